What follows belongs to an exercise in optimizing a design on an open flow for small area; a production flow would make more cautious choices. At most, simulation tests tie the RTL to the original design; equivalence was not proved. Order is by start time. A run may have started before the one above it ended, and the first run may already hold edits. The series may have gaps, and a smaller design here may also do less where the tests do not look. The RTL of runs 3 and 12 was laid out without a check of its function. The flow treats the clock pin as an ideal source, which a real chip does not have.

--- design/flow/run.sh ---
#!/bin/bash
# synth_recipe.tcl (not shown) runs the flow's synth.tcl, then flattens the netlist and writes it again
# the make line also repeats each setting of config.mk as NAME=value (left out here)
make -C /OpenROAD-flow-scripts/flow DESIGN_CONFIG=/design/flow/config.mk WORK_HOME=/design/flow/orfs CLKGATE_MAP_FILE= SYNTH_SCRIPT=/design/flow/synth_recipe.tcl finish
--- design/flow/config.mk ---
export PLATFORM = sky130hd
export DESIGN_NAME = pfrb
export DESIGN_NICKNAME = pfrb
export VERILOG_FILES = /design/flow/design.v
export SDC_FILE = /design/flow/constraint.sdc
export NUM_CORES = 8
export LEC_CHECK = 0
export CAP_MARGIN = 20
export CORE_MARGIN = 2
export CORE_UTILIZATION = 40
export PLACE_DENSITY = 0.6
export SLEW_MARGIN = 20
--- design/flow/constraint.sdc ---
create_clock -name core_clock -period 10.0 [get_ports {clk}]
set_input_delay 2.0000 -clock core_clock [delete_from_list [all_inputs] [get_ports {clk}]]
set_output_delay 2.0000 -clock core_clock [all_outputs]
set_load 0.01 [all_outputs]
--- design/flow/design.v ---
module pfrb #(
    parameter CAPACITY = 48,
    parameter MIRRORED = 1
) (
    input  wire        clk,
    input  wire        rst,
    input  wire        in_valid,
    input  wire [7:0]  in_data,
    output wire        in_ready,
    input  wire        rx_fault,
    input  wire        cmd_valid,
    input  wire [8:0]  cmd,
    output reg         resp_valid,
    output reg  [46:0] resp
);
    localparam IDX_W = 6;
    localparam [1:0] PH_IDLE   = 2'd0;
    localparam [1:0] PH_HUNT   = 2'd1;
    localparam [1:0] PH_BODY   = 2'd2;
    localparam [1:0] PH_HALTED = 2'd3;
    localparam [2:0] OP_READY  = 3'd0;
    localparam [2:0] OP_SNAP   = 3'd1;
    localparam [2:0] OP_RDSNAP = 3'd2;
    localparam [2:0] OP_RPM    = 3'd3;
    localparam [2:0] OP_START  = 3'd4;
    localparam [1:0] ST_OK        = 2'd0;
    localparam [1:0] ST_ERR_OP    = 2'd1;
    localparam [1:0] ST_ERR_INDEX = 2'd2;
    reg [1:0]        phase;
    reg [1:0]        mpos;
    reg [4:0]        bcnt;
    reg [7:0]        bodyreg [0:31];
    reg [20:0]       ring_ang  [0:CAPACITY-1];
    reg [15:0]       ring_dist [0:CAPACITY-1];
    reg [7:0]        ring_int  [0:CAPACITY-1];
    reg [20:0]       snap_ang  [0:CAPACITY-1];
    reg [15:0]       snap_dist [0:CAPACITY-1];
    reg [7:0]        snap_int  [0:CAPACITY-1];
    reg [IDX_W-1:0]  wcur;
    reg              rotc;
    reg [15:0]       prev_start;
    reg [15:0]       rpm_raw;
    reg [15:0]       cksum;
    wire [2:0]       op  = cmd[2:0];
    wire [IDX_W-1:0] idx = cmd[IDX_W+2:3];
    wire cmd_snap  = cmd_valid && (op == OP_SNAP);
    wire cmd_start = cmd_valid && (op == OP_START);
    assign in_ready = (phase == PH_HUNT) || (phase == PH_BODY);
    wire accept = in_valid && in_ready && !rx_fault;
    reg [7:0] marker_byte;
    always @(*) begin
        case (mpos)
            2'd0:    marker_byte = 8'h55;
            2'd1:    marker_byte = 8'hAA;
            2'd2:    marker_byte = 8'h03;
            default: marker_byte = 8'h08;
        endcase
    end
    reg [2:0] m_next;
    always @(*) begin
        if (in_data == marker_byte)
            m_next = {1'b0, mpos} + 3'd1;
        else if (in_data == 8'h55)
            m_next = 3'd1;
        else
            m_next = 3'd0;
    end
    wire commit = accept && (phase == PH_BODY) && (bcnt == 5'd31);
    wire [15:0] raw_speed = {bodyreg[1],  bodyreg[0]};
    wire [15:0] raw_start = {bodyreg[3],  bodyreg[2]};
    wire [15:0] raw_end   = {bodyreg[29], bodyreg[28]};
    wire [15:0] raw_cks   = {in_data,     bodyreg[30]};
    wire signed [23:0] s_ang = $signed({8'd0, raw_start}) - 24'sd40960;
    wire signed [23:0] sweep = $signed({8'd0, raw_end}) - $signed({8'd0, raw_start})
                             + ((raw_end < raw_start) ? 24'sd23040 : 24'sd0);
    reg signed [23:0] lane_ang [0:7];
    integer li;
    always @(*) begin
        for (li = 0; li < 8; li = li + 1) begin
            lane_ang[li] = (s_ang * 24'sd8) + (sweep * $signed(li[23:0]));
            if (MIRRORED != 0)
                lane_ang[li] = -lane_ang[li];
        end
    end
    wire [15:0] lane_dist [0:7];
    wire [7:0]  lane_int  [0:7];
    genvar gl;
    generate
        for (gl = 0; gl < 8; gl = gl + 1) begin : g_lane
            assign lane_dist[gl] = {bodyreg[5 + 3*gl], bodyreg[4 + 3*gl]};
            assign lane_int[gl]  = bodyreg[6 + 3*gl];
        end
    endgenerate
    reg [IDX_W-1:0] lane_slot [0:7];
    integer ls;
    always @(*) begin
        for (ls = 0; ls < 8; ls = ls + 1)
            lane_slot[ls] = ({26'd0, wcur} + ls) % CAPACITY;
    end
    always @(posedge clk) begin
        if (rst) begin
            phase      <= PH_IDLE;
            mpos       <= 2'd0;
            bcnt       <= 5'd0;
            wcur       <= {IDX_W{1'b0}};
            rotc       <= 1'b0;
            prev_start <= 16'd0;
            rpm_raw    <= 16'd0;
            cksum      <= 16'd0;
        end else begin
            if (cmd_start && phase == PH_IDLE)
                phase <= PH_HUNT;
            if (cmd_snap)
                rotc <= 1'b0;
            if (accept) begin
                if (phase == PH_HUNT) begin
                    if (m_next == 3'd4) begin
                        phase <= PH_BODY;
                        bcnt  <= 5'd0;
                        mpos  <= 2'd0;
                    end else begin
                        mpos  <= m_next[1:0];
                    end
                end else begin
                    if (bcnt == 5'd31) begin
                        bcnt  <= 5'd0;
                        phase <= PH_HUNT;
                        mpos  <= 2'd0;
                    end else begin
                        bcnt  <= bcnt + 5'd1;
                    end
                end
            end
            if (commit) begin
                wcur       <= (wcur + 8) % CAPACITY;
                if (raw_start < prev_start)
                    rotc   <= 1'b1;
                prev_start <= raw_start;
                rpm_raw    <= raw_speed;
                cksum      <= raw_cks;
            end
            if (rx_fault && phase != PH_HALTED)
                phase <= PH_HALTED;
        end
    end
    always @(posedge clk) begin
        if (accept && phase == PH_BODY)
            bodyreg[bcnt] <= in_data;
    end
    genvar gs;
    generate
        for (gs = 0; gs < CAPACITY; gs = gs + 1) begin : g_slot
            integer wi;
            always @(posedge clk) begin
                if (rst) begin
                    ring_ang[gs]  <= 21'd0;
                    ring_dist[gs] <= 16'd0;
                    ring_int[gs]  <= 8'd0;
                end else if (commit) begin
                    for (wi = 0; wi < 8; wi = wi + 1) begin
                        if (lane_slot[wi] == gs) begin
                            ring_ang[gs]  <= lane_ang[wi][20:0];
                            ring_dist[gs] <= lane_dist[wi];
                            ring_int[gs]  <= lane_int[wi];
                        end
                    end
                end
            end
            always @(posedge clk) begin
                if (rst) begin
                    snap_ang[gs]  <= 21'd0;
                    snap_dist[gs] <= 16'd0;
                    snap_int[gs]  <= 8'd0;
                end else if (cmd_snap) begin
                    snap_ang[gs]  <= ring_ang[gs];
                    snap_dist[gs] <= ring_dist[gs];
                    snap_int[gs]  <= ring_int[gs];
                end
            end
        end
    endgenerate
    always @(posedge clk) begin
        if (rst) begin
            resp_valid <= 1'b0;
        end else begin
            resp_valid <= cmd_valid;
        end
    end
    always @(posedge clk) begin
        if (cmd_valid) begin
            case (op)
                OP_READY:  resp <= {ST_OK, 44'd0, rotc};
                OP_SNAP:   resp <= {ST_OK, 45'd0};
                OP_RDSNAP: begin
                    if (idx >= CAPACITY)
                        resp <= {ST_ERR_INDEX, 45'd0};
                    else
                        resp <= {ST_OK, snap_ang[idx], snap_dist[idx], snap_int[idx]};
                end
                OP_RPM:    resp <= {ST_OK, 29'd0, rpm_raw};
                OP_START:  resp <= {ST_OK, 45'd0};
                default:   resp <= {ST_ERR_OP, 45'd0};
            endcase
        end
    end
endmodule
==> results of run 1 <==
## cells by family after synthesis
family / synth area share (%)
AND/OR/NAND/NOR: 20.3
AO/OA/AOI/OAI: 18.8
flip-flops: 52.7
buffers and inverters: 4.02
adder cells (fa/ha/maj): 3.33
XOR/XNOR: 0.800
multiplexers: 0.0584
other: 0.00412
## metrics by stage
| stage | cell area (um2) | worst slack (ns) | util (%) | hold slack [ns] |
|---|---|---|---|---|
| after floorplan | 182000 | 1.97 | - | 0.427 |
| after global placement | 190000 | 1.05 | 41.8 | 0.432 |
| after detailed placement | 190000 | 0.924 | 41.8 | 0.440 |
| after CTS | 205000 | 0.792 | 45.3 | 0.373 |
| after global routing | 205000 | 0.0974 | 45.3 | 0.408 |
| final | 205000 | 0.757 | 45.3 | 0.355 |
## state kept, by name, indices dropped and copies added, names as in the netlist
signal / count
bodyreg: 240
snap_ang: 1008
phase: 2
resp: 47
rotc: 1
prev_start: 16
ring_dist: 768
snap_int: 384
rpm_raw: 16
ring_ang: 1008
mpos: 2
bcnt: 5
snap_dist: 768
ring_int: 384
resp_valid: 1
wcur: 3
## routing by layer
| layer | up-vias | track usage [%] | share of wire [%] |
|---|---|---|---|
| met5 | - | 0 | 0.053 |
| met4 | 24 | 16.9 | 5.5 |
| met3 | 2037 | 7.75 | 13 |
| met2 | 11000 | 49.9 | 42 |
| met1 | 82400 | 46.7 | 39 |
| li1 | 74400 | - | - |
## area by class of cell
type / count / area, um2 / share of cell area, %
diodes: 55 / 138 / 0.0671
clock buffers: 721 / 13800 / 6.75
clock inverters: 138 / 1640 / 0.798
inverters: 286 / 1070 / 0.523
multi-input cells: 15900 / 80000 / 39.0
flip-flops and latches: 4653 / 96000 / 46.8
well taps: 5976 / 7480 / 3.64
repair buffers: 533 / 5050 / 2.46
## worst max-delay path, delay by kind of cell (launching register included)
kind	cells	cell delay, ns
xor+xnor	1	0.48
mux	1	0.60
fa+ha+maj	8	2.82
compound gates	11	2.66
buf+inv	5	0.64
flops	1	0.59
simple gates	4	1.18
## how the worst max path moves through the flow
stage                            startpoint                       endpoint  cells after the start  slack [ns]
floorplan           bodyreg[2][4]$_DFFE_PP_  ring_ang[39][20]$_SDFFE_PP0P_                     31        1.97
global placement    bodyreg[2][2]$_DFFE_PP_  ring_ang[39][20]$_SDFFE_PP0P_                     30        1.05
detailed placement  bodyreg[2][2]$_DFFE_PP_  ring_ang[15][20]$_SDFFE_PP0P_                     30        0.92
CTS                 bodyreg[2][2]$_DFFE_PP_  ring_ang[31][20]$_SDFFE_PP0P_                     30        0.79
global route        bodyreg[2][2]$_DFFE_PP_  ring_ang[39][20]$_SDFFE_PP0P_                     30         0.1
finish              bodyreg[2][2]$_DFFE_PP_  ring_ang[31][20]$_SDFFE_PP0P_                     30        0.76
## placed cells by master, fill, tap and decap left out, types with 287 or more instances in the layout
cell type  instances
nor2_1           798
clkbuf_16        470
a21oi_1         4244
buf_4            392
ha_1             383
edfxtp_1         287
a22o_1           447
a221oi_1         457
nand2_1         7913
dfxtp_1         4366
==> impl_metrics.json, run 1 <==
{
  "status": "finished clean",
  "drtIter0Drc": 29400,
  "critPathKind": "flip-flop to flip-flop",
  "vias": 170000,
  "numCtsBuffers": 460,
  "whs_path_depth": 2,
  "io_buffers": 70,
  "holdBufCountCts": 0,
  "remaining_drc_errors": 0,
  "cts_sinks": 4653,
  "core_mm2": 0.453,
  "area_growth_syn_to_layout_pct": 12.6,
  "grt_pass1_wl_um": 1140000,
  "grt_pass1_vias": 148000,
  "setup_viol": 0,
  "worst_slew_pin_slew_ns": 1.26,
  "fin_nets": 22300,
  "reg2regPathDepth": 30,
  "clk_pin_slew_ns": 0.06,
  "place_inst": 27400,
  "period_needed_ns": 9.24,
  "wl_per_cell_um": 29.1,
  "drive_gt1_share_pct": 6.21,
  "timing.rr.end": "ring_ang[31][20]$_SDFFE_PP0P_",
  "max_freq_ghz": 0.108,
  "cp.arrival_ns": 10.05,
  "fill_cells": 44900,
  "slowest_delay_ns": 0.60,
  "maxCapViolCount": 0,
  "hold_start": "ring_ang[31][20]$_SDFFE_PP0P_",
  "ys_ff_latch": 4653,
  "synth_cell_types": 87,
  "ctsResizeCount": 0,
  "rsz0062_at_grt": "no",
  "setup_tns_ns": 0,
  "ys_seq_area_share_pct": 52.7,
  "post_drt_via_cell_ratio": 6.00,
  "antenna_found_initial": 101,
  "crit_path_frequent_cell": "ha_1",
  "synth_edf_count": 287,
  "cts.path.max_buffers": 4,
  "wl_um": 822000,
  "synthFlopType": "dfxtp_1",
  "gp_congestion": 0.962,
  "fin_cells": 28300,
  "relSlewSlack_pct": 15.3,
  "cp_data_required_time_ns": 10.80,
  "post_cts_buffers": 0,
  "ys_warn_count": 9,
  "cts_tree": "built",
  "grt_max_degree": 217,
  "reg2reg_slack_ns": 0.76,
  "gr-total-overflow": 0,
  "maxSlewViolCount": 0,
  "cp-start-kind": "flip-flop",
  "die-area_mm2": 0.461,
  "drtPass1Iterations": 6,
  "synth_area_leaders": "dfxtp_1 (48%), nand2_1 (16%), a21oi_1 (12%), edfxtp_1 (4.7%), clkbuf_1 (3.2%)",
  "initial_core_util_pct": 40.2,
  "die_h_um": 679,
  "cp-end-kind": "flip-flop",
  "min_to": "snap_ang[31][20]$_SDFFE_PP0P_",
  "io_pins": 71,
  "syn_area_mm2": 0.182,
  "timing.rr.start": "bodyreg[2][2]$_DFFE_PP_",
  "fin_worst_skew_ns": 0.120,
  "row_count": 247,
  "grt.total_usage_pct": 34.0,
  "cpMaxStageDelayCell": "mux2i_1",
  "fin_crit_sh_pct": 92.4,
  "finalHoldViolations": 0,
  "die_x_um": 679,
  "synthArstFlopShare_pct": 0,
  "clock-root-buffer": "clkbuf_16",
  "synth_common_cells": "nand2_1 (7925), dfxtp_1 (4366), a21oi_1 (4247)",
  "drt.antenna.violating_nets": 0,
  "clk_latency_ns": 1.08,
  "synthMostInstantiatedCell": "nand2_1",
  "cp_max_fo": 9,
  "htreeDepth": 5,
  "synth_top_area_share_pct": 48.0,
  "dp_hpwl_um": 476000,
  "postSynthCellCount": 22500,
  "syn_area_per_cell_um2": 8.09,
  "holdCritPathClass": "flip-flop to flip-flop",
  "synth_top_cell_by_area": "dfxtp_1"
}
Power of run 1 is not shown: the default activity estimate is doubtful for this run.
==> inputs of run 2 (changes only) <==
==> design/flow/design.v (replaced) <==
module pfrb (
    input  wire        clk,
    input  wire        rst,
    input  wire        in_valid,
    input  wire [7:0]  in_data,
    output wire        in_ready,
    input  wire        rx_fault,
    input  wire        cmd_valid,
    input  wire [8:0]  cmd,
    output reg         resp_valid,
    output reg  [46:0] resp
);
    localparam BW = 224;    
    localparam [1:0] PH_IDLE   = 2'b00;
    localparam [1:0] PH_HUNT   = 2'b10;
    localparam [1:0] PH_BODY   = 2'b11;
    localparam [1:0] PH_HALTED = 2'b01;
    reg [1:0]  phase;
    reg [4:0]  cnt;           
    reg [15:0] spd;           
    reg [15:0] prev_start;
    reg        ltf;           
    reg [207:0] sr;           
    reg [2:0]  wblk;          
    reg        rotc;
    reg [15:0] rpm_raw;
    reg        commit_q;      
    reg [5:0]  ring_z;
    reg [5:0]  snap_z;
    reg [BW*6-1:0] ring;
    reg [BW*6-1:0] snap;
    wire [2:0] op  = cmd[2:0];
    wire cmd_snap = cmd_valid && (op == 3'd1);
    assign in_ready = phase[1];
    wire accept  = in_valid && in_ready && !rx_fault;
    wire in_body = phase[0];
    wire acc_body = accept && in_body;
    wire acc_hunt = accept && !in_body;
    wire commit  = acc_body && (cnt == 5'd31);
    reg [7:0] marker_byte;
    always @(*) begin
        case (cnt[1:0])
            2'd0:    marker_byte = 8'h55;
            2'd1:    marker_byte = 8'hAA;
            2'd2:    marker_byte = 8'h03;
            default: marker_byte = 8'h08;
        endcase
    end
    wire match  = (in_data == marker_byte);
    wire is55   = (in_data == 8'h55);
    wire [7:0] cmp_p = cnt[0] ? prev_start[15:8] : prev_start[7:0];
    wire       cmp_f = cnt[0] ? ltf : 1'b0;
    wire [8:0] cmp_d = {1'b0, in_data} - {1'b0, cmp_p} - {8'd0, cmp_f};
    wire       cmp_lt = cmp_d[8];
    always @(posedge clk) begin
        if (rst) begin
            phase   <= PH_IDLE;
            cnt     <= 5'd0;
            wblk    <= 3'd0;
            rotc    <= 1'b0;
            prev_start <= 16'd0;
            rpm_raw <= 16'd0;
            ring_z  <= 6'h3f;
            snap_z  <= 6'h3f;
            commit_q <= 1'b0;
        end else begin
            commit_q <= commit;
            if (commit_q)
                rpm_raw <= spd;
            if (cmd_valid && op == 3'd4 && phase == PH_IDLE)
                phase <= PH_HUNT;
            if (cmd_snap)
                snap_z <= ring_z;
            if (acc_hunt) begin
                if (match && cnt[1:0] == 2'd3) begin
                    phase <= PH_BODY;
                    cnt   <= 5'd0;
                end else if (match) begin
                    cnt   <= cnt + 5'd1;
                end else begin
                    cnt   <= {4'd0, is55};
                end
            end
            if (acc_body) begin
                cnt <= cnt + 5'd1;
                if (cnt == 5'd2) prev_start[7:0]  <= in_data;
                if (cnt == 5'd3) prev_start[15:8] <= in_data;
            end
            if (commit) begin
                phase   <= PH_HUNT;
                wblk    <= (wblk == 3'd5) ? 3'd0 : wblk + 3'd1;
            end
            rotc <= (rotc && !cmd_snap) || (commit && ltf);
            if (commit)
                ring_z[wblk] <= 1'b0;
            if (rx_fault && phase != PH_HALTED)
                phase <= PH_HALTED;
        end
    end
    always @(posedge clk) begin
        if (acc_body && cnt[4:1] == 4'd1)
            ltf <= cmp_lt;
        if (acc_body && cnt == 5'd0) spd[7:0]  <= in_data;
        if (acc_body && cnt == 5'd1) spd[15:8] <= in_data;
        if (acc_body && cnt >= 5'd4 && cnt <= 5'd29)
            sr <= {in_data, sr[207:8]};
    end
    genvar b;
    generate
        for (b = 0; b < 6; b = b + 1) begin : g_blk
            always @(posedge clk) begin
                if (commit && wblk == b)
                    ring[BW*b +: BW] <= {sr, prev_start};
                if (cmd_snap)
                    snap[BW*b +: BW] <= ring[BW*b +: BW];
            end
        end
    endgenerate
    reg [8:0] cmd_q;
    reg       rotc_q;
    always @(posedge clk) begin
        if (rst)
            resp_valid <= 1'b0;
        else
            resp_valid <= cmd_valid;
        cmd_q  <= cmd;
        rotc_q <= rotc;
    end
    wire [2:0] q_op  = cmd_q[2:0];
    wire [2:0] rb = cmd_q[8:6];
    wire [2:0] ri = cmd_q[5:3];
    wire [47:0] sel;
    wire [5:0]  bsel;
    genvar g, h;
    generate
        for (g = 0; g < 6; g = g + 1) begin : g_bsel
            assign bsel[g] = (rb == g);
            for (h = 0; h < 8; h = h + 1) begin : g_sel
                assign sel[g*8+h] = bsel[g] && (ri == h);
            end
        end
    endgenerate
    reg [23:0] smp;       
    reg [31:0] raw;       
    reg        blk_z;
    integer k;
    always @(*) begin
        smp   = 24'd0;
        raw   = 32'd0;
        blk_z = 1'b0;
        for (k = 0; k < 48; k = k + 1)
            smp = smp | ({24{sel[k]}} & snap[BW*(k/8) + 16 + 24*(k%8) +: 24]);
        for (k = 0; k < 6; k = k + 1) begin
            raw   = raw | ({32{bsel[k]}} & {snap[BW*k+208 +: 16], snap[BW*k +: 16]});
            blk_z = blk_z | (bsel[k] & snap_z[k]);
        end
    end
    wire [15:0] r_start = raw[15:0];
    wire [15:0] r_end   = raw[31:16];
    wire [16:0] dd    = {1'b0, r_end} - {1'b0, r_start};
    wire [20:0] d_ang = {{4{dd[16]}}, dd} + (dd[16] ? 21'd23040 : 21'd0);
    wire [20:0] s8    = {2'b0, r_start, 3'b0} - 21'd327680;
    wire [20:0] ang   = 21'd0 - (s8 + d_ang * {18'd0, ri});
    wire [44:0] sdata = {ang, smp[15:0], smp[23:16]};
    always @(*) begin
        case (q_op)
            3'd0: resp = {2'd0, 44'd0, rotc_q};
            3'd2: begin
                if (rb[2:1] == 2'b11)
                    resp = {2'd2, 45'd0};
                else if (blk_z)
                    resp = 47'd0;
                else
                    resp = {2'd0, sdata};
            end
            3'd3: resp = {2'd0, 29'd0, rpm_raw};
            3'd5, 3'd6, 3'd7: resp = {2'd1, 45'd0};
            default: resp = 47'd0;
        endcase
    end
endmodule
==> run 2 against run 1 <==
Net effect:
- the layout now fails its checks (negative setup slack)
- clock skew shrank 0.051 ns
- first-iteration DRC count shrank 77%
- area after synthesis shrank 44%
- register-to-register slack gained 4.5 ns
- synthesized cell count shrank 79%
- core utilization grew 1.8 points
- via count shrank 71%
- final area shrank 42%
- worst setup slack lost 0.88 ns
- worst hold slack is essentially flat
- count of clock-buffer cells in the layout shrank 362
- largest cell class unchanged
==> impl_metrics.json, run 2 <==
{
  "synth_top_cell_by_area": "edfxtp_1",
  "worst_slack_ns": -0.125,
  "status": "failed layout checks",
  "gp_congestion": 0.849,
  "cp_max_fo": 6,
  "synthXorXnorAreaFrac_pct": 0.311,
  "synthFlopType": "edfxtp_1",
  "synth_fa_ha_area_share_pct": 1.78,
  "grt_max_degree": 176,
  "so_faults": "negative setup slack",
  "top_regs": "ring: 1344 flops, snap: 1344 flops, sr: 208 flops",
  "synth_cell_types": 63,
  "holdBufCountCts": 0,
  "setup_viol": 2,
  "dp_hpwl_um": 151000,
  "numCtsBuffers": 298,
  "yosys.area_share.simple_pct": 2.60,
  "ys_warn_count": 1,
  "max_freq_ghz": 0.0988,
  "fin_nets": 5398,
  "synthMuxAreaShare_pct": 0.274,
  "remaining_drc_errors": 0,
  "cp-start-kind": "flip-flop",
  "syn_area_mm2": 0.101,
  "synth-compound-area-share_pct": 6.62,
  "clock-root-buffer": "clkbuf_16",
  "vias": 50000,
  "cpMaxStageDelayCell": "fa_1",
  "grt.total_usage_pct": 20.7,
  "cts_tree": "built",
  "relSlewSlack_pct": 18.8,
  "clk_pin_slew_ns": 0.06,
  "drtPass1Iterations": 6,
  "postSynthCellCount": 4759,
  "synthMostInstantiatedCell": "edfxtp_1",
  "synth_common_cells": "edfxtp_1 (2913), a22o_1 (241), a221oi_1 (239)",
  "gr-total-overflow": 0,
  "io_buffers": 70,
  "area_growth_syn_to_layout_pct": 16.9,
  "grt_pass1_wl_um": 376000,
  "slowest_delay_ns": 0.58,
  "grt_pass1_vias": 48300,
  "clk_latency_ns": 0.94,
  "maxCapViolCount": 0,
  "worst_slew_pin_slew_ns": 1.22,
  "antenna_found_initial": 13,
  "finalHoldViolations": 0,
  "maxSlewViolCount": 0,
  "holdCritPathClass": "flip-flop to flip-flop",
  "synth_top_area_share_pct": 86.2,
  "die_x_um": 508,
  "synthArstFlopShare_pct": 0,
  "fin_worst_skew_ns": 0.0682,
  "die-area_mm2": 0.258,
  "io_pins": 71,
  "cts.path.max_buffers": 4,
  "synth_area_leaders": "edfxtp_1 (86%), a22o_1 (2.1%), a221oi_1 (2.1%), dfxtp_1 (1.3%), a22oi_1 (1.3%)",
  "post_drt_via_cell_ratio": 5.68,
  "final_common_cell": "edfxtp_1",
  "drive_gt1_share_pct": 15.7,
  "cp-end-kind": "primary output",
  "drtIter0Drc": 6811,
  "die_h_um": 508,
  "crit_path_frequent_cell": "ha_4",
  "synth_edf_count": 2913,
  "fin_area_mm2": 0.119,
  "cp_data_required_time_ns": 8.00,
  "wl_per_cell_um": 30.8,
  "fill_cells": 20500,
  "ys_ff_latch": 2980,
  "synth_comb_area_leader": "compound AO/OA/AOI/OAI gates",
  "period_needed_ns": 10.12,
  "dpl_cell_area_mm2": 0.108,
  "drt.antenna.violating_nets": 0,
  "syn_area_per_cell_um2": 21.3,
  "mostFrequentLayoutCells": "edfxtp_1 (2913), clkbuf_16 (306), a22o_1 (241)",
  "cp.arrival_ns": 8.12,
  "critPathKind": "flip-flop to primary output",
  "cts_sinks": 2980,
  "fin_crit_sh_pct": 101,
  "wl_um": 272000,
  "initial_core_util_pct": 40.3,
  "rsz0062_at_grt": "yes",
  "row_count": 184,
  "core_mm2": 0.252,
  "ys_seq_area_share_pct": 87.5,
  "htreeDepth": 5
}
-- run 2: final timing paths --
path | start | endpoint | slack (ns) | depth (start not counted)
setup reg to reg | cnt[0]$_SDFFE_PP0P_ | ring[304]$_DFFE_PP_ | 5.21 | 7
setup / recovery | cmd_q[7]$_DFF_P_ | resp[44] | -0.12 | 40
hold reg to reg | rotc$_SDFF_PP0_ | rotc_q$_DFF_P_ | 0.36 | 0
hold / removal | rotc$_SDFF_PP0_ | rotc_q$_DFF_P_ | 0.36 | 0
-- run 2: area by class of cell --
| type | count | area, um2 | share of cell area (%) |
|---|---|---|---|
| antenna | 4 | 10.0 | 0.00844 |
| clock buffer | 359 | 7890 | 6.65 |
| clock inverter | 149 | 1410 | 1.19 |
| inverter | 87 | 329 | 0.277 |
| multi-input combinational | 1541 | 12900 | 10.9 |
| sequential | 2980 | 88800 | 74.9 |
| tap | 3348 | 4190 | 3.53 |
| timing repair buffer | 345 | 3100 | 2.61 |
-- run 2: metrics by stage --
| step | utilization [%] | setup TNS [ns] | setup slack (ns) | instances | hold slack [ns] |
|---|---|---|---|---|---|
| 6_report | 47.1 | -0.176 | -0.125 | 8813 | 0.355 |
| 5_1_grt | 47.1 | -1.27 | -0.541 | 8809 | 0.357 |
| 4_1_cts | 46.9 | -0.456 | -0.262 | 8798 | 0.353 |
| 3_5_place_dp | 43.0 | -0.279 | -0.239 | 8270 | 0.337 |
| 3_3_place_gp | 43.0 | -0.234 | -0.234 | 8268 | 0.335 |
| 2_1_floorplan | - | -254.23 | -1.22 | 4759 | 0.324 |
-- run 2: kinds of logic (layout without fill, tap and decap cells) --
group	count (synthesis)	after routing
AO/OA/AOI/OAI	833	833
XOR/XNOR	36	36
adder cells (fa/ha/maj)	123	123
buffers and inverters	238	940
flip-flops	2980	2980
multiplexers	27	27
other	0	4
AND/OR/NAND/NOR	522	522
-- run 2: routing by layer --
layer	vias up	global-route usage, %	part of all wire (%)
li1	20600	-	-
met1	26400	28.8	41
met2	2615	33.6	48
met3	451	3.46	8.4
met4	6	6.07	2.8
met5	-	0	0.014
-- run 2: critical path, delay by kind of cell (launching register included) --
| family | cells | cell delay (ns) |
|---|---|---|
| xor gates and xnor gates | 2 | 0.30 |
| and+or+nand+nor | 12 | 1.30 |
| buffers and inverters | 7 | 0.88 |
| adders and majority gates | 7 | 2.07 |
| DFF | 1 | 0.43 |
| AOI/OAI and AO/OA | 11 | 1.99 |
| muxes | 1 | 0.18 |
-- run 2: repair_timing --
| action | in CTS | in global routing |
|---|---|---|
| setup endpoints to repair | 8 | 8 |
| gates cloned | 0 | 0 |
| setup buffers | 20 | 12 |
| pin swaps | 49 | 44 |
| hold endpoints to repair | 0 | 0 |
| resized for setup | 106 | 74 |
Power of run 2 is not shown: the default activity estimate is doubtful for this run.
==> inputs of run 3 (changes only) <==
--- a/design/flow/design.v
+++ b/design/flow/design.v
@@ -140,28 +140,51 @@
             end
         end
     endgenerate
+    wire [2:0] in_rb = cmd[8:6];
+    wire [2:0] in_ri = cmd[5:3];
+    reg [31:0] raw;       
+    integer kr;
+    always @(*) begin
+        raw = 32'd0;
+        for (kr = 0; kr < 6; kr = kr + 1)
+            raw = raw | ({32{in_rb == kr}} & {snap[BW*kr+208 +: 16], snap[BW*kr +: 16]});
+    end
+    wire [15:0] r_start = raw[15:0];
+    wire [15:0] r_end   = raw[31:16];
+    wire        wrap    = (r_end < r_start);
+    wire [15:0] m0 = in_ri[0] ? r_end : r_start;
+    wire [15:0] m1 = in_ri[1] ? r_end : r_start;
+    wire [15:0] m2 = in_ri[2] ? r_end : r_start;
+    wire [18:0] q  = {3'b0, r_start} + {3'b0, m0} + {2'b0, m1, 1'b0} + {1'b0, m2, 2'b0};
+    reg  [20:0] c_wi;
+    always @(*) begin
+        case ({wrap, in_ri})
+            4'b1001: c_wi = 21'd327680 - 21'd23040;
+            4'b1010: c_wi = 21'd327680 - 21'd46080;
+            4'b1011: c_wi = 21'd327680 - 21'd69120;
+            4'b1100: c_wi = 21'd327680 - 21'd92160;
+            4'b1101: c_wi = 21'd327680 - 21'd115200;
+            4'b1110: c_wi = 21'd327680 - 21'd138240;
+            4'b1111: c_wi = 21'd327680 - 21'd161280;
+            default: c_wi = 21'd327680;
+        endcase
+    end
+    reg [20:0] ang_q;
+    always @(posedge clk)
+        ang_q <= c_wi - {2'b0, q};
     reg [23:0] smp;       
-    reg [31:0] raw;       
     reg        blk_z;
     integer k;
     always @(*) begin
         smp   = 24'd0;
-        raw   = 32'd0;
         blk_z = 1'b0;
         for (k = 0; k < 48; k = k + 1)
             smp = smp | ({24{sel[k]}} & snap[BW*(k/8) + 16 + 24*(k%8) +: 24]);
         for (k = 0; k < 6; k = k + 1) begin
-            raw   = raw | ({32{bsel[k]}} & {snap[BW*k+208 +: 16], snap[BW*k +: 16]});
             blk_z = blk_z | (bsel[k] & snap_z[k]);
         end
     end
-    wire [15:0] r_start = raw[15:0];
-    wire [15:0] r_end   = raw[31:16];
-    wire [16:0] dd    = {1'b0, r_end} - {1'b0, r_start};
-    wire [20:0] d_ang = {{4{dd[16]}}, dd} + (dd[16] ? 21'd23040 : 21'd0);
-    wire [20:0] s8    = {2'b0, r_start, 3'b0} - 21'd327680;
-    wire [20:0] ang   = 21'd0 - (s8 + d_ang * {18'd0, ri});
-    wire [44:0] sdata = {ang, smp[15:0], smp[23:16]};
+    wire [44:0] sdata = {ang_q, smp[15:0], smp[23:16]};
     always @(*) begin
         case (q_op)
             3'd0: resp = {2'd0, 44'd0, rotc_q};
--- a/design/flow/config.mk
+++ b/design/flow/config.mk
@@ -7,6 +7,9 @@
 export LEC_CHECK = 0
 export CAP_MARGIN = 20
 export CORE_MARGIN = 2
-export CORE_UTILIZATION = 40
-export PLACE_DENSITY = 0.6
+export CORE_UTILIZATION = 70
+export CTS_BUF_LIST = sky130_fd_sc_hd__clkbuf_8
+export CTS_CLUSTER_DIAMETER = 50
+export CTS_CLUSTER_SIZE = 16
+export PLACE_DENSITY = 0.8
 export SLEW_MARGIN = 20
==> run 3 against run 2 <==
Net effect:
- now clean on timing, DRC and antenna
- wire length decreased by 9.0%
- cell count down 19%
- die area decreased by 42%
- global-route usage up 13 points
- worst setup slack improved by 2.2 ns
- core utilization increased by 28 points
- synthesized cell count up 3.1%
- non-clock buffer count fell by 185
- fmax rose by 28%
- flip-flop and latch count is 21 higher
- first-iteration DRC count grew 37%
- critical path depth fell by 31
- critical endpoint is now resp[9]
==> impl_metrics.json, run 3 <==
{
  "status": "finished clean",
  "grt_max_degree": 192,
  "gp_congestion": 0.821,
  "initial_core_util_pct": 70.3,
  "numCtsBuffers": 215,
  "cp-start-kind": "flip-flop",
  "post_cts_buffers": 0,
  "dp_hpwl_um": 136000,
  "synth_top_cell_by_area": "edfxtp_1",
  "synth_edf_count": 2913,
  "holdCritPathClass": "flip-flop to flip-flop",
  "finalHoldViolations": 0,
  "htreeDepth": 4,
  "die_x_um": 386,
  "cp_data_required_time_ns": 8.00,
  "cp.arrival_ns": 5.91,
  "remaining_drc_errors": 0,
  "holdBufCountCts": 0,
  "drtIter0Drc": 9312,
  "grt_pass1_wl_um": 345000,
  "syn_area_mm2": 0.102,
  "synthArstFlopShare_pct": 0,
  "critPathKind": "flip-flop to primary output",
  "postSynthCellCount": 4905,
  "ys_seq_area_share_pct": 87.6,
  "grt_pass1_vias": 48000,
  "final_common_cell": "edfxtp_1",
  "die-area_mm2": 0.149,
  "cp-end-kind": "primary output",
  "clock-root-buffer": "clkbuf_8",
  "top_regs": "ring: 1344 flops, snap: 1344 flops, sr: 208 flops",
  "row_count": 140,
  "drive_gt1_share_pct": 8.28,
  "fin_worst_skew_ns": 0.0462,
  "area_growth_syn_to_layout_pct": 7.18,
  "relSlewSlack_pct": 20.1,
  "syn_area_per_cell_um2": 20.8,
  "cts.path.max_buffers": 3,
  "post_drt_via_cell_ratio": 6.95,
  "use_met3_pct": 8.13,
  "drt.antenna.violating_nets": 0,
  "io_pins": 71,
  "maxSlewViolCount": 0,
  "maxCapViolCount": 0,
  "synth_top_area_share_pct": 85.8,
  "grt_use_met2_pct": 51.6,
  "fin_crit_sh_pct": 79.1,
  "vias": 49500,
  "use_met1_pct": 47.4,
  "worst_slew_pin_slew_ns": 1.20,
  "drtPass1Iterations": 8,
  "busiest_layer": "met2",
  "grt.total_usage_pct": 33.7,
  "synthMostInstantiatedCell": "edfxtp_1",
  "die_h_um": 386,
  "hold_ws_ns": 0.404,
  "mostFrequentLayoutCells": "edfxtp_1 (2913), a22oi_1 (622), nand2_1 (315)",
  "ys_warn_count": 1,
  "cp_max_fo": 13,
  "wl_per_cell_um": 34.7,
  "ys_ff_latch": 3001,
  "synthFlopType": "edfxtp_1",
  "synth_area_leaders": "edfxtp_1 (86%), a22oi_1 (4.6%), dfxtp_1 (1.7%), nand2_1 (1.2%), ha_1 (0.90%)",
  "io_buffers": 70,
  "setup_viol": 0,
  "cts_tree": "built",
  "rsz0062_at_grt": "no",
  "max_freq_ghz": 0.126,
  "period_needed_ns": 7.91,
  "fin_nets": 5259,
  "wl_um": 247000,
  "gr-total-overflow": 0,
  "clk_latency_ns": 1.01,
  "ctsResizeCount": 0,
  "clk_pin_slew_ns": 0.12,
  "cts_sinks": 3001,
  "antenna_found_initial": 9,
  "synth_cell_types": 64,
  "synth_common_cells": "edfxtp_1 (2913), a22oi_1 (622), nand2_1 (315)",
  "core_mm2": 0.145,
  "setup_tns_ns": 0
}
[run 3: critical path: stages (launching register included)]
cell	delay, ns
dfxtp_1	0.74
nand3b_1	0.76
nor2_4	1.16
buf_4	0.50
a22oi_1	0.11
nand2_1	0.13
nor4_1	0.07
nand3_1	0.57
a22o_1	0.26
clkdlybuf4s50_1	0.56
[run 3: cell type report]
type	instances	area, um2
Inverter	82	308
Clock inverter	78	518
Antenna cell	5	12.5
Sequential cell	3001	89200
Fill cell	7327	35800
Timing Repair Buffer	160	1580
Clock buffer	220	3030
Multi-Input combinational cell	1666	12100
Tap cell	1917	2400
[run 3: metal layers]
layer	part of all wire (%)	wire length, um	up-vias
met5	0.041	102	-
met4	5.1	12700	8
met3	14	35700	673
met2	46	114000	4260
met1	34	84400	24600
li1	-	-	20000
[run 3: stage by stage]
step / util, % / worst slack (ns) / cell area (um2) / cells
after global routing: 75.3 / 1.99 / 109000 / 7125
after global placement: 72.8 / 1.82 / 106000 / 6825
after CTS: 75.3 / 2.12 / 109000 / 7123
final: 75.3 / 2.09 / 109000 / 7129
after detailed placement: 72.8 / 1.48 / 106000 / 6825
after floorplan: - / -1.23 / 102000 / 4905
[run 3: cell families (layout without fill, tap and decap cells)]
| group | Yosys count | in the layout | synth area share, % |
|---|---|---|---|
| other | 0 | 5 | 0 |
| buffers and inverters | 238 | 540 | 0.954 |
| DFF | 3001 | 3001 | 87.6 |
| muxes | 80 | 80 | 0.813 |
| adders and majority gates | 111 | 111 | 1.64 |
| and+or+nand+nor | 652 | 652 | 2.93 |
| xor gates and xnor gates | 22 | 22 | 0.189 |
| AOI/OAI and AO/OA | 801 | 801 | 5.90 |
[run 3: final timing paths]
path	startpoint	to	slack, ns	cells after the start
max	cmd_q[8]$_DFF_P_	resp[9]	2.09	9
min	ring[1268]$_DFFE_PP_	snap[1268]$_DFFE_PP_	0.40	0
max reg2reg	snap[442]$_DFFE_PP_	ang_q[19]$_DFF_P_	4.48	19
min reg2reg	ring[1268]$_DFFE_PP_	snap[1268]$_DFFE_PP_	0.40	0
Power of run 3 is not shown: the default activity estimate is doubtful for this run.
==> inputs of run 4 (changes only) <==
--- a/design/flow/design.v
+++ b/design/flow/design.v
@@ -25,12 +25,20 @@
     reg        rotc;
     reg [15:0] rpm_raw;
     reg        commit_q;      
-    reg [5:0]  ring_z;
+    reg        rfull;         
+    reg        rpm_ok;        
     reg [5:0]  snap_z;
     reg [BW*6-1:0] ring;
     reg [BW*6-1:0] snap;
     wire [2:0] op  = cmd[2:0];
     wire cmd_snap = cmd_valid && (op == 3'd1);
+    wire [5:0] ring_z;
+    genvar zb;
+    generate
+        for (zb = 0; zb < 6; zb = zb + 1) begin : g_rz
+            assign ring_z[zb] = !rfull && (wblk <= zb);
+        end
+    endgenerate
     assign in_ready = phase[1];
     wire accept  = in_valid && in_ready && !rx_fault;
     wire in_body = phase[0];
@@ -58,15 +66,14 @@
             cnt     <= 5'd0;
             wblk    <= 3'd0;
             rotc    <= 1'b0;
-            prev_start <= 16'd0;
-            rpm_raw <= 16'd0;
-            ring_z  <= 6'h3f;
+            rfull   <= 1'b0;
+            rpm_ok  <= 1'b0;
             snap_z  <= 6'h3f;
             commit_q <= 1'b0;
         end else begin
             commit_q <= commit;
             if (commit_q)
-                rpm_raw <= spd;
+                rpm_ok <= 1'b1;
             if (cmd_valid && op == 3'd4 && phase == PH_IDLE)
                 phase <= PH_HUNT;
             if (cmd_snap)
@@ -83,23 +90,24 @@
             end
             if (acc_body) begin
                 cnt <= cnt + 5'd1;
-                if (cnt == 5'd2) prev_start[7:0]  <= in_data;
-                if (cnt == 5'd3) prev_start[15:8] <= in_data;
             end
             if (commit) begin
                 phase   <= PH_HUNT;
                 wblk    <= (wblk == 3'd5) ? 3'd0 : wblk + 3'd1;
+                if (wblk == 3'd5)
+                    rfull <= 1'b1;
             end
             rotc <= (rotc && !cmd_snap) || (commit && ltf);
-            if (commit)
-                ring_z[wblk] <= 1'b0;
             if (rx_fault && phase != PH_HALTED)
                 phase <= PH_HALTED;
         end
     end
     always @(posedge clk) begin
         if (acc_body && cnt[4:1] == 4'd1)
-            ltf <= cmp_lt;
+            ltf <= cmp_lt && !ring_z[0];
+        if (acc_body && cnt == 5'd2) prev_start[7:0]  <= in_data;
+        if (acc_body && cnt == 5'd3) prev_start[15:8] <= in_data;
+        if (commit_q) rpm_raw <= spd;
         if (acc_body && cnt == 5'd0) spd[7:0]  <= in_data;
         if (acc_body && cnt == 5'd1) spd[15:8] <= in_data;
         if (acc_body && cnt >= 5'd4 && cnt <= 5'd29)
@@ -196,7 +204,7 @@
                 else
                     resp = {2'd0, sdata};
             end
-            3'd3: resp = {2'd0, 29'd0, rpm_raw};
+            3'd3: resp = {2'd0, 29'd0, rpm_ok ? rpm_raw : 16'd0};
             3'd5, 3'd6, 3'd7: resp = {2'd1, 45'd0};
             default: resp = 47'd0;
         endcase
==> run 4 against run 3 <==
Net effect:
- global-route usage down 0.63 points
- first-iteration DRC count down 6.6%
- via count is 3.0% lower
- fmax is 0.23% lower
- core utilization up 0.46 points
- clock skew decreased by 0.0084 ns
- worst hold slack got worse by 0.035 ns
- area after synthesis shrank 0.58%
- critical path type unchanged
- largest cell class unchanged
- highest routed layer unchanged
==> impl_metrics.json, run 4 <==
{
  "fin_nets": 4974,
  "post_drt_via_cell_ratio": 7.04,
  "finalHoldViolations": 0,
  "maxSlewViolCount": 0,
  "die_h_um": 384,
  "drtIter0Drc": 8698,
  "io_buffers": 70,
  "cp-end-kind": "primary output",
  "die_x_um": 384,
  "synth_common_cells": "edfxtp_1 (2945), a221oi_1 (263), a22o_1 (242)",
  "synth_edf_count": 2945,
  "maxCapViolCount": 0,
  "clk_pin_slew_ns": 0.10,
  "synth_top_cell_by_area": "edfxtp_1",
  "wl_um": 241000,
  "clk_latency_ns": 1.00,
  "cp.depth": 9,
  "top_regs": "ring: 1344 flops, snap: 1344 flops, sr: 208 flops",
  "row_count": 139,
  "max_freq_ghz": 0.126,
  "ys_seq_area_share_pct": 88.3,
  "remaining_drc_errors": 0,
  "core_mm2": 0.144,
  "reg2regPathDepth": 19,
  "syn_area_mm2": 0.101,
  "ys_warn_count": 1,
  "setup_tns_ns": 0,
  "synth_cell_types": 59,
  "grt.total_usage_pct": 33.1,
  "synthArstFlopShare_pct": 0,
  "synth_area_leaders": "edfxtp_1 (87%), a221oi_1 (2.3%), a22o_1 (2.1%), a22oi_1 (1.2%), dfxtp_1 (1.0%)",
  "critical_path.startpoint": "cmd_q[6]$_DFF_P_",
  "period_needed_ns": 7.92,
  "antenna_found_initial": 9,
  "drtPass1Iterations": 22,
  "worst_slew_pin_slew_ns": 1.26,
  "ctsResizeCount": 0,
  "grt_pass1_vias": 46900,
  "synth_top_area_share_pct": 87.3,
  "timing.rr.start": "snap[9]$_DFFE_PP_",
  "slowest_delay_ns": 1.03,
  "ys_ff_latch": 2997,
  "synthFlopType": "edfxtp_1",
  "crit_path_cell_trace": "or3_1, nor2_4, buf_4, a22o_1, a221oi_1, nand4_1, nor3_1, o22ai_1, clkdlybuf4s50_1",
  "relSlewSlack_pct": 15.4,
  "fin_cells": 6833,
  "final_common_cell": "edfxtp_1",
  "fin_crit_sh_pct": 79.2,
  "cts.path.max_buffers": 3,
  "synthMostInstantiatedCell": "edfxtp_1",
  "setup_viol": 0,
  "fin_worst_skew_ns": 0.0378,
  "status": "finished clean",
  "crit_path_end": "resp[0]",
  "cp_max_fo": 15,
  "vias": 48100,
  "wl_per_cell_um": 35.3,
  "postSynthCellCount": 4593,
  "gr-total-overflow": 0,
  "numCtsBuffers": 214,
  "grt_pass1_wl_um": 337000,
  "cpMaxStageDelayCell": "nor3_1",
  "hold_ws_ns": 0.369,
  "dp_hpwl_um": 135000,
  "cp_data_required_time_ns": 8.00,
  "critPathBufInv": 2,
  "syn_area_per_cell_um2": 22.1,
  "reg2reg_slack_ns": 4.28,
  "critPathKind": "flip-flop to primary output",
  "drt.antenna.violating_nets": 0,
  "rsz0062_at_grt": "no",
  "cts_tree": "built",
  "htreeDepth": 4,
  "grt_max_degree": 201,
  "gp_congestion": 0.848,
  "cp-start-kind": "flip-flop",
  "cp.arrival_ns": 5.92,
  "holdBufCountCts": 0,
  "cp_top_family": "simple AND/OR/NAND/NOR gates",
  "place_inst": 6529,
  "clock-root-buffer": "clkbuf_8",
  "mostFrequentLayoutCells": "edfxtp_1 (2945), a221oi_1 (263), a22o_1 (242)",
  "initial_core_util_pct": 70.5,
  "area_growth_syn_to_layout_pct": 7.42,
  "drive_gt1_share_pct": 9.24,
  "die-area_mm2": 0.148,
  "timing.rr.end": "ang_q[19]$_DFF_P_",
  "post_cts_buffers": 0,
  "cts_sinks": 2997,
  "holdCritPathClass": "flip-flop to flip-flop",
  "io_pins": 71
}
[run 4: cell types whose count changed in the layout (fill, tap and decap cells not counted), moves of 19 or more]
cell	delta
nor4_1	-47
a22o_1	+219
o21ai_0	+20
buf_4	+21
nand4_1	+56
nand2_1	-253
dfxtp_1	-36
edfxtp_1	+32
a221oi_1	+232
nand3_1	-19
mux2i_1	-21
a22oi_1	-465
[run 4: logic make-up (layout without fill, tap and decap cells)]
kind of cell	count (synthesis)	after routing	synth area share, %
simple gates	386	386	1.97
fa+ha+maj	105	105	1.58
flops	2997	2997	88.3
buf+inv	232	564	0.961
xor+xnor	20	20	0.173
compound gates	790	790	6.36
mux	63	63	0.643
other cells	0	5	0
[run 4: metrics by stage]
stage	setup slack [ns]	instance area, um2	util [%]
after floorplan	-13.11	101000	-
after global placement	1.55	105000	73.2
after detailed placement	1.45	105000	73.2
after CTS	2.12	109000	75.7
after global routing	2.03	109000	75.8
final	2.08	109000	75.8
[run 4: worst min-delay path by stage]
stage | from | endpoint | slack (ns) | cells past startpoint
floorplan | rotc$_SDFF_PP0_ | rotc_q$_DFF_P_ | 0.33 | 0
global placement | rotc$_SDFF_PP0_ | rotc_q$_DFF_P_ | 0.35 | 0
detailed placement | rotc$_SDFF_PP0_ | rotc_q$_DFF_P_ | 0.35 | 0
CTS | rotc$_SDFF_PP0_ | rotc_q$_DFF_P_ | 0.37 | 0
global route | rotc$_SDFF_PP0_ | rotc_q$_DFF_P_ | 0.37 | 0
finish | rotc$_SDFF_PP0_ | rotc_q$_DFF_P_ | 0.37 | 0
[run 4: per-layer routing]
metal	routed length [um]	track usage, %	share of wire, %	vias up
li1	-	-	-	19300
met1	83600	46.4	35	24000
met2	111000	50.3	46	4059
met3	33800	8.16	14	669
met4	12800	15.1	5.3	6
met5	45	0	0.019	-
[run 4: area by class of cell]
| type | count | area (um2) |
|---|---|---|
| Timing Repair Buffer | 185 | 1780 |
| Sequential cell | 2997 | 89500 |
| Inverter | 85 | 323 |
| Clock inverter | 76 | 543 |
| Multi-Input combinational cell | 1364 | 11300 |
| Antenna cell | 5 | 12.5 |
| Clock buffer | 218 | 3000 |
| Tap cell | 1903 | 2380 |
| Fill cell | 7082 | 34800 |
[run 4: worst register-to-register path, cell delays in order (launching register included)]
cell       delay [ns]
edfxtp_1         0.42
a22o_1           0.22
a221o_1          0.25
a221oi_1         0.78
ha_1             0.29
a21o_1           0.12
a21o_1           0.11
a21oi_1          0.06
o211ai_1         0.64
nor2_1           0.16
fa_1             0.51
ha_1             0.37
and3_1           0.21
and3_1           0.19
a211oi_2         0.25
a21oi_1          0.18
a2111oi_0        0.40
o21bai_1         0.14
a21oi_1          0.19
xor2_1           0.15
Power of run 4 is not shown: the default activity estimate is doubtful for this run.
==> inputs of run 5 (changes only) <==
--- a/design/flow/config.mk
+++ b/design/flow/config.mk
@@ -8,8 +8,8 @@
 export CAP_MARGIN = 20
 export CORE_MARGIN = 2
 export CORE_UTILIZATION = 70
-export CTS_BUF_LIST = sky130_fd_sc_hd__clkbuf_8
-export CTS_CLUSTER_DIAMETER = 50
-export CTS_CLUSTER_SIZE = 16
+export CTS_BUF_LIST = sky130_fd_sc_hd__clkbuf_16
+export CTS_CLUSTER_DIAMETER = 60
+export CTS_CLUSTER_SIZE = 24
 export PLACE_DENSITY = 0.8
 export SLEW_MARGIN = 20
==> run 5 against run 4 <==
Net effect:
- global-route usage increased by 2.5 points
- clock skew increased by 0.0024 ns
- wire length increased by 7.4%
- final area increased by 0.98%
- fmax decreased by 1.5%
- register-to-register slack improved by 0.03 ns
- worst hold slack improved by 0.013 ns
- critical path depth unchanged
- critical path type unchanged
==> impl_metrics.json, run 5 <==
{
  "status": "finished clean",
  "gp_congestion": 0.848,
  "synth_top_area_share_pct": 87.3,
  "synth-compound-area-share_pct": 6.36,
  "fin_nets": 4911,
  "top_regs": "ring: 1344 flops, snap: 1344 flops, sr: 208 flops",
  "holdBufCountCts": 0,
  "setup_tns_ns": 0,
  "timing.rr.start": "snap[9]$_DFFE_PP_",
  "holdCritPathClass": "flip-flop to flip-flop",
  "hold_start": "rotc$_SDFF_PP0_",
  "numCtsBuffers": 153,
  "drtPass1Iterations": 24,
  "cpMaxStageDelayCell": "nor3_1",
  "grt_pass1_wl_um": 361000,
  "synth_area_leaders": "edfxtp_1 (87%), a221oi_1 (2.3%), a22o_1 (2.1%), a22oi_1 (1.2%), dfxtp_1 (1.0%)",
  "fin_worst_skew_ns": 0.0402,
  "ys_seq_area_share_pct": 88.3,
  "drt.antenna.violating_nets": 0,
  "gr-total-overflow": 0,
  "wl_per_cell_um": 38.3,
  "reg2regPathDepth": 19,
  "row_count": 139,
  "syn_area_mm2": 0.101,
  "ys_warn_count": 1,
  "ctsResizeCount": 0,
  "crit_path_cell_trace": "or3_1, nor2_4, buf_4, a22o_1, a221oi_1, nand4_1, nor3_1, o22ai_1, clkdlybuf4s50_1",
  "fin_crit_sh_pct": 80.5,
  "critPathBufInv": 2,
  "io_pins": 71,
  "rsz0062_at_grt": "no",
  "yosys.area_share.simple_pct": 1.97,
  "slowest_delay_ns": 1.05,
  "maxCapViolCount": 0,
  "io_buffers": 70,
  "cp_data_required_time_ns": 8.00,
  "grt.total_usage_pct": 35.6,
  "dp_hpwl_um": 135000,
  "area_growth_syn_to_layout_pct": 8.47,
  "mostFrequentLayoutCells": "edfxtp_1 (2945), a221oi_1 (263), a22o_1 (242)",
  "finalHoldViolations": 0,
  "cp-start-kind": "flip-flop",
  "drive_gt1_share_pct": 8.28,
  "synth_fa_ha_area_share_pct": 1.58,
  "hold_ws_ns": 0.382,
  "cts.path.max_buffers": 3,
  "min_to": "rotc_q$_DFF_P_",
  "ys_ff_latch": 2997,
  "cp-end-kind": "primary output",
  "core_mm2": 0.144,
  "synth_common_cells": "edfxtp_1 (2945), a221oi_1 (263), a22o_1 (242)",
  "synthMuxAreaShare_pct": 0.643,
  "synthArstFlopShare_pct": 0,
  "post_drt_via_cell_ratio": 7.36,
  "critPathKind": "flip-flop to primary output",
  "postSynthCellCount": 4593,
  "syn_area_per_cell_um2": 22.1,
  "synth_top_cell_by_area": "edfxtp_1",
  "antenna_found_initial": 10,
  "final_util_pct": 76.5,
  "grt_pass1_vias": 48700,
  "die_x_um": 384,
  "setup_viol": 0,
  "final_common_cell": "edfxtp_1",
  "initial_core_util_pct": 70.5,
  "fin_area_mm2": 0.110,
  "synthMostInstantiatedCell": "edfxtp_1",
  "die_h_um": 384,
  "fill_cells": 6876,
  "synth_cell_types": 59,
  "cp_top_family": "simple AND/OR/NAND/NOR gates",
  "synthFlopType": "edfxtp_1",
  "cts_tree": "built",
  "wl_um": 259000,
  "reg2reg_slack_ns": 4.31,
  "timing.rr.end": "ang_q[19]$_DFF_P_",
  "worst_slew_pin_slew_ns": 1.30,
  "vias": 49800,
  "relSlewSlack_pct": 12.5,
  "maxSlewViolCount": 0,
  "remaining_drc_errors": 0,
  "cp_max_fo": 16,
  "clock-root-buffer": "clkbuf_16",
  "whs_path_depth": 0,
  "clk_latency_ns": 0.84,
  "htreeDepth": 4,
  "drtIter0Drc": 9085,
  "period_needed_ns": 8.05,
  "clk_pin_slew_ns": 0.09,
  "grt_max_degree": 201,
  "synth_edf_count": 2945,
  "post_cts_buffers": 0,
  "cp.arrival_ns": 6.05,
  "max_freq_ghz": 0.124,
  "dpl_cell_area_mm2": 0.105,
  "cts_sinks": 2997,
  "synth_comb_area_leader": "compound AO/OA/AOI/OAI gates",
  "synthXorXnorAreaFrac_pct": 0.173,
  "die-area_mm2": 0.148
}
run 5: per-stage QoR:
stage | worst slack [ns] | std cells
2_1_floorplan | -13.11 | 4593
3_3_place_gp | 1.55 | 6529
3_5_place_dp | 1.45 | 6529
4_1_cts | 2.20 | 6753
5_1_grt | 1.73 | 6756
6_report | 1.95 | 6768
run 5: final cells by class:
class | instances | area, um2 | area share (%)
Antenna cell | 12 | 30.0 | 0.0273
Clock buffer | 161 | 4030 | 3.67
Timing Repair Buffer | 183 | 1740 | 1.59
Multi-Input combinational cell | 1364 | 11300 | 10.3
Sequential cell | 2997 | 89500 | 81.4
Tap cell | 1903 | 2380 | 2.17
Inverter | 85 | 323 | 0.294
Clock inverter | 63 | 578 | 0.526
run 5: per-layer routing:
layer / GRT usage, % / part of all wire, % / wire [um]
met1: 48.0 / 33 / 85100
met2: 54.2 / 47 / 120000
met3: 9.67 / 14 / 37400
met4: 18.9 / 6.2 / 16000
met5: 0 / 0.035 / 90
run 5: cell families after synthesis:
logic type                 Yosys count
AOI/OAI and AO/OA                  790
xor gates and xnor gates            20
adders and majority gates          105
buffers and inverters              232
DFF                               2997
muxes                               63
and+or+nand+nor                    386
run 5: worst max path at each step:
| stage | startpoint | end | slack, ns | depth (start not counted) |
|---|---|---|---|---|
| final | cmd_q[8]$_DFF_P_ | resp[0] | 1.95 | 9 |
| after global placement | cmd[7] | ang_q[19]$_DFF_P_ | 1.55 | 22 |
| after floorplan | cmd_valid | snap[0]$_DFFE_PP_ | -13.11 | 4 |
| after detailed placement | cmd[7] | ang_q[19]$_DFF_P_ | 1.45 | 22 |
| after CTS | cmd[7] | ang_q[19]$_DFF_P_ | 2.20 | 22 |
| after global routing | cmd[7] | ang_q[19]$_DFF_P_ | 1.73 | 22 |
Power of run 5 is not shown: the default activity estimate is doubtful for this run.
==> inputs of run 6 (changes only) <==
--- a/design/flow/config.mk
+++ b/design/flow/config.mk
@@ -8,8 +8,8 @@
 export CAP_MARGIN = 20
 export CORE_MARGIN = 2
 export CORE_UTILIZATION = 70
-export CTS_BUF_LIST = sky130_fd_sc_hd__clkbuf_16
-export CTS_CLUSTER_DIAMETER = 60
-export CTS_CLUSTER_SIZE = 24
+export CTS_BUF_LIST = sky130_fd_sc_hd__clkbuf_8
+export CTS_CLUSTER_DIAMETER = 50
+export CTS_CLUSTER_SIZE = 20
 export PLACE_DENSITY = 0.8
 export SLEW_MARGIN = 20
==> run 6 against run 5 <==
Net effect:
- still clean on timing, DRC and antenna
- area after synthesis unchanged
- wire length fell by 6.2%
- worst hold slack got worse by 0.0064 ns
- core utilization is 0.72 points lower
- first-iteration DRC count decreased by 3.2%
- worst setup slack improved by 0.091 ns
- critical path type unchanged
==> impl_metrics.json, run 6 <==
{
  "drive_gt1_share_pct": 9.38,
  "whs_path_depth": 0,
  "timing.rr.start": "snap[9]$_DFFE_PP_",
  "ys_warn_count": 1,
  "reg2regPathDepth": 19,
  "grt_max_degree": 201,
  "postSynthCellCount": 4593,
  "crit_path_cell_trace": "or3_1, nor2_4, buf_4, a22o_1, a221oi_1, nand4_1, nor4_2, o21ai_0, clkdlybuf4s50_1",
  "ys_ff_latch": 2997,
  "holdCritPathClass": "flip-flop to flip-flop",
  "wl_per_cell_um": 35.5,
  "synthArstFlopShare_pct": 0,
  "numCtsBuffers": 187,
  "period_needed_ns": 7.96,
  "hold_ws_ns": 0.376,
  "htreeDepth": 4,
  "clk_pin_slew_ns": 0.11,
  "synth_common_cells": "edfxtp_1 (2945), a221oi_1 (263), a22o_1 (242)",
  "dp_hpwl_um": 135000,
  "maxSlewViolCount": 0,
  "cp-start-kind": "flip-flop",
  "die_x_um": 384,
  "grt_pass1_vias": 46400,
  "reg2reg_slack_ns": 4.24,
  "post_drt_via_cell_ratio": 7.07,
  "grt_pass1_wl_um": 338000,
  "fin_crit_sh_pct": 79.6,
  "status": "finished clean",
  "hold_start": "rotc$_SDFF_PP0_",
  "initial_core_util_pct": 70.5,
  "final_common_cell": "edfxtp_1",
  "ctsResizeCount": 0,
  "top_regs": "ring: 1344 flops, snap: 1344 flops, sr: 208 flops",
  "synth_top_area_share_pct": 87.3,
  "rsz0062_at_grt": "no",
  "setup_viol": 0,
  "vias": 48400,
  "syn_area_per_cell_um2": 22.1,
  "worst_slew_pin_slew_ns": 1.21,
  "slowest_delay_ns": 0.99,
  "synth_top_cell_by_area": "edfxtp_1",
  "remaining_drc_errors": 0,
  "drtIter0Drc": 8797,
  "die-area_mm2": 0.148,
  "drt.antenna.violating_nets": 0,
  "maxCapViolCount": 0,
  "holdBufCountCts": 0,
  "clk_latency_ns": 1.00,
  "cp-end-kind": "primary output",
  "ys_seq_area_share_pct": 88.3,
  "cts_tree": "built",
  "fin_worst_skew_ns": 0.0575,
  "max_freq_ghz": 0.126,
  "die_h_um": 384,
  "grt.total_usage_pct": 33.3,
  "synth_area_leaders": "edfxtp_1 (87%), a221oi_1 (2.3%), a22o_1 (2.1%), a22oi_1 (1.2%), dfxtp_1 (1.0%)",
  "final_util_pct": 75.8,
  "gr-total-overflow": 0,
  "mostFrequentLayoutCells": "edfxtp_1 (2945), a221oi_1 (263), a22o_1 (242)",
  "syn_area_mm2": 0.101,
  "critPathKind": "flip-flop to primary output",
  "antenna_found_initial": 7,
  "wl_um": 243000,
  "relSlewSlack_pct": 19.1,
  "io_buffers": 70,
  "drtPass1Iterations": 23,
  "synthMostInstantiatedCell": "edfxtp_1",
  "row_count": 139,
  "cts_sinks": 2997,
  "fin_nets": 4946,
  "area_growth_syn_to_layout_pct": 7.45,
  "synth_cell_types": 59,
  "cts.path.max_buffers": 3,
  "cp_data_required_time_ns": 8.00,
  "cp.arrival_ns": 5.96,
  "min_to": "rotc_q$_DFF_P_",
  "setup_tns_ns": 0,
  "synthFlopType": "edfxtp_1",
  "cp_max_fo": 21,
  "synth_edf_count": 2945,
  "post_cts_buffers": 0,
  "clock-root-buffer": "clkbuf_8",
  "core_mm2": 0.144,
  "gp_congestion": 0.848,
  "io_pins": 71,
  "cpMaxStageDelayCell": "nor4_2",
  "timing.rr.end": "ang_q[19]$_DFF_P_",
  "finalHoldViolations": 0
}
-- run 6: worst max-delay path by stage --
stage	cells after the start	endpoint	from
floorplan	4	snap[0]$_DFFE_PP_	cmd_valid
global placement	22	ang_q[19]$_DFF_P_	cmd[7]
detailed placement	22	ang_q[19]$_DFF_P_	cmd[7]
CTS	9	resp[8]	cmd_q[7]$_DFF_P_
global route	22	ang_q[19]$_DFF_P_	cmd[7]
finish	9	resp[8]	cmd_q[8]$_DFF_P_
-- run 6: cell type report --
type                            count  area [um2]
Multi-Input combinational cell   1364       11300
Sequential cell                  2997       89500
Clock inverter                    104         920
Antenna cell                        8        20.0
Timing Repair Buffer              184        1770
Fill cell                        7109       34800
Clock buffer                      193        2660
Inverter                           85         323
Tap cell                         1903        2380
-- run 6: logic make-up after synthesis --
logic type      synth area share [%]
simple gates                    1.97
buf+inv                        0.961
xor+xnor                       0.173
fa+ha+maj                       1.58
flops                           88.3
mux                            0.643
compound gates                  6.36
-- run 6: through the flow --
step	std cells	worst slack (ns)	cell area [um2]
floorplan	4593	-13.11	101000
global placement	6529	1.55	105000
detailed placement	6529	1.45	105000
CTS	6826	2.11	109000
global route	6831	2.00	109000
finish	6838	2.04	109000
-- run 6: metal layers --
metal	wire length, um	share of wire [%]	vias to the layer above	GRT usage [%]
met5	27	0.011	-	0
met4	12500	5.1	4	14.9
met3	34100	14	696	8.50
met2	113000	46	4145	51.0
met1	83600	34	24200	46.3
li1	-	-	19300	-
-- run 6: critical path, delay by kind of cell (launching register included) --
kind | cells | cell delay (ns)
AND/OR/NAND/NOR | 4 | 2.26
buffers and inverters | 2 | 1.00
flip-flops | 1 | 0.67
AO/OA/AOI/OAI | 3 | 0.99
Power of run 6 is not shown: the default activity estimate is doubtful for this run.
==> inputs of run 7 (changes only) <==
==> design/flow/flow/run.sh (new file) <==
#!/bin/bash
# Own flow: the standard layout, with one change in synthesis: the
# combinational logic is mapped by ABC with an area-oriented script
# (flow/area.abc) instead of ORFS's abc_speed.script. Flip-flop mapping
# (dfflibmap) runs before ABC and is unchanged, so the registers, their
# names and cell types are those of the standard synthesis.
set -euo pipefail
here=$(pwd)
export MY_ABC_SCRIPT="$here/flow/area.abc"
{
  echo 'proc abc {args} {'
  echo '  set i [lsearch -exact $args -script]'
  echo '  if { $i >= 0 } { lset args [expr {$i + 1}] $::env(MY_ABC_SCRIPT) }'
  echo '  yosys abc {*}$args'
  echo '}'
  cat synth_recipe.tcl
} > my_synth.tcl
sed "s#SYNTH_SCRIPT=[^ ]*synth_recipe.tcl#SYNTH_SCRIPT=$here/my_synth.tcl#" standard.sh > my_standard.sh
grep -q "SYNTH_SCRIPT=$here/my_synth.tcl" my_standard.sh
bash my_standard.sh > flow_make.log 2>&1
==> design/flow/flow/area.abc (new file) <==
strash
dc2
&get -n
&st
&dch -f
&nf -R 1000 -a -p
&put
==> design/flow/standard.sh (new file) <==
#!/bin/bash
# synth_recipe.tcl (not shown) runs the flow's synth.tcl, then flattens the netlist and writes it again
# the make line also repeats each setting of config.mk as NAME=value (left out here)
make -C /OpenROAD-flow-scripts/flow DESIGN_CONFIG=/design/flow/config.mk WORK_HOME=/design/flow/orfs CLKGATE_MAP_FILE= SYNTH_SCRIPT=/design/flow/synth_recipe.tcl "${@:-finish}"
--- a/design/flow/config.mk
+++ b/design/flow/config.mk
@@ -9,7 +9,7 @@
 export CORE_MARGIN = 2
 export CORE_UTILIZATION = 70
 export CTS_BUF_LIST = sky130_fd_sc_hd__clkbuf_8
-export CTS_CLUSTER_DIAMETER = 50
-export CTS_CLUSTER_SIZE = 20
+export CTS_CLUSTER_DIAMETER = 30
+export CTS_CLUSTER_SIZE = 16
 export PLACE_DENSITY = 0.8
 export SLEW_MARGIN = 20
removed: design/flow/run.sh
==> run 7 against run 6 <==
Net effect:
- non-clock buffer count grew 4
- area after synthesis decreased by 1.8%
- via count increased by 6.1%
- largest cell class unchanged
- clock skew is 0.028 ns higher
- critical path type unchanged
- highest routed layer unchanged
- still clean
- worst hold slack got worse by 0.021 ns
- fmax decreased by 2.0%
- critical endpoint is now resp[3]
- synthesized cell count down 6.4%
- core utilization is 4.9 points higher
==> impl_metrics.json, run 7 <==
{
  "vias": 51300,
  "cp.arrival_ns": 6.12,
  "antenna_found_initial": 11,
  "setup_viol": 0,
  "worst_slew_pin_slew_ns": 1.27,
  "ys_ff_latch": 2997,
  "grt_max_degree": 190,
  "wl_um": 263000,
  "hold_start": "ring[805]$_DFFE_PP_",
  "die_h_um": 381,
  "wl_per_cell_um": 36.6,
  "cts_sinks": 2997,
  "synth_common_cells": "edfxtp_1 (2945), a222oi_1 (336), nand2_1 (109)",
  "holdCritPathClass": "flip-flop to flip-flop",
  "clk_pin_slew_ns": 0.08,
  "ys_warn_count": 1,
  "slowest_delay_ns": 0.75,
  "max_freq_ghz": 0.123,
  "drive_gt1_share_pct": 17.6,
  "relSlewSlack_pct": 15.1,
  "register_area_mm2": 0.0895,
  "cp_max_fo": 17,
  "die-area_mm2": 0.145,
  "synth_top_cell_by_area": "edfxtp_1",
  "cp_top_family": "simple AND/OR/NAND/NOR gates",
  "ctsResizeCount": 0,
  "drt.antenna.violating_nets": 0,
  "row_count": 138,
  "htreeDepth": 5,
  "die_x_um": 381,
  "fin_nets": 5057,
  "mostFrequentLayoutCells": "edfxtp_1 (2945), clkbuf_8 (449), a222oi_1 (336)",
  "use_met3_pct": 11.1,
  "drtPass1Iterations": 8,
  "clock-root-buffer": "clkbuf_8",
  "dp_slack_ns": 1.28,
  "use_met1_pct": 48.2,
  "maxSlewViolCount": 0,
  "rsz0062_at_grt": "no",
  "status": "finished clean",
  "cpMaxStageDelayCell": "nor2_4",
  "io_buffers": 70,
  "initial_core_util_pct": 70.5,
  "synth_cell_types": 47,
  "post_drt_via_cell_ratio": 7.14,
  "cp-end-kind": "primary output",
  "numCtsBuffers": 441,
  "synth_edf_count": 2945,
  "synthFlopType": "edfxtp_1",
  "syn_area_per_cell_um2": 23.1,
  "cts_tree": "built",
  "top_regs": "ring: 1344 flops, snap: 1344 flops, sr: 208 flops",
  "final_common_cell": "edfxtp_1",
  "ys_seq_area_share_pct": 89.9,
  "crit_path_cell_trace": "nand3b_1, nor2_4, buf_4, a221oi_1, nand4_1, a211oi_1, nand2_1, a221oi_1, buf_2, o21ai_0, clkdlybuf4s50_1",
  "synth_area_leaders": "edfxtp_1 (89%), a222oi_1 (3.4%), dfxtp_1 (1.0%), ha_1 (0.84%), fa_1 (0.76%)",
  "gp_congestion": 0.867,
  "fin_worst_skew_ns": 0.0853,
  "dp_hpwl_um": 135000,
  "multi_input_area_mm2": 0.0102,
  "cp-start-kind": "flip-flop",
  "fin_area_mm2": 0.114,
  "grt_use_met2_pct": 55.2,
  "worst_slack_ns": 1.88,
  "clk_latency_ns": 1.12,
  "postSynthCellCount": 4299,
  "period_needed_ns": 8.12,
  "syn_area_mm2": 0.0995,
  "hold_ws_ns": 0.355,
  "cts.path.max_buffers": 4,
  "grt_pass1_vias": 50300,
  "synthArstFlopShare_pct": 0,
  "grt_pass1_wl_um": 366000,
  "holdBufCountCts": 0,
  "grt.total_usage_pct": 36.5,
  "post_cts_buffers": 0,
  "synthMostInstantiatedCell": "edfxtp_1",
  "critPathBufInv": 3,
  "timing.rr.start": "snap[1121]$_DFFE_PP_",
  "core_mm2": 0.141,
  "critical_path.startpoint": "cmd_q[5]$_DFF_P_",
  "synth_top_area_share_pct": 88.9,
  "cp_data_required_time_ns": 8.00,
  "area_growth_syn_to_layout_pct": 14.5,
  "critPathKind": "flip-flop to primary output",
  "fill_cells": 5934,
  "crit_path_frequent_cell": "a221oi_1",
  "drtIter0Drc": 11500,
  "finalHoldViolations": 0,
  "io_pins": 71,
  "fin_crit_sh_pct": 81.2,
  "maxCapViolCount": 0,
  "dpl_cell_area_mm2": 0.104,
  "gr-total-overflow": 0,
  "remaining_drc_errors": 0,
  "busiest_layer": "met2"
}
==> run 7: cell types whose count changed after synthesis, moves of 17 or more <==
cell | previous run | this run
mux2i_1 | 46 | 2
buf_2 | 61 | 0
clkbuf_1 | 74 | 0
and2_0 | 0 | 38
a222oi_1 | 0 | 336
a22o_1 | 242 | 44
a22oi_1 | 157 | 94
nand2_1 | 62 | 109
clkinv_1 | 0 | 70
o21ai_0 | 30 | 60
a221oi_1 | 263 | 37
mux2_2 | 17 | 0
inv_1 | 85 | 0
and2_1 | 29 | 0
==> run 7: final cells by class <==
type | count | share of cell area, %
inverters | 70 | 0.254
diodes | 4 | 0.00878
multi-input cells | 1232 | 8.98
well taps | 1890 | 2.07
flip-flops and latches | 2997 | 78.5
clock inverters | 355 | 3.26
repair buffers | 188 | 1.50
clock buffers | 449 | 5.42
==> run 7: cell families after synthesis <==
family	Yosys count	share of synthesized area, %
buffers and inverters	70	0.264
xor gates and xnor gates	21	0.185
and+or+nand+nor	441	2.29
muxes	8	0.0880
DFF	2997	89.9
AOI/OAI and AO/OA	657	5.65
adders and majority gates	105	1.61
==> run 7: final timing paths <==
path / to / cells after the start / slack [ns]
setup / recovery: resp[3] / 11 / 1.88
hold / removal: snap[805]$_DFFE_PP_ / 0 / 0.35
setup reg to reg: ang_q[20]$_DFF_P_ / 29 / 4.12
hold reg to reg: snap[805]$_DFFE_PP_ / 0 / 0.35
==> run 7: through the flow <==
step                      instances   TNS, ns  util (%)
after CTS                      7180         0      80.7
after global routing           7182         0      80.7
final                          7185         0      80.7
after detailed placement       6376         0      73.7
after floorplan                4299  -1335.27         -
after global placement         6375         0      73.7
==> run 7: layer usage <==
metal	up-vias	share of wire [%]
li1	19800	-
met1	25000	32
met2	5507	46
met3	1025	16
met4	8	6.5
met5	-	0.019
Power of run 7 is not shown: the default activity estimate is doubtful for this run.
==> inputs of run 8 (changes only) <==
--- a/design/flow/config.mk
+++ b/design/flow/config.mk
@@ -9,7 +9,7 @@
 export CORE_MARGIN = 2
 export CORE_UTILIZATION = 70
 export CTS_BUF_LIST = sky130_fd_sc_hd__clkbuf_8
-export CTS_CLUSTER_DIAMETER = 30
-export CTS_CLUSTER_SIZE = 16
+export CTS_CLUSTER_DIAMETER = 40
+export CTS_CLUSTER_SIZE = 14
 export PLACE_DENSITY = 0.8
 export SLEW_MARGIN = 20
==> run 8 against run 7 <==
Net effect:
- still clean on timing, DRC and antenna
- global-route usage shrank 2.4 points
- fmax is 2.6% higher
- final area decreased by 3.8%
- clock skew fell by 0.033 ns
- first-iteration DRC count decreased by 7.1%
- area after synthesis unchanged
- via count is 5.3% lower
- flip-flop and latch count is the same
- die area is the same
- critical path type unchanged
- critical endpoint is now resp[11]
- highest routed layer unchanged
==> impl_metrics.json, run 8 <==
{
  "maxCapViolCount": 0,
  "syn_area_per_cell_um2": 23.1,
  "multi_input_area_mm2": 0.0102,
  "remaining_drc_errors": 0,
  "ys_ff_latch": 2997,
  "critical_path.startpoint": "cmd_q[7]$_DFF_P_",
  "cp_data_required_time_ns": 8.00,
  "hold_start": "rotc$_SDFF_PP0_",
  "grt_pass1_wl_um": 342000,
  "cts.path.max_buffers": 4,
  "area_growth_syn_to_layout_pct": 10.1,
  "fill_cells": 6697,
  "status": "finished clean",
  "wl_per_cell_um": 35.9,
  "synthFlopType": "edfxtp_1",
  "cp-start-kind": "flip-flop",
  "antenna_found_initial": 8,
  "cts_tree": "built",
  "max_freq_ghz": 0.126,
  "ys_warn_count": 1,
  "synthMostInstantiatedCell": "edfxtp_1",
  "setup_tns_ns": 0,
  "critPathKind": "flip-flop to primary output",
  "die_h_um": 381,
  "cts_sinks": 2997,
  "core_mm2": 0.141,
  "grt.total_usage_pct": 34.1,
  "io_buffers": 70,
  "synth_edf_count": 2945,
  "grt_pass1_vias": 47300,
  "fin_crit_sh_pct": 79.2,
  "syn_area_mm2": 0.0995,
  "die-area_mm2": 0.145,
  "fin_worst_skew_ns": 0.0523,
  "gr-total-overflow": 0,
  "post_drt_via_cell_ratio": 7.12,
  "synth_cell_types": 47,
  "rsz0062_at_grt": "no",
  "synthArstFlopShare_pct": 0,
  "cp.arrival_ns": 5.92,
  "numCtsBuffers": 297,
  "clk_latency_ns": 1.07,
  "timing.rr.start": "snap[1121]$_DFFE_PP_",
  "holdBufCountCts": 0,
  "worst_slack_ns": 2.08,
  "initial_core_util_pct": 70.5,
  "ys_seq_area_share_pct": 89.9,
  "clk_pin_slew_ns": 0.08,
  "drive_gt1_share_pct": 11.5,
  "die_x_um": 381,
  "mostFrequentLayoutCells": "edfxtp_1 (2945), a222oi_1 (336), clkbuf_8 (306)",
  "dp_hpwl_um": 135000,
  "worst_slew_pin_slew_ns": 1.19,
  "postSynthCellCount": 4299,
  "holdCritPathClass": "flip-flop to flip-flop",
  "grt_max_degree": 190,
  "synth_area_leaders": "edfxtp_1 (89%), a222oi_1 (3.4%), dfxtp_1 (1.0%), ha_1 (0.84%), fa_1 (0.76%)",
  "ctsResizeCount": 0,
  "dpl_cell_area_mm2": 0.104,
  "gp_congestion": 0.867,
  "fin_nets": 4912,
  "synth_top_area_share_pct": 88.9,
  "vias": 48600,
  "drtPass1Iterations": 10,
  "htreeDepth": 5,
  "dp_slack_ns": 1.28,
  "wl_um": 245000,
  "drtIter0Drc": 10700,
  "register_area_mm2": 0.0895,
  "drt.antenna.violating_nets": 0,
  "period_needed_ns": 7.92,
  "synth_common_cells": "edfxtp_1 (2945), a222oi_1 (336), nand2_1 (109)",
  "final_common_cell": "edfxtp_1",
  "top_regs": "ring: 1344 flops, snap: 1344 flops, sr: 208 flops",
  "clock-root-buffer": "clkbuf_8",
  "hold_ws_ns": 0.372,
  "maxSlewViolCount": 0,
  "io_pins": 71,
  "relSlewSlack_pct": 20.7,
  "setup_viol": 0,
  "row_count": 138,
  "finalHoldViolations": 0,
  "synth_top_cell_by_area": "edfxtp_1",
  "post_cts_buffers": 0,
  "cp-end-kind": "primary output",
  "cp_max_fo": 16,
  "fin_area_mm2": 0.110
}
## run 8: changes by cell type in the layout (fill, tap and decap cells not counted), sizes merged
cell,change
inv,-54
clkbuf,-143
clkinv,-83
diode,+8
buf,-1
bufinv,-27
clkinvlp,-61
## run 8: layout make-up
cell class                      instances  share of cell area [%]
Sequential cell                      2997                    81.6
Antenna cell                           12                  0.0274
Inverter                               70                   0.264
Clock buffer                          306                    3.84
Multi-Input combinational cell       1232                    9.34
Tap cell                             1890                    2.16
Timing Repair Buffer                  187                    1.55
Clock inverter                        130                    1.19
## run 8: logic make-up after synthesis
| kind of cell | synth area share, % |
|---|---|
| adder cells (fa/ha/maj) | 1.61 |
| AND/OR/NAND/NOR | 2.29 |
| AO/OA/AOI/OAI | 5.65 |
| flip-flops | 89.9 |
| XOR/XNOR | 0.185 |
| buffers and inverters | 0.264 |
| multiplexers | 0.0880 |
## run 8: worst paths after layout
| check | slack, ns | end | depth (start not counted) |
|---|---|---|---|
| min reg2reg | 0.37 | rotc_q$_DFF_P_ | 0 |
| max reg2reg | 4.18 | ang_q[20]$_DFF_P_ | 29 |
| max | 2.08 | resp[11] | 10 |
| min | 0.37 | rotc_q$_DFF_P_ | 0 |
## run 8: layer usage
layer | GRT usage [%] | wire length, um
met4 | 16.6 | 13000
met5 | 0.430 | 111
met2 | 52.0 | 114000
met1 | 46.5 | 80500
met3 | 9.36 | 37300
## run 8: critical path: stages (launching register included)
cell and delay (ns):
dfxtp_1 0.52, nand3b_1 0.86, nor2_4 1.00, buf_4 0.61, a222oi_1 0.26, nand4_1 0.15, a211oi_1 0.06, nand2_1 0.13
a221oi_1 0.06, o21ai_0 0.53, clkdlybuf4s50_1 0.65
## run 8: through the flow
stage                     utilization [%]  std cells
after detailed placement             73.7       6376
final                                77.6       6824
after global routing                 77.6       6813
after floorplan                         -       4299
after global placement               73.7       6375
after CTS                            77.6       6812
Power of run 8 is not shown: the default activity estimate is doubtful for this run.
==> inputs of run 9 (changes only) <==
==> design/flow/flow/run.sh (replaced) <==
#!/bin/bash
# Own flow: the standard layout (standard.sh, all steps to finish) with
# these changes:
#  - synthesis: the combinational logic is mapped by ABC with an
#    area-oriented script (flow/area.abc) instead of ORFS's
#    abc_speed.script. Flip-flop mapping (dfflibmap) runs before ABC and is
#    unchanged, so the registers, their names and cell types are those of
#    the standard synthesis.
#  - CTS: the same clock_tree_synthesis call as ORFS makes from the
#    CTS_* settings, plus -dont_use_dummy_load.
#  - after global route (flow/clkfix.tcl): clock buffers whose flip-flop
#    clock pins would see a slew above 115 ps are upsized to clkbuf_16.
# Each step's full output is in orfs/logs/...; make's output in flow_make.log.
set -euo pipefail
here=$(pwd)
export MY_ABC_SCRIPT="$here/flow/area.abc"
{
  echo 'proc abc {args} {'
  echo '  set i [lsearch -exact $args -script]'
  echo '  if { $i >= 0 } { lset args [expr {$i + 1}] $::env(MY_ABC_SCRIPT) }'
  echo '  yosys abc {*}$args'
  echo '}'
  cat synth_recipe.tcl
} > my_synth.tcl
sed "s#SYNTH_SCRIPT=[^ ]*synth_recipe.tcl#SYNTH_SCRIPT=$here/my_synth.tcl#" standard.sh > my_standard.sh
grep -q "SYNTH_SCRIPT=$here/my_synth.tcl" my_standard.sh
CTS_SIZE=$(sed -n 's/^export CTS_CLUSTER_SIZE = //p' config.mk)
CTS_DIAM=$(sed -n 's/^export CTS_CLUSTER_DIAMETER = //p' config.mk)
CTS_BUFS=$(sed -n 's/^export CTS_BUF_LIST = //p' config.mk)
bash my_standard.sh \
  "CTS_ARGS=-sink_clustering_enable -repair_clock_nets -sink_clustering_size $CTS_SIZE -sink_clustering_max_diameter $CTS_DIAM -buf_list $CTS_BUFS -dont_use_dummy_load" \
  "POST_GLOBAL_ROUTE_TCL=$here/flow/clkfix.tcl" \
  finish > flow_make.log 2>&1
==> design/flow/flow/clkfix.tcl (new file) <==
proc clkfix_worst_slews {} {
  set worst [dict create]
  foreach pin [get_pins -hierarchical */CLK] {
    set w 0
    foreach e {rise fall} {
      set s [get_property $pin slew_max_$e]
      if {$s > $w} { set w $s }
    }
    set net [get_nets -of_objects $pin]
    foreach d [get_pins -of_objects $net -filter "direction==output"] {
      set inst [get_full_name [get_cells -of_objects $d]]
      if {![dict exists $worst $inst] || [dict get $worst $inst] < $w} { dict set worst $inst $w }
    }
  }
  return $worst
}
set clkfix_limit [expr {[info exists ::env(CLKFIX_LIMIT)] ? $::env(CLKFIX_LIMIT) : 0.115}]
estimate_parasitics -global_routing
set clkfix_list {}
dict for {inst w} [clkfix_worst_slews] {
  set master [get_property [get_cells $inst] ref_name]
  if {$w > $clkfix_limit && [string match sky130_fd_sc_hd__clkbuf_* $master] && $master ne "sky130_fd_sc_hd__clkbuf_16"} {
    lappend clkfix_list $inst
    puts "clkfix: $inst ($master) worst sink slew [format %.1f [expr {$w * 1000}]] ps"
  }
}
if {[llength $clkfix_list]} {
  global_route -start_incremental
  foreach inst $clkfix_list { replace_cell $inst sky130_fd_sc_hd__clkbuf_16 }
  detailed_placement
  global_route -end_incremental
  estimate_parasitics -global_routing
  dict for {inst w} [clkfix_worst_slews] {
    if {$w > $clkfix_limit} { puts "clkfix: still $inst [format %.1f [expr {$w * 1000}]] ps" }
  }
  write_guides $::env(RESULTS_DIR)/route.guide
}
puts "clkfix: upsized [llength $clkfix_list] clock buffers"
==> design/flow/config.mk (replaced) <==
export PLATFORM = sky130hd
export DESIGN_NAME = pfrb
export DESIGN_NICKNAME = pfrb
export VERILOG_FILES = /design/flow/design.v
export SDC_FILE = /design/flow/constraint.sdc
export NUM_CORES = 8
export LEC_CHECK = 0
export CAP_MARGIN = 20
export CORE_MARGIN = 2
export CORE_UTILIZATION = 60
export CTS_BUF_LIST = sky130_fd_sc_hd__clkbuf_8
export CTS_CLUSTER_DIAMETER = 50
export CTS_CLUSTER_SIZE = 16
export PLACE_DENSITY = 0.7
export SLEW_MARGIN = 20
==> run 9 against run 8 <==
Net effect:
- area after synthesis unchanged
- worst setup slack got worse by 0.27 ns
- final area decreased by 1.9%
- still clean
- sequential share of layout area increased by 1.6 points
- cell count increased by 1.0%
==> impl_metrics.json, run 9 <==
{
  "drive_gt1_share_pct": 8.38,
  "antenna_found_initial": 10,
  "period_needed_ns": 8.19,
  "area_growth_syn_to_layout_pct": 8.02,
  "drt.antenna.violating_nets": 0,
  "synth_common_cells": "edfxtp_1 (2945), a222oi_1 (336), nand2_1 (109)",
  "ys_seq_area_share_pct": 89.9,
  "synth_edf_count": 2945,
  "dp_hpwl_um": 135000,
  "synthMostInstantiatedCell": "edfxtp_1",
  "final_util_pct": 65.2,
  "die_h_um": 411,
  "maxSlewViolCount": 0,
  "row_count": 149,
  "die-area_mm2": 0.169,
  "min_to": "rpm_raw[2]$_DFFE_PP_",
  "worst_slack_ns": 1.81,
  "holdCritPathClass": "flip-flop to flip-flop",
  "synth_top_area_share_pct": 88.9,
  "core_mm2": 0.165,
  "final_common_cell": "edfxtp_1",
  "cp-start-kind": "flip-flop",
  "grt_pass1_vias": 44400,
  "place_inst": 6671,
  "ys_warn_count": 1,
  "drtIter0Drc": 9613,
  "mostFrequentLayoutCells": "edfxtp_1 (2945), a222oi_1 (336), clkbuf_8 (218)",
  "top_regs": "ring: 1344 flops, snap: 1344 flops, sr: 208 flops",
  "gp_congestion": 0.853,
  "wl_um": 242000,
  "setup_viol": 0,
  "reg2regPathDepth": 24,
  "maxCapViolCount": 0,
  "max_freq_ghz": 0.122,
  "grt.total_usage_pct": 28.8,
  "fin_crit_sh_pct": 81.9,
  "worst_slew_pin_slew_ns": 1.14,
  "cp_data_required_time_ns": 8.00,
  "clk_pin_slew_ns": 0.09,
  "ys_ff_latch": 2997,
  "cts_sinks": 2997,
  "initial_core_util_pct": 60.4,
  "cp_max_fo": 14,
  "post_drt_via_cell_ratio": 6.74,
  "wl_per_cell_um": 35.2,
  "grt_max_degree": 185,
  "cp.arrival_ns": 6.19,
  "io_pins": 71,
  "synth_area_leaders": "edfxtp_1 (89%), a222oi_1 (3.4%), dfxtp_1 (1.0%), ha_1 (0.84%), fa_1 (0.76%)",
  "fill_cells": 10400,
  "cp-end-kind": "primary output",
  "io_buffers": 70,
  "reg2reg_slack_ns": 4.13,
  "ctsResizeCount": 0,
  "vias": 46400,
  "timing.rr.end": "ang_q[19]$_DFF_P_",
  "fin_worst_skew_ns": 0.0662,
  "clk_latency_ns": 0.99,
  "gr-total-overflow": 0,
  "postSynthCellCount": 4299,
  "cts_tree": "built",
  "fin_nets": 4829,
  "timing.rr.start": "snap[225]$_DFFE_PP_",
  "relSlewSlack_pct": 23.9,
  "holdBufCountCts": 0,
  "status": "finished clean",
  "synthArstFlopShare_pct": 0,
  "post_cts_buffers": 0,
  "finalHoldViolations": 0,
  "synth_top_cell_by_area": "edfxtp_1",
  "whs_path_depth": 0,
  "hold_start": "spd[2]$_DFFE_PP_",
  "dp_slack_ns": 1.29,
  "numCtsBuffers": 218,
  "fin_cells": 6892,
  "die_x_um": 411,
  "synthFlopType": "edfxtp_1",
  "grt_pass1_wl_um": 336000,
  "hold_ws_ns": 0.378,
  "synth_cell_types": 47,
  "critPathKind": "flip-flop to primary output",
  "syn_area_mm2": 0.0995,
  "drtPass1Iterations": 10,
  "remaining_drc_errors": 0,
  "syn_area_per_cell_um2": 23.1
}
-- run 9: final cells by class --
class	instances	area (um2)	area share [%]
inverter	70	289	0.269
antenna	3	7.51	0.00698
timing repair buffer	183	1750	1.62
clock buffer	218	3000	2.79
multi-input combinational	1232	10200	9.52
tap	2189	2740	2.55
sequential	2997	89500	83.2
-- run 9: logic make-up after synthesis --
family	count (synthesis)	share of synthesized area, %
AO/OA/AOI/OAI	657	5.65
XOR/XNOR	21	0.185
adder cells (fa/ha/maj)	105	1.61
buffers and inverters	70	0.264
flip-flops	2997	89.9
multiplexers	8	0.0880
AND/OR/NAND/NOR	441	2.29
-- run 9: worst max path at each step --
| stage | from | to | slack (ns) | cells after the start |
|---|---|---|---|---|
| 2_1_floorplan | in_valid | ring[1000]$_DFFE_PP_ | -2.12 | 5 |
| 3_3_place_gp | cmd[7] | ang_q[19]$_DFF_P_ | 1.53 | 26 |
| 3_5_place_dp | cmd[7] | ang_q[19]$_DFF_P_ | 1.29 | 26 |
| 4_1_cts | cmd_q[8]$_DFF_P_ | resp[3] | 1.95 | 10 |
| 6_report | cmd_q[8]$_DFF_P_ | resp[3] | 1.81 | 10 |
-- run 9: per-stage QoR --
stage               setup TNS, ns  area [um2]
floorplan                -1335.27       99600
global placement                0      104000
detailed placement              0      104000
CTS                             0      107000
finish                          0      107000
-- run 9: per-layer routing --
layer	track usage [%]	vias to the layer above	part of all wire, %	wire length (um)
met3	6.03	479	13	30500
li1	-	18900	-	-
met4	10.3	6	3.6	8820
met1	42.1	23700	37	90700
met2	43.9	3394	46	112000
met5	0	-	0.017	41
-- run 9: critical path, cell delays in order (launching register included) --
cell	delay, ns
dfxtp_1	0.55
nand3b_1	0.84
nor2_4	1.18
buf_4	0.49
a222oi_1	0.17
nand4_1	0.15
a211oi_1	0.06
nand2_1	0.10
a221oi_1	0.13
o21ai_0	0.80
clkdlybuf4s50_1	0.69
Power of run 9 is not shown: the default activity estimate is doubtful for this run.
==> inputs of run 10 (changes only) <==
--- a/design/flow/config.mk
+++ b/design/flow/config.mk
@@ -7,9 +7,9 @@
 export LEC_CHECK = 0
 export CAP_MARGIN = 20
 export CORE_MARGIN = 2
-export CORE_UTILIZATION = 60
+export CORE_UTILIZATION = 70
 export CTS_BUF_LIST = sky130_fd_sc_hd__clkbuf_8
 export CTS_CLUSTER_DIAMETER = 50
 export CTS_CLUSTER_SIZE = 16
-export PLACE_DENSITY = 0.7
+export PLACE_DENSITY = 0.8
 export SLEW_MARGIN = 20
==> run 10 against run 9 <==
Net effect:
- first-iteration DRC count increased by 9.9%
- sequential share of layout area increased by 0.32 points
- count of clock-buffer cells in the layout decreased by 2
- die area decreased by 14%
- via count increased by 2.5%
- register-to-register slack about the same
- worst setup slack improved by 0.39 ns
- clock skew increased by 0.018 ns
- largest cell class unchanged
==> impl_metrics.json, run 10 <==
{
  "area_growth_syn_to_layout_pct": 7.61,
  "grt_pass1_wl_um": 335000,
  "max_freq_ghz": 0.128,
  "synth_edf_count": 2945,
  "fill_cells": 7045,
  "grt_max_degree": 190,
  "syn_area_mm2": 0.0995,
  "synth-compound-area-share_pct": 5.65,
  "syn_area_per_cell_um2": 23.1,
  "die_h_um": 381,
  "setup_viol": 0,
  "clk_latency_ns": 1.02,
  "numCtsBuffers": 216,
  "finalHoldViolations": 0,
  "hold_ws_ns": 0.356,
  "synth_top_area_share_pct": 88.9,
  "dp_hpwl_um": 135000,
  "synthMuxAreaShare_pct": 0.0880,
  "top_regs": "ring: 1344 flops, snap: 1344 flops, sr: 208 flops",
  "critPathKind": "flip-flop to primary output",
  "cts_sinks": 2997,
  "ys_ff_latch": 2997,
  "fin_nets": 4832,
  "post_cts_buffers": 0,
  "synthXorXnorAreaFrac_pct": 0.185,
  "post_drt_via_cell_ratio": 7.21,
  "holdBufCountCts": 0,
  "dpl_cell_area_mm2": 0.104,
  "synthArstFlopShare_pct": 0,
  "ys_warn_count": 1,
  "cp-start-kind": "flip-flop",
  "maxCapViolCount": 0,
  "core_mm2": 0.141,
  "antenna_found_initial": 15,
  "slowest_delay_ns": 1.02,
  "clk_pin_slew_ns": 0.10,
  "maxSlewViolCount": 0,
  "status": "finished clean",
  "cpMaxStageDelayCell": "nor2_4",
  "ctsResizeCount": 0,
  "synth_top_cell_by_area": "edfxtp_1",
  "fin_crit_sh_pct": 78.0,
  "remaining_drc_errors": 0,
  "synth_fa_ha_area_share_pct": 1.61,
  "cp.arrival_ns": 5.80,
  "critical_path.startpoint": "cmd_q[5]$_DFF_P_",
  "postSynthCellCount": 4299,
  "drtPass1Iterations": 10,
  "setup_tns_ns": 0,
  "synthFlopType": "edfxtp_1",
  "cp_max_fo": 14,
  "vias": 47600,
  "cp_top_family": "simple AND/OR/NAND/NOR gates",
  "synth_comb_area_leader": "compound AO/OA/AOI/OAI gates",
  "die-area_mm2": 0.145,
  "period_needed_ns": 7.80,
  "grt_pass1_vias": 46000,
  "cp-end-kind": "primary output",
  "holdCritPathClass": "flip-flop to flip-flop",
  "wl_per_cell_um": 36.4,
  "synth_common_cells": "edfxtp_1 (2945), a222oi_1 (336), nand2_1 (109)",
  "io_buffers": 70,
  "cp_data_required_time_ns": 8.00,
  "io_pins": 71,
  "synth_cell_types": 47,
  "drtIter0Drc": 10600,
  "yosys.area_share.simple_pct": 2.29,
  "fin_worst_skew_ns": 0.0846,
  "grt.total_usage_pct": 33.4,
  "ys_seq_area_share_pct": 89.9,
  "gr-total-overflow": 0,
  "crit_path_cell_trace": "nand3b_1, nor2_4, buf_4, a222oi_1, nand4_1, nor2_1, nand2_1, a221oi_1, buf_2, o21ai_0, clkdlybuf4s50_1",
  "mostFrequentLayoutCells": "edfxtp_1 (2945), a222oi_1 (336), clkbuf_8 (215)",
  "synth_area_leaders": "edfxtp_1 (89%), a222oi_1 (3.4%), dfxtp_1 (1.0%), ha_1 (0.84%), fa_1 (0.76%)",
  "worst_slew_pin_slew_ns": 1.10,
  "relSlewSlack_pct": 26.2,
  "fin_area_mm2": 0.107,
  "gp_congestion": 0.867,
  "row_count": 138,
  "initial_core_util_pct": 70.5,
  "final_common_cell": "edfxtp_1",
  "critPathBufInv": 3,
  "wl_um": 241000,
  "drt.antenna.violating_nets": 0,
  "cts_tree": "built",
  "synthMostInstantiatedCell": "edfxtp_1",
  "drive_gt1_share_pct": 8.42,
  "hold_start": "ring[132]$_DFFE_PP_",
  "die_x_um": 381,
  "timing.rr.start": "snap[1121]$_DFFE_PP_"
}
-- run 10: cell families (layout without fill, tap and decap cells) --
| logic type | Yosys count | in the layout |
|---|---|---|
| adders and majority gates | 105 | 105 |
| AOI/OAI and AO/OA | 657 | 657 |
| DFF | 2997 | 2997 |
| and+or+nand+nor | 441 | 441 |
| xor gates and xnor gates | 21 | 21 |
| buffers and inverters | 70 | 474 |
| muxes | 8 | 8 |
| other | 0 | 9 |
-- run 10: final cells by class --
cell class	instances	area, um2	share of cell area (%)
Antenna cell	9	22.5	0.0210
Clock buffer	216	2980	2.79
Inverter	70	289	0.270
Multi-Input combinational cell	1232	10200	9.56
Sequential cell	2997	89500	83.6
Tap cell	1890	2360	2.21
Timing Repair Buffer	188	1710	1.60
-- run 10: final timing paths --
kind,endpoint,slack [ns],cells after the start
min,snap[132]$_DFFE_PP_,0.36,0
max reg2reg,ang_q[20]$_DFF_P_,4.13,29
min reg2reg,snap[132]$_DFFE_PP_,0.36,0
max,resp[3],2.20,11
-- run 10: worst register-to-register path: cells and delay by family (launching register included) --
family | cells | cell delay [ns]
AOI/OAI and AO/OA | 15 | 2.12
adders and majority gates | 5 | 1.92
and+or+nand+nor | 6 | 1.05
DFF | 1 | 0.40
buffers and inverters | 3 | 0.23
-- run 10: layer usage --
layer | GRT usage (%) | routed length, um
met5 | 0 | 26
met4 | 15.4 | 12100
met3 | 8.20 | 35400
met2 | 51.5 | 113000
met1 | 46.2 | 80100
-- run 10: metrics by stage --
| step | instances | util [%] | worst slack (ns) |
|---|---|---|---|
| final | 6602 | 75.8 | 2.20 |
| after CTS | 6592 | 75.8 | 2.21 |
| after global placement | 6375 | 73.7 | 1.44 |
| after detailed placement | 6376 | 73.7 | 1.28 |
| after floorplan | 4299 | - | -2.12 |
Power of run 10 is not shown: the default activity estimate is doubtful for this run.
==> inputs of run 11 (changes only) <==
--- a/design/flow/flow/run.sh
+++ b/design/flow/flow/run.sh
@@ -30,4 +30,5 @@
 bash my_standard.sh \
   "CTS_ARGS=-sink_clustering_enable -repair_clock_nets -sink_clustering_size $CTS_SIZE -sink_clustering_max_diameter $CTS_DIAM -buf_list $CTS_BUFS -dont_use_dummy_load" \
   "POST_GLOBAL_ROUTE_TCL=$here/flow/clkfix.tcl" \
+  RECOVER_POWER=100 \
   finish > flow_make.log 2>&1
==> design/flow/config.mk (replaced) <==
export PLATFORM = sky130hd
export DESIGN_NAME = pfrb
export DESIGN_NICKNAME = pfrb
export VERILOG_FILES = /design/flow/design.v
export SDC_FILE = /design/flow/constraint.sdc
export NUM_CORES = 8
export LEC_CHECK = 0
export CAP_MARGIN = 10
export CORE_MARGIN = 2
export CORE_UTILIZATION = 70
export CTS_BUF_LIST = sky130_fd_sc_hd__clkbuf_8
export CTS_CLUSTER_DIAMETER = 50
export CTS_CLUSTER_SIZE = 16
export PLACE_DENSITY = 0.8
export SLEW_MARGIN = 10
==> run 11 against run 10 <==
Net effect:
- the layout now fails its checks (max-capacitance violations, max-slew violations)
- count of clock-buffer cells in the layout down 2
- flip-flop and latch count is the same
- fmax decreased by 14%
- clock skew increased by 0.020 ns
- critical path depth is 1 lower
- via count is 0.19% higher
- die area did not move
- final area down 0.33%
- first-iteration DRC count grew 0.62%
- cell count barely moved
- synthesized cell count is the same
- worst hold slack got worse by 0.0020 ns
- critical path type unchanged
- critical endpoint is now resp[11]
- largest cell class unchanged
- highest routed layer unchanged
==> impl_metrics.json, run 11 <==
{
  "max_freq_ghz": 0.110,
  "cp_data_required_time_ns": 8.00,
  "final_util_pct": 75.6,
  "post_drt_via_cell_ratio": 7.23,
  "relSlewSlack_pct": -212,
  "top_regs": "ring: 1344 flops, snap: 1344 flops, sr: 208 flops",
  "drt.antenna.violating_nets": 0,
  "syn_area_mm2": 0.0995,
  "cp-start-kind": "flip-flop",
  "synth_top_cell_by_area": "edfxtp_1",
  "synth_area_leaders": "edfxtp_1 (89%), a222oi_1 (3.4%), dfxtp_1 (1.0%), ha_1 (0.84%), fa_1 (0.76%)",
  "dpl_cell_area_mm2": 0.104,
  "cp.arrival_ns": 7.08,
  "holdCritPathClass": "flip-flop to flip-flop",
  "vias": 47700,
  "synth_top_area_share_pct": 88.9,
  "clk_pin_slew_ns": 0.10,
  "period_needed_ns": 9.08,
  "die-area_mm2": 0.145,
  "synthArstFlopShare_pct": 0,
  "maxCapViolCount": 38,
  "ctsResizeCount": 0,
  "fin_worst_skew_ns": 0.104,
  "mostFrequentLayoutCells": "edfxtp_1 (2945), a222oi_1 (336), clkbuf_8 (214)",
  "crit_path_cell_trace": "nand3b_1, nor2_1, buf_4, a222oi_1, nand4_1, a211oi_1, nand2_1, a221oi_1, o21ai_0, dlygate4sd3_1",
  "remaining_drc_errors": 0,
  "synthMostInstantiatedCell": "edfxtp_1",
  "io_buffers": 70,
  "grt.total_usage_pct": 33.4,
  "cpMaxStageDelayCell": "nor2_1",
  "fin_area_mm2": 0.107,
  "clk_latency_ns": 1.02,
  "setup_viol": 0,
  "die_h_um": 381,
  "post_cts_buffers": 0,
  "cp-end-kind": "primary output",
  "fin_crit_sh_pct": 90.8,
  "so_faults": "max-capacitance violations, max-slew violations",
  "fin_nets": 4828,
  "cts_sinks": 2997,
  "area_growth_syn_to_layout_pct": 7.25,
  "ys_seq_area_share_pct": 89.9,
  "io_pins": 71,
  "row_count": 138,
  "drtPass1Iterations": 9,
  "slowest_delay_ns": 2.14,
  "synthFlopType": "edfxtp_1",
  "core_mm2": 0.141,
  "die_x_um": 381,
  "cts_tree": "built",
  "ys_ff_latch": 2997,
  "finalHoldViolations": 0,
  "postSynthCellCount": 4299,
  "final_common_cell": "edfxtp_1",
  "grt_max_degree": 190,
  "ys_warn_count": 1,
  "wl_um": 241000,
  "holdBufCountCts": 0,
  "worst_slew_pin_slew_ns": 4.68,
  "synth_common_cells": "edfxtp_1 (2945), a222oi_1 (336), nand2_1 (109)",
  "gr-total-overflow": 0,
  "gp_congestion": 0.867,
  "numCtsBuffers": 214,
  "grt_pass1_vias": 46100,
  "critPathKind": "flip-flop to primary output",
  "drive_gt1_share_pct": 7.70,
  "status": "failed layout checks",
  "initial_core_util_pct": 70.5,
  "maxSlewViolCount": 2881,
  "syn_area_per_cell_um2": 23.1,
  "synth_edf_count": 2945,
  "synth_cell_types": 47,
  "grt_pass1_wl_um": 335000,
  "dp_hpwl_um": 135000,
  "drtIter0Drc": 10600,
  "antenna_found_initial": 10,
  "wl_per_cell_um": 36.5,
  "cp_max_fo": 16
}
[run 11: changes by cell type in the layout (fill, tap and decap cells not counted), moves of 10 or more]
cell / previous run / this run
buf_12: 10 / 0
buf_4: 106 / 79
clkbuf_1: 0 / 25
clkbuf_2: 0 / 10
clkdlybuf4s50_1: 69 / 7
dlygate4sd3_1: 0 / 62
[run 11: kinds of logic (layout without fill, tap and decap cells)]
kind of cell / count (synthesis) / count (layout) / synth area share, %
buffers and inverters: 70 / 470 / 0.264
XOR/XNOR: 21 / 21 / 0.185
other: 0 / 8 / 0
adder cells (fa/ha/maj): 105 / 105 / 1.61
flip-flops: 2997 / 2997 / 89.9
AO/OA/AOI/OAI: 657 / 657 / 5.65
multiplexers: 8 / 8 / 0.0880
AND/OR/NAND/NOR: 441 / 441 / 2.29
[run 11: worst paths after layout]
path	slack (ns)	startpoint	end	depth (start not counted)
min	0.35	rotc$_SDFF_PP0_	rotc_q$_DFF_P_	0
min reg2reg	0.35	rotc$_SDFF_PP0_	rotc_q$_DFF_P_	0
max reg2reg	2.03	cnt[0]$_SDFFE_PP0P_	ring[91]$_DFFE_PP_	7
max	0.92	cmd_q[7]$_DFF_P_	resp[11]	10
[run 11: worst max-delay path, delay by kind of cell (launching register included)]
kind                   cells  cell delay, ns
DFF                        1            0.52
buffers and inverters      2            1.43
AOI/OAI and AO/OA          4            0.88
and+or+nand+nor            4            3.25
[run 11: area by class of cell]
| cell class | count | area [um2] |
|---|---|---|
| diodes | 8 | 20.0 |
| clock buffers | 214 | 2950 |
| fillers | 7098 | 34500 |
| inverters | 70 | 289 |
| multi-input cells | 1232 | 10200 |
| flip-flops and latches | 2997 | 89500 |
| well taps | 1890 | 2360 |
| repair buffers | 186 | 1450 |
[run 11: metal layers]
layer	vias to the layer above	GRT usage, %	wire length, um
li1	18900	-	-
met1	23600	46.7	79600
met2	4438	51.2	112000
met3	690	8.07	36700
met4	8	15.4	12100
met5	-	0	45
[run 11: per-stage QoR]
stage               hold WS, ns  setup WS [ns]  cells  setup TNS, ns
floorplan                 0.331          -2.12   4299       -1335.27
global placement          0.340           1.44   6375              0
detailed placement        0.358           1.22   6375              0
CTS                       0.356           1.75   6589              0
finish                    0.354          0.924   6597              0
Power of run 11 is not shown: the default activity estimate is doubtful for this run.
==> inputs of run 12 (changes only) <==
--- a/design/flow/design.v
+++ b/design/flow/design.v
@@ -28,7 +28,11 @@
     reg        rfull;         
     reg        rpm_ok;        
     reg [5:0]  snap_z;
-    reg [BW*6-1:0] ring;
+    reg [2:0]  ph;            
+    reg        wpend;         
+    reg [5:0]  pc;            
+    reg        cn;            
+    reg [BW*6-1:0] ring;      
     reg [BW*6-1:0] snap;
     wire [2:0] op  = cmd[2:0];
     wire cmd_snap = cmd_valid && (op == 3'd1);
@@ -60,6 +64,51 @@
     wire       cmp_f = cnt[0] ? ltf : 1'b0;
     wire [8:0] cmp_d = {1'b0, in_data} - {1'b0, cmp_p} - {8'd0, cmp_f};
     wire       cmp_lt = cmp_d[8];
+    reg [2:0] sport;
+    always @(*) begin
+        case (ph)
+            3'd0:    sport = 3'd5;
+            3'd1:    sport = 3'd4;
+            3'd2:    sport = 3'd3;
+            3'd3:    sport = 3'd2;
+            3'd4:    sport = 3'd1;
+            default: sport = 3'd0;
+        endcase
+    end
+    wire [2:0] wtgt = (wblk == 3'd0) ? 3'd5 : wblk - 3'd1;
+    wire wr_now  = (commit && sport == wblk) || (wpend && sport == wtgt);
+    wire new_blk = wpend && cn;                        
+    wire cp_now  = cmd_snap ? !(wpend && sport == wtgt)
+                            : pc[sport] && !(new_blk && sport == wtgt);
+    wire [BW-1:0] nblk  = {sr, prev_start};           
+    wire [BW-1:0] r_out = ring[BW*5 +: BW];
+    wire [BW-1:0] s_out = snap[BW*5 +: BW];
+    always @(posedge clk) begin
+        ring <= {ring[0 +: BW*5], wr_now ? nblk : r_out};
+        snap <= {snap[0 +: BW*5], cp_now ? r_out : s_out};
+    end
+    always @(posedge clk) begin
+        if (rst) begin
+            ph    <= 3'd0;
+            wpend <= 1'b0;
+            pc    <= 6'd0;
+            cn    <= 1'b0;
+        end else begin
+            ph <= (ph == 3'd5) ? 3'd0 : ph + 3'd1;
+            if (commit && sport != wblk)
+                wpend <= 1'b1;
+            else if (wpend && sport == wtgt)
+                wpend <= 1'b0;
+            if (cmd_snap)
+                pc <= 6'h3f;
+            if (cp_now)
+                pc[sport] <= 1'b0;
+            if (wpend && sport == wtgt)
+                cn <= 1'b0;
+            else if (cmd_snap)
+                cn <= wpend;
+        end
+    end
     always @(posedge clk) begin
         if (rst) begin
             phase   <= PH_IDLE;
@@ -113,49 +162,29 @@
         if (acc_body && cnt >= 5'd4 && cnt <= 5'd29)
             sr <= {in_data, sr[207:8]};
     end
-    genvar b;
-    generate
-        for (b = 0; b < 6; b = b + 1) begin : g_blk
-            always @(posedge clk) begin
-                if (commit && wblk == b)
-                    ring[BW*b +: BW] <= {sr, prev_start};
-                if (cmd_snap)
-                    snap[BW*b +: BW] <= ring[BW*b +: BW];
-            end
-        end
-    endgenerate
-    reg [8:0] cmd_q;
-    reg       rotc_q;
-    always @(posedge clk) begin
-        if (rst)
-            resp_valid <= 1'b0;
-        else
-            resp_valid <= cmd_valid;
-        cmd_q  <= cmd;
-        rotc_q <= rotc;
-    end
-    wire [2:0] q_op  = cmd_q[2:0];
-    wire [2:0] rb = cmd_q[8:6];
-    wire [2:0] ri = cmd_q[5:3];
-    wire [47:0] sel;
-    wire [5:0]  bsel;
-    genvar g, h;
-    generate
-        for (g = 0; g < 6; g = g + 1) begin : g_bsel
-            assign bsel[g] = (rb == g);
-            for (h = 0; h < 8; h = h + 1) begin : g_sel
-                assign sel[g*8+h] = bsel[g] && (ri == h);
-            end
-        end
-    endgenerate
+    function [2:0] posof;
+        input [2:0] b;
+        input [2:0] p;
+        reg   [3:0] s;
+        begin
+            s = {1'b0, b} + {1'b0, p};
+            posof = (s >= 4'd6) ? s[2:0] - 3'd6 : s[2:0];
+        end
+    endfunction
     wire [2:0] in_rb = cmd[8:6];
     wire [2:0] in_ri = cmd[5:3];
+    wire [2:0] in_pos = posof(in_rb, ph);
+    wire       in_new  = new_blk && (in_rb == wtgt);
+    wire       in_ring = pc[in_rb] && !in_new;
+    wire       in_snap = !pc[in_rb];
     reg [31:0] raw;       
     integer kr;
     always @(*) begin
-        raw = 32'd0;
+        raw = {32{in_new}} & {nblk[BW-1 -: 16], nblk[15:0]};
         for (kr = 0; kr < 6; kr = kr + 1)
-            raw = raw | ({32{in_rb == kr}} & {snap[BW*kr+208 +: 16], snap[BW*kr +: 16]});
+            raw = raw
+                | ({32{in_snap && in_pos == kr}} & {snap[BW*kr+208 +: 16], snap[BW*kr +: 16]})
+                | ({32{in_ring && in_pos == kr}} & {ring[BW*kr+208 +: 16], ring[BW*kr +: 16]});
     end
     wire [15:0] r_start = raw[15:0];
     wire [15:0] r_end   = raw[31:16];
@@ -180,18 +209,49 @@
     reg [20:0] ang_q;
     always @(posedge clk)
         ang_q <= c_wi - {2'b0, q};
+    reg [8:0] cmd_q;
+    reg       rotc_q;
+    always @(posedge clk) begin
+        if (rst)
+            resp_valid <= 1'b0;
+        else
+            resp_valid <= cmd_valid;
+        cmd_q  <= cmd;
+        rotc_q <= rotc;
+    end
+    wire [2:0] q_op  = cmd_q[2:0];
+    wire [2:0] rb    = cmd_q[8:6];
+    wire [2:0] ri    = cmd_q[5:3];
+    wire [2:0] q_pos = posof(rb, ph);
+    wire       q_new  = new_blk && (rb == wtgt);
+    wire       q_ring = pc[rb] && !q_new;
+    wire       q_snap = !pc[rb];
+    wire [47:0] ssel, rsel;
+    wire [7:0]  nsel;
+    genvar g, h;
+    generate
+        for (h = 0; h < 8; h = h + 1) begin : g_nsel
+            assign nsel[h] = q_new && (ri == h);
+        end
+        for (g = 0; g < 6; g = g + 1) begin : g_psel
+            for (h = 0; h < 8; h = h + 1) begin : g_sel
+                assign ssel[g*8+h] = q_snap && (q_pos == g) && (ri == h);
+                assign rsel[g*8+h] = q_ring && (q_pos == g) && (ri == h);
+            end
+        end
+    endgenerate
     reg [23:0] smp;       
-    reg        blk_z;
     integer k;
     always @(*) begin
-        smp   = 24'd0;
-        blk_z = 1'b0;
+        smp = 24'd0;
+        for (k = 0; k < 8; k = k + 1)
+            smp = smp | ({24{nsel[k]}} & nblk[16 + 24*k +: 24]);
         for (k = 0; k < 48; k = k + 1)
-            smp = smp | ({24{sel[k]}} & snap[BW*(k/8) + 16 + 24*(k%8) +: 24]);
-        for (k = 0; k < 6; k = k + 1) begin
-            blk_z = blk_z | (bsel[k] & snap_z[k]);
-        end
-    end
+            smp = smp
+                | ({24{ssel[k]}} & snap[BW*(k/8) + 16 + 24*(k%8) +: 24])
+                | ({24{rsel[k]}} & ring[BW*(k/8) + 16 + 24*(k%8) +: 24]);
+    end
+    wire blk_z = snap_z[rb];
     wire [44:0] sdata = {ang_q, smp[15:0], smp[23:16]};
     always @(*) begin
         case (q_op)
--- a/design/flow/flow/run.sh
+++ b/design/flow/flow/run.sh
@@ -30,5 +30,4 @@
 bash my_standard.sh \
   "CTS_ARGS=-sink_clustering_enable -repair_clock_nets -sink_clustering_size $CTS_SIZE -sink_clustering_max_diameter $CTS_DIAM -buf_list $CTS_BUFS -dont_use_dummy_load" \
   "POST_GLOBAL_ROUTE_TCL=$here/flow/clkfix.tcl" \
-  RECOVER_POWER=100 \
   finish > flow_make.log 2>&1
==> design/flow/config.mk (replaced) <==
export PLATFORM = sky130hd
export DESIGN_NAME = pfrb
export DESIGN_NICKNAME = pfrb
export VERILOG_FILES = /design/flow/design.v
export SDC_FILE = /design/flow/constraint.sdc
export NUM_CORES = 8
export LEC_CHECK = 0
export CAP_MARGIN = 20
export CORE_MARGIN = 2
export CORE_UTILIZATION = 70
export CTS_BUF_LIST = sky130_fd_sc_hd__clkbuf_8
export CTS_CLUSTER_DIAMETER = 50
export CTS_CLUSTER_SIZE = 16
export PLACE_DENSITY = 0.8
export SLEW_MARGIN = 20
==> run 12 against run 11 <==
Net effect:
- the run now finishes clean
- via count grew 34%
- area after synthesis shrank 13%
- worst setup slack lost 0.79 ns
- clock skew shrank 0.020 ns
- synthesized cell count grew 38%
- register-to-register slack lost 0.16 ns
- worst hold slack lost 0.070 ns
- cell count grew 24%
- critical path type unchanged
- largest cell class unchanged
==> impl_metrics.json, run 12 <==
{
  "syn_area_mm2": 0.0862,
  "die-area_mm2": 0.126,
  "holdCritPathClass": "flip-flop to flip-flop",
  "holdBufCountCts": 0,
  "dp_hpwl_um": 219000,
  "fin_worst_skew_ns": 0.0840,
  "cp.depth": 16,
  "synth_edf_count": 257,
  "syn_area_per_cell_um2": 14.5,
  "fin_nets": 6640,
  "cp-start-kind": "flip-flop",
  "crit_path_end": "resp[6]",
  "core_mm2": 0.122,
  "reg2reg_slack_ns": 1.87,
  "ys_seq_area_share_pct": 72.9,
  "status": "finished clean",
  "synth_top_cell_by_area": "dfxtp_1",
  "grt.total_usage_pct": 52.8,
  "synthMostInstantiatedCell": "dfxtp_1",
  "io_pins": 71,
  "area_growth_syn_to_layout_pct": 10.3,
  "gp_congestion": 1.02,
  "post_cts_buffers": 0,
  "dp_slack_ns": 0.0205,
  "grt_max_degree": 137,
  "period_needed_ns": 9.87,
  "synth_cell_types": 52,
  "synthFlopType": "dfxtp_1",
  "timing.rr.end": "ang_q[20]$_DFF_P_",
  "worst_slack_ns": 0.134,
  "final_common_cell": "dfxtp_1",
  "grt_pass1_vias": 60400,
  "maxSlewViolCount": 0,
  "crit_path_cell_trace": "ha_1, fa_1, xor2_1, a21oi_1, a21oi_1, nand3_1, nor2_4, buf_4, a221oi_1, nand4_1, a221oi_1, nand2_1, a2111oi_0, nand3_1, a22o_1, clkdlybuf4s50_1",
  "antenna_found_initial": 33,
  "synth_common_cells": "dfxtp_1 (2751), a222oi_1 (636), mux2_1 (455)",
  "setup_viol": 0,
  "critical_path.startpoint": "cmd_q[6]$_DFF_P_",
  "critPathBufInv": 2,
  "synthArstFlopShare_pct": 0,
  "maxCapViolCount": 0,
  "cp.arrival_ns": 7.87,
  "critPathKind": "flip-flop to primary output",
  "initial_core_util_pct": 70.6,
  "setup_tns_ns": 0,
  "post_drt_via_cell_ratio": 7.84,
  "cpMaxStageDelayCell": "nor2_4",
  "relSlewSlack_pct": 8.90,
  "worst_slew_pin_slew_ns": 1.36,
  "remaining_drc_errors": 0,
  "row_count": 128,
  "mostFrequentLayoutCells": "dfxtp_1 (2751), a222oi_1 (636), mux2_1 (455)",
  "hold_ws_ns": 0.284,
  "numCtsBuffers": 213,
  "top_regs": "ring: 1344 flops, snap: 1344 flops, sr: 208 flops",
  "drtIter0Drc": 16900,
  "gr-total-overflow": 0,
  "fin_crit_sh_pct": 98.7,
  "die_h_um": 355,
  "cp_top_family": "simple AND/OR/NAND/NOR gates",
  "max_freq_ghz": 0.101,
  "vias": 63900,
  "grt_pass1_wl_um": 460000,
  "cts_tree": "built",
  "clk_pin_slew_ns": 0.10,
  "drt.antenna.violating_nets": 0,
  "drive_gt1_share_pct": 9.28,
  "wl_um": 340000,
  "cp-end-kind": "primary output",
  "clk_latency_ns": 1.01,
  "slowest_delay_ns": 1.26,
  "fin_cells": 8151,
  "timing.rr.start": "wblk[0]$_SDFFE_PP0P_",
  "ys_warn_count": 1,
  "ys_ff_latch": 3008,
  "drtPass1Iterations": 17,
  "cp_data_required_time_ns": 8.00,
  "die_x_um": 355,
  "reg2regPathDepth": 36,
  "ctsResizeCount": 0,
  "fill_cells": 7527,
  "place_inst": 7906,
  "synth_top_area_share_pct": 63.9,
  "finalHoldViolations": 0,
  "postSynthCellCount": 5949,
  "cts_sinks": 3008,
  "io_buffers": 70,
  "wl_per_cell_um": 41.7,
  "synth_area_leaders": "dfxtp_1 (64%), edfxtp_1 (9.0%), a222oi_1 (7.4%), mux2_1 (5.9%), a22oi_1 (2.4%)",
  "cp_max_fo": 13
}
==> run 12: cell type report <==
class | instances | area (um2) | area share, %
Multi-Input combinational cell | 2849 | 24000 | 25.2
Inverter | 92 | 345 | 0.363
Clock buffer | 213 | 2930 | 3.08
Timing Repair Buffer | 335 | 2900 | 3.05
Antenna cell | 29 | 72.6 | 0.0764
Sequential cell | 3008 | 62800 | 66.1
Tap cell | 1625 | 2030 | 2.14
==> run 12: cells by family (layout without fill, tap and decap cells) <==
family / after synthesis / after routing / synth area share, %
buffers and inverters: 92 / 640 / 0.401
XOR/XNOR: 33 / 33 / 0.335
adder cells (fa/ha/maj): 119 / 119 / 2.08
multiplexers: 473 / 473 / 6.20
AND/OR/NAND/NOR: 950 / 950 / 5.31
flip-flops: 3008 / 3008 / 72.9
AO/OA/AOI/OAI: 1274 / 1274 / 12.8
other: 0 / 29 / 0
==> run 12: per-layer routing <==
layer	track usage [%]	part of all wire (%)	wire length, um	vias to the layer above
met1	64.1	32	110000	30600
li1	-	-	-	24300
met5	0.0755	0.10	345	-
met2	72.7	40	135000	6883
met3	25.5	18	61600	2071
met4	39.5	9.7	32900	34
==> run 12: worst min path at each step <==
stage	from	end	slack, ns	cells past startpoint
after floorplan	ring[774]$_DFF_P_	ring[998]$_DFF_P_	0.33	0
after global placement	ring[181]$_DFF_P_	ring[405]$_DFF_P_	0.33	0
after detailed placement	ring[734]$_DFF_P_	ring[958]$_DFF_P_	0.33	0
after CTS	ring[945]$_DFF_P_	ring[1169]$_DFF_P_	0.27	0
final	ring[945]$_DFF_P_	ring[1169]$_DFF_P_	0.28	0
==> run 12: stage by stage <==
step	area, um2	utilization, %
global placement	91900	75.3
finish	95000	77.9
CTS	94900	77.7
floorplan	86200	-
detailed placement	92000	75.3
Power of run 12 is not shown: the default activity estimate is doubtful for this run.
==> inputs of run 13 (changes only) <==
--- a/design/flow/design.v
+++ b/design/flow/design.v
@@ -28,7 +28,8 @@
     reg        rfull;         
     reg        rpm_ok;        
     reg [5:0]  snap_z;
-    reg [2:0]  ph;            
+    reg [5:0]  ph;            
+    reg [2:0]  wtgt;          
     reg        wpend;         
     reg [5:0]  pc;            
     reg        cn;            
@@ -64,22 +65,19 @@
     wire       cmp_f = cnt[0] ? ltf : 1'b0;
     wire [8:0] cmp_d = {1'b0, in_data} - {1'b0, cmp_p} - {8'd0, cmp_f};
     wire       cmp_lt = cmp_d[8];
-    reg [2:0] sport;
-    always @(*) begin
-        case (ph)
-            3'd0:    sport = 3'd5;
-            3'd1:    sport = 3'd4;
-            3'd2:    sport = 3'd3;
-            3'd3:    sport = 3'd2;
-            3'd4:    sport = 3'd1;
-            default: sport = 3'd0;
-        endcase
-    end
-    wire [2:0] wtgt = (wblk == 3'd0) ? 3'd5 : wblk - 3'd1;
+    wire [5:0] sport1h = {ph[0], ph[1], ph[2], ph[3], ph[4], ph[5]};
+    reg  [2:0] sport;
+    integer ks;
+    always @(*) begin
+        sport = 3'd0;
+        for (ks = 0; ks < 6; ks = ks + 1)
+            if (sport1h[ks]) sport = sport | ks[2:0];
+    end
+    wire pc_port = |(pc & sport1h);
     wire wr_now  = (commit && sport == wblk) || (wpend && sport == wtgt);
     wire new_blk = wpend && cn;                        
     wire cp_now  = cmd_snap ? !(wpend && sport == wtgt)
-                            : pc[sport] && !(new_blk && sport == wtgt);
+                            : pc_port && !(new_blk && sport == wtgt);
     wire [BW-1:0] nblk  = {sr, prev_start};           
     wire [BW-1:0] r_out = ring[BW*5 +: BW];
     wire [BW-1:0] s_out = snap[BW*5 +: BW];
@@ -89,12 +87,15 @@
     end
     always @(posedge clk) begin
         if (rst) begin
-            ph    <= 3'd0;
+            ph    <= 6'd1;
             wpend <= 1'b0;
+            wtgt  <= 3'd0;
             pc    <= 6'd0;
             cn    <= 1'b0;
         end else begin
-            ph <= (ph == 3'd5) ? 3'd0 : ph + 3'd1;
+            ph <= {ph[4:0], ph[5]};
+            if (commit)
+                wtgt <= wblk;
             if (commit && sport != wblk)
                 wpend <= 1'b1;
             else if (wpend && sport == wtgt)
@@ -162,29 +163,41 @@
         if (acc_body && cnt >= 5'd4 && cnt <= 5'd29)
             sr <= {in_data, sr[207:8]};
     end
-    function [2:0] posof;
-        input [2:0] b;
-        input [2:0] p;
-        reg   [3:0] s;
+    function [5:0] posof;
+        input [5:0] b1h;
+        input [5:0] p1h;
+        integer pp, bb;
         begin
-            s = {1'b0, b} + {1'b0, p};
-            posof = (s >= 4'd6) ? s[2:0] - 3'd6 : s[2:0];
+            posof = 6'd0;
+            for (pp = 0; pp < 6; pp = pp + 1)
+                for (bb = 0; bb < 6; bb = bb + 1)
+                    if (p1h[(pp - bb + 6) % 6] && b1h[bb]) posof[pp] = 1'b1;
         end
     endfunction
+    function [5:0] dec6;
+        input [2:0] v;
+        integer i;
+        begin
+            for (i = 0; i < 6; i = i + 1) dec6[i] = (v == i);
+        end
+    endfunction
+    wire [5:0] ncn1h = (wpend && cn) ? dec6(wtgt) : 6'd0;    
     wire [2:0] in_rb = cmd[8:6];
     wire [2:0] in_ri = cmd[5:3];
-    wire [2:0] in_pos = posof(in_rb, ph);
-    wire       in_new  = new_blk && (in_rb == wtgt);
-    wire       in_ring = pc[in_rb] && !in_new;
-    wire       in_snap = !pc[in_rb];
+    wire [5:0] in_b1h  = dec6(in_rb);
+    wire [5:0] in_hit  = posof(in_b1h, ph);
+    wire       in_new  = |(in_b1h & ncn1h);
+    wire       in_pend = |(in_b1h & pc);
+    wire       in_ring = in_pend && !in_new;
+    wire       in_snap = !in_pend;
     reg [31:0] raw;       
     integer kr;
     always @(*) begin
         raw = {32{in_new}} & {nblk[BW-1 -: 16], nblk[15:0]};
         for (kr = 0; kr < 6; kr = kr + 1)
             raw = raw
-                | ({32{in_snap && in_pos == kr}} & {snap[BW*kr+208 +: 16], snap[BW*kr +: 16]})
-                | ({32{in_ring && in_pos == kr}} & {ring[BW*kr+208 +: 16], ring[BW*kr +: 16]});
+                | ({32{in_snap && in_hit[kr]}} & {snap[BW*kr+208 +: 16], snap[BW*kr +: 16]})
+                | ({32{in_ring && in_hit[kr]}} & {ring[BW*kr+208 +: 16], ring[BW*kr +: 16]});
     end
     wire [15:0] r_start = raw[15:0];
     wire [15:0] r_end   = raw[31:16];
@@ -222,10 +235,12 @@
     wire [2:0] q_op  = cmd_q[2:0];
     wire [2:0] rb    = cmd_q[8:6];
     wire [2:0] ri    = cmd_q[5:3];
-    wire [2:0] q_pos = posof(rb, ph);
-    wire       q_new  = new_blk && (rb == wtgt);
-    wire       q_ring = pc[rb] && !q_new;
-    wire       q_snap = !pc[rb];
+    wire [5:0] q_b1h  = dec6(rb);
+    wire [5:0] q_hit  = posof(q_b1h, ph);
+    wire       q_new  = |(q_b1h & ncn1h);
+    wire       q_pend = |(q_b1h & pc);
+    wire       q_ring = q_pend && !q_new;
+    wire       q_snap = !q_pend;
     wire [47:0] ssel, rsel;
     wire [7:0]  nsel;
     genvar g, h;
@@ -235,8 +250,8 @@
         end
         for (g = 0; g < 6; g = g + 1) begin : g_psel
             for (h = 0; h < 8; h = h + 1) begin : g_sel
-                assign ssel[g*8+h] = q_snap && (q_pos == g) && (ri == h);
-                assign rsel[g*8+h] = q_ring && (q_pos == g) && (ri == h);
+                assign ssel[g*8+h] = q_snap && q_hit[g] && (ri == h);
+                assign rsel[g*8+h] = q_ring && q_hit[g] && (ri == h);
             end
         end
     endgenerate
--- a/design/flow/config.mk
+++ b/design/flow/config.mk
@@ -7,9 +7,9 @@
 export LEC_CHECK = 0
 export CAP_MARGIN = 20
 export CORE_MARGIN = 2
-export CORE_UTILIZATION = 70
+export CORE_UTILIZATION = 55
 export CTS_BUF_LIST = sky130_fd_sc_hd__clkbuf_8
 export CTS_CLUSTER_DIAMETER = 50
 export CTS_CLUSTER_SIZE = 16
-export PLACE_DENSITY = 0.8
+export PLACE_DENSITY = 0.65
 export SLEW_MARGIN = 20
==> run 13 against run 12 <==
Net effect:
- critical path type unchanged
- register-to-register slack better by 0.37 ns
- first-iteration DRC count down 9.7%
- final area up 0.61%
==> impl_metrics.json, run 13 <==
{
  "fin_crit_sh_pct": 97.3,
  "slowest_delay_ns": 1.12,
  "synth_edf_count": 257,
  "cp.arrival_ns": 7.73,
  "cpMaxStageDelayCell": "nor2_4",
  "cp-start-kind": "flip-flop",
  "io_buffers": 70,
  "synth_cell_types": 53,
  "wl_um": 350000,
  "initial_core_util_pct": 55.3,
  "finalHoldViolations": 0,
  "setup_tns_ns": 0,
  "post_cts_buffers": 0,
  "vias": 62200,
  "synth_area_leaders": "dfxtp_1 (64%), edfxtp_1 (8.9%), a222oi_1 (8.2%), mux2_1 (5.9%), a22oi_1 (2.1%)",
  "cts_tree": "built",
  "die_h_um": 400,
  "numCtsBuffers": 221,
  "fin_nets": 6570,
  "synth_top_cell_by_area": "dfxtp_1",
  "maxCapViolCount": 0,
  "area_growth_syn_to_layout_pct": 10.9,
  "yosys.area_share.simple_pct": 5.25,
  "crit_path_cell_trace": "nor2b_1, and2_0, a22o_1, a21oi_1, and3_1, nor2b_1, nand2_1, nor2_4, buf_4, a222oi_1, nand2_1, nor3_1, nand3_1, a22o_1, clkdlybuf4s50_1",
  "holdBufCountCts": 0,
  "synth_top_area_share_pct": 64.0,
  "grt_max_degree": 148,
  "drive_gt1_share_pct": 9.04,
  "fin_worst_skew_ns": 0.134,
  "period_needed_ns": 9.73,
  "grt_pass1_vias": 59200,
  "synthMuxAreaShare_pct": 6.28,
  "synth_common_cells": "dfxtp_1 (2757), a222oi_1 (703), mux2_1 (454)",
  "synthMostInstantiatedCell": "dfxtp_1",
  "dp_hpwl_um": 227000,
  "synth_fa_ha_area_share_pct": 1.91,
  "ctsResizeCount": 0,
  "ys_warn_count": 1,
  "dr.max_layer_used": "met5",
  "postSynthCellCount": 5905,
  "die_x_um": 400,
  "cp_max_fo": 14,
  "mostFrequentLayoutCells": "dfxtp_1 (2757), a222oi_1 (703), mux2_1 (454)",
  "dr_wl_met2_um": 147000,
  "final_util_pct": 61.3,
  "remaining_drc_errors": 0,
  "synthXorXnorAreaFrac_pct": 0.295,
  "core_mm2": 0.156,
  "wl_met3_um": 53100,
  "clk_latency_ns": 1.06,
  "row_count": 145,
  "final_common_cell": "dfxtp_1",
  "syn_area_per_cell_um2": 14.6,
  "max_freq_ghz": 0.103,
  "status": "finished clean",
  "cp_data_required_time_ns": 8.00,
  "ys_seq_area_share_pct": 73.0,
  "relSlewSlack_pct": 9.53,
  "critPathKind": "flip-flop to primary output",
  "gp_congestion": 0.986,
  "top_regs": "ring: 1344 flops, snap: 1344 flops, sr: 208 flops",
  "drtPass1Iterations": 14,
  "post_drt_via_cell_ratio": 7.30,
  "synth_comb_area_leader": "compound AO/OA/AOI/OAI gates",
  "cts_sinks": 3014,
  "io_pins": 71,
  "gr-total-overflow": 0,
  "drtIter0Drc": 15200,
  "grt_pass1_wl_um": 470000,
  "synthArstFlopShare_pct": 0,
  "synthFlopType": "dfxtp_1",
  "grt.total_usage_pct": 42.7,
  "antenna_found_initial": 23,
  "maxSlewViolCount": 0,
  "wl_met1_um": 122000,
  "die-area_mm2": 0.160,
  "holdCritPathClass": "flip-flop to flip-flop",
  "worst_slew_pin_slew_ns": 1.35,
  "drt.antenna.violating_nets": 0,
  "syn_area_mm2": 0.0862,
  "clk_pin_slew_ns": 0.09,
  "wl_per_cell_um": 41.0,
  "cp-end-kind": "primary output",
  "ys_ff_latch": 3014,
  "synth-compound-area-share_pct": 12.9,
  "setup_viol": 0
}
run 13: cell types whose count changed in the layout (fill, tap and decap cells not counted), sizes merged, moves of 10 or more:
cell	change
a22oi	-33
a222oi	+67
nor4	-10
nand4	+25
buf	-24
nand3	-38
mux2i	+15
a21oi	-22
nor2	-14
o21ai	-21
and3	+13
a22o	-12
run 13: logic make-up after synthesis:
family | after synthesis
muxes | 484
buffers and inverters | 84
AOI/OAI and AO/OA | 1259
DFF | 3014
adders and majority gates | 109
and+or+nand+nor | 926
xor gates and xnor gates | 29
run 13: final timing paths:
path / cells after the start / end / startpoint / slack, ns
max: 15 / resp[8] / cmd_q[7]$_DFF_P_ / 0.27
min: 0 / ring[1159]$_DFF_P_ / ring[935]$_DFF_P_ / 0.26
max reg2reg: 37 / ang_q[20]$_DFF_P_ / wpend$_SDFFE_PP0P_ / 2.24
min reg2reg: 0 / ring[1159]$_DFF_P_ / ring[935]$_DFF_P_ / 0.26
run 13: through the flow:
| stage | setup slack (ns) | cell area [um2] | std cells | hold WS [ns] |
|---|---|---|---|---|
| 6_report | 0.269 | 95600 | 8520 | 0.262 |
| 4_1_cts | 0.585 | 95500 | 8491 | 0.275 |
| 3_5_place_dp | 0.183 | 92400 | 8270 | 0.333 |
| 3_3_place_gp | 0.299 | 92400 | 8269 | 0.331 |
| 2_1_floorplan | 0.379 | 86300 | 5905 | 0.326 |
run 13: metal layers:
layer,vias up,global-route usage [%]
met5,-,0
met4,14,28.0
met3,1454,15.2
met2,5953,62.3
met1,30400,53.7
li1,24300,-
run 13: layout make-up:
class | instances | area, um2
Multi-Input combinational cell | 2807 | 23900
Fill cell | 12100 | 60400
Timing Repair Buffer | 311 | 2770
Inverter | 84 | 315
Clock buffer | 221 | 3050
Tap cell | 2058 | 2570
Antenna cell | 25 | 62.6
Sequential cell | 3014 | 62900
run 13: critical path: cells and delay by family (launching register included):
family | cells | cell delay [ns]
AND/OR/NAND/NOR | 9 | 4.21
buffers and inverters | 2 | 1.18
AO/OA/AOI/OAI | 4 | 0.87
flip-flops | 1 | 0.46
Power of run 13 is not shown: the default activity estimate is doubtful for this run.
==> inputs of run 14 (changes only) <==
--- a/design/flow/config.mk
+++ b/design/flow/config.mk
@@ -7,9 +7,9 @@
 export LEC_CHECK = 0
 export CAP_MARGIN = 20
 export CORE_MARGIN = 2
-export CORE_UTILIZATION = 55
+export CORE_UTILIZATION = 45
 export CTS_BUF_LIST = sky130_fd_sc_hd__clkbuf_8
 export CTS_CLUSTER_DIAMETER = 50
 export CTS_CLUSTER_SIZE = 16
-export PLACE_DENSITY = 0.65
+export PLACE_DENSITY = 0.55
 export SLEW_MARGIN = 20
==> run 14 against run 13 <==
Net effect:
- critical path depth decreased by 2
- area after synthesis stayed put
- non-clock buffer count fell by 9
- via count down 1.9%
- fmax grew 3.9%
- die area increased by 22%
- wire length up 3.8%
==> impl_metrics.json, run 14 <==
{
  "dp_hpwl_um": 236000,
  "synth_common_cells": "dfxtp_1 (2757), a222oi_1 (703), mux2_1 (454)",
  "multi_input_area_mm2": 0.0239,
  "finalHoldViolations": 0,
  "syn_area_per_cell_um2": 14.6,
  "synth_area_leaders": "dfxtp_1 (64%), edfxtp_1 (8.9%), a222oi_1 (8.2%), mux2_1 (5.9%), a22oi_1 (2.1%)",
  "wl_per_cell_um": 40.5,
  "synthMostInstantiatedCell": "dfxtp_1",
  "wl_um": 363000,
  "die_x_um": 442,
  "cp-end-kind": "primary output",
  "ys_seq_area_share_pct": 73.0,
  "relSlewSlack_pct": 13.8,
  "core_mm2": 0.190,
  "io_pins": 71,
  "grt.total_usage_pct": 36.0,
  "cp-start-kind": "flip-flop",
  "fin_cells": 8968,
  "fin_nets": 6571,
  "drt.antenna.violating_nets": 0,
  "io_buffers": 70,
  "cts_sinks": 3014,
  "gp_congestion": 0.947,
  "critPathKind": "flip-flop to primary output",
  "maxCapViolCount": 0,
  "fin_area_mm2": 0.0963,
  "synthFlopType": "dfxtp_1",
  "synthArstFlopShare_pct": 0,
  "status": "finished clean",
  "fin_crit_sh_pct": 93.7,
  "worst_slew_pin_slew_ns": 1.29,
  "top_regs": "ring: 1344 flops, snap: 1344 flops, sr: 208 flops",
  "initial_core_util_pct": 45.3,
  "numCtsBuffers": 231,
  "register_area_mm2": 0.0629,
  "clk_latency_ns": 1.06,
  "area_growth_syn_to_layout_pct": 11.6,
  "row_count": 160,
  "gr-total-overflow": 0,
  "holdCritPathClass": "flip-flop to flip-flop",
  "ys_ff_latch": 3014,
  "setup_viol": 0,
  "setup_tns_ns": 0,
  "vias": 61000,
  "cp_data_required_time_ns": 8.00,
  "cp_max_fo": 17,
  "max_freq_ghz": 0.107,
  "syn_area_mm2": 0.0862,
  "die-area_mm2": 0.195,
  "final_common_cell": "dfxtp_1",
  "drive_gt1_share_pct": 9.07,
  "place_inst": 8718,
  "postSynthCellCount": 5905,
  "period_needed_ns": 9.37,
  "drtPass1Iterations": 15,
  "post_drt_via_cell_ratio": 6.80,
  "grt_pass1_vias": 59500,
  "grt_max_degree": 131,
  "clk_pin_slew_ns": 0.09,
  "ys_warn_count": 1,
  "dpl_cell_area_mm2": 0.0930,
  "post_cts_buffers": 0,
  "grt_pass1_wl_um": 489000,
  "cts_tree": "built",
  "die_h_um": 442,
  "synth_edf_count": 257,
  "ctsResizeCount": 0,
  "fill_cells": 16300,
  "synth_top_cell_by_area": "dfxtp_1",
  "holdBufCountCts": 0,
  "synth_cell_types": 53,
  "fin_worst_skew_ns": 0.156,
  "cp.arrival_ns": 7.37,
  "antenna_found_initial": 30,
  "synth_top_area_share_pct": 64.0,
  "drtIter0Drc": 13800,
  "mostFrequentLayoutCells": "dfxtp_1 (2757), a222oi_1 (703), mux2_1 (454)",
  "remaining_drc_errors": 0,
  "maxSlewViolCount": 0
}
==> run 14: area by class of cell <==
cell class                 count  share of cell area, %
inverter                      84                  0.328
multi-input combinational   2807                   24.8
sequential                  3014                   65.4
clock buffer                 231                   3.35
antenna                       19                 0.0494
timing repair buffer         302                   2.81
tap                         2511                   3.26
==> run 14: critical path, stage by stage (launching register included) <==
cell	delay (ns)
dfxtp_1	0.45
nor3b_1	0.87
a222oi_1	0.14
and2_0	0.54
nor2b_1	0.49
nand2_1	0.60
nor2_4	0.76
buf_4	0.68
a222oi_1	0.19
nand4_1	0.15
nor4_1	0.06
nand2_1	0.41
a22o_1	0.39
clkdlybuf4s50_1	0.61
==> run 14: metrics by stage <==
stage          hold slack (ns)  setup slack [ns]  util [%]
6_report                 0.233             0.631      50.6
3_5_place_dp             0.333            0.0851      48.9
2_1_floorplan            0.326             0.379         -
3_3_place_gp             0.331             0.203      48.8
4_1_cts                  0.247             0.486      50.6
==> run 14: worst paths after layout <==
check	start	to	slack (ns)	cells after the start
setup / recovery	cmd_q[7]$_DFF_P_	resp[13]	0.63	13
hold / removal	ring[633]$_DFF_P_	ring[857]$_DFF_P_	0.23	0
setup reg to reg	wtgt[1]$_SDFFE_PP0P_	ang_q[20]$_DFF_P_	2.29	35
hold reg to reg	ring[633]$_DFF_P_	ring[857]$_DFF_P_	0.23	0
==> run 14: cell families after synthesis <==
family                   Yosys count  synth area share, %
AO/OA/AOI/OAI                   1259                 12.9
flip-flops                      3014                 73.0
AND/OR/NAND/NOR                  926                 5.25
adder cells (fa/ha/maj)          109                 1.91
buffers and inverters             84                0.366
XOR/XNOR                          29                0.295
multiplexers                     484                 6.28
==> run 14: metal layers <==
layer	GRT usage, %	share of wire, %
met4	21.7	6.8
met3	10.7	13
met5	0	0.048
met2	53.9	43
met1	46.0	37
Power of run 14 is not shown: the default activity estimate is doubtful for this run.
==> inputs of run 15 (changes only) <==
--- a/design/flow/config.mk
+++ b/design/flow/config.mk
@@ -7,9 +7,9 @@
 export LEC_CHECK = 0
 export CAP_MARGIN = 20
 export CORE_MARGIN = 2
-export CORE_UTILIZATION = 45
+export CORE_UTILIZATION = 65
 export CTS_BUF_LIST = sky130_fd_sc_hd__clkbuf_8
 export CTS_CLUSTER_DIAMETER = 50
 export CTS_CLUSTER_SIZE = 16
-export PLACE_DENSITY = 0.55
+export PLACE_DENSITY = 0.75
 export SLEW_MARGIN = 20
==> run 15 against run 14 <==
Net effect:
- still clean on timing, DRC and antenna
- synthesized cell count unchanged
- final area is 1.4% lower
- non-clock buffer count is 14 lower
- sequential share of layout area grew 0.90 points
- register-to-register slack gained 0.16 ns
- worst setup slack got worse by 0.032 ns
- largest cell class unchanged
- highest routed layer unchanged
==> impl_metrics.json, run 15 <==
{
  "use_met1_pct": 58.3,
  "synth_area_leaders": "dfxtp_1 (64%), edfxtp_1 (8.9%), a222oi_1 (8.2%), mux2_1 (5.9%), a22oi_1 (2.1%)",
  "die_x_um": 368,
  "multi_input_area_mm2": 0.0239,
  "syn_area_per_cell_um2": 14.6,
  "critPathKind": "flip-flop to primary output",
  "cp.arrival_ns": 7.40,
  "synth_top_area_share_pct": 64.0,
  "die-area_mm2": 0.136,
  "status": "finished clean",
  "max_freq_ghz": 0.106,
  "drtPass1Iterations": 13,
  "cts_tree": "built",
  "fill_cells": 8809,
  "post_cts_buffers": 0,
  "drive_gt1_share_pct": 8.62,
  "cp_data_required_time_ns": 8.00,
  "synthArstFlopShare_pct": 0,
  "synth_edf_count": 257,
  "antenna_found_initial": 33,
  "cp_max_fo": 12,
  "io_pins": 71,
  "cp-start-kind": "flip-flop",
  "gp_congestion": 1.02,
  "finalHoldViolations": 0,
  "area_growth_syn_to_layout_pct": 10.1,
  "synth_cell_types": 53,
  "core_mm2": 0.132,
  "vias": 62900,
  "synthFlopType": "dfxtp_1",
  "clk_latency_ns": 1.02,
  "wl_per_cell_um": 40.9,
  "busiest_layer": "met2",
  "holdBufCountCts": 0,
  "period_needed_ns": 9.40,
  "maxSlewViolCount": 0,
  "worst_slew_pin_slew_ns": 1.39,
  "maxCapViolCount": 0,
  "remaining_drc_errors": 0,
  "place_inst": 7944,
  "synth_common_cells": "dfxtp_1 (2757), a222oi_1 (703), mux2_1 (454)",
  "cp-end-kind": "primary output",
  "fin_nets": 6540,
  "top_regs": "ring: 1344 flops, snap: 1344 flops, sr: 208 flops",
  "ys_ff_latch": 3014,
  "synth_top_cell_by_area": "dfxtp_1",
  "holdCritPathClass": "flip-flop to flip-flop",
  "cts_sinks": 3014,
  "setup_viol": 0,
  "mostFrequentLayoutCells": "dfxtp_1 (2757), a222oi_1 (703), mux2_1 (454)",
  "grt_pass1_vias": 60100,
  "grt_pass1_wl_um": 454000,
  "grt.total_usage_pct": 48.2,
  "fin_worst_skew_ns": 0.101,
  "dp_hpwl_um": 217000,
  "synthMostInstantiatedCell": "dfxtp_1",
  "clk_pin_slew_ns": 0.11,
  "grt_use_met2_pct": 67.8,
  "drtIter0Drc": 16300,
  "ys_seq_area_share_pct": 73.0,
  "numCtsBuffers": 214,
  "wl_um": 335000,
  "fin_crit_sh_pct": 94.0,
  "fin_cells": 8192,
  "relSlewSlack_pct": 7.13,
  "register_area_mm2": 0.0629,
  "io_buffers": 70,
  "ctsResizeCount": 0,
  "initial_core_util_pct": 65.5,
  "gr-total-overflow": 0,
  "postSynthCellCount": 5905,
  "use_met3_pct": 20.8,
  "drt.antenna.violating_nets": 0,
  "row_count": 133,
  "die_h_um": 368,
  "grt_max_degree": 124,
  "hold_ws_ns": 0.277,
  "final_common_cell": "dfxtp_1",
  "ys_warn_count": 1,
  "syn_area_mm2": 0.0862,
  "post_drt_via_cell_ratio": 7.68
}
[run 15: cell counts after synthesis]
No cell type changed its count.
[run 15: worst paths after layout]
path                           start                 to  slack (ns)  cells past startpoint
setup / recovery    cmd_q[7]$_DFF_P_            resp[8]        0.60                     14
hold / removal     ring[731]$_DFF_P_  ring[955]$_DFF_P_        0.28                      0
hold reg to reg    ring[731]$_DFF_P_  ring[955]$_DFF_P_        0.28                      0
setup reg to reg  wpend$_SDFFE_PP0P_  ang_q[20]$_DFF_P_        2.45                     38
[run 15: kinds of logic after synthesis]
group | share of synthesized area [%]
buf+inv | 0.366
fa+ha+maj | 1.91
simple gates | 5.25
mux | 6.28
compound gates | 12.9
flops | 73.0
xor+xnor | 0.295
[run 15: metal layers]
metal  wire [um]  vias to the layer above
li1            -                    24200
met1      110000                    30400
met2      137000                     6421
met3       56500                     1841
met4       30900                       32
met5         246                        -
[run 15: cell type report]
type	instances	share of cell area, %
Inverter	84	0.332
Multi-Input combinational cell	2807	25.2
Tap cell	1755	2.31
Antenna cell	30	0.0791
Timing Repair Buffer	288	2.73
Sequential cell	3014	66.3
Clock buffer	214	3.10
[run 15: worst max-delay path, cell delays in order, from the launching register on]
cell and delay, ns:
dfxtp_1 0.51, nor2b_1 0.14, and2_0 0.38, a222oi_1 0.41, and2_0 0.59, nor2b_1 0.23
nand2_1 0.70, nor2_4 0.37, buf_4 0.35, a222oi_1 0.35, nand4_1 0.18, a2111oi_0 0.63
nand3_1 0.67, a22o_1 0.40, clkdlybuf4s50_1 0.49
[run 15: stage by stage]
step	TNS, ns	setup slack [ns]	utilization, %	instance area, um2
4_1_cts	0	0.887	72.0	94800
3_3_place_gp	0	0.139	69.7	91800
2_1_floorplan	0	0.379	-	86300
3_5_place_dp	-0.0692	-0.0692	69.8	91800
6_report	0	0.600	72.1	95000
Power of run 15 is not shown: the default activity estimate is doubtful for this run.
==> inputs of run 16 (changes only) <==
--- a/design/flow/config.mk
+++ b/design/flow/config.mk
@@ -7,9 +7,9 @@
 export LEC_CHECK = 0
 export CAP_MARGIN = 20
 export CORE_MARGIN = 2
-export CORE_UTILIZATION = 65
+export CORE_UTILIZATION = 45
 export CTS_BUF_LIST = sky130_fd_sc_hd__clkbuf_8
-export CTS_CLUSTER_DIAMETER = 50
+export CTS_CLUSTER_DIAMETER = 80
 export CTS_CLUSTER_SIZE = 16
-export PLACE_DENSITY = 0.75
+export PLACE_DENSITY = 0.55
 export SLEW_MARGIN = 20
==> run 16 against run 15 <==
Net effect:
- largest cell class unchanged
- synthesized cell count unchanged
- count of clock-buffer cells in the layout down 6
- die area up 44%
==> impl_metrics.json, run 16 <==
{
  "cp-start-kind": "flip-flop",
  "core_mm2": 0.190,
  "cp_top_family": "simple AND/OR/NAND/NOR gates",
  "synth_common_cells": "dfxtp_1 (2757), a222oi_1 (703), mux2_1 (454)",
  "top_regs": "ring: 1344 flops, snap: 1344 flops, sr: 208 flops",
  "relSlewSlack_pct": 14.1,
  "drtPass1Iterations": 13,
  "ys_seq_area_share_pct": 73.0,
  "fin_nets": 6548,
  "die-area_mm2": 0.195,
  "crit_path_cell_trace": "nor3b_1, a222oi_1, and2_0, nor2b_1, nand2_1, nor2_4, buf_4, a22oi_1, nand2_1, a2111oi_0, nand3_1, a22o_1, clkdlybuf4s50_1",
  "initial_core_util_pct": 45.3,
  "dp_slack_ns": 0.0851,
  "ctsResizeCount": 0,
  "remaining_drc_errors": 0,
  "io_pins": 71,
  "synth_cell_types": 53,
  "fin_worst_skew_ns": 0.100,
  "maxCapViolCount": 0,
  "maxSlewViolCount": 0,
  "cp-end-kind": "primary output",
  "timing.rr.end": "ang_q[20]$_DFF_P_",
  "fin_crit_sh_pct": 94.7,
  "fin_area_mm2": 0.0961,
  "fill_cells": 16300,
  "worst_slew_pin_slew_ns": 1.29,
  "setup_viol": 0,
  "drive_gt1_share_pct": 8.75,
  "mostFrequentLayoutCells": "dfxtp_1 (2757), a222oi_1 (703), mux2_1 (454)",
  "setup_tns_ns": 0,
  "wl_um": 363000,
  "cp_data_required_time_ns": 8.00,
  "drt.antenna.violating_nets": 0,
  "finalHoldViolations": 0,
  "synth_top_area_share_pct": 64.0,
  "die_h_um": 442,
  "critPathBufInv": 2,
  "reg2regPathDepth": 35,
  "drtIter0Drc": 14400,
  "cts_sinks": 3014,
  "vias": 60900,
  "worst_slack_ns": 0.533,
  "grt.total_usage_pct": 36.0,
  "dp_hpwl_um": 236000,
  "slowest_delay_ns": 0.91,
  "crit_path_end": "resp[4]",
  "io_buffers": 70,
  "fin_cells": 8940,
  "syn_area_mm2": 0.0862,
  "area_growth_syn_to_layout_pct": 11.4,
  "die_x_um": 442,
  "ys_warn_count": 1,
  "post_drt_via_cell_ratio": 6.81,
  "holdCritPathClass": "flip-flop to flip-flop",
  "reg2reg_slack_ns": 2.32,
  "cp.depth": 13,
  "gr-total-overflow": 0,
  "cp.arrival_ns": 7.47,
  "clk_latency_ns": 1.04,
  "gp_congestion": 0.947,
  "syn_area_per_cell_um2": 14.6,
  "max_freq_ghz": 0.106,
  "ys_ff_latch": 3014,
  "hold_start": "snap[474]$_DFF_P_",
  "numCtsBuffers": 208,
  "wl_per_cell_um": 40.6,
  "row_count": 160,
  "timing.rr.start": "wtgt[1]$_SDFFE_PP0P_",
  "status": "finished clean",
  "holdBufCountCts": 0,
  "synthFlopType": "dfxtp_1",
  "synth_area_leaders": "dfxtp_1 (64%), edfxtp_1 (8.9%), a222oi_1 (8.2%), mux2_1 (5.9%), a22oi_1 (2.1%)",
  "clk_pin_slew_ns": 0.10,
  "critPathKind": "flip-flop to primary output",
  "synthArstFlopShare_pct": 0,
  "grt_pass1_wl_um": 490000,
  "cp_max_fo": 18,
  "final_common_cell": "dfxtp_1",
  "postSynthCellCount": 5905,
  "cts_tree": "built",
  "synth_edf_count": 257,
  "period_needed_ns": 9.47,
  "synthMostInstantiatedCell": "dfxtp_1",
  "critical_path.startpoint": "cmd_q[7]$_DFF_P_",
  "grt_max_degree": 131,
  "crit_path_frequent_cell": "nand2_1",
  "grt_pass1_vias": 59200,
  "dpl_cell_area_mm2": 0.0930,
  "cpMaxStageDelayCell": "nor3b_1",
  "place_inst": 8718,
  "synth_top_cell_by_area": "dfxtp_1",
  "post_cts_buffers": 0,
  "antenna_found_initial": 21
}
run 16: per-stage QoR:
| step | util (%) | hold slack, ns |
|---|---|---|
| after CTS | 50.4 | 0.267 |
| final | 50.5 | 0.277 |
| after global placement | 48.8 | 0.331 |
| after floorplan | - | 0.326 |
| after detailed placement | 48.9 | 0.333 |
run 16: kinds of logic after synthesis:
logic type,share of synthesized area (%)
DFF,73.0
AOI/OAI and AO/OA,12.9
and+or+nand+nor,5.25
muxes,6.28
adders and majority gates,1.91
buffers and inverters,0.366
xor gates and xnor gates,0.295
run 16: worst min-delay path by stage:
stage	to	slack, ns	depth (start not counted)
after floorplan	ring[334]$_DFF_P_	0.33	0
after global placement	snap[874]$_DFF_P_	0.33	0
after detailed placement	snap[424]$_DFF_P_	0.33	0
after CTS	snap[842]$_DFF_P_	0.27	0
final	snap[698]$_DFF_P_	0.28	0
run 16: area by class of cell:
cell class	count	area [um2]	share of cell area (%)
sequential	3014	62900	65.5
timing repair buffer	302	2700	2.81
antenna	14	35.0	0.0365
clock buffer	208	3030	3.16
tap	2511	3140	3.27
inverter	84	315	0.328
multi-input combinational	2807	23900	24.9
run 16: metal layers:
metal,part of all wire [%],GRT usage [%],vias up
li1,-,-,24200
met3,13,10.2,1147
met5,0.039,0,-
met1,37,46.4,30500
met4,6.6,20.0,12
met2,43,54.6,4950
Power of run 16 is not shown: the default activity estimate is doubtful for this run.
==> inputs of run 17 (changes only) <==
--- a/design/flow/config.mk
+++ b/design/flow/config.mk
@@ -7,9 +7,9 @@
 export LEC_CHECK = 0
 export CAP_MARGIN = 20
 export CORE_MARGIN = 2
-export CORE_UTILIZATION = 45
+export CORE_UTILIZATION = 65
 export CTS_BUF_LIST = sky130_fd_sc_hd__clkbuf_8
 export CTS_CLUSTER_DIAMETER = 80
 export CTS_CLUSTER_SIZE = 16
-export PLACE_DENSITY = 0.55
+export PLACE_DENSITY = 0.75
 export SLEW_MARGIN = 20
==> run 17 against run 16 <==
Net effect:
- still clean on timing, DRC and antenna
- cell count fell by 8.6%
- core utilization rose by 22 points
- via count rose by 2.6%
- area after synthesis did not move
- global-route usage rose by 12 points
- critical endpoint is now resp[8]
==> impl_metrics.json, run 17 <==
{
  "initial_core_util_pct": 65.5,
  "clk_pin_slew_ns": 0.10,
  "gp_congestion": 1.02,
  "setup_viol": 0,
  "synthFlopType": "dfxtp_1",
  "use_met1_pct": 58.7,
  "fin_area_mm2": 0.0949,
  "antenna_found_initial": 26,
  "die_x_um": 368,
  "synth_top_cell_by_area": "dfxtp_1",
  "cp.arrival_ns": 7.38,
  "top_regs": "ring: 1344 flops, snap: 1344 flops, sr: 208 flops",
  "maxCapViolCount": 0,
  "synthArstFlopShare_pct": 0,
  "cp_max_fo": 8,
  "multi_input_area_mm2": 0.0239,
  "area_growth_syn_to_layout_pct": 10.0,
  "synth_edf_count": 257,
  "gr-total-overflow": 0,
  "synth_top_area_share_pct": 64.0,
  "fin_nets": 6532,
  "cts_tree": "built",
  "mostFrequentLayoutCells": "dfxtp_1 (2757), a222oi_1 (703), mux2_1 (454)",
  "die-area_mm2": 0.136,
  "remaining_drc_errors": 0,
  "io_buffers": 70,
  "post_drt_via_cell_ratio": 7.64,
  "use_met3_pct": 20.2,
  "cp-end-kind": "primary output",
  "cp_data_required_time_ns": 8.00,
  "grt_pass1_wl_um": 454000,
  "cp-start-kind": "flip-flop",
  "fin_crit_sh_pct": 93.8,
  "synth_cell_types": 53,
  "dp_hpwl_um": 217000,
  "ys_warn_count": 1,
  "syn_area_mm2": 0.0862,
  "grt_max_degree": 124,
  "drt.antenna.violating_nets": 0,
  "clk_latency_ns": 1.04,
  "maxSlewViolCount": 0,
  "worst_slew_pin_slew_ns": 1.41,
  "max_freq_ghz": 0.107,
  "relSlewSlack_pct": 5.48,
  "final_common_cell": "dfxtp_1",
  "grt_pass1_vias": 59700,
  "grt_use_met2_pct": 68.0,
  "synthMostInstantiatedCell": "dfxtp_1",
  "grt.total_usage_pct": 48.1,
  "cts_sinks": 3014,
  "synth_common_cells": "dfxtp_1 (2757), a222oi_1 (703), mux2_1 (454)",
  "fill_cells": 8840,
  "fin_cells": 8174,
  "holdBufCountCts": 0,
  "finalHoldViolations": 0,
  "ys_seq_area_share_pct": 73.0,
  "vias": 62400,
  "dpl_cell_area_mm2": 0.0918,
  "ctsResizeCount": 0,
  "setup_tns_ns": 0,
  "drtPass1Iterations": 13,
  "drive_gt1_share_pct": 8.50,
  "holdCritPathClass": "flip-flop to flip-flop",
  "fin_worst_skew_ns": 0.120,
  "hold_ws_ns": 0.274,
  "busiest_layer": "met2",
  "post_cts_buffers": 0,
  "wl_per_cell_um": 40.9,
  "row_count": 133,
  "register_area_mm2": 0.0629,
  "core_mm2": 0.132,
  "wl_um": 334000,
  "period_needed_ns": 9.38,
  "place_inst": 7944,
  "ys_ff_latch": 3014,
  "io_pins": 71,
  "drtIter0Drc": 16100,
  "die_h_um": 368,
  "status": "finished clean",
  "syn_area_per_cell_um2": 14.6,
  "numCtsBuffers": 206,
  "postSynthCellCount": 5905,
  "critPathKind": "flip-flop to primary output",
  "synth_area_leaders": "dfxtp_1 (64%), edfxtp_1 (8.9%), a222oi_1 (8.2%), mux2_1 (5.9%), a22oi_1 (2.1%)"
}
run 17: cell count changes in the layout (fill, tap and decap cells not counted):
| cell | previous run | this run |
|---|---|---|
| and3_1 | 23 | 24 |
| and3_2 | 1 | 0 |
| buf_12 | 19 | 15 |
| buf_16 | 1 | 3 |
| buf_4 | 212 | 200 |
| clkbuf_16 | 15 | 4 |
| clkbuf_8 | 193 | 202 |
| diode_2 | 14 | 20 |
run 17: stage by stage:
stage                     util, %  setup slack, ns
after floorplan                 -            0.379
after global placement       69.7            0.139
after detailed placement     69.8          -0.0692
after CTS                    71.9            0.904
final                        72.1            0.618
run 17: path summary, 6_finish.rpt:
| path | depth (start not counted) | start | slack [ns] | endpoint |
|---|---|---|---|---|
| hold / removal | 0 | ring[820]$_DFF_P_ | 0.27 | ring[1044]$_DFF_P_ |
| setup / recovery | 13 | cmd_q[7]$_DFF_P_ | 0.62 | resp[8] |
| hold reg to reg | 0 | ring[820]$_DFF_P_ | 0.27 | ring[1044]$_DFF_P_ |
| setup reg to reg | 38 | wpend$_SDFFE_PP0P_ | 2.54 | ang_q[20]$_DFF_P_ |
run 17: layout make-up:
| type | count | area share (%) |
|---|---|---|
| Tap cell | 1755 | 2.31 |
| Clock buffer | 206 | 3.04 |
| Multi-Input combinational cell | 2807 | 25.2 |
| Antenna cell | 20 | 0.0528 |
| Inverter | 84 | 0.332 |
| Timing Repair Buffer | 288 | 2.73 |
| Sequential cell | 3014 | 66.3 |
run 17: kinds of logic (layout without fill, tap and decap cells):
family / after synthesis / after routing / share of synthesized area [%]
flip-flops: 3014 / 3014 / 73.0
AO/OA/AOI/OAI: 1259 / 1259 / 12.9
AND/OR/NAND/NOR: 926 / 926 / 5.25
multiplexers: 484 / 484 / 6.28
adder cells (fa/ha/maj): 109 / 109 / 1.91
buffers and inverters: 84 / 578 / 0.366
XOR/XNOR: 29 / 29 / 0.295
other: 0 / 20 / 0
run 17: critical path, stage by stage, from the launching register on:
cell	delay, ns
dfxtp_1	0.49
nor3b_1	0.86
a222oi_1	0.18
and2_0	0.47
nand2_1	0.77
nor2_4	0.29
buf_4	0.34
a222oi_1	0.34
nand4_1	0.13
a221o_1	0.28
a2111oi_0	0.67
nand3_1	0.69
a22o_1	0.41
clkdlybuf4s50_1	0.49
run 17: per-layer routing:
metal / share of wire (%) / vias to the layer above
met3: 17 / 1710
met2: 41 / 6457
met1: 33 / 30000
li1: - / 24200
met5: 0.10 / -
met4: 9.0 / 26
Power of run 17 is not shown: the default activity estimate is doubtful for this run.
==> inputs of run 18 (changes only) <==
--- a/design/flow/design.v
+++ b/design/flow/design.v
@@ -32,7 +32,7 @@
     reg [2:0]  wtgt;          
     reg        wpend;         
     reg [5:0]  pc;            
-    reg        cn;            
+    reg        xn;            
     reg [BW*6-1:0] ring;      
     reg [BW*6-1:0] snap;
     wire [2:0] op  = cmd[2:0];
@@ -65,33 +65,65 @@
     wire       cmp_f = cnt[0] ? ltf : 1'b0;
     wire [8:0] cmp_d = {1'b0, in_data} - {1'b0, cmp_p} - {8'd0, cmp_f};
     wire       cmp_lt = cmp_d[8];
-    wire [5:0] sport1h = {ph[0], ph[1], ph[2], ph[3], ph[4], ph[5]};
-    reg  [2:0] sport;
-    integer ks;
-    always @(*) begin
-        sport = 3'd0;
-        for (ks = 0; ks < 6; ks = ks + 1)
-            if (sport1h[ks]) sport = sport | ks[2:0];
-    end
-    wire pc_port = |(pc & sport1h);
-    wire wr_now  = (commit && sport == wblk) || (wpend && sport == wtgt);
-    wire new_blk = wpend && cn;                        
-    wire cp_now  = cmd_snap ? !(wpend && sport == wtgt)
-                            : pc_port && !(new_blk && sport == wtgt);
+    function [5:0] slot1h;
+        input integer p;
+        input [5:0] p1h;
+        integer bb;
+        begin
+            for (bb = 0; bb < 6; bb = bb + 1)
+                slot1h[bb] = p1h[(p - bb + 6) % 6];
+        end
+    endfunction
+    function [2:0] enc6;
+        input [5:0] v;
+        integer i;
+        begin
+            enc6 = 3'd0;
+            for (i = 0; i < 6; i = i + 1)
+                if (v[i]) enc6 = enc6 | i[2:0];
+        end
+    endfunction
+    function [5:0] dec6;
+        input [2:0] v;
+        integer i;
+        begin
+            for (i = 0; i < 6; i = i + 1) dec6[i] = (v == i);
+        end
+    endfunction
+    wire [5:0] s5_1h = slot1h(5, ph);
+    wire [5:0] s1_1h = slot1h(1, ph);
+    wire [5:0] s3_1h = slot1h(3, ph);
+    wire [2:0] sport = enc6(s5_1h);
+    wire [5:0] wtgt1h = dec6(wtgt);
+    wire wr_now = (commit && sport == wblk) || (wpend && sport == wtgt);
+    wire [5:0] hold1h = wpend ? wtgt1h : 6'd0;
+    wire [5:0] pce    = cmd_snap ? 6'h3f : pc;              
+    wire [5:0] nocp   = (cmd_snap ? wpend : (xn && wpend)) ? hold1h : 6'd0;
+    wire [5:0] cpok   = pce & ~nocp;
+    wire cp0 = |(cpok & s5_1h);
+    wire cp2 = |(cpok & s1_1h);
+    wire cp4 = |(cpok & s3_1h);
     wire [BW-1:0] nblk  = {sr, prev_start};           
-    wire [BW-1:0] r_out = ring[BW*5 +: BW];
-    wire [BW-1:0] s_out = snap[BW*5 +: BW];
-    always @(posedge clk) begin
-        ring <= {ring[0 +: BW*5], wr_now ? nblk : r_out};
-        snap <= {snap[0 +: BW*5], cp_now ? r_out : s_out};
-    end
+    wire [BW-1:0] r5 = ring[BW*5 +: BW];
+    wire [BW-1:0] r1 = ring[BW*1 +: BW];
+    wire [BW-1:0] r3 = ring[BW*3 +: BW];
+    always @(posedge clk) begin
+        ring <= {ring[0 +: BW*5], wr_now ? nblk : r5};
+        snap <= {snap[BW*4 +: BW],
+                 cp4 ? r3 : snap[BW*3 +: BW],
+                 snap[BW*2 +: BW],
+                 cp2 ? r1 : snap[BW*1 +: BW],
+                 snap[BW*0 +: BW],
+                 cp0 ? r5 : snap[BW*5 +: BW]};
+    end
+    wire [5:0] pc_next = pce & ~((cp0 ? s5_1h : 6'd0) | (cp2 ? s1_1h : 6'd0) | (cp4 ? s3_1h : 6'd0));
     always @(posedge clk) begin
         if (rst) begin
             ph    <= 6'd1;
             wpend <= 1'b0;
             wtgt  <= 3'd0;
             pc    <= 6'd0;
-            cn    <= 1'b0;
+            xn    <= 1'b0;
         end else begin
             ph <= {ph[4:0], ph[5]};
             if (commit)
@@ -100,14 +132,11 @@
                 wpend <= 1'b1;
             else if (wpend && sport == wtgt)
                 wpend <= 1'b0;
+            pc <= pc_next;
             if (cmd_snap)
-                pc <= 6'h3f;
-            if (cp_now)
-                pc[sport] <= 1'b0;
-            if (wpend && sport == wtgt)
-                cn <= 1'b0;
-            else if (cmd_snap)
-                cn <= wpend;
+                xn <= wpend;
+            else if (!(|(pc_next & wtgt1h)))
+                xn <= 1'b0;
         end
     end
     always @(posedge clk) begin
@@ -174,19 +203,12 @@
                     if (p1h[(pp - bb + 6) % 6] && b1h[bb]) posof[pp] = 1'b1;
         end
     endfunction
-    function [5:0] dec6;
-        input [2:0] v;
-        integer i;
-        begin
-            for (i = 0; i < 6; i = i + 1) dec6[i] = (v == i);
-        end
-    endfunction
-    wire [5:0] ncn1h = (wpend && cn) ? dec6(wtgt) : 6'd0;    
+    wire [5:0] nx1h = xn ? (pc & wtgt1h) : 6'd0;
     wire [2:0] in_rb = cmd[8:6];
     wire [2:0] in_ri = cmd[5:3];
     wire [5:0] in_b1h  = dec6(in_rb);
     wire [5:0] in_hit  = posof(in_b1h, ph);
-    wire       in_new  = |(in_b1h & ncn1h);
+    wire       in_new  = |(in_b1h & nx1h);
     wire       in_pend = |(in_b1h & pc);
     wire       in_ring = in_pend && !in_new;
     wire       in_snap = !in_pend;
@@ -197,7 +219,7 @@
         for (kr = 0; kr < 6; kr = kr + 1)
             raw = raw
                 | ({32{in_snap && in_hit[kr]}} & {snap[BW*kr+208 +: 16], snap[BW*kr +: 16]})
-                | ({32{in_ring && in_hit[kr]}} & {ring[BW*kr+208 +: 16], ring[BW*kr +: 16]});
+                | ((kr % 2 == 1) ? ({32{in_ring && in_hit[kr]}} & {ring[BW*kr+208 +: 16], ring[BW*kr +: 16]}) : 32'd0);
     end
     wire [15:0] r_start = raw[15:0];
     wire [15:0] r_end   = raw[31:16];
@@ -237,11 +259,9 @@
     wire [2:0] ri    = cmd_q[5:3];
     wire [5:0] q_b1h  = dec6(rb);
     wire [5:0] q_hit  = posof(q_b1h, ph);
-    wire       q_new  = |(q_b1h & ncn1h);
-    wire       q_pend = |(q_b1h & pc);
-    wire       q_ring = q_pend && !q_new;
-    wire       q_snap = !q_pend;
-    wire [47:0] ssel, rsel;
+    wire       q_new  = |(q_b1h & nx1h);
+    wire       q_snap = !q_new;
+    wire [47:0] ssel;
     wire [7:0]  nsel;
     genvar g, h;
     generate
@@ -251,7 +271,6 @@
         for (g = 0; g < 6; g = g + 1) begin : g_psel
             for (h = 0; h < 8; h = h + 1) begin : g_sel
                 assign ssel[g*8+h] = q_snap && q_hit[g] && (ri == h);
-                assign rsel[g*8+h] = q_ring && q_hit[g] && (ri == h);
             end
         end
     endgenerate
@@ -262,9 +281,7 @@
         for (k = 0; k < 8; k = k + 1)
             smp = smp | ({24{nsel[k]}} & nblk[16 + 24*k +: 24]);
         for (k = 0; k < 48; k = k + 1)
-            smp = smp
-                | ({24{ssel[k]}} & snap[BW*(k/8) + 16 + 24*(k%8) +: 24])
-                | ({24{rsel[k]}} & ring[BW*(k/8) + 16 + 24*(k%8) +: 24]);
+            smp = smp | ({24{ssel[k]}} & snap[BW*(k/8) + 16 + 24*(k%8) +: 24]);
     end
     wire blk_z = snap_z[rb];
     wire [44:0] sdata = {ang_q, smp[15:0], smp[23:16]};
==> run 18 against run 17 <==
Net effect:
- wire length is 25% lower
- non-clock buffer count is 84 lower
- critical path type unchanged
- flip-flop and latch count stayed put
- register-to-register slack worse by 0.20 ns
- still clean on timing, DRC and antenna
==> impl_metrics.json, run 18 <==
{
  "gp_congestion": 0.949,
  "wl_um": 251000,
  "drive_gt1_share_pct": 6.86,
  "core_mm2": 0.131,
  "holdBufCountCts": 0,
  "relSlewSlack_pct": 11.7,
  "grt.total_usage_pct": 36.6,
  "cp_data_required_time_ns": 8.00,
  "clk_pin_slew_ns": 0.09,
  "cts_sinks": 3014,
  "critPathKind": "flip-flop to primary output",
  "synth_edf_count": 257,
  "finalHoldViolations": 0,
  "mostFrequentLayoutCells": "dfxtp_1 (2757), mux2_1 (903), a222oi_1 (339)",
  "final_common_cell": "dfxtp_1",
  "status": "finished clean",
  "post_drt_via_cell_ratio": 6.68,
  "grt_max_degree": 148,
  "die_x_um": 367,
  "gr-total-overflow": 0,
  "synthArstFlopShare_pct": 0,
  "vias": 52300,
  "setup_tns_ns": 0,
  "synth_common_cells": "dfxtp_1 (2757), mux2_1 (903), a222oi_1 (339)",
  "ctsResizeCount": 0,
  "drtIter0Drc": 9139,
  "drtPass1Iterations": 10,
  "synth_area_leaders": "dfxtp_1 (64%), mux2_1 (12%), edfxtp_1 (9.0%), a222oi_1 (4.0%), a22oi_1 (1.9%)",
  "io_buffers": 70,
  "initial_core_util_pct": 65.4,
  "cp-start-kind": "flip-flop",
  "io_pins": 71,
  "maxCapViolCount": 0,
  "cp-end-kind": "primary output",
  "synth_top_area_share_pct": 64.3,
  "fin_crit_sh_pct": 93.3,
  "max_freq_ghz": 0.107,
  "fin_worst_skew_ns": 0.0643,
  "fill_cells": 8621,
  "area_growth_syn_to_layout_pct": 8.73,
  "period_needed_ns": 9.33,
  "synth_cell_types": 50,
  "grt_pass1_wl_um": 356000,
  "antenna_found_initial": 12,
  "dp_hpwl_um": 158000,
  "ys_seq_area_share_pct": 73.3,
  "synthFlopType": "dfxtp_1",
  "remaining_drc_errors": 0,
  "cp_max_fo": 14,
  "grt_pass1_vias": 51200,
  "cts_tree": "built",
  "wl_per_cell_um": 32.1,
  "holdCritPathClass": "flip-flop to flip-flop",
  "synthMostInstantiatedCell": "dfxtp_1",
  "clk_latency_ns": 0.98,
  "syn_area_mm2": 0.0858,
  "cp.arrival_ns": 7.33,
  "die_h_um": 367,
  "ys_warn_count": 1,
  "syn_area_per_cell_um2": 15.2,
  "postSynthCellCount": 5657,
  "setup_viol": 0,
  "die-area_mm2": 0.135,
  "maxSlewViolCount": 0,
  "worst_slew_pin_slew_ns": 1.32,
  "drt.antenna.violating_nets": 0,
  "row_count": 133,
  "numCtsBuffers": 206,
  "top_regs": "ring: 1344 flops, snap: 1344 flops, sr: 208 flops",
  "post_cts_buffers": 0,
  "register_area_mm2": 0.0629,
  "ys_ff_latch": 3014,
  "fin_nets": 6196,
  "multi_input_area_mm2": 0.0232,
  "synth_top_cell_by_area": "dfxtp_1"
}
==> run 18: cell types whose count changed after synthesis, moves of 16 or more <==
| cell | change |
|---|---|
| nand4_1 | -90 |
| a22oi_1 | -20 |
| mux2_1 | +449 |
| a222oi_1 | -364 |
| nor2_1 | -64 |
| a221oi_1 | -16 |
| nand2_1 | -106 |
| o21ai_0 | +17 |
==> run 18: final timing paths <==
kind,startpoint,endpoint,slack [ns],cells after the start
worst max-delay path,cmd_q[7]$_DFF_P_,resp[10],0.67,14
worst min register to register,ring[479]$_DFF_P_,ring[703]$_DFF_P_,0.28,0
worst max register to register,wtgt[1]$_SDFFE_PP0P_,ang_q[20]$_DFF_P_,2.34,33
worst min-delay path,ring[479]$_DFF_P_,ring[703]$_DFF_P_,0.28,0
==> run 18: metal layers <==
| metal | vias to the layer above | track usage (%) | routed length, um |
|---|---|---|---|
| met5 | - | 0 | 116 |
| met4 | 10 | 18.7 | 14800 |
| met3 | 919 | 10.8 | 31500 |
| met2 | 3738 | 55.4 | 110000 |
| met1 | 25700 | 47.9 | 95400 |
| li1 | 21900 | - | - |
==> run 18: final cells by class <==
type / instances / share of cell area [%]
Antenna cell: 8 / 0.0214
Clock buffer: 206 / 3.07
Inverter: 83 / 0.334
Multi-Input combinational cell: 2560 / 24.9
Sequential cell: 3014 / 67.4
Tap cell: 1755 / 2.35
Timing Repair Buffer: 204 / 1.95
==> run 18: kinds of logic after synthesis <==
family	after synthesis	share of synthesized area (%)
xor gates and xnor gates	25	0.255
muxes	929	12.1
adders and majority gates	105	1.86
and+or+nand+nor	642	3.72
DFF	3014	73.3
AOI/OAI and AO/OA	859	8.36
buffers and inverters	83	0.363
==> run 18: per-stage QoR <==
stage	instance area [um2]	setup slack (ns)	hold slack (ns)	utilization [%]	std cells
finish	93300	0.666	0.282	71.1	7830
CTS	93300	0.645	0.282	71.0	7822
floorplan	85900	0.495	0.310	-	5657
detailed placement	90400	0.397	0.312	68.9	7616
global placement	90400	0.563	0.310	68.9	7616
==> run 18: critical path, stage by stage (launching register included) <==
cell	delay, ns
dfxtp_1	0.52
nor3b_1	0.75
nand3_1	0.18
nand3_1	0.11
a31oi_1	0.04
and3_2	0.46
nand2_1	0.71
nor2_4	0.41
buf_4	0.36
a222oi_1	0.37
nand4_1	0.12
or3_1	0.38
nor4_1	0.86
o21ai_0	0.46
clkdlybuf4s50_1	0.64
Power of run 18 is not shown: the default activity estimate is doubtful for this run.
==> inputs of run 19 (changes only) <==
--- a/design/flow/config.mk
+++ b/design/flow/config.mk
@@ -7,9 +7,9 @@
 export LEC_CHECK = 0
 export CAP_MARGIN = 20
 export CORE_MARGIN = 2
-export CORE_UTILIZATION = 65
+export CORE_UTILIZATION = 72
 export CTS_BUF_LIST = sky130_fd_sc_hd__clkbuf_8
 export CTS_CLUSTER_DIAMETER = 80
 export CTS_CLUSTER_SIZE = 16
-export PLACE_DENSITY = 0.75
+export PLACE_DENSITY = 0.82
 export SLEW_MARGIN = 20
==> run 19 against run 18 <==
Net effect:
- still clean
- worst setup slack worse by 0.30 ns
- global-route usage increased by 3.7 points
- flip-flop and latch count stayed put
- largest cell class unchanged
==> impl_metrics.json, run 19 <==
{
  "period_needed_ns": 9.63,
  "post_cts_buffers": 0,
  "post_drt_via_cell_ratio": 6.95,
  "reg2regPathDepth": 29,
  "whs_path_depth": 0,
  "worst_slew_pin_slew_ns": 1.25,
  "row_count": 126,
  "fin_nets": 6212,
  "synth_top_cell_by_area": "dfxtp_1",
  "synthFlopType": "dfxtp_1",
  "core_mm2": 0.118,
  "fill_cells": 6614,
  "gp_congestion": 0.951,
  "cp_max_fo": 14,
  "initial_core_util_pct": 72.7,
  "die_x_um": 349,
  "drive_gt1_share_pct": 7.09,
  "top_regs": "ring: 1344 flops, snap: 1344 flops, sr: 208 flops",
  "die-area_mm2": 0.122,
  "max_freq_ghz": 0.104,
  "maxCapViolCount": 0,
  "syn_area_per_cell_um2": 15.2,
  "synth_edf_count": 257,
  "holdCritPathClass": "flip-flop to flip-flop",
  "synthMostInstantiatedCell": "dfxtp_1",
  "holdBufCountCts": 0,
  "synth_area_leaders": "dfxtp_1 (64%), mux2_1 (12%), edfxtp_1 (9.0%), a222oi_1 (4.0%), a22oi_1 (1.9%)",
  "maxSlewViolCount": 0,
  "finalHoldViolations": 0,
  "cp-end-kind": "primary output",
  "clk_latency_ns": 0.99,
  "mostFrequentLayoutCells": "dfxtp_1 (2757), mux2_1 (903), a222oi_1 (339)",
  "vias": 53000,
  "relSlewSlack_pct": 16.2,
  "grt_max_degree": 131,
  "ys_seq_area_share_pct": 73.3,
  "postSynthCellCount": 5657,
  "cp_data_required_time_ns": 8.00,
  "fin_crit_sh_pct": 96.3,
  "multi_input_area_mm2": 0.0232,
  "cp.arrival_ns": 7.63,
  "synthArstFlopShare_pct": 0,
  "register_area_mm2": 0.0629,
  "drtIter0Drc": 9644,
  "synth_top_area_share_pct": 64.3,
  "grt_pass1_vias": 52300,
  "final_common_cell": "dfxtp_1",
  "setup_viol": 0,
  "synth_cell_types": 50,
  "numCtsBuffers": 206,
  "cp-start-kind": "flip-flop",
  "ys_ff_latch": 3014,
  "grt_pass1_wl_um": 353000,
  "die_h_um": 349,
  "synth_common_cells": "dfxtp_1 (2757), mux2_1 (903), a222oi_1 (339)",
  "ctsResizeCount": 0,
  "clk_pin_slew_ns": 0.09,
  "setup_tns_ns": 0,
  "area_growth_syn_to_layout_pct": 8.61,
  "critPathKind": "flip-flop to primary output",
  "dp_hpwl_um": 157000,
  "ys_warn_count": 1,
  "remaining_drc_errors": 0,
  "wl_per_cell_um": 32.5,
  "cts_tree": "built",
  "syn_area_mm2": 0.0858,
  "fin_worst_skew_ns": 0.0713,
  "io_buffers": 70,
  "drtPass1Iterations": 13,
  "cts_sinks": 3014,
  "drt.antenna.violating_nets": 0,
  "antenna_found_initial": 10,
  "status": "finished clean",
  "wl_um": 248000,
  "gr-total-overflow": 0,
  "grt.total_usage_pct": 40.2,
  "io_pins": 71
}
-- run 19: cell count changes in the layout (fill, tap and decap cells not counted), sizes merged --
cell | previous run | this run
buf | 134 | 150
-- run 19: path summary, 6_finish.rpt --
check                       startpoint                end  slack [ns]
hold / removal       ring[509]$_DFF_P_  ring[733]$_DFF_P_        0.29
setup / recovery      cmd_q[7]$_DFF_P_           resp[14]        0.37
hold reg to reg      ring[509]$_DFF_P_  ring[733]$_DFF_P_        0.29
setup reg to reg  wtgt[1]$_SDFFE_PP0P_  ang_q[20]$_DFF_P_        2.17
-- run 19: metrics by stage --
stage | area (um2) | cells | worst slack [ns] | hold WS, ns | util, %
after CTS | 93200 | 7619 | 0.533 | 0.290 | 78.9
after detailed placement | 90300 | 7413 | 0.414 | 0.312 | 76.5
final | 93200 | 7627 | 0.368 | 0.288 | 79.0
after global placement | 90300 | 7412 | 0.700 | 0.310 | 76.5
after floorplan | 85900 | 5657 | 0.495 | 0.310 | -
-- run 19: logic make-up after synthesis --
group / count (synthesis) / share of synthesized area, %
AO/OA/AOI/OAI: 859 / 8.36
XOR/XNOR: 25 / 0.255
adder cells (fa/ha/maj): 105 / 1.86
buffers and inverters: 83 / 0.363
flip-flops: 3014 / 73.3
multiplexers: 929 / 12.1
AND/OR/NAND/NOR: 642 / 3.72
-- run 19: final cells by class --
type	count	share of cell area, %
Sequential cell	3014	67.5
Multi-Input combinational cell	2560	24.9
Clock buffer	206	3.08
Timing Repair Buffer	220	2.14
Tap cell	1536	2.06
Inverter	83	0.334
Antenna cell	8	0.0215
-- run 19: layer usage --
metal | vias to the layer above | wire, um | global-route usage (%)
li1 | 22000 | - | -
met1 | 25900 | 92000 | 52.8
met2 | 4192 | 107000 | 59.3
met3 | 931 | 33900 | 12.9
met4 | 6 | 15300 | 22.6
met5 | - | 77 | 0.0800
-- run 19: worst max-delay path, stage by stage, from the launching register on --
cell and delay, ns:
dfxtp_1 0.61, nor2_1 0.19, and2_0 0.35, nand3_1 0.15, nand3_1 0.08, a31oi_1 0.13, and3_1 0.94, nand2_1 0.80
nor2_4 1.04, buf_4 0.44, buf_4 0.30, a222oi_1 0.14, nand4_1 0.16, nor4_1 0.07, nand4_1 0.36, a22o_1 0.29
clkdlybuf4s50_1 0.56
Power of run 19 is not shown: the default activity estimate is doubtful for this run.
==> inputs of run 20 (changes only) <==
--- a/design/flow/design.v
+++ b/design/flow/design.v
@@ -92,7 +92,6 @@
     endfunction
     wire [5:0] s5_1h = slot1h(5, ph);
     wire [5:0] s1_1h = slot1h(1, ph);
-    wire [5:0] s3_1h = slot1h(3, ph);
     wire [2:0] sport = enc6(s5_1h);
     wire [5:0] wtgt1h = dec6(wtgt);
     wire wr_now = (commit && sport == wblk) || (wpend && sport == wtgt);
@@ -102,21 +101,19 @@
     wire [5:0] cpok   = pce & ~nocp;
     wire cp0 = |(cpok & s5_1h);
     wire cp2 = |(cpok & s1_1h);
-    wire cp4 = |(cpok & s3_1h);
     wire [BW-1:0] nblk  = {sr, prev_start};           
     wire [BW-1:0] r5 = ring[BW*5 +: BW];
     wire [BW-1:0] r1 = ring[BW*1 +: BW];
-    wire [BW-1:0] r3 = ring[BW*3 +: BW];
     always @(posedge clk) begin
         ring <= {ring[0 +: BW*5], wr_now ? nblk : r5};
         snap <= {snap[BW*4 +: BW],
-                 cp4 ? r3 : snap[BW*3 +: BW],
+                 snap[BW*3 +: BW],
                  snap[BW*2 +: BW],
                  cp2 ? r1 : snap[BW*1 +: BW],
                  snap[BW*0 +: BW],
                  cp0 ? r5 : snap[BW*5 +: BW]};
     end
-    wire [5:0] pc_next = pce & ~((cp0 ? s5_1h : 6'd0) | (cp2 ? s1_1h : 6'd0) | (cp4 ? s3_1h : 6'd0));
+    wire [5:0] pc_next = pce & ~((cp0 ? s5_1h : 6'd0) | (cp2 ? s1_1h : 6'd0));
     always @(posedge clk) begin
         if (rst) begin
             ph    <= 6'd1;
@@ -219,7 +216,7 @@
         for (kr = 0; kr < 6; kr = kr + 1)
             raw = raw
                 | ({32{in_snap && in_hit[kr]}} & {snap[BW*kr+208 +: 16], snap[BW*kr +: 16]})
-                | ((kr % 2 == 1) ? ({32{in_ring && in_hit[kr]}} & {ring[BW*kr+208 +: 16], ring[BW*kr +: 16]}) : 32'd0);
+                | ((kr != 0 && kr != 2) ? ({32{in_ring && in_hit[kr]}} & {ring[BW*kr+208 +: 16], ring[BW*kr +: 16]}) : 32'd0);
     end
     wire [15:0] r_start = raw[15:0];
     wire [15:0] r_end   = raw[31:16];
@@ -260,8 +257,11 @@
     wire [5:0] q_b1h  = dec6(rb);
     wire [5:0] q_hit  = posof(q_b1h, ph);
     wire       q_new  = |(q_b1h & nx1h);
-    wire       q_snap = !q_new;
+    wire       q_pend = |(q_b1h & pc);
+    wire       q_ring = q_pend && !q_new;
+    wire       q_snap = !q_pend;
     wire [47:0] ssel;
+    wire [15:0] rsel;     
     wire [7:0]  nsel;
     genvar g, h;
     generate
@@ -271,6 +271,9 @@
         for (g = 0; g < 6; g = g + 1) begin : g_psel
             for (h = 0; h < 8; h = h + 1) begin : g_sel
                 assign ssel[g*8+h] = q_snap && q_hit[g] && (ri == h);
+                if (g >= 4) begin : g_rsel
+                    assign rsel[(g-4)*8+h] = q_ring && q_hit[g] && (ri == h);
+                end
             end
         end
     endgenerate
@@ -282,6 +285,8 @@
             smp = smp | ({24{nsel[k]}} & nblk[16 + 24*k +: 24]);
         for (k = 0; k < 48; k = k + 1)
             smp = smp | ({24{ssel[k]}} & snap[BW*(k/8) + 16 + 24*(k%8) +: 24]);
+        for (k = 0; k < 16; k = k + 1)
+            smp = smp | ({24{rsel[k]}} & ring[BW*(4 + k/8) + 16 + 24*(k%8) +: 24]);
     end
     wire blk_z = snap_z[rb];
     wire [44:0] sdata = {ang_q, smp[15:0], smp[23:16]};
--- a/design/flow/config.mk
+++ b/design/flow/config.mk
@@ -7,9 +7,9 @@
 export LEC_CHECK = 0
 export CAP_MARGIN = 20
 export CORE_MARGIN = 2
-export CORE_UTILIZATION = 72
+export CORE_UTILIZATION = 65
 export CTS_BUF_LIST = sky130_fd_sc_hd__clkbuf_8
 export CTS_CLUSTER_DIAMETER = 80
 export CTS_CLUSTER_SIZE = 16
-export PLACE_DENSITY = 0.82
+export PLACE_DENSITY = 0.75
 export SLEW_MARGIN = 20
==> run 20 against run 19 <==
Net effect:
- still clean on timing, DRC and antenna
- clock skew rose by 0.0075 ns
- non-clock buffer count increased by 4
- cell count up 3.2%
- register-to-register slack better by 0.13 ns
- critical path depth shrank 4
- count of clock-buffer cells in the layout is the same
- first-iteration DRC count rose by 14%
- global-route usage down 0.26 points
- die area rose by 9.7%
- area after synthesis fell by 0.84%
- via count increased by 3.3%
- critical path type unchanged
==> impl_metrics.json, run 20 <==
{
  "status": "finished clean",
  "synth_edf_count": 257,
  "holdCritPathClass": "flip-flop to flip-flop",
  "synth_cell_types": 52,
  "die_h_um": 366,
  "grt_use_met2_pct": 58.6,
  "synthMostInstantiatedCell": "dfxtp_1",
  "ys_ff_latch": 3014,
  "synthFlopType": "dfxtp_1",
  "worst_slew_pin_slew_ns": 1.30,
  "cts_tree": "built",
  "crit_path_cell_trace": "nor3b_1, a222oi_1, nand3_1, a31o_1, nor2_4, buf_4, a22oi_1, nand4_1, or4_1, nor4_1, o21ai_0, clkdlybuf4s50_1",
  "relSlewSlack_pct": 13.1,
  "holdBufCountCts": 0,
  "syn_area_per_cell_um2": 15.0,
  "setup_tns_ns": 0,
  "dp_hpwl_um": 171000,
  "gr-total-overflow": 0,
  "cp_max_fo": 14,
  "grt_pass1_vias": 53100,
  "remaining_drc_errors": 0,
  "wl_per_cell_um": 34.8,
  "setup_viol": 0,
  "dpl_cell_area_mm2": 0.0900,
  "postSynthCellCount": 5689,
  "critPathKind": "flip-flop to primary output",
  "synth_top_cell_by_area": "dfxtp_1",
  "ys_warn_count": 1,
  "wl_um": 274000,
  "drtIter0Drc": 11000,
  "die-area_mm2": 0.134,
  "fin_cells": 7871,
  "clk_latency_ns": 1.00,
  "antenna_found_initial": 13,
  "vias": 54700,
  "cp_data_required_time_ns": 8.00,
  "cp.arrival_ns": 7.50,
  "maxCapViolCount": 0,
  "period_needed_ns": 9.50,
  "use_met1_pct": 52.7,
  "row_count": 132,
  "cpMaxStageDelayCell": "a31o_1",
  "max_freq_ghz": 0.105,
  "cp-end-kind": "primary output",
  "top_regs": "ring: 1344 flops, snap: 1344 flops, sr: 208 flops",
  "drt.antenna.violating_nets": 0,
  "fin_area_mm2": 0.0929,
  "post_cts_buffers": 0,
  "gp_congestion": 0.971,
  "fill_cells": 8772,
  "maxSlewViolCount": 0,
  "use_met3_pct": 12.2,
  "cts_sinks": 3014,
  "slowest_delay_ns": 0.97,
  "mostFrequentLayoutCells": "dfxtp_1 (2756), mux2_1 (678), a222oi_1 (458)",
  "cp_top_family": "simple AND/OR/NAND/NOR gates",
  "clk_pin_slew_ns": 0.10,
  "grt_max_degree": 141,
  "synth_top_area_share_pct": 64.8,
  "fin_worst_skew_ns": 0.0788,
  "grt_pass1_wl_um": 382000,
  "cp-start-kind": "flip-flop",
  "post_drt_via_cell_ratio": 6.95,
  "synth_area_leaders": "dfxtp_1 (65%), edfxtp_1 (9.1%), mux2_1 (9.0%), a222oi_1 (5.4%), a22oi_1 (2.2%)",
  "final_common_cell": "dfxtp_1",
  "place_inst": 7655,
  "io_buffers": 70,
  "finalHoldViolations": 0,
  "ctsResizeCount": 0,
  "drive_gt1_share_pct": 7.37,
  "numCtsBuffers": 206,
  "busiest_layer": "met2",
  "fin_nets": 6248,
  "grt.total_usage_pct": 40.0,
  "fin_crit_sh_pct": 95.0,
  "die_x_um": 366,
  "core_mm2": 0.130,
  "synth_common_cells": "dfxtp_1 (2757), mux2_1 (678), a222oi_1 (458)",
  "io_pins": 71,
  "critPathBufInv": 2,
  "drtPass1Iterations": 13,
  "synthArstFlopShare_pct": 0,
  "area_growth_syn_to_layout_pct": 9.12,
  "ys_seq_area_share_pct": 73.9,
  "syn_area_mm2": 0.0851,
  "initial_core_util_pct": 65.6
}
run 20: cell types whose count changed after synthesis, moves of 8 or more:
cell and change:
a22oi_1 +32, and2_0 +13, and3_1 -17, a21o_1 +14, mux2_1 -225, nand3_1 +29
a21oi_1 +20, a222oi_1 +119, nor2_1 +18, nand2_1 +57, a22o_1 -32, nand4_1 +21
nor2b_1 -8, a2111oi_0 +8
run 20: area by class of cell:
class / count / area [um2] / share of cell area [%]
timing repair buffer: 224 / 1990 / 2.14
inverter: 77 / 289 / 0.311
multi-input combinational: 2598 / 22600 / 24.3
antenna: 10 / 25.0 / 0.0269
clock buffer: 206 / 2890 / 3.11
sequential: 3014 / 62900 / 67.7
tap: 1742 / 2180 / 2.35
run 20: through the flow:
step / hold WS, ns / util (%) / setup WS [ns]
global placement: 0.310 / 69.3 / 0.286
finish: 0.287 / 71.6 / 0.496
CTS: 0.286 / 71.5 / 0.650
detailed placement: 0.312 / 69.3 / 0.0949
floorplan: 0.310 / - / 0.405
run 20: cell families after synthesis:
logic type      share of synthesized area, %
compound gates                          9.98
xor+xnor                               0.268
fa+ha+maj                               1.88
buf+inv                                0.340
flops                                   73.9
simple gates                            4.41
mux                                     9.22
run 20: worst paths after layout:
check,start,endpoint,slack [ns],depth (start not counted)
min reg2reg,ring[770]$_DFF_P_,ring[994]$_DFF_P_,0.29,0
max,cmd_q[7]$_DFF_P_,resp[9],0.50,12
min,ring[770]$_DFF_P_,ring[994]$_DFF_P_,0.29,0
max reg2reg,wtgt[0]$_SDFFE_PP0P_,ang_q[19]$_DFF_P_,2.30,30
run 20: per-layer routing:
layer	vias to the layer above	routed length, um
li1	22400	-
met1	26700	101000
met2	4475	116000
met3	1046	38300
met4	12	18500
met5	-	171
Power of run 20 is not shown: the default activity estimate is doubtful for this run.

[re-timing with driven ports]
No port has a modelled driver above. Below, the same layouts with a new extraction and two added sets of constraints.
Step 1 (the two cells are an assumption about what drives the block):
set clk [get_ports {clk}]
set_driving_cell -lib_cell sky130_fd_sc_hd__clkbuf_16 $clk
set_driving_cell -lib_cell sky130_fd_sc_hd__buf_2 [delete_from_list [all_inputs] $clk]
Step 2 times the ports against the registers' clock, not the clock port: input delays grow and output delays shrink by t, the midpoint of the rising clock arrivals with the driver on.
Three values: ideal ports, drivers, drivers and shift; two values: the first two.
| run | shift t [ns] | setup slack, ns | latest minus earliest clock arrival (ns) |
|---|---|---|---|
| run 1 | 1.141 | 0.757 / 0.757 / 0.757 | 0.120 / 0.120 |
| run 2 | 1.010 | -0.125 / -0.228 / 0.783 | 0.073 / 0.073 |
| run 3 | 1.046 | 2.093 / 2.018 / 1.442 | 0.074 / 0.074 |
| run 4 | 1.050 | 2.075 / 1.997 / 1.338 | 0.049 / 0.049 |
| run 5 | 0.893 | 1.951 / 1.866 / 1.283 | 0.055 / 0.055 |
| run 6 | 1.054 | 2.041 / 1.962 / 1.291 | 0.063 / 0.063 |
| run 7 | 1.142 | 1.879 / 1.805 / 1.187 | 0.115 / 0.115 |
| run 8 | 1.107 | 2.084 / 2.012 / 1.253 | 0.072 / 0.071 |
| run 9 | 1.034 | 1.812 / 1.732 / 1.306 | 0.085 / 0.085 |
| run 10 | 1.046 | 2.204 / 2.131 / 1.211 | 0.095 / 0.095 |
| run 11 | 1.038 | 0.924 / 0.849 / 0.218 | 0.116 / 0.116 |
| run 12 | 1.054 | 0.134 / 0.060 / -0.031 | 0.105 / 0.105 |
| run 13 | 1.075 | 0.269 / 0.187 / 0.060 | 0.135 / 0.134 |
| run 14 | 1.065 | 0.631 / 0.548 / 0.022 | 0.156 / 0.156 |
| run 15 | 1.049 | 0.600 / 0.510 / -0.191 | 0.124 / 0.124 |
| run 16 | 1.071 | 0.533 / 0.450 / 0.049 | 0.130 / 0.129 |
| run 17 | 1.062 | 0.618 / 0.536 / -0.244 | 0.120 / 0.120 |
| run 18 | 1.031 | 0.666 / 0.580 / 0.261 | 0.068 / 0.068 |
| run 19 | 1.023 | 0.368 / 0.295 / 0.284 | 0.097 / 0.098 |
| run 20 | 1.036 | 0.496 / 0.422 / -0.103 | 0.080 / 0.081 |
Met with ideal ports but missed after step 2: setup timing in run 12, run 15, run 17 and run 20. For run 10, which loses most, drivers alone change the setup slack by -0.073 ns; drivers and shift together by -0.993 ns.
